What follows belongs to an exercise in optimizing a design on an open flow for a short achievable clock period and few clock cycles per item; a production flow would make more cautious choices. RTL that was checked went through simulation tests only; none was proved equivalent to the original. Runs are listed by start time; runs that overlapped did not see each other's results, and the first one shown may already differ from the original design. The series may have gaps, and a smaller design here may also do less where the tests do not look. Function not checked in run 6: the RTL went through the layout flow alone. The clock input has no modelled driver; a real chip could not lean on it and would need a root buffer or a full tree. Power is estimated from default activity; no workload was simulated.

`flow/config.mk`:
```
export PLATFORM = sky130hd
export DESIGN_NAME = dnp3_rx
export DESIGN_NICKNAME = dnp3_rx
export VERILOG_FILES = /design/flow/design.v
export SDC_FILE = /design/flow/constraint.sdc
export NUM_CORES = 4
export LEC_CHECK = 0
export CAP_MARGIN = 20
export CORE_MARGIN = 2
export CORE_UTILIZATION = 40
export PLACE_DENSITY = 0.6
export SLEW_MARGIN = 20
```
`flow/design.v`:
```
module dnp3_rx (
    input  wire        clk,
    input  wire        rst,
    input  wire        cmd_valid,
    output wire        cmd_ready,
    input  wire [8:0]  cmd_len,
    input  wire        in_valid,
    output wire        in_ready,
    input  wire [31:0] in_data,
    output reg         res_valid,
    output reg  [3:0]  res_err,
    output reg  [16:0] res_mask,
    output reg  [6:0]  res_sum,
    output reg  [4:0]  res_nblk,
    output reg  [7:0]  res_len,
    output reg  [7:0]  res_ctrl,
    output reg  [15:0] res_dst,
    output reg  [15:0] res_src
);
    localparam [2:0] S_IDLE  = 3'd0,
                     S_DRAIN = 3'd1,
                     S_LOAD  = 3'd2,
                     S_BYTE  = 3'd3,
                     S_FIN   = 3'd4;
    localparam [3:0] E_OK       = 4'd0,
                     E_LENGTH   = 4'd1,
                     E_INTEGRITY= 4'd3,
                     E_CLEN     = 4'd4,
                     E_RANGE    = 4'd6,
                     E_BADFNC   = 4'd8,
                     E_ADDRESS  = 4'd9,
                     E_STARTMARK= 4'd10;
    function [15:0] crc_table;
        input [7:0] idx;
        begin
    case (idx)
      8'h00: crc_table = 16'h0000;
      8'h01: crc_table = 16'h365E;
      8'h02: crc_table = 16'h6CBC;
      8'h03: crc_table = 16'h5AE2;
      8'h04: crc_table = 16'hD978;
      8'h05: crc_table = 16'hEF26;
      8'h06: crc_table = 16'hB5C4;
      8'h07: crc_table = 16'h839A;
      8'h08: crc_table = 16'hFF89;
      8'h09: crc_table = 16'hC9D7;
      8'h0A: crc_table = 16'h9335;
      8'h0B: crc_table = 16'hA56B;
      8'h0C: crc_table = 16'h26F1;
      8'h0D: crc_table = 16'h10AF;
      8'h0E: crc_table = 16'h4A4D;
      8'h0F: crc_table = 16'h7C13;
      8'h10: crc_table = 16'hB26B;
      8'h11: crc_table = 16'h8435;
      8'h12: crc_table = 16'hDED7;
      8'h13: crc_table = 16'hE889;
      8'h14: crc_table = 16'h6B13;
      8'h15: crc_table = 16'h5D4D;
      8'h16: crc_table = 16'h07AF;
      8'h17: crc_table = 16'h31F1;
      8'h18: crc_table = 16'h4DE2;
      8'h19: crc_table = 16'h7BBC;
      8'h1A: crc_table = 16'h215E;
      8'h1B: crc_table = 16'h1700;
      8'h1C: crc_table = 16'h949A;
      8'h1D: crc_table = 16'hA2C4;
      8'h1E: crc_table = 16'hF826;
      8'h1F: crc_table = 16'hCE78;
      8'h20: crc_table = 16'h29AF;
      8'h21: crc_table = 16'h1FF1;
      8'h22: crc_table = 16'h4513;
      8'h23: crc_table = 16'h734D;
      8'h24: crc_table = 16'hF0D7;
      8'h25: crc_table = 16'hC689;
      8'h26: crc_table = 16'h9C6B;
      8'h27: crc_table = 16'hAA35;
      8'h28: crc_table = 16'hD626;
      8'h29: crc_table = 16'hE078;
      8'h2A: crc_table = 16'hBA9A;
      8'h2B: crc_table = 16'h8CC4;
      8'h2C: crc_table = 16'h0F5E;
      8'h2D: crc_table = 16'h3900;
      8'h2E: crc_table = 16'h63E2;
      8'h2F: crc_table = 16'h55BC;
      8'h30: crc_table = 16'h9BC4;
      8'h31: crc_table = 16'hAD9A;
      8'h32: crc_table = 16'hF778;
      8'h33: crc_table = 16'hC126;
      8'h34: crc_table = 16'h42BC;
      8'h35: crc_table = 16'h74E2;
      8'h36: crc_table = 16'h2E00;
      8'h37: crc_table = 16'h185E;
      8'h38: crc_table = 16'h644D;
      8'h39: crc_table = 16'h5213;
      8'h3A: crc_table = 16'h08F1;
      8'h3B: crc_table = 16'h3EAF;
      8'h3C: crc_table = 16'hBD35;
      8'h3D: crc_table = 16'h8B6B;
      8'h3E: crc_table = 16'hD189;
      8'h3F: crc_table = 16'hE7D7;
      8'h40: crc_table = 16'h535E;
      8'h41: crc_table = 16'h6500;
      8'h42: crc_table = 16'h3FE2;
      8'h43: crc_table = 16'h09BC;
      8'h44: crc_table = 16'h8A26;
      8'h45: crc_table = 16'hBC78;
      8'h46: crc_table = 16'hE69A;
      8'h47: crc_table = 16'hD0C4;
      8'h48: crc_table = 16'hACD7;
      8'h49: crc_table = 16'h9A89;
      8'h4A: crc_table = 16'hC06B;
      8'h4B: crc_table = 16'hF635;
      8'h4C: crc_table = 16'h75AF;
      8'h4D: crc_table = 16'h43F1;
      8'h4E: crc_table = 16'h1913;
      8'h4F: crc_table = 16'h2F4D;
      8'h50: crc_table = 16'hE135;
      8'h51: crc_table = 16'hD76B;
      8'h52: crc_table = 16'h8D89;
      8'h53: crc_table = 16'hBBD7;
      8'h54: crc_table = 16'h384D;
      8'h55: crc_table = 16'h0E13;
      8'h56: crc_table = 16'h54F1;
      8'h57: crc_table = 16'h62AF;
      8'h58: crc_table = 16'h1EBC;
      8'h59: crc_table = 16'h28E2;
      8'h5A: crc_table = 16'h7200;
      8'h5B: crc_table = 16'h445E;
      8'h5C: crc_table = 16'hC7C4;
      8'h5D: crc_table = 16'hF19A;
      8'h5E: crc_table = 16'hAB78;
      8'h5F: crc_table = 16'h9D26;
      8'h60: crc_table = 16'h7AF1;
      8'h61: crc_table = 16'h4CAF;
      8'h62: crc_table = 16'h164D;
      8'h63: crc_table = 16'h2013;
      8'h64: crc_table = 16'hA389;
      8'h65: crc_table = 16'h95D7;
      8'h66: crc_table = 16'hCF35;
      8'h67: crc_table = 16'hF96B;
      8'h68: crc_table = 16'h8578;
      8'h69: crc_table = 16'hB326;
      8'h6A: crc_table = 16'hE9C4;
      8'h6B: crc_table = 16'hDF9A;
      8'h6C: crc_table = 16'h5C00;
      8'h6D: crc_table = 16'h6A5E;
      8'h6E: crc_table = 16'h30BC;
      8'h6F: crc_table = 16'h06E2;
      8'h70: crc_table = 16'hC89A;
      8'h71: crc_table = 16'hFEC4;
      8'h72: crc_table = 16'hA426;
      8'h73: crc_table = 16'h9278;
      8'h74: crc_table = 16'h11E2;
      8'h75: crc_table = 16'h27BC;
      8'h76: crc_table = 16'h7D5E;
      8'h77: crc_table = 16'h4B00;
      8'h78: crc_table = 16'h3713;
      8'h79: crc_table = 16'h014D;
      8'h7A: crc_table = 16'h5BAF;
      8'h7B: crc_table = 16'h6DF1;
      8'h7C: crc_table = 16'hEE6B;
      8'h7D: crc_table = 16'hD835;
      8'h7E: crc_table = 16'h82D7;
      8'h7F: crc_table = 16'hB489;
      8'h80: crc_table = 16'hA6BC;
      8'h81: crc_table = 16'h90E2;
      8'h82: crc_table = 16'hCA00;
      8'h83: crc_table = 16'hFC5E;
      8'h84: crc_table = 16'h7FC4;
      8'h85: crc_table = 16'h499A;
      8'h86: crc_table = 16'h1378;
      8'h87: crc_table = 16'h2526;
      8'h88: crc_table = 16'h5935;
      8'h89: crc_table = 16'h6F6B;
      8'h8A: crc_table = 16'h3589;
      8'h8B: crc_table = 16'h03D7;
      8'h8C: crc_table = 16'h804D;
      8'h8D: crc_table = 16'hB613;
      8'h8E: crc_table = 16'hECF1;
      8'h8F: crc_table = 16'hDAAF;
      8'h90: crc_table = 16'h14D7;
      8'h91: crc_table = 16'h2289;
      8'h92: crc_table = 16'h786B;
      8'h93: crc_table = 16'h4E35;
      8'h94: crc_table = 16'hCDAF;
      8'h95: crc_table = 16'hFBF1;
      8'h96: crc_table = 16'hA113;
      8'h97: crc_table = 16'h974D;
      8'h98: crc_table = 16'hEB5E;
      8'h99: crc_table = 16'hDD00;
      8'h9A: crc_table = 16'h87E2;
      8'h9B: crc_table = 16'hB1BC;
      8'h9C: crc_table = 16'h3226;
      8'h9D: crc_table = 16'h0478;
      8'h9E: crc_table = 16'h5E9A;
      8'h9F: crc_table = 16'h68C4;
      8'hA0: crc_table = 16'h8F13;
      8'hA1: crc_table = 16'hB94D;
      8'hA2: crc_table = 16'hE3AF;
      8'hA3: crc_table = 16'hD5F1;
      8'hA4: crc_table = 16'h566B;
      8'hA5: crc_table = 16'h6035;
      8'hA6: crc_table = 16'h3AD7;
      8'hA7: crc_table = 16'h0C89;
      8'hA8: crc_table = 16'h709A;
      8'hA9: crc_table = 16'h46C4;
      8'hAA: crc_table = 16'h1C26;
      8'hAB: crc_table = 16'h2A78;
      8'hAC: crc_table = 16'hA9E2;
      8'hAD: crc_table = 16'h9FBC;
      8'hAE: crc_table = 16'hC55E;
      8'hAF: crc_table = 16'hF300;
      8'hB0: crc_table = 16'h3D78;
      8'hB1: crc_table = 16'h0B26;
      8'hB2: crc_table = 16'h51C4;
      8'hB3: crc_table = 16'h679A;
      8'hB4: crc_table = 16'hE400;
      8'hB5: crc_table = 16'hD25E;
      8'hB6: crc_table = 16'h88BC;
      8'hB7: crc_table = 16'hBEE2;
      8'hB8: crc_table = 16'hC2F1;
      8'hB9: crc_table = 16'hF4AF;
      8'hBA: crc_table = 16'hAE4D;
      8'hBB: crc_table = 16'h9813;
      8'hBC: crc_table = 16'h1B89;
      8'hBD: crc_table = 16'h2DD7;
      8'hBE: crc_table = 16'h7735;
      8'hBF: crc_table = 16'h416B;
      8'hC0: crc_table = 16'hF5E2;
      8'hC1: crc_table = 16'hC3BC;
      8'hC2: crc_table = 16'h995E;
      8'hC3: crc_table = 16'hAF00;
      8'hC4: crc_table = 16'h2C9A;
      8'hC5: crc_table = 16'h1AC4;
      8'hC6: crc_table = 16'h4026;
      8'hC7: crc_table = 16'h7678;
      8'hC8: crc_table = 16'h0A6B;
      8'hC9: crc_table = 16'h3C35;
      8'hCA: crc_table = 16'h66D7;
      8'hCB: crc_table = 16'h5089;
      8'hCC: crc_table = 16'hD313;
      8'hCD: crc_table = 16'hE54D;
      8'hCE: crc_table = 16'hBFAF;
      8'hCF: crc_table = 16'h89F1;
      8'hD0: crc_table = 16'h4789;
      8'hD1: crc_table = 16'h71D7;
      8'hD2: crc_table = 16'h2B35;
      8'hD3: crc_table = 16'h1D6B;
      8'hD4: crc_table = 16'h9EF1;
      8'hD5: crc_table = 16'hA8AF;
      8'hD6: crc_table = 16'hF24D;
      8'hD7: crc_table = 16'hC413;
      8'hD8: crc_table = 16'hB800;
      8'hD9: crc_table = 16'h8E5E;
      8'hDA: crc_table = 16'hD4BC;
      8'hDB: crc_table = 16'hE2E2;
      8'hDC: crc_table = 16'h6178;
      8'hDD: crc_table = 16'h5726;
      8'hDE: crc_table = 16'h0DC4;
      8'hDF: crc_table = 16'h3B9A;
      8'hE0: crc_table = 16'hDC4D;
      8'hE1: crc_table = 16'hEA13;
      8'hE2: crc_table = 16'hB0F1;
      8'hE3: crc_table = 16'h86AF;
      8'hE4: crc_table = 16'h0535;
      8'hE5: crc_table = 16'h336B;
      8'hE6: crc_table = 16'h6989;
      8'hE7: crc_table = 16'h5FD7;
      8'hE8: crc_table = 16'h23C4;
      8'hE9: crc_table = 16'h159A;
      8'hEA: crc_table = 16'h4F78;
      8'hEB: crc_table = 16'h7926;
      8'hEC: crc_table = 16'hFABC;
      8'hED: crc_table = 16'hCCE2;
      8'hEE: crc_table = 16'h9600;
      8'hEF: crc_table = 16'hA05E;
      8'hF0: crc_table = 16'h6E26;
      8'hF1: crc_table = 16'h5878;
      8'hF2: crc_table = 16'h029A;
      8'hF3: crc_table = 16'h34C4;
      8'hF4: crc_table = 16'hB75E;
      8'hF5: crc_table = 16'h8100;
      8'hF6: crc_table = 16'hDBE2;
      8'hF7: crc_table = 16'hEDBC;
      8'hF8: crc_table = 16'h91AF;
      8'hF9: crc_table = 16'hA7F1;
      8'hFA: crc_table = 16'hFD13;
      8'hFB: crc_table = 16'hCB4D;
      8'hFC: crc_table = 16'h48D7;
      8'hFD: crc_table = 16'h7E89;
      8'hFE: crc_table = 16'h246B;
      8'hFF: crc_table = 16'h1235;
      default: crc_table = 16'h0000;
    endcase
        end
    endfunction
    function tileable;
        input [8:0] t;
        reg   [8:0] r;
        begin
            r = (t - 9'd10) % 9'd18;
            tileable = (t >= 9'd10) && (t <= 9'd292) && (r != 9'd1) && (r != 9'd2);
        end
    endfunction
    reg  [2:0]  state;
    reg  [8:0]  tlen;         
    reg  [7:0]  beats_left;   
    reg  [31:0] word;         
    reg  [1:0]  bsel;         
    reg  [8:0]  pos;          
    reg  [4:0]  blk;          
    reg  [4:0]  bpos;         
    reg  [4:0]  nreg;         
    reg  [15:0] crc;          
    reg  [7:0]  crc_lo;       
    reg  [16:0] mask;         
    reg  [7:0]  start0, start1;
    reg  [7:0]  hlen, hctrl;
    reg  [15:0] hdst, hsrc;
    wire [9:0]  cmd_beats = ({1'b0, cmd_len} + 10'd3) >> 2;
    assign cmd_ready = (state == S_IDLE);
    assign in_ready  = (state == S_DRAIN) || (state == S_LOAD);
    wire [7:0]  cur_byte = word[8*bsel +: 8];
    wire [8:0]  left     = tlen - pos;
    wire [4:0]  cur_n    = (blk == 5'd0) ? 5'd8 :
                           (bpos != 5'd0) ? nreg :
                           (left > 9'd18) ? 5'd16 : left[4:0] - 5'd2;
    wire [15:0] crc_next = (crc >> 8) ^ crc_table(crc[7:0] ^ cur_byte);
    wire        prm      = hctrl[6];
    wire [3:0]  fnc      = hctrl[3:0];
    wire        fnc_ok   = prm ? (fnc == 4'd0 || fnc == 4'd1 || fnc == 4'd2 ||
                                  fnc == 4'd3 || fnc == 4'd4 || fnc == 4'd9)
                               : (fnc == 4'd0 || fnc == 4'd1 || fnc == 4'd11);
    wire        fcv_req  = (fnc == 4'd2) || (fnc == 4'd3);
    reg  [2:0]  hidx;
    reg  [3:0]  herr;
    always @(*) begin
        hidx = 3'd0;
        herr = E_OK;
        if (hlen < 8'd5) begin
            hidx = 3'd1; herr = E_RANGE;
        end else if (!fnc_ok) begin
            hidx = 3'd2; herr = E_BADFNC;
        end else if (prm && (hctrl[4] != fcv_req)) begin
            hidx = 3'd3; herr = E_RANGE;
        end else if (!prm && hctrl[5]) begin
            hidx = 3'd4; herr = E_RANGE;
        end else if (hsrc == 16'hFFFF) begin
            hidx = 3'd5; herr = E_ADDRESS;
        end else if (hdst == hsrc) begin
            hidx = 3'd6; herr = E_ADDRESS;
        end
    end
    wire [8:0]  payload  = tlen - 9'd8 - {3'd0, blk, 1'b0};
    wire        lenfail  = ({1'b0, hlen} != payload + 9'd5);
    wire        crcfail  = |mask;
    wire        start_ok = (start0 == 8'h05) && (start1 == 8'h64);
    wire [6:0]  summary  = {hidx, 1'b0, lenfail, (hidx != 3'd0), crcfail};
    always @(posedge clk) begin
        if (rst) begin
            state      <= S_IDLE;
            tlen       <= 9'd0;
            beats_left <= 8'd0;
            word       <= 32'd0;
            bsel       <= 2'd0;
            pos        <= 9'd0;
            blk        <= 5'd0;
            bpos       <= 5'd0;
            nreg       <= 5'd0;
            crc        <= 16'd0;
            crc_lo     <= 8'd0;
            mask       <= 17'd0;
            start0     <= 8'd0;
            start1     <= 8'd0;
            hlen       <= 8'd0;
            hctrl      <= 8'd0;
            hdst       <= 16'd0;
            hsrc       <= 16'd0;
            res_valid  <= 1'b0;
            res_err    <= 4'd0;
            res_mask   <= 17'd0;
            res_sum    <= 7'd0;
            res_nblk   <= 5'd0;
            res_len    <= 8'd0;
            res_ctrl   <= 8'd0;
            res_dst    <= 16'd0;
            res_src    <= 16'd0;
        end else begin
            res_valid <= 1'b0;
            case (state)
                S_IDLE: begin
                    if (cmd_valid) begin
                        tlen       <= cmd_len;
                        beats_left <= cmd_beats[7:0];
                        pos        <= 9'd0;
                        blk        <= 5'd0;
                        bpos       <= 5'd0;
                        crc        <= 16'd0;
                        mask       <= 17'd0;
                        if (tileable(cmd_len))
                            state <= S_LOAD;
                        else if (cmd_len == 9'd0)
                            state <= S_FIN;
                        else
                            state <= S_DRAIN;
                    end
                end
                S_DRAIN: begin
                    if (in_valid) begin
                        beats_left <= beats_left - 8'd1;
                        if (beats_left == 8'd1)
                            state <= S_FIN;
                    end
                end
                S_LOAD: begin
                    if (in_valid) begin
                        word  <= in_data;
                        bsel  <= 2'd0;
                        state <= S_BYTE;
                    end
                end
                S_BYTE: begin
                    case (pos)
                        9'd0: start0     <= cur_byte;
                        9'd1: start1     <= cur_byte;
                        9'd2: hlen       <= cur_byte;
                        9'd3: hctrl      <= cur_byte;
                        9'd4: hdst[7:0]  <= cur_byte;
                        9'd5: hdst[15:8] <= cur_byte;
                        9'd6: hsrc[7:0]  <= cur_byte;
                        9'd7: hsrc[15:8] <= cur_byte;
                        default: ;
                    endcase
                    if (bpos == 5'd0)
                        nreg <= cur_n;
                    if (bpos < cur_n) begin
                        crc  <= crc_next;
                        bpos <= bpos + 5'd1;
                    end else if (bpos == cur_n) begin
                        crc_lo <= cur_byte;
                        bpos   <= bpos + 5'd1;
                    end else begin
                        if ({cur_byte, crc_lo} != ~crc)
                            mask[blk] <= 1'b1;
                        blk  <= blk + 5'd1;
                        bpos <= 5'd0;
                        crc  <= 16'd0;
                    end
                    pos  <= pos + 9'd1;
                    bsel <= bsel + 2'd1;
                    if (pos == tlen - 9'd1)
                        state <= S_FIN;
                    else if (bsel == 2'd3)
                        state <= S_LOAD;
                end
                S_FIN: begin
                    res_valid <= 1'b1;
                    if (!tileable(tlen)) begin
                        res_err  <= E_LENGTH;
                        res_mask <= 17'd0;
                        res_sum  <= 7'd0;
                        res_nblk <= 5'd0;
                        res_len  <= 8'd0;
                        res_ctrl <= 8'd0;
                        res_dst  <= 16'd0;
                        res_src  <= 16'd0;
                    end else begin
                        res_mask <= mask;
                        res_nblk <= blk;
                        res_len  <= hlen;
                        res_ctrl <= hctrl;
                        res_dst  <= hdst;
                        res_src  <= hsrc;
                        if (!start_ok) begin
                            res_err <= E_STARTMARK;
                            res_sum <= 7'd0;
                        end else begin
                            res_sum <= summary;
                            if (crcfail)
                                res_err <= E_INTEGRITY;
                            else if (hidx != 3'd0)
                                res_err <= herr;
                            else if (lenfail)
                                res_err <= E_CLEN;
                            else
                                res_err <= E_OK;
                        end
                    end
                    state <= S_IDLE;
                end
                default: state <= S_IDLE;
            endcase
        end
    end
endmodule
```
`flow/constraint.sdc`:
```
create_clock -name core_clock -period 8.0 [get_ports {clk}]
set_input_delay 1.6000 -clock core_clock [delete_from_list [all_inputs] [get_ports {clk}]]
set_output_delay 1.6000 -clock core_clock [all_outputs]
set_load 0.01 [all_outputs]
```
`flow/run.sh`:
```
#!/bin/bash
# synth_recipe.tcl (not shown) runs the flow's synth.tcl, then flattens the netlist and writes it again
# the make line also repeats each setting of config.mk as NAME=value (left out here)
make -C /OpenROAD-flow-scripts/flow DESIGN_CONFIG=/design/flow/config.mk WORK_HOME=/design/flow/orfs CLKGATE_MAP_FILE= SYNTH_SCRIPT=/design/flow/synth_recipe.tcl finish
```
==> reports/metrics.cfg, run 1 <==
[power]
p_comb_frac = 0.416
powerDensity_nw_per_um2 = 266
p_leak_nw = 6.34
switchingPower_mw = 1.89
ir_drop_mv = 0.175
p_seq_frac = 0.300
power_frac_clock = 0.284
p_int_mw = 2.90
switching_share = 0.394

[final_layout]
area_growth_syn_to_layout_pct = 16.7
final_area_um2 = 18000
diodes = 0
finalNetCount = 2124
final_common_cell = dfxtp_1
drive_above_1_share = 0.0520
final_cell_mix = 264 x dfxtp_1, 243 x nand2_1, 236 x nor2_1

[floorplan]
fp.coreArea_um2 = 37800
fp.dieW_um = 200
dieHeight_um = 200
fp-row-count = 71
start_util = 0.408
io_pins = 129
die_area_um2 = 40200

[yosys]
yosysWarnings = 1
synthTopCellsByArea = dfxtp_1 34%, nand2_1 5.9%, nor2_1 5.8%
yosysSeqAreaShare = 0.342
synth_edf_count = 0
synth_top_cell_by_area = dfxtp_1
ys_ff_latch = 264
synth_area_per_cell_um2 = 7.87
synth_top_area_frac = 0.342
synth_async_sr_flop_share = 0
syn_inst = 1963
yosysUniqueCellTypes = 92
synthFlopType = dfxtp_1
netlist_area_um2 = 15400

[detailed_routing]
drtPass1Iterations = 5
ant_nets = 0
drt_iter0_drc = 982
drt_wl_total_um = 41700
vias = 14049
post-route-drc-count = 0
viasPerCell = 5.51
post_drt_wl_per_cell_um = 16.3

[setup_path]
worstSetupPathType = in2reg
endpoint_kind = flip-flop
cpMaxStageDelayCell = clkdlybuf4s50_1
cp_data_arrival_time_ps = 8020
max_stage_delay_ps = 620
required_ps = 8440
cp_max_fo = 10
start_kind = input port

[clock_network]
postCtsSetupRepairBufs = 0
cts_tree = built
htree_levels = 1
cts_sinks = 264
clock_latency_ps = 570
cts.clk_slew.worst_paths_ps = 60
cts_inserted_buffers = 29
postCtsHoldBufs = 0
root_buffer = clkbuf_16
cts_resized = 0
clk_path_buf_depth = 3

[outcome]
outcome = no timing/DRC/antenna violations

[placed_design]
gp_congestion = 0.848
placed_area_um2 = 17000
dp_hpwl_um = 29500
placement.io_buffers = 127

[min_path]
holdCritPathClass = reg2reg

[grt]
gr-usage-all-layers = 0.198
grt_max_degree = 94
grt_pass1_vias = 13229
grt_pass1_wl_um = 67700
overflow = 0
antenna_found_initial = 0

[sta]
max_freq_ghz = 0.132
rsz0062_at_grt = no
period_needed_ps = 7580
hold_viol_final = 0
slew_viol_final = 0
worstMarginPinSlew_ps = 1110
max-slew-margin-rel = 0.252
setup_violations = 0
fin_tns_setup_ps = 0
finalClockSkew_ps = 26.1
finalCritPeriodShare = 0.948

[job]
maxCapViolCount = 0

-- state kept, by name, indices dropped and copies added, names as in the netlist, 9 cells and up --
register,flops
tlen,9
pos,9
res_mask,17
crc,16
res_dst,16
res_src,16
hsrc,16
hdst,16
mask,17
word,32
-- power groups by stage --
stage / sequential (mW) / combinational, mW / clock [mW]
2_1_floorplan: 1.42 / 1.57 / 0
3_3_place_gp: 1.46 / 1.95 / 0
3_5_place_dp: 1.47 / 1.97 / 0
4_1_cts: 1.44 / 1.98 / 1.39
5_1_grt: 1.45 / 2.20 / 1.45
6_report: 1.44 / 1.99 / 1.36
-- per-layer routing --
layer	vias up	GRT usage	share of wire
li1	7044	-	-
met1	6554	0.276	0.48
met2	388	0.327	0.45
met3	63	0.0253	0.048
met4	0	0.0437	0.019
met5	-	0	0
-- kinds of logic (layout without fill, tap and decap cells) --
family / Yosys count / count (layout) / synth area share
flops: 264 / 264 / 0.342
compound gates: 473 / 473 / 0.196
simple gates: 764 / 764 / 0.226
xor+xnor: 135 / 135 / 0.0766
buf+inv: 177 / 252 / 0.0443
mux: 89 / 89 / 0.0644
fa+ha+maj: 60 / 60 / 0.0496
other cells: 1 / 1 / 0.000243
-- critical path: cells and delay by family --
kind / cells / cell delay (ps)
simple gates: 8 / 2110
compound gates: 10 / 2260
buf+inv: 4 / 1030
xor+xnor: 1 / 230
fa+ha+maj: 3 / 780
-- cell usage after synthesis, types with 10 or more instances --
| library cell | instances |
|---|---|
| xnor2_1 | 88 |
| nand3_1 | 108 |
| inv_1 | 61 |
| clkbuf_1 | 102 |
| mux2i_1 | 78 |
| a21oi_1 | 128 |
| ha_1 | 58 |
| nor2b_1 | 16 |
| a211oi_1 | 12 |
| or3_1 | 13 |
| nand2b_1 | 11 |
| nand2_1 | 243 |
| and3_1 | 10 |
| dfxtp_1 | 264 |
| a21o_1 | 15 |
| o211ai_1 | 14 |
| and2_1 | 11 |
| o31ai_1 | 12 |
| o21a_1 | 10 |
| nor3_1 | 28 |
| o21ai_0 | 115 |
| nand4_1 | 26 |
| o21ai_1 | 25 |
| nand3b_1 | 12 |
| a22oi_1 | 24 |
| nor4_1 | 16 |
| buf_2 | 10 |
| a31oi_1 | 21 |
| nor2_1 | 237 |
| xor2_1 | 47 |
-- per-stage QoR --
step	power (mW)	util	hold slack, ps	instances	setup slack (ps)
finish	4.79	0.476	445	2549	420
floorplan	2.99	-	433	1963	951
detailed placement	3.44	0.450	440	2498	136
global route	5.10	0.476	474	2549	81.8
CTS	4.81	0.475	449	2548	694
global placement	3.41	0.450	434	2498	325
-- layout make-up --
class / instances / area (µm²)
clock inverter: 9 / 138
tap: 511 / 639
sequential: 264 / 5290
multi-input combinational: 1522 / 9500
clock buffer: 41 / 841
inverter: 61 / 229
fill: 3804 / 19800
timing repair buffer: 141 / 1390
-- final timing paths --
kind / depth (start not counted) / slack (ps) / startpoint / to
worst min register to register: 2 / 450 / res_src[10] / res_src[10]
worst max register to register: 24 / 1250 / tlen[2] / res_src[6]
worst max-delay path: 26 / 420 / cmd_len[2] / state[1]
worst min-delay path: 2 / 450 / res_src[10] / res_src[10]
Testbench counts, summed over its fixed seeds: cycles 61,915, frames 320.
==> run 2: changes to the inputs <==
==> flow/design.v (replaced) <==
module dnp3_rx (
    input  wire        clk,
    input  wire        rst,
    input  wire        cmd_valid,
    output reg         cmd_ready,
    input  wire [8:0]  cmd_len,
    input  wire        in_valid,
    output reg         in_ready,
    input  wire [31:0] in_data,
    output reg         res_valid,
    output reg  [3:0]  res_err,
    output reg  [16:0] res_mask,
    output reg  [6:0]  res_sum,
    output reg  [4:0]  res_nblk,
    output reg  [7:0]  res_len,
    output reg  [7:0]  res_ctrl,
    output reg  [15:0] res_dst,
    output reg  [15:0] res_src
);
    localparam [3:0] E_OK       = 4'd0,
                     E_LENGTH   = 4'd1,
                     E_INTEGRITY= 4'd3,
                     E_CLEN     = 4'd4,
                     E_RANGE    = 4'd6,
                     E_BADFNC   = 4'd8,
                     E_ADDRESS  = 4'd9,
                     E_STARTMARK= 4'd10;
    localparam [15:0] RES1 = 16'hD2BD,
                      RES2 = 16'hE3B5,
                      RES3 = 16'h1AA2,
                      RES4 = 16'h66C5;
    function [15:0] crc4;
        input [15:0] s;
        input [31:0] d;
        integer i, j;
        reg [15:0] c;
        begin
            c = s;
            for (i = 0; i < 4; i = i + 1) begin
                c = c ^ {8'd0, d[8*i +: 8]};
                for (j = 0; j < 8; j = j + 1)
                    c = c[0] ? ((c >> 1) ^ 16'hA6BC) : (c >> 1);
            end
            crc4 = c;
        end
    endfunction
    function tileable;
        input [8:0] t;
        reg   [8:0] r;
        begin
            r = (t - 9'd10) % 9'd18;
            tileable = (t >= 9'd10) && (t <= 9'd292) && (r != 9'd1) && (r != 9'd2);
        end
    endfunction
    reg         in_v1, cmd_v1;
    reg  [31:0] in_d1;
    reg  [8:0]  cmd_len1;
    wire        cmd_x = cmd_valid & cmd_ready;
    always @(posedge clk) begin
        in_d1    <= in_data;
        cmd_len1 <= cmd_len;
        if (rst) begin
            in_v1  <= 1'b0;
            cmd_v1 <= 1'b0;
        end else begin
            in_v1  <= in_valid & in_ready;
            cmd_v1 <= cmd_x;
        end
    end
    reg  [8:0]  fq_t   [0:3];
    reg  [6:0]  fq_nm1 [0:3];    
    reg         fq_z   [0:3];    
    reg         fq_b1  [0:3];    
    reg         fq_b2  [0:3];    
    reg  [1:0]  fq_wp, fq_rp;
    reg  [2:0]  fq_cnt;
    reg         zpend;           
    wire [6:0]  c_nb   = cmd_len1[8:2] + {6'd0, |cmd_len1[1:0]};
    wire        c_zero = (cmd_len1 == 9'd0);
    wire [8:0]  h_t   = fq_t[fq_rp];
    wire [6:0]  h_nm1 = fq_nm1[fq_rp];
    wire        h_z   = fq_z[fq_rp];
    wire        h_b1  = fq_b1[fq_rp];
    wire        h_b2  = fq_b2[fq_rp];
    wire        h_ne  = (fq_cnt != 3'd0);
    reg         nf;         
    reg         nsec;       
    reg         nl;         
    reg  [3:0]  nph;        
    reg  [6:0]  rem;        
    reg  [1:0]  fk;         
    reg  [8:0]  ft;         
    reg  [4:0]  fblk;       
    wire        bv     = in_v1;
    wire        first  = nf;
    wire        last   = first ? h_b1 : nl;
    wire [1:0]  k      = first ? h_t[1:0] : fk;
    wire [8:0]  t_cur  = first ? h_t : ft;
    wire [3:0]  ph     = first ? 4'd0 : nph;
    wire [4:0]  blk    = first ? 5'd0 : fblk;
    wire        split  = (ph == 4'd2) && !last;
    wire        endb   = (ph == 4'd6) && !last;
    wire        fresh  = first || (ph == 4'd7);
    wire        contn  = !(fresh || split);
    wire        conte  = !fresh;
    wire        chk    = last || split || endb;
    reg  [3:0]  emask;
    reg  [15:0] eres;
    always @(*) begin
        if (last) begin
            case (k)
                2'd1:    begin emask = 4'b0001; eres = RES1; end
                2'd2:    begin emask = 4'b0011; eres = RES2; end
                2'd3:    begin emask = 4'b0111; eres = RES3; end
                default: begin emask = 4'b1111; eres = RES4; end
            endcase
        end else if (split) begin
            emask = 4'b0011; eres = RES2;
        end else begin
            emask = 4'b1111; eres = RES4;
        end
    end
    wire [3:0]  nmask  = split ? 4'b1100 : 4'b1111;
    function [31:0] bytemask;
        input [31:0] d;
        input [3:0]  m;
        begin
            bytemask = d & {{8{m[3]}}, {8{m[2]}}, {8{m[1]}}, {8{m[0]}}};
        end
    endfunction
    wire [15:0] dn_w = crc4(16'd0, bytemask(in_d1, nmask));
    wire [15:0] de_w = crc4(16'd0, bytemask(in_d1, emask)) ^ eres;
    wire        retire0 = nf && h_ne && h_z;      
    wire        pop     = (bv && first) || retire0;
    wire        push    = cmd_v1;
    reg         v2, contn2, conte2, chk2, tok2;
    reg  [15:0] dn2, de2;
    reg  [4:0]  blk2;
    reg  [8:0]  t2;
    reg  [7:0]  start0, start1, hlen, hctrl;
    reg  [15:0] hdst, hsrc;
    always @(posedge clk) begin
        if (push) begin
            fq_t[fq_wp]   <= cmd_len1;
            fq_nm1[fq_wp] <= c_nb - 7'd1;
            fq_z[fq_wp]   <= c_zero;
            fq_b1[fq_wp]  <= (c_nb == 7'd1);
            fq_b2[fq_wp]  <= (c_nb == 7'd2);
        end
        dn2    <= dn_w;
        de2    <= de_w;
        contn2 <= contn;
        conte2 <= conte;
        blk2   <= blk;
        t2     <= t_cur;
        if (bv) begin
            if (first) begin
                ft    <= h_t;
                fk    <= h_t[1:0];
                rem   <= h_nm1;
                nl    <= h_b2;
                nsec  <= !h_b1;
                start0 <= in_d1[7:0];
                start1 <= in_d1[15:8];
                hlen   <= in_d1[23:16];
                hctrl  <= in_d1[31:24];
            end else begin
                rem   <= rem - 7'd1;
                nl    <= (rem == 7'd2);
                nsec  <= 1'b0;
            end
            if (nsec && !first) begin
                hdst <= in_d1[15:0];
                hsrc <= in_d1[31:16];
            end
            nph  <= (ph == 4'd8) ? 4'd0 : ph + 4'd1;
            fblk <= chk ? blk + 5'd1 : blk;
        end
        if (rst) begin
            fq_wp  <= 2'd0;
            fq_rp  <= 2'd0;
            fq_cnt <= 3'd0;
            zpend  <= 1'b0;
            nf     <= 1'b1;
            v2     <= 1'b0;
            chk2   <= 1'b0;
            tok2   <= 1'b0;
            cmd_ready <= 1'b1;
            in_ready  <= 1'b0;
        end else begin
            in_ready <= 1'b1;
            if (push) fq_wp <= fq_wp + 2'd1;
            if (pop)  fq_rp <= fq_rp + 2'd1;
            fq_cnt <= fq_cnt + {2'd0, push} - {2'd0, pop};
            zpend  <= (push && c_zero) || (zpend && !retire0);
            cmd_ready <= !cmd_x && !(push && c_zero) && !(zpend && !retire0) &&
                         ({1'b0, fq_cnt} + {3'd0, push} < 4'd4);
            if (bv) nf <= last;
            v2   <= bv;
            chk2 <= bv && chk;
            tok2 <= (bv && last) || retire0;
        end
    end
    reg  [15:0] acc;
    reg  [15:0] x3;
    reg         chk3, tok3;
    reg  [4:0]  blk3;
    reg         tile3, start_ok3;
    reg  [8:0]  explen3;
    reg  [2:0]  hidx3;
    reg  [3:0]  herr3;
    reg  [7:0]  hlen3, hctrl3;
    reg  [15:0] hdst3, hsrc3;
    reg  [4:0]  nblk3;
    wire [15:0] acc_m = crc4(acc, 32'd0);
    wire        prm      = hctrl[6];
    wire [3:0]  fnc      = hctrl[3:0];
    wire        fnc_ok   = prm ? (fnc == 4'd0 || fnc == 4'd1 || fnc == 4'd2 ||
                                  fnc == 4'd3 || fnc == 4'd4 || fnc == 4'd9)
                               : (fnc == 4'd0 || fnc == 4'd1 || fnc == 4'd11);
    wire        fcv_req  = (fnc == 4'd2) || (fnc == 4'd3);
    reg  [2:0]  hidx;
    reg  [3:0]  herr;
    always @(*) begin
        hidx = 3'd0;
        herr = E_OK;
        if (hlen < 8'd5) begin
            hidx = 3'd1; herr = E_RANGE;
        end else if (!fnc_ok) begin
            hidx = 3'd2; herr = E_BADFNC;
        end else if (prm && (hctrl[4] != fcv_req)) begin
            hidx = 3'd3; herr = E_RANGE;
        end else if (!prm && hctrl[5]) begin
            hidx = 3'd4; herr = E_RANGE;
        end else if (hsrc == 16'hFFFF) begin
            hidx = 3'd5; herr = E_ADDRESS;
        end else if (hdst == hsrc) begin
            hidx = 3'd6; herr = E_ADDRESS;
        end
    end
    always @(posedge clk) begin
        if (v2)
            acc <= (contn2 ? acc_m : 16'd0) ^ dn2;
        x3        <= (conte2 ? acc_m : 16'd0) ^ de2;
        blk3      <= blk2;
        nblk3     <= blk2 + 5'd1;
        explen3   <= t2 - 9'd5 - {3'd0, blk2, 1'b0};
        tile3     <= tileable(t2);
        start_ok3 <= (start0 == 8'h05) && (start1 == 8'h64);
        hidx3     <= hidx;
        herr3     <= herr;
        hlen3     <= hlen;
        hctrl3    <= hctrl;
        hdst3     <= hdst;
        hsrc3     <= hsrc;
        if (rst) begin
            chk3 <= 1'b0;
            tok3 <= 1'b0;
        end else begin
            chk3 <= chk2;
            tok3 <= tok2;
        end
    end
    reg  [16:0] macc;       
    wire        fail3   = chk3 && (x3 != 16'd0);
    wire [16:0] fbit    = fail3 ? (17'd1 << blk3) : 17'd0;
    wire [16:0] maskf   = macc | fbit;
    wire        crcfail = |maskf;
    wire        lenfail = ({1'b0, hlen3} != explen3);
    always @(posedge clk) begin
        if (rst) begin
            macc      <= 17'd0;
            res_valid <= 1'b0;
        end else begin
            macc      <= tok3 ? 17'd0 : maskf;
            res_valid <= tok3;
        end
        if (!tile3) begin
            res_err  <= E_LENGTH;
            res_mask <= 17'd0;
            res_sum  <= 7'd0;
            res_nblk <= 5'd0;
            res_len  <= 8'd0;
            res_ctrl <= 8'd0;
            res_dst  <= 16'd0;
            res_src  <= 16'd0;
        end else begin
            res_mask <= maskf;
            res_nblk <= nblk3;
            res_len  <= hlen3;
            res_ctrl <= hctrl3;
            res_dst  <= hdst3;
            res_src  <= hsrc3;
            if (!start_ok3) begin
                res_err <= E_STARTMARK;
                res_sum <= 7'd0;
            end else begin
                res_sum <= {hidx3, 1'b0, lenfail, (hidx3 != 3'd0), crcfail};
                if (crcfail)
                    res_err <= E_INTEGRITY;
                else if (hidx3 != 3'd0)
                    res_err <= herr3;
                else if (lenfail)
                    res_err <= E_CLEN;
                else
                    res_err <= E_OK;
            end
        end
    end
endmodule
==> reports/metrics.cfg, run 2 <==
[yosys]
synth_top_cell_by_area = dfxtp_1
synth_async_sr_flop_share = 0
synth_top_area_frac = 0.263
yosysWarnings = 1
netlist_area_um2 = 22700
synth_edf_count = 185
synthTopCellsByArea = dfxtp_1 26%, edfxtp_1 24%, xnor2_1 14%
yosysSeqAreaShare = 0.508
synthFlopType = dfxtp_1
yosysUniqueCellTypes = 76
synth_most_common_cell = xnor2_1
synth_area_per_cell_um2 = 12.4
syn_inst = 1834
ys_ff_latch = 483
synth_commonest_cells = 373 x xnor2_1, 298 x dfxtp_1, 185 x edfxtp_1

[detailed_routing]
drt_iter0_drc = 770
post_drt_wl_per_cell_um = 17.8
met1Wirelength_um = 22300
met3_length_um = 2050
drtPass1Iterations = 5
viasPerCell = 4.78
ant_nets = 0
post-route-drc-count = 0
drt_wl_total_um = 49300
vias = 13189
dr.max_layer_used = met4
wl_met2_um = 24000

[setup_path]
r2r_slack_ps = 1740
cp_max_fo = 19
start_kind = flip-flop
worstReg2RegStart = nf
cp_data_arrival_time_ps = 6720
reg2regPathDepth = 14
rr_endpoint = de2[5]
endpoint_kind = flip-flop
worstSetupPathType = reg2reg
required_ps = 8470

[sta]
setup_slack_ps = 1740
slew_viol_final = 0
worstMarginPinSlew_ps = 1040
max_freq_ghz = 0.160
finalCritPeriodShare = 0.782
hold_viol_final = 0
setup_violations = 0
fin_tns_setup_ps = 0
finalClockSkew_ps = 19.5
timing.hold.ws_ps = 354
rsz0062_at_grt = no
max-slew-margin-rel = 0.304
period_needed_ps = 6260

[min_path]
min_to = hctrl3[7]
holdCritStartpoint = hctrl[7]
holdCritPathClass = reg2reg
min_path_cells = 0

[final_layout]
fin_cells = 2762
final_common_cell = xnor2_1
final_cell_mix = 373 x xnor2_1, 298 x dfxtp_1, 185 x edfxtp_1
drive_above_1_share = 0.103
nFillCells = 5057
top_regs = fq_t: 36 flops, in_d1: 32 flops, fq_nm1: 28 flops
register_area_um2 = 11500
largest_reg_flops = 36
top_register = fq_t
area_growth_syn_to_layout_pct = 16.4
multiInputGateArea_um2 = 10700
diodes = 0
finalNetCount = 2054

[job]
maxCapViolCount = 0

[grt]
overflow = 0
grt_max_degree = 60
grt_pass1_vias = 13596
gr-usage-all-layers = 0.168
grt_pass1_wl_um = 77200
antenna_found_initial = 5

[placed_design]
gp_congestion = 0.840
place_inst = 2671
pre_cts_slack_ps = 1740
placement.io_buffers = 127
dp_hpwl_um = 36800

[clock_network]
cts_sinks = 483
clock_latency_ps = 590
htree_levels = 2
postCtsHoldBufs = 0
root_buffer = clkbuf_16
cts_resized = 0
cts.clk_slew.worst_paths_ps = 70
cts_tree = built
cts_inserted_buffers = 49
postCtsSetupRepairBufs = 0
clk_path_buf_depth = 3

[floorplan]
fp-row-count = 87
fp.dieW_um = 242
die_area_um2 = 58600
io_pins = 129
fp.coreArea_um2 = 56300
dieHeight_um = 242
start_util = 0.403

[outcome]
outcome = no timing/DRC/antenna violations

## run 2: changes by cell type in the layout (fill, tap and decap cells not counted), moves of 28 or more
cell      delta
xnor2_1    +287
edfxtp_1   +185
nor2_1     -146
nand2_1    -129
nand3_1     -91
a21oi_1     -80
o21ai_0     -76
xor2_1      +73
mux2i_1     -72
and2_1      +54
dfxtp_1     +34
xnor3_1     +28
## run 2: critical path: stages, from the launching register on
cell and delay [ps]:
dfxtp_1 780, inv_1 410, a21boi_0 520, ha_1 520, inv_1 150, o21ai_1 180, xor2_1 420, xor3_2 490
xnor3_2 510, xor2_2 310, xnor3_2 450, xnor3_2 470, xnor2_2 370, xor3_1 400, xnor2_1 140
## run 2: how the worst max path moves through the flow
stage               cells after the start     end       from  slack, ps
floorplan                              17  de2[5]  flip-flop       2350
global route                           14  de2[5]         nf       1240
CTS                                    14  de2[5]         nf       1750
global placement                       14  de2[5]         nf       1930
finish                                 14  de2[5]         nf       1740
detailed placement                     14  de2[5]         nf       1740
## run 2: layout make-up
type / instances / area share
clock buffers: 64 / 0.0548
clock inverters: 27 / 0.00948
repair buffers: 136 / 0.0507
inverters: 49 / 0.00697
flip-flops and latches: 483 / 0.436
multi-input cells: 1247 / 0.406
well taps: 756 / 0.0358
## run 2: kinds of logic (layout without fill, tap and decap cells)
group                    after synthesis  after routing  synth area share
other                                  1              1          0.000165
AND/OR/NAND/NOR                      409            409            0.0902
flip-flops                           483            483             0.508
multiplexers                          39             39            0.0288
XOR/XNOR                             593            593             0.284
buffers and inverters                104            276            0.0196
AO/OA/AOI/OAI                        162            162            0.0453
adder cells (fa/ha/maj)               43             43            0.0244
## run 2: through the flow
stage               cell area (µm²)   util
floorplan                     22700      -
global placement              24700  0.439
detailed placement            24700  0.439
CTS                           26400  0.469
global route                  26400  0.469
finish                        26400  0.469
## run 2: per-layer routing
metal,global-route usage,up-vias
li1,-,6458
met1,0.220,6405
met2,0.288,273
met3,0.0245,53
met4,0.0490,0
met5,0,-
Testbench counts for the RTL of run 2, summed over its fixed seeds: cycles 12,395, frames 320.
Power of run 2 is left out: the tool's default activity adds up to more than one toggle a clock period on the data nets, which glitch-free logic cannot reach.
==> run 3: changes to the inputs <==
==> flow/design.v (replaced) <==
module dnp3_rx (
    input  wire        clk,
    input  wire        rst,
    input  wire        cmd_valid,
    output reg         cmd_ready,
    input  wire [8:0]  cmd_len,
    input  wire        in_valid,
    output reg         in_ready,
    input  wire [31:0] in_data,
    output reg         res_valid,
    output reg  [3:0]  res_err,
    output reg  [16:0] res_mask,
    output reg  [6:0]  res_sum,
    output reg  [4:0]  res_nblk,
    output reg  [7:0]  res_len,
    output reg  [7:0]  res_ctrl,
    output reg  [15:0] res_dst,
    output reg  [15:0] res_src
);
    localparam [3:0] E_OK       = 4'd0,
                     E_LENGTH   = 4'd1,
                     E_INTEGRITY= 4'd3,
                     E_CLEN     = 4'd4,
                     E_RANGE    = 4'd6,
                     E_BADFNC   = 4'd8,
                     E_ADDRESS  = 4'd9,
                     E_STARTMARK= 4'd10;
    localparam [15:0] RES1 = 16'hD2BD,
                      RES2 = 16'hE3B5,
                      RES3 = 16'h1AA2,
                      RES4 = 16'h66C5;
    function [15:0] crcb;
        input [15:0] s;
        input [7:0]  b;
        integer j;
        reg [15:0] c;
        begin
            c = s ^ {8'd0, b};
            for (j = 0; j < 8; j = j + 1)
                c = c[0] ? ((c >> 1) ^ 16'hA6BC) : (c >> 1);
            crcb = c;
        end
    endfunction
    function [15:0] lane_term;
        input integer ln;
        input integer d;
        input [7:0]   b;
        integer i;
        reg [15:0] c;
        begin
            c = 16'd0;
            for (i = 0; i < 4; i = i + 1)
                c = crcb(c, (i == ln) ? b : 8'd0);
            for (i = 0; i < 4 * d; i = i + 1)
                c = crcb(c, 8'd0);
            lane_term = c;
        end
    endfunction
    function tileable;
        input [8:0] t;
        reg   [8:0] r;
        begin
            r = (t - 9'd10) % 9'd18;
            tileable = (t >= 9'd10) && (t <= 9'd292) && (r != 9'd1) && (r != 9'd2);
        end
    endfunction
    function [14:0] beat_class;
        input [8:0] p;
        input       last;
        input [1:0] k;
        input       r1, r2, r3;
        reg         split, endb, chk;
        reg  [3:0]  emask, nmask, dn, pd;
        reg  [1:0]  esel;
        begin
            split = p[2] && !last;
            endb  = p[6] && !last;
            chk   = last || split || endb;
            if (last) begin
                esel = k;
                case (k)
                    2'd1:    emask = 4'b0001;
                    2'd2:    emask = 4'b0011;
                    2'd3:    emask = 4'b0111;
                    default: emask = 4'b1111;
                endcase
            end else if (split) begin
                esel = 2'd2;  emask = 4'b0011;
            end else if (endb) begin
                esel = 2'd0;  emask = 4'b1111;
            end else begin
                esel = 2'd0;  emask = 4'b0000;
            end
            nmask = (last || endb) ? 4'b0000 : split ? 4'b1100 : 4'b1111;
            pd = (p[7] || p[2]) ? 4'b1000 :
                 (p[8] || p[3]) ? 4'b0100 :
                 (p[0] || p[4]) ? 4'b0010 : 4'b0001;
            if (r1)                         dn = 4'b0001;
            else if (r2 && !pd[0])          dn = 4'b0010;
            else if (r3 && (pd[3] | pd[2])) dn = 4'b0100;
            else                            dn = pd;
            beat_class = {chk, emask, esel, nmask, dn};
        end
    endfunction
    reg         in_v1, cmd_v1;
    reg  [31:0] in_d1;
    reg  [8:0]  cmd_len1;
    wire        cmd_x = cmd_valid & cmd_ready;
    always @(posedge clk) begin
        in_d1    <= in_data;
        cmd_len1 <= cmd_len;
        if (rst) begin
            in_v1  <= 1'b0;
            cmd_v1 <= 1'b0;
        end else begin
            in_v1  <= in_valid & in_ready;
            cmd_v1 <= cmd_x;
        end
    end
    localparam integer FW = 1 + 1 + 15 + 2 + 7 + 3 + 1 + 8;
    reg  [FW-1:0] fq [0:3];
    reg  [1:0]  fq_wp, fq_rp;
    reg  [2:0]  fq_cnt;
    reg         zpend;           
    wire [6:0]  c_nb   = cmd_len1[8:2] + {6'd0, |cmd_len1[1:0]};
    wire        c_zero = (cmd_len1 == 9'd0);
    wire        c_b1   = (c_nb == 7'd1);
    wire [6:0]  c_r2   = c_nb - 7'd2;    
    wire [14:0] c_cls0 = beat_class(9'b1, c_b1, cmd_len1[1:0],
                                    c_nb == 7'd2, c_nb == 7'd3, c_nb == 7'd4);
    wire [7:0]  c_ex   = cmd_len1[7:0] - 8'd5;    
    wire [FW-1:0] c_ent = {c_zero, c_b1, c_cls0, cmd_len1[1:0], c_r2,
                           c_nb == 7'd2, c_nb == 7'd3, c_nb == 7'd4,
                           c_nb == 7'd5, c_ex};
    wire [FW-1:0] h_ent = fq[fq_rp];
    wire        h_z    = h_ent[FW-1];
    wire        h_b1   = h_ent[FW-2];
    wire [14:0] h_cls0 = h_ent[FW-3 -: 15];
    wire [1:0]  h_k    = h_ent[FW-18 -: 2];
    wire [6:0]  h_r2   = h_ent[FW-20 -: 7];
    wire        h_n2   = h_ent[11];
    wire        h_n3   = h_ent[10];
    wire        h_n4   = h_ent[9];
    wire        h_n5   = h_ent[8];
    wire [7:0]  h_ex   = h_ent[7:0];
    wire        h_ne   = (fq_cnt != 3'd0);
    reg         nf;         
    reg         nsec;       
    reg  [8:0]  np;         
    reg  [6:0]  nrem;       
    reg         nlast;      
    reg         nr1, nr2, nr3, nr4;   
    reg  [14:0] ncls;       
    reg  [1:0]  fk;         
    reg  [4:0]  fblk;       
    reg  [7:0]  fex;        
    reg         fb1;        
    wire        bv     = in_v1;
    wire        first  = nf;
    wire [14:0] cls    = first ? h_cls0 : ncls;
    wire        chk    = cls[14];
    wire [3:0]  emask  = cls[13:10];
    wire [1:0]  esel   = cls[9:8];
    wire [3:0]  nmask  = cls[7:4];
    wire [3:0]  dn     = cls[3:0];
    wire        last   = first ? h_b1 : nlast;
    wire [4:0]  blk    = first ? 5'd0 : fblk;
    wire [7:0]  ex     = first ? h_ex : fex;
    wire [1:0]  k_f    = first ? h_k : fk;
    wire [8:0]  p_n    = first ? 9'b10 : {np[7:0], np[8]};
    wire [6:0]  rem_n  = first ? h_r2 : nrem - 7'd1;
    wire        last_n = first ? h_n2 : nr1;
    wire        r1_n   = first ? h_n3 : nr2;
    wire        r2_n   = first ? h_n4 : nr3;
    wire        r3_n   = first ? h_n5 : nr4;
    wire [14:0] cls_n  = beat_class(p_n, last_n, k_f, r1_n, r2_n, r3_n);
    wire        retire0 = nf && h_ne && h_z;      
    wire        pop     = (bv && first) || retire0;
    wire        push    = cmd_v1;
    reg  [15:0] nl_w [0:3];
    reg  [15:0] el_w [0:3];
    integer li;
    always @(*) begin
        for (li = 0; li < 4; li = li + 1) begin
            el_w[li] = emask[li] ? lane_term(li, 0, in_d1[8*li +: 8]) : 16'd0;
            nl_w[li] = (nmask[li] && dn[0]) ? lane_term(li, 1, in_d1[8*li +: 8]) :
                       (nmask[li] && dn[1]) ? lane_term(li, 2, in_d1[8*li +: 8]) :
                       (nmask[li] && dn[2]) ? lane_term(li, 3, in_d1[8*li +: 8]) :
                       (nmask[li] && dn[3]) ? lane_term(li, 4, in_d1[8*li +: 8]) :
                       16'd0;
        end
    end
    reg         v2, chk2, tok2, tb1_2, tz2;
    reg  [15:0] nl2 [0:3];
    reg  [15:0] el2 [0:3];
    reg  [1:0]  esel2;
    reg  [16:0] bit2;
    reg  [4:0]  nblk2;
    reg  [7:0]  ex2;
    reg  [7:0]  start0, start1, hlen, hctrl;
    reg  [15:0] hdst, hsrc;
    always @(posedge clk) begin
        if (push) fq[fq_wp] <= c_ent;
        for (li = 0; li < 4; li = li + 1) begin
            nl2[li] <= nl_w[li];
            el2[li] <= el_w[li];
        end
        esel2 <= esel;
        bit2  <= 17'd1 << blk;
        nblk2 <= blk + 5'd1;
        ex2   <= ex;
        tb1_2 <= first;
        if (bv) begin
            np    <= p_n;
            nrem  <= rem_n;
            nlast <= last_n;
            nr1   <= r1_n;
            nr2   <= r2_n;
            nr3   <= r3_n;
            nr4   <= first ? (h_r2 == 7'd4) : (nrem == 7'd5);
            ncls  <= cls_n;
            fk    <= k_f;
            fblk  <= chk ? blk + 5'd1 : blk;
            fex   <= chk ? ex - 8'd2 : ex;
            nsec  <= first && !last;
            if (first) begin
                start0 <= in_d1[7:0];
                start1 <= in_d1[15:8];
                hlen   <= in_d1[23:16];
                hctrl  <= in_d1[31:24];
            end
            if (nsec && !first) begin
                hdst <= in_d1[15:0];
                hsrc <= in_d1[31:16];
            end
        end
        if (rst) begin
            fq_wp  <= 2'd0;
            fq_rp  <= 2'd0;
            fq_cnt <= 3'd0;
            zpend  <= 1'b0;
            nf     <= 1'b1;
            v2     <= 1'b0;
            chk2   <= 1'b0;
            tok2   <= 1'b0;
            tz2    <= 1'b0;
            cmd_ready <= 1'b1;
            in_ready  <= 1'b0;
        end else begin
            in_ready <= 1'b1;
            if (push) fq_wp <= fq_wp + 2'd1;
            if (pop)  fq_rp <= fq_rp + 2'd1;
            fq_cnt <= fq_cnt + {2'd0, push} - {2'd0, pop};
            zpend  <= (push && c_zero) || (zpend && !retire0);
            cmd_ready <= !cmd_x && !(push && c_zero) && !(zpend && !retire0) &&
                         ({1'b0, fq_cnt} + {3'd0, push} < 4'd4);
            if (bv) nf <= last;
            v2   <= bv;
            chk2 <= bv && chk;
            tok2 <= (bv && last) || retire0;
            tz2  <= retire0;
        end
    end
    reg  [8:0]  fq_t [0:3];
    reg  [8:0]  ftl;
    reg         ftile;
    always @(posedge clk) begin
        if (push) fq_t[fq_wp] <= cmd_len1;
        if (bv && first) ftl <= fq_t[fq_rp];
        ftile <= tileable(ftl);
    end
    reg         hf_len, hf_fnc, hf_fcv, hf_res, hf_srcff, hf_eq, hf_start;
    wire        prm      = hctrl[6];
    wire [3:0]  fnc      = hctrl[3:0];
    always @(posedge clk) begin
        hf_len   <= (hlen < 8'd5);
        hf_fnc   <= !(prm ? (fnc == 4'd0 || fnc == 4'd1 || fnc == 4'd2 ||
                             fnc == 4'd3 || fnc == 4'd4 || fnc == 4'd9)
                          : (fnc == 4'd0 || fnc == 4'd1 || fnc == 4'd11));
        hf_fcv   <= prm && (hctrl[4] != ((fnc == 4'd2) || (fnc == 4'd3)));
        hf_res   <= !prm && hctrl[5];
        hf_srcff <= (hsrc == 16'hFFFF);
        hf_eq    <= (hdst == hsrc);
        hf_start <= (start0 == 8'h05) && (start1 == 8'h64);
    end
    reg  [15:0] acc;
    reg  [15:0] x3;
    reg         chk3, tok3, tile3, start_ok3, lenfail3, hbad3;
    reg  [16:0] bit3;
    reg  [2:0]  hidx3;
    reg  [3:0]  errnc3;
    reg  [7:0]  hlen3, hctrl3;
    reg  [15:0] hdst3, hsrc3;
    reg  [4:0]  nblk3;
    wire [15:0] nsum = nl2[0] ^ nl2[1] ^ nl2[2] ^ nl2[3];
    wire [15:0] eres = (esel2 == 2'd1) ? RES1 : (esel2 == 2'd2) ? RES2 :
                       (esel2 == 2'd3) ? RES3 : RES4;
    wire [15:0] esum = el2[0] ^ el2[1] ^ el2[2] ^ el2[3] ^ eres;
    reg  [2:0]  hidx;
    reg  [3:0]  herr;
    always @(*) begin
        hidx = 3'd0;
        herr = E_OK;
        if (hf_len) begin
            hidx = 3'd1; herr = E_RANGE;
        end else if (hf_fnc) begin
            hidx = 3'd2; herr = E_BADFNC;
        end else if (hf_fcv) begin
            hidx = 3'd3; herr = E_RANGE;
        end else if (hf_res) begin
            hidx = 3'd4; herr = E_RANGE;
        end else if (hf_srcff) begin
            hidx = 3'd5; herr = E_ADDRESS;
        end else if (hf_eq) begin
            hidx = 3'd6; herr = E_ADDRESS;
        end
    end
    wire        tile2    = ftile && !tb1_2 && !tz2;
    always @(posedge clk) begin
        if (v2)
            acc <= (chk2 ? 16'd0 : acc) ^ nsum;
        x3        <= acc ^ esum;
        bit3      <= bit2;
        nblk3     <= nblk2;
        tile3     <= tile2;
        start_ok3 <= hf_start;
        lenfail3  <= (hlen != ex2);
        hidx3     <= hidx;
        hbad3     <= (hidx != 3'd0);
        errnc3    <= !tile2 ? E_LENGTH : !hf_start ? E_STARTMARK :
                     (hidx != 3'd0) ? herr : (hlen != ex2) ? E_CLEN : E_OK;
        hlen3     <= hlen;
        hctrl3    <= hctrl;
        hdst3     <= hdst;
        hsrc3     <= hsrc;
        if (rst) begin
            acc  <= 16'd0;
            chk3 <= 1'b0;
            tok3 <= 1'b0;
        end else begin
            chk3 <= chk2;
            tok3 <= tok2;
        end
    end
    reg  [16:0] macc;       
    reg         macc_any;
    wire        fail3   = chk3 && (x3 != 16'd0);
    wire [16:0] maskf   = macc | (bit3 & {17{fail3}});
    wire        crcfail = macc_any || fail3;
    always @(posedge clk) begin
        if (rst) begin
            macc      <= 17'd0;
            macc_any  <= 1'b0;
            res_valid <= 1'b0;
        end else begin
            macc      <= tok3 ? 17'd0 : maskf;
            macc_any  <= !tok3 && crcfail;
            res_valid <= tok3;
        end
        res_err  <= (tile3 && start_ok3 && crcfail) ? E_INTEGRITY : errnc3;
        res_mask <= tile3 ? maskf : 17'd0;
        res_sum  <= (tile3 && start_ok3) ?
                    {hidx3, 1'b0, lenfail3, hbad3, crcfail} : 7'd0;
        res_nblk <= tile3 ? nblk3 : 5'd0;
        res_len  <= tile3 ? hlen3 : 8'd0;
        res_ctrl <= tile3 ? hctrl3 : 8'd0;
        res_dst  <= tile3 ? hdst3 : 16'd0;
        res_src  <= tile3 ? hsrc3 : 16'd0;
    end
endmodule
--- a/flow/config.mk
+++ b/flow/config.mk
@@ -5,8 +5,10 @@
 export SDC_FILE = /design/flow/constraint.sdc
 export NUM_CORES = 4
 export LEC_CHECK = 0
+export ABC_CLOCK_PERIOD_IN_PS = 2500
 export CAP_MARGIN = 20
 export CORE_MARGIN = 2
 export CORE_UTILIZATION = 40
 export PLACE_DENSITY = 0.6
+export SETUP_SLACK_MARGIN = 5
 export SLEW_MARGIN = 20
==> reports/metrics.cfg, run 3 <==
[setup_path]
start_kind = flip-flop
path_cells = or3_4 > o211ai_1 > inv_1 > ha_4 > or4_4 > o21a_4 > o21ai_4 > nor2_2 > or3_4 > and3_4 > a21boi_4 > nor2_4 > xnor2_2 > ha_2 > o21ai_2 > xor2_1 > nor4_1 > o32ai_1
critPathMostFrequentCell = or3_4
cp_data_arrival_time_ps = 4950
worstSetupPathType = reg2reg
required_ps = 8470
max_stage_delay_ps = 550
cp_top_family = simple AND/OR/NAND/NOR gates
worst-path-buf-inv = 1
cp_max_fo = 6
cpMaxStageDelayCell = or4_4
endpoint_kind = flip-flop

[sta]
finalCritPeriodShare = 0.561
setup_violations = 0
worstMarginPinSlew_ps = 1090
finalClockSkew_ps = 20.7
period_needed_ps = 4480
rsz0062_at_grt = yes
setup_slack_ps = 3520
hold_viol_final = 0
max_freq_ghz = 0.223
max-slew-margin-rel = 0.271
fin_tns_setup_ps = 0
slew_viol_final = 0

[placed_design]
place_inst = 3459
dp_hpwl_um = 49100
gp_congestion = 0.889
placement.io_buffers = 127
pre_cts_slack_ps = 2560

[power]
switchingPower_mw = 3.59
p_int_mw = 7.65
power_mw = 11.2
p_comb_frac = 0.286
switching_share = 0.319
powerDensity_nw_per_um2 = 327
p_leak_nw = 12.7
power_frac_clock = 0.306
ir_drop_mv = 0.182
p_seq_frac = 0.408

[clock_network]
clock_latency_ps = 610
cts.clk_slew.worst_paths_ps = 60
cts_sinks = 710
postCtsHoldBufs = 0
htree_levels = 3
clk_path_buf_depth = 3
cts_tree = built
cts_inserted_buffers = 74
root_buffer = clkbuf_16

[grt]
grt_max_degree = 77
antenna_found_initial = 1
grt_pass1_vias = 18634
gr-usage-all-layers = 0.190
overflow = 0
grt_pass1_wl_um = 110000

[floorplan]
io_pins = 129
dieHeight_um = 274
fp.coreArea_um2 = 71700
start_util = 0.405
die_area_um2 = 74800
fp.dieW_um = 274
fp-row-count = 98

[yosys]
netlist_area_um2 = 29100
synth_commonest_cells = 443 x dfxtp_1, 339 x xnor2_1, 267 x edfxtp_1
synth_async_sr_flop_share = 0
yosysWarnings = 5
synth_top_area_frac = 0.305
synth_area_per_cell_um2 = 11.8
yosysUniqueCellTypes = 93
synth_most_common_cell = dfxtp_1
synthFlopType = dfxtp_1
synth_edf_count = 267
synth_top_cell_by_area = dfxtp_1
yosysSeqAreaShare = 0.581
synthTopCellsByArea = dfxtp_1 31%, edfxtp_1 28%, xnor2_1 10%
syn_inst = 2456
ys_ff_latch = 710

[final_layout]
top_register = fq
final_cell_mix = 428 x dfxtp_1, 330 x xnor2_1, 267 x edfxtp_1
final_common_cell = dfxtp_1
fin_cells = 3624
largest_reg_flops = 108
drive_above_1_share = 0.125
area_growth_syn_to_layout_pct = 18.4
nFillCells = 6419
finalNetCount = 2693
top_regs = fq: 108 flops, el2: 64 flops, nl2: 64 flops

[detailed_routing]
drt_wl_total_um = 71400
viasPerCell = 5.13
ant_nets = 0
drtPass1Iterations = 7
vias = 18589
drt_iter0_drc = 1417
post-route-drc-count = 0
post_drt_wl_per_cell_um = 19.7

[min_path]
holdCritPathClass = reg2reg

[job]
maxCapViolCount = 0

[outcome]
outcome = no timing/DRC/antenna violations

[run 3: cell count changes in the layout (fill, tap and decap cells not counted), moves of 59 or more]
cell,change
dfxtp_1,+130
nor2_1,+114
edfxtp_1,+82
a21oi_1,+59
dlygate4sd2_1,+83
clkdlybuf4s50_1,-83
buf_4,+60
[run 3: stage by stage]
stage | utilization | instance area (µm²) | hold WS, ps
after floorplan | - | 29100 | 310
after global placement | 0.439 | 31500 | 314
after detailed placement | 0.439 | 31500 | 312
after CTS | 0.477 | 34200 | 302
after global routing | 0.480 | 34400 | 323
final | 0.480 | 34400 | 314
[run 3: logic make-up after synthesis]
family                     Yosys count  share of synthesized area
DFF                                710                      0.581
and+or+nand+nor                    594                      0.101
xor gates and xnor gates           507                      0.153
AOI/OAI and AO/OA                  372                     0.0864
buffers and inverters              169                     0.0224
muxes                               67                     0.0403
adders and majority gates           36                     0.0158
other                                1                   0.000129
[run 3: worst paths after layout]
path | startpoint | to | slack [ps] | cells after the start
max | ftl[4] | ftile | 3520 | 18
min | nblk2[3] | nblk3[3] | 310 | 0
max reg2reg | ftl[4] | ftile | 3520 | 18
min reg2reg | nblk2[3] | nblk3[3] | 310 | 0
[run 3: layout make-up]
class                   count  area [µm²]  share of cell area
diodes                      1        2.50           0.0000727
clock buffers             101        2110              0.0615
clock inverters            36         389              0.0113
inverters                  47         183             0.00531
multi-input cells        1578       11900               0.345
flip-flops and latches    710       16900               0.492
well taps                 950        1190              0.0345
repair buffers            201        1760              0.0511
[run 3: timing repair]
action | 4_1_cts | 5_1_grt
setup buffers | 22 | 4
pin swaps | 16 | 14
gates cloned | 0 | 1
setup endpoints to repair | 187 | 70
resized for setup | 114 | 32
[run 3: per-layer routing]
metal / GRT usage / wire length, µm / up-vias / part of all wire
li1: - / - / 8849 / -
met1: 0.268 / 33300 / 9044 / 0.47
met2: 0.294 / 31600 / 589 / 0.44
met3: 0.0376 / 4720 / 107 / 0.066
met4: 0.0624 / 1700 / 0 / 0.024
met5: 0 / 0 / - / 0
[run 3: power groups by stage]
stage	combinational [mW]	sequential, mW	clock [mW]
2_1_floorplan	2.13	4.47	0
5_1_grt	3.50	4.63	3.69
6_report	3.22	4.59	3.45
3_5_place_dp	3.11	4.67	0
3_3_place_gp	3.08	4.66	0
4_1_cts	3.18	4.58	3.53
Testbench counts for the RTL of run 3, summed over its fixed seeds: cycles 12,395, frames 320.
==> run 4: changes to the inputs <==
--- a/flow/design.v
+++ b/flow/design.v
@@ -56,14 +56,6 @@
             lane_term = c;
         end
     endfunction
-    function tileable;
-        input [8:0] t;
-        reg   [8:0] r;
-        begin
-            r = (t - 9'd10) % 9'd18;
-            tileable = (t >= 9'd10) && (t <= 9'd292) && (r != 9'd1) && (r != 9'd2);
-        end
-    endfunction
     function [14:0] beat_class;
         input [8:0] p;
         input       last;
@@ -117,7 +109,7 @@
             cmd_v1 <= cmd_x;
         end
     end
-    localparam integer FW = 1 + 1 + 15 + 2 + 7 + 3 + 1 + 8;
+    localparam integer FW = 1 + 1 + 15 + 2 + 7 + 4 + 8 + 1;
     reg  [FW-1:0] fq [0:3];
     reg  [1:0]  fq_wp, fq_rp;
     reg  [2:0]  fq_cnt;
@@ -129,20 +121,22 @@
     wire [14:0] c_cls0 = beat_class(9'b1, c_b1, cmd_len1[1:0],
                                     c_nb == 7'd2, c_nb == 7'd3, c_nb == 7'd4);
     wire [7:0]  c_ex   = cmd_len1[7:0] - 8'd5;    
+    wire        c_range = (cmd_len1 >= 9'd10) && (cmd_len1 <= 9'd292);
     wire [FW-1:0] c_ent = {c_zero, c_b1, c_cls0, cmd_len1[1:0], c_r2,
                            c_nb == 7'd2, c_nb == 7'd3, c_nb == 7'd4,
-                           c_nb == 7'd5, c_ex};
+                           c_nb == 7'd5, c_ex, c_range};
     wire [FW-1:0] h_ent = fq[fq_rp];
     wire        h_z    = h_ent[FW-1];
     wire        h_b1   = h_ent[FW-2];
     wire [14:0] h_cls0 = h_ent[FW-3 -: 15];
     wire [1:0]  h_k    = h_ent[FW-18 -: 2];
     wire [6:0]  h_r2   = h_ent[FW-20 -: 7];
-    wire        h_n2   = h_ent[11];
-    wire        h_n3   = h_ent[10];
-    wire        h_n4   = h_ent[9];
-    wire        h_n5   = h_ent[8];
-    wire [7:0]  h_ex   = h_ent[7:0];
+    wire        h_n2   = h_ent[12];
+    wire        h_n3   = h_ent[11];
+    wire        h_n4   = h_ent[10];
+    wire        h_n5   = h_ent[9];
+    wire [7:0]  h_ex   = h_ent[8:1];
+    wire        h_range = h_ent[0];
     wire        h_ne   = (fq_cnt != 3'd0);
     reg         nf;         
     reg         nsec;       
@@ -154,7 +148,7 @@
     reg  [1:0]  fk;         
     reg  [4:0]  fblk;       
     reg  [7:0]  fex;        
-    reg         fb1;        
+    reg         frange;     
     wire        bv     = in_v1;
     wire        first  = nf;
     wire [14:0] cls    = first ? h_cls0 : ncls;
@@ -166,6 +160,11 @@
     wire        last   = first ? h_b1 : nlast;
     wire [4:0]  blk    = first ? 5'd0 : fblk;
     wire [7:0]  ex     = first ? h_ex : fex;
+    wire [8:0]  p_c    = first ? 9'b1 : np;
+    wire [1:0]  k_c    = first ? h_k : fk;
+    wire        rng    = first ? h_range : frange;
+    wire        tile_c = rng && !(p_c[2] && (k_c == 2'd3 || k_c == 2'd0)) &&
+                                !(p_c[7] && (k_c == 2'd1 || k_c == 2'd2));
     wire [1:0]  k_f    = first ? h_k : fk;
     wire [8:0]  p_n    = first ? 9'b10 : {np[7:0], np[8]};
     wire [6:0]  rem_n  = first ? h_r2 : nrem - 7'd1;
@@ -190,7 +189,7 @@
                        16'd0;
         end
     end
-    reg         v2, chk2, tok2, tb1_2, tz2;
+    reg         v2, chk2, tok2, tile2;
     reg  [15:0] nl2 [0:3];
     reg  [15:0] el2 [0:3];
     reg  [1:0]  esel2;
@@ -209,7 +208,7 @@
         bit2  <= 17'd1 << blk;
         nblk2 <= blk + 5'd1;
         ex2   <= ex;
-        tb1_2 <= first;
+        tile2 <= bv && tile_c;
         if (bv) begin
             np    <= p_n;
             nrem  <= rem_n;
@@ -220,6 +219,7 @@
             nr4   <= first ? (h_r2 == 7'd4) : (nrem == 7'd5);
             ncls  <= cls_n;
             fk    <= k_f;
+            frange <= rng;
             fblk  <= chk ? blk + 5'd1 : blk;
             fex   <= chk ? ex - 8'd2 : ex;
             nsec  <= first && !last;
@@ -243,7 +243,6 @@
             v2     <= 1'b0;
             chk2   <= 1'b0;
             tok2   <= 1'b0;
-            tz2    <= 1'b0;
             cmd_ready <= 1'b1;
             in_ready  <= 1'b0;
         end else begin
@@ -258,17 +257,8 @@
             v2   <= bv;
             chk2 <= bv && chk;
             tok2 <= (bv && last) || retire0;
-            tz2  <= retire0;
         end
     end
-    reg  [8:0]  fq_t [0:3];
-    reg  [8:0]  ftl;
-    reg         ftile;
-    always @(posedge clk) begin
-        if (push) fq_t[fq_wp] <= cmd_len1;
-        if (bv && first) ftl <= fq_t[fq_rp];
-        ftile <= tileable(ftl);
-    end
     reg         hf_len, hf_fnc, hf_fcv, hf_res, hf_srcff, hf_eq, hf_start;
     wire        prm      = hctrl[6];
     wire [3:0]  fnc      = hctrl[3:0];
@@ -315,7 +305,6 @@
             hidx = 3'd6; herr = E_ADDRESS;
         end
     end
-    wire        tile2    = ftile && !tb1_2 && !tz2;
     always @(posedge clk) begin
         if (v2)
             acc <= (chk2 ? 16'd0 : acc) ^ nsum;
==> reports/metrics.cfg, run 4 <==
[placed_design]
gp_congestion = 0.864
placement.io_buffers = 127
dp_hpwl_um = 45400
pre_cts_slack_ps = 4310

[detailed_routing]
vias = 16829
post_drt_wl_per_cell_um = 20.4
post-route-drc-count = 0
drt_wl_total_um = 67200
ant_nets = 0
viasPerCell = 5.12
drt_iter0_drc = 1284
drtPass1Iterations = 5

[setup_path]
cpMaxStageDelayCell = dfxtp_1
r2r_slack_ps = 5120
cp.depth = 1
reg2regPathDepth = 7
cp_data_arrival_time_ps = 1280
cp_top_family = flip-flops
cp_max_fo = 2
start_kind = flip-flop
required_ps = 6400
max_stage_delay_ps = 380
worstSetupPathType = reg2out
worst-path-buf-inv = 1
path_cells = dlygate4sd2_1
endpoint_kind = output pin
rr_endpoint = nl2[3][3]

[power]
p_comb_frac = 0.258
p_leak_nw = 12.2
p_seq_frac = 0.416
switching_share = 0.308
power_frac_clock = 0.326
switchingPower_mw = 3.18
p_int_mw = 7.15
powerDensity_nw_per_um2 = 322
power_mw = 10.3
ir_drop_mv = 0.154

[clock_network]
cts_inserted_buffers = 73
cts.clk_slew.worst_paths_ps = 60
cts_tree = built
clk_path_buf_depth = 3
clock_latency_ps = 630
root_buffer = clkbuf_16
cts_sinks = 676
postCtsHoldBufs = 0
htree_levels = 3

[final_layout]
finalNetCount = 2421
multiInputGateArea_um2 = 11000
area_growth_syn_to_layout_pct = 16.3
final_common_cell = dfxtp_1
top_register = fq
nFillCells = 6091
top_regs = fq: 120 flops, el2: 64 flops, nl2: 64 flops
drive_above_1_share = 0.104
register_area_um2 = 15900
final_cell_mix = 434 x dfxtp_1, 325 x xnor2_1, 235 x edfxtp_1
diodes = 0
largest_reg_flops = 120

[sta]
slew_viol_final = 0
worstMarginPinSlew_ps = 1060
max-slew-margin-rel = 0.295
finalCritPeriodShare = 0.361
setup_violations = 0
max_freq_ghz = 0.347
fin_tns_setup_ps = 0
rsz0062_at_grt = no
period_needed_ps = 2880
hold_viol_final = 0
finalClockSkew_ps = 22.2
setup_slack_ps = 5120

[yosys]
ys_ff_latch = 676
synth_edf_count = 235
syn_inst = 2235
yosysSeqAreaShare = 0.576
synthFlopType = dfxtp_1
synth_most_common_cell = dfxtp_1
synth_async_sr_flop_share = 0
yosysWarnings = 5
synth_top_cell_by_area = dfxtp_1
synth_commonest_cells = 441 x dfxtp_1, 326 x xnor2_1, 235 x edfxtp_1
synth_area_per_cell_um2 = 12.3
synthTopCellsByArea = dfxtp_1 32%, edfxtp_1 26%, xnor2_1 10%
netlist_area_um2 = 27600
yosysUniqueCellTypes = 82
synth_top_area_frac = 0.320

[floorplan]
fp.coreArea_um2 = 68500
dieHeight_um = 267
die_area_um2 = 71100
io_pins = 129
start_util = 0.403
fp-row-count = 96
fp.dieW_um = 267

[min_path]
holdCritStartpoint = bit2[8]
holdCritPathClass = reg2reg
min_to = bit3[8]
min_path_cells = 0

[grt]
grt_pass1_vias = 16776
grt_pass1_wl_um = 102000
overflow = 0
grt_max_degree = 77
antenna_found_initial = 2
gr-usage-all-layers = 0.189

[job]
maxCapViolCount = 0

[outcome]
outcome = no timing/DRC/antenna violations

## run 4: power by group through the flow
| stage | combinational (mW) | sequential, mW | clock, mW |
|---|---|---|---|
| 6_report | 2.67 | 4.29 | 3.37 |
| 3_3_place_gp | 2.65 | 4.36 | 0 |
| 3_5_place_dp | 2.65 | 4.36 | 0 |
| 4_1_cts | 2.67 | 4.29 | 3.44 |
| 5_1_grt | 2.91 | 4.33 | 3.57 |
| 2_1_floorplan | 2.01 | 4.24 | 0 |
## run 4: timing repair
action | CTS | global route
setup buffers | 0 | 1
endpoints found under the setup margin | 118 | 37
pin swaps | 0 | 1
resized for setup | 90 | 16
cloned | 1 | 0
## run 4: logic make-up (layout without fill, tap and decap cells)
kind of cell,after synthesis,after routing,share of synthesized area
xor+xnor,494,494,0.177
buf+inv,167,333,0.0273
simple gates,505,506,0.0933
other cells,1,1,0.000136
mux,62,62,0.0370
fa+ha+maj,31,31,0.0143
flops,676,676,0.576
compound gates,299,299,0.0753
## run 4: layout make-up
| class | instances | share of cell area |
|---|---|---|
| Clock inverter | 33 | 0.0120 |
| Sequential cell | 676 | 0.496 |
| Tap cell | 882 | 0.0344 |
| Timing Repair Buffer | 156 | 0.0439 |
| Inverter | 45 | 0.00531 |
| Multi-Input combinational cell | 1393 | 0.344 |
| Clock buffer | 99 | 0.0641 |
## run 4: worst max path at each step
stage / start / endpoint
floorplan: in_v1 / fq_cnt[2]
global placement: nf / fq_cnt[2]
detailed placement: nf / fq_cnt[2]
CTS: nf / fq_cnt[2]
global route: flip-flop / nl2[3][3]
finish: in_ready / in_ready
## run 4: stage by stage
step	cells	hold slack, ps	util	instance area [µm²]
floorplan	2235	310	-	27600
global placement	3150	312	0.433	29600
detailed placement	3150	312	0.433	29600
CTS	3283	325	0.467	32000
global route	3284	333	0.468	32100
finish	3284	324	0.468	32100
## run 4: metal layers
metal,vias up,track usage,wire length (µm)
met4,0,0.0746,2190
met2,445,0.300,30900
met1,8307,0.258,30800
met5,-,0,0
li1,7962,-,-
met3,115,0.0305,3290
Testbench counts for the RTL of run 4, summed over its fixed seeds: cycles 12,395, frames 320.
==> run 5: changes to the inputs <==
==> flow/flow/run.sh (new file) <==
#!/bin/bash
set -euo pipefail
export SETUP_SLACK_MARGIN=5.6
bash standard.sh > standard.log 2>&1
==> flow/standard.sh (new file) <==
#!/bin/bash
# synth_recipe.tcl (not shown) runs the flow's synth.tcl, then flattens the netlist and writes it again
# the make line also repeats each setting of config.mk as NAME=value (left out here)
make -C /OpenROAD-flow-scripts/flow DESIGN_CONFIG=/design/flow/config.mk WORK_HOME=/design/flow/orfs CLKGATE_MAP_FILE= SYNTH_SCRIPT=/design/flow/synth_recipe.tcl "${@:-finish}"
==> flow/config.mk (replaced) <==
export PLATFORM = sky130hd
export DESIGN_NAME = dnp3_rx
export DESIGN_NICKNAME = dnp3_rx
export VERILOG_FILES = /design/flow/design.v
export SDC_FILE = /design/flow/constraint.sdc
export NUM_CORES = 4
export LEC_CHECK = 0
export ABC_CLOCK_PERIOD_IN_PS = 2000
export CAP_MARGIN = 20
export CORE_MARGIN = 2
export CORE_UTILIZATION = 40
export PLACE_DENSITY = 0.6
export SLEW_MARGIN = 20
removed: flow/run.sh
==> reports/metrics.cfg, run 5 <==
[detailed_routing]
drt_wl_total_um = 71200
post-route-drc-count = 0
viasPerCell = 5.21
post_drt_wl_per_cell_um = 21.3
drt_iter0_drc = 1358
ant_nets = 0
drtPass1Iterations = 5
vias = 17405

[grt]
antenna_found_initial = 2
grt_pass1_vias = 17148
grt_pass1_wl_um = 104000
grt_max_degree = 77
gr-usage-all-layers = 0.193
overflow = 0

[sta]
slew_viol_final = 0
worstMarginPinSlew_ps = 1060
rsz0062_at_grt = yes
max-slew-margin-rel = 0.295
fin_tns_setup_ps = 0
finalClockSkew_ps = 18.2
max_freq_ghz = 0.374
finalCritPeriodShare = 0.334
setup_violations = 0
timing.hold.ws_ps = 323
period_needed_ps = 2680
hold_viol_final = 0

[power]
p_leak_nw = 12.6
p_int_mw = 7.73
p_seq_frac = 0.390
switching_share = 0.303
powerDensity_nw_per_um2 = 330
power_frac_clock = 0.332
switchingPower_mw = 3.36
p_comb_frac = 0.279
ir_drop_mv = 0.159

[setup_path]
required_ps = 6400
r2r_slack_ps = 5560
worstSetupPathType = reg2out
cpMaxStageDelayCell = dfxtp_2
cp_top_family = flip-flops
reg2regPathDepth = 7
worst-path-buf-inv = 1
cp.depth = 1
cp_data_arrival_time_ps = 1080
cp_max_fo = 2
path_cells = buf_6
start_kind = flip-flop
max_stage_delay_ps = 360
endpoint_kind = output pin
crit_start = in_ready

[placed_design]
gp_congestion = 0.894
placed_area_um2 = 29700
placement.io_buffers = 127
dp_hpwl_um = 45300

[yosys]
yosysUniqueCellTypes = 82
yosysSeqAreaShare = 0.576
synth_top_cell_by_area = dfxtp_1
synth_commonest_cells = 441 x dfxtp_1, 326 x xnor2_1, 235 x edfxtp_1
synthTopCellsByArea = dfxtp_1 32%, edfxtp_1 26%, xnor2_1 10%
synth_area_per_cell_um2 = 12.3
synth_async_sr_flop_share = 0
synth_top_area_frac = 0.320
netlist_area_um2 = 27600
yosysWarnings = 5
synthFlopType = dfxtp_1
synth_edf_count = 235
syn_inst = 2235
ys_ff_latch = 676
synth_most_common_cell = dfxtp_1

[final_layout]
largest_reg_flops = 120
final_cell_mix = 362 x dfxtp_1, 319 x xnor2_1, 235 x edfxtp_1
top_register = fq
diodes = 0
final_area_um2 = 33600
area_growth_syn_to_layout_pct = 21.6
final_common_cell = dfxtp_1
final_core_util = 0.490
drive_above_1_share = 0.215
finalNetCount = 2475
top_regs = fq: 120 flops, el2: 64 flops, nl2: 64 flops

[clock_network]
clock_latency_ps = 620
clk_path_buf_depth = 3
cts_inserted_buffers = 74
cts.clk_slew.worst_paths_ps = 60
cts_tree = built
cts_sinks = 676
postCtsHoldBufs = 0
htree_levels = 3
root_buffer = clkbuf_16

[job]
maxCapViolCount = 0

[floorplan]
fp.dieW_um = 267
io_pins = 129
fp-row-count = 96
fp.coreArea_um2 = 68500
start_util = 0.403
die_area_um2 = 71100
dieHeight_um = 267

[outcome]
outcome = no timing/DRC/antenna violations

[min_path]
holdCritPathClass = reg2reg
holdCritStartpoint = bit2[2]
min_path_cells = 0

## run 5: kinds of logic (layout without fill, tap and decap cells)
group / Yosys count / count (layout) / share of synthesized area
xor gates and xnor gates: 494 / 494 / 0.177
buffers and inverters: 167 / 390 / 0.0273
muxes: 62 / 62 / 0.0370
other: 1 / 1 / 0.000136
and+or+nand+nor: 505 / 506 / 0.0933
adders and majority gates: 31 / 31 / 0.0143
AOI/OAI and AO/OA: 299 / 301 / 0.0753
DFF: 676 / 676 / 0.576
## run 5: cell type report
| class | instances | area (µm²) |
|---|---|---|
| flip-flops and latches | 676 | 16000 |
| inverters | 45 | 188 |
| clock inverters | 39 | 527 |
| multi-input cells | 1395 | 11500 |
| fillers | 5954 | 34900 |
| clock buffers | 99 | 2150 |
| well taps | 882 | 1100 |
| repair buffers | 207 | 2090 |
## run 5: final timing paths
| kind | endpoint |
|---|---|
| worst min-delay path | bit3[2] |
| worst max register to register | nl2[1][7] |
| worst max-delay path | in_ready |
| worst min register to register | bit3[2] |
## run 5: timing repair
item | in CTS | in global routing
setup buffers | 24 | 25
endpoints found under the setup margin | 298 | 189
resized for setup | 485 | 97
hold endpoints to repair | 0 | 0
cloned | 3 | 9
pin swaps | 8 | 19
## run 5: power by group through the flow
| stage | Combinational, mW | Clock, mW | Sequential (mW) |
|---|---|---|---|
| after floorplan | 2.03 | 0 | 4.24 |
| after global placement | 2.60 | 0 | 4.41 |
| after detailed placement | 2.61 | 0 | 4.40 |
| after CTS | 2.76 | 3.75 | 4.31 |
| after global routing | 3.30 | 3.89 | 4.35 |
| final | 3.09 | 3.68 | 4.32 |
## run 5: through the flow
step	setup WS [ps]	power (mW)	cells
finish	5320	11.1	3343
detailed placement	4800	7.01	3144
global route	5290	11.5	3343
global placement	4900	7.00	3144
floorplan	5590	6.27	2235
CTS	5290	10.8	3309
## run 5: routing by layer
layer  routed length, µm  vias up  track usage
met2               33600      581        0.314
met1               31200     8580        0.260
met4                2470        0       0.0720
met3                4000      141       0.0293
li1                    -     8103            -
met5                   0        -            0
==> run 6: changes to the inputs <==
--- a/flow/design.v
+++ b/flow/design.v
@@ -110,9 +110,9 @@
         end
     end
     localparam integer FW = 1 + 1 + 15 + 2 + 7 + 4 + 8 + 1;
-    reg  [FW-1:0] fq [0:3];
-    reg  [1:0]  fq_wp, fq_rp;
-    reg  [2:0]  fq_cnt;
+    reg  [FW-1:0] fq [0:1];
+    reg         fq_wp, fq_rp;
+    reg  [1:0]  fq_cnt;
     reg         zpend;           
     wire [6:0]  c_nb   = cmd_len1[8:2] + {6'd0, |cmd_len1[1:0]};
     wire        c_zero = (cmd_len1 == 9'd0);
@@ -137,7 +137,7 @@
     wire        h_n5   = h_ent[9];
     wire [7:0]  h_ex   = h_ent[8:1];
     wire        h_range = h_ent[0];
-    wire        h_ne   = (fq_cnt != 3'd0);
+    wire        h_ne   = (fq_cnt != 2'd0);
     reg         nf;         
     reg         nsec;       
     reg  [8:0]  np;         
@@ -193,10 +193,10 @@
     reg  [15:0] nl2 [0:3];
     reg  [15:0] el2 [0:3];
     reg  [1:0]  esel2;
-    reg  [16:0] bit2;
-    reg  [4:0]  nblk2;
+    reg  [4:0]  nblk2, blk2;
     reg  [7:0]  ex2;
-    reg  [7:0]  start0, start1, hlen, hctrl;
+    reg         hstart;
+    reg  [7:0]  hlen, hctrl;
     reg  [15:0] hdst, hsrc;
     always @(posedge clk) begin
         if (push) fq[fq_wp] <= c_ent;
@@ -205,7 +205,7 @@
             el2[li] <= el_w[li];
         end
         esel2 <= esel;
-        bit2  <= 17'd1 << blk;
+        blk2  <= blk;
         nblk2 <= blk + 5'd1;
         ex2   <= ex;
         tile2 <= bv && tile_c;
@@ -224,8 +224,7 @@
             fex   <= chk ? ex - 8'd2 : ex;
             nsec  <= first && !last;
             if (first) begin
-                start0 <= in_d1[7:0];
-                start1 <= in_d1[15:8];
+                hstart <= (in_d1[15:0] == 16'h6405);
                 hlen   <= in_d1[23:16];
                 hctrl  <= in_d1[31:24];
             end
@@ -235,9 +234,9 @@
             end
         end
         if (rst) begin
-            fq_wp  <= 2'd0;
-            fq_rp  <= 2'd0;
-            fq_cnt <= 3'd0;
+            fq_wp  <= 1'b0;
+            fq_rp  <= 1'b0;
+            fq_cnt <= 2'd0;
             zpend  <= 1'b0;
             nf     <= 1'b1;
             v2     <= 1'b0;
@@ -247,12 +246,12 @@
             in_ready  <= 1'b0;
         end else begin
             in_ready <= 1'b1;
-            if (push) fq_wp <= fq_wp + 2'd1;
-            if (pop)  fq_rp <= fq_rp + 2'd1;
-            fq_cnt <= fq_cnt + {2'd0, push} - {2'd0, pop};
+            if (push) fq_wp <= !fq_wp;
+            if (pop)  fq_rp <= !fq_rp;
+            fq_cnt <= fq_cnt + {1'b0, push} - {1'b0, pop};
             zpend  <= (push && c_zero) || (zpend && !retire0);
             cmd_ready <= !cmd_x && !(push && c_zero) && !(zpend && !retire0) &&
-                         ({1'b0, fq_cnt} + {3'd0, push} < 4'd4);
+                         ({1'b0, fq_cnt} + {2'd0, push} < 3'd2);
             if (bv) nf <= last;
             v2   <= bv;
             chk2 <= bv && chk;
@@ -271,12 +270,12 @@
         hf_res   <= !prm && hctrl[5];
         hf_srcff <= (hsrc == 16'hFFFF);
         hf_eq    <= (hdst == hsrc);
-        hf_start <= (start0 == 8'h05) && (start1 == 8'h64);
+        hf_start <= hstart;
     end
     reg  [15:0] acc;
     reg  [15:0] x3;
     reg         chk3, tok3, tile3, start_ok3, lenfail3, hbad3;
-    reg  [16:0] bit3;
+    reg  [4:0]  blk3;
     reg  [2:0]  hidx3;
     reg  [3:0]  errnc3;
     reg  [7:0]  hlen3, hctrl3;
@@ -309,7 +308,7 @@
         if (v2)
             acc <= (chk2 ? 16'd0 : acc) ^ nsum;
         x3        <= acc ^ esum;
-        bit3      <= bit2;
+        blk3      <= blk2;
         nblk3     <= nblk2;
         tile3     <= tile2;
         start_ok3 <= hf_start;
@@ -334,6 +333,7 @@
     reg  [16:0] macc;       
     reg         macc_any;
     wire        fail3   = chk3 && (x3 != 16'd0);
+    wire [16:0] bit3    = 17'd1 << blk3;
     wire [16:0] maskf   = macc | (bit3 & {17{fail3}});
     wire        crcfail = macc_any || fail3;
     always @(posedge clk) begin
--- a/flow/config.mk
+++ b/flow/config.mk
@@ -8,6 +8,8 @@
 export ABC_CLOCK_PERIOD_IN_PS = 2000
 export CAP_MARGIN = 20
 export CORE_MARGIN = 2
-export CORE_UTILIZATION = 40
-export PLACE_DENSITY = 0.6
+export CORE_UTILIZATION = 60
+export CTS_CLUSTER_DIAMETER = 70
+export CTS_CLUSTER_SIZE = 50
+export PLACE_DENSITY = 0.7
 export SLEW_MARGIN = 20
==> reports/metrics.cfg, run 6 <==
[setup_path]
cp_max_fo = 4
critPathMostFrequentCell = xnor2_2
cpMaxStageDelayCell = xnor3_2
worstSetupPathType = reg2reg
cp_data_arrival_time_ps = 4330
endpoint_kind = flip-flop
max_stage_delay_ps = 490
start_kind = flip-flop
path_cells = buf_12 > buf_4 > buf_12 > xnor3_1 > xnor2_2 > xnor3_2 > xnor2_2 > xor3_1 > xnor3_2 > xnor2_2 > xor2_1 > o221ai_1 > a22o_1
required_ps = 8520

[final_layout]
nFillCells = 2642
area_growth_syn_to_layout_pct = 29.0
final_common_cell = xnor2_1
top_regs = el2: 64 flops, nl2: 64 flops, fq: 60 flops
finalNetCount = 2702
final_cell_mix = 350 x xnor2_1, 333 x dfxtp_1, 205 x buf_4
fin_cells = 3247
drive_above_1_share = 0.287

[power]
powerDensity_nw_per_um2 = 431
power_mw = 14.4
ir_drop_mv = 1.65
switching_share = 0.383
p_leak_nw = 13.0
switchingPower_mw = 5.52
p_int_mw = 8.89
power_frac_clock = 0.137
p_seq_frac = 0.259
p_comb_frac = 0.604

[sta]
rsz0062_at_grt = yes
finalClockSkew_ps = 61.4
setup_slack_ps = 4190
slew_viol_final = 0
hold_viol_final = 0
period_needed_ps = 3810
setup_violations = 0
fin_tns_setup_ps = 0
max-slew-margin-rel = 0.260
timing.hold.ws_ps = 338
finalCritPeriodShare = 0.476
max_freq_ghz = 0.262
worstMarginPinSlew_ps = 1110

[floorplan]
dieHeight_um = 212
die_area_um2 = 44900
start_util = 0.604
fp-row-count = 76
fp.dieW_um = 212
io_pins = 129
fp.coreArea_um2 = 42900

[yosys]
ys_ff_latch = 573
synthTopCellsByArea = dfxtp_1 32%, edfxtp_1 19%, xnor2_1 15%
syn_inst = 2323
synth_commonest_cells = 443 x xnor2_1, 413 x dfxtp_1, 206 x nor2_1
netlist_area_um2 = 25900
synthFlopType = dfxtp_1
synth_top_cell_by_area = dfxtp_1
yosysSeqAreaShare = 0.504
synth_most_common_cell = xnor2_1
yosysUniqueCellTypes = 69
yosysWarnings = 5
synth_edf_count = 160
synth_area_per_cell_um2 = 11.2
synth_top_area_frac = 0.319
synth_async_sr_flop_share = 0

[clock_network]
cts_inserted_buffers = 30
cts.clk_slew.worst_paths_ps = 120
postCtsHoldBufs = 0
htree_levels = 1
root_buffer = clkbuf_16
clk_path_buf_depth = 3
cts_tree = built
cts_sinks = 573
clock_latency_ps = 650

[detailed_routing]
drt_iter0_drc = 1743
post-route-drc-count = 0
drt_wl_total_um = 77800
post_drt_wl_per_cell_um = 24.0
ant_nets = 0
drtPass1Iterations = 5
viasPerCell = 5.74
vias = 18654

[placed_design]
dp_hpwl_um = 49400
gp_congestion = 0.912
placement.io_buffers = 127
place_inst = 2952
pre_cts_slack_ps = 3600

[grt]
gr-usage-all-layers = 0.326
grt_pass1_vias = 17510
overflow = 0
antenna_found_initial = 6
grt_max_degree = 58
grt_pass1_wl_um = 109000

[job]
maxCapViolCount = 0

[outcome]
outcome = no timing/DRC/antenna violations

[min_path]
holdCritPathClass = reg2reg

## run 6: changes by cell type after synthesis, moves of 30 or more
cell      previous run  this run
buf_2               49         9
mux4_2              30         0
xor2_1             125       179
nor2_1             172       206
xnor2_1            326       443
edfxtp_1           235       160
## run 6: layer usage
| layer | track usage | share of wire | up-vias |
|---|---|---|---|
| met5 | 0 | 0.00010 | - |
| met4 | 0.0942 | 0.038 | 2 |
| met3 | 0.0546 | 0.084 | 233 |
| met2 | 0.516 | 0.46 | 950 |
| met1 | 0.463 | 0.42 | 9061 |
| li1 | - | - | 8408 |
## run 6: final cells by class
type                       count  area (µm²)  share of cell area
sequential                   573       13200               0.396
inverter                      37         164             0.00490
timing repair buffer         397        3660               0.109
antenna                        3        7.51            0.000225
multi-input combinational   1595       14400               0.431
timing repair inverter         1        5.00            0.000150
clock inverter                24         408              0.0122
clock buffer                  32         801              0.0239
tap                          585         732              0.0219
## run 6: cells by family (layout without fill, tap and decap cells)
family | Yosys count | in the layout | share of synthesized area
multiplexers | 41 | 41 | 0.0162
flip-flops | 573 | 573 | 0.504
AO/OA/AOI/OAI | 324 | 324 | 0.0799
buffers and inverters | 156 | 491 | 0.0251
AND/OR/NAND/NOR | 516 | 517 | 0.0965
adder cells (fa/ha/maj) | 22 | 22 | 0.0106
XOR/XNOR | 690 | 690 | 0.267
other | 1 | 4 | 0.000145
## run 6: path summary, 6_finish.rpt
| kind | cells past startpoint | start | slack, ps | end |
|---|---|---|---|---|
| setup / recovery | 13 | in_d1[2] | 4190 | nl2[0][11] |
| hold / removal | 0 | nblk2[3] | 340 | nblk3[3] |
| setup reg to reg | 13 | in_d1[2] | 4190 | nl2[0][11] |
| hold reg to reg | 0 | nblk2[3] | 340 | nblk3[3] |
## run 6: worst max-delay path: cells and delay by family (launching register included)
| family | cells | cell delay [ps] |
|---|---|---|
| XOR/XNOR | 8 | 2600 |
| AO/OA/AOI/OAI | 2 | 360 |
| flip-flops | 1 | 350 |
| buffers and inverters | 3 | 380 |
## run 6: per-stage QoR
| step | utilization | area, µm² |
|---|---|---|
| after floorplan | - | 26500 |
| after global placement | 0.658 | 28200 |
| after detailed placement | 0.658 | 28200 |
| after CTS | 0.742 | 31800 |
| after global routing | 0.780 | 33400 |
| final | 0.780 | 33400 |
## run 6: timing repair
item	CTS	global route
pin swaps	83	72
setup buffers	148	84
setup endpoints to repair	253	183
resized for setup	643	176
gates cloned	2	2
## run 6: power by group through the flow
stage / clock network, mW / logic, mW / registers [mW]
floorplan: 0 / 5.54 / 3.64
global placement: 0 / 6.68 / 3.78
detailed placement: 0 / 6.70 / 3.79
CTS: 1.98 / 7.97 / 3.72
global route: 2.10 / 9.18 / 3.75
finish: 1.98 / 8.71 / 3.73
==> run 7: changes to the inputs <==
--- a/flow/design.v
+++ b/flow/design.v
@@ -176,35 +176,21 @@
     wire        retire0 = nf && h_ne && h_z;      
     wire        pop     = (bv && first) || retire0;
     wire        push    = cmd_v1;
-    reg  [15:0] nl_w [0:3];
-    reg  [15:0] el_w [0:3];
-    integer li;
-    always @(*) begin
-        for (li = 0; li < 4; li = li + 1) begin
-            el_w[li] = emask[li] ? lane_term(li, 0, in_d1[8*li +: 8]) : 16'd0;
-            nl_w[li] = (nmask[li] && dn[0]) ? lane_term(li, 1, in_d1[8*li +: 8]) :
-                       (nmask[li] && dn[1]) ? lane_term(li, 2, in_d1[8*li +: 8]) :
-                       (nmask[li] && dn[2]) ? lane_term(li, 3, in_d1[8*li +: 8]) :
-                       (nmask[li] && dn[3]) ? lane_term(li, 4, in_d1[8*li +: 8]) :
-                       16'd0;
-        end
-    end
-    reg         v2, chk2, tok2, tile2;
-    reg  [15:0] nl2 [0:3];
-    reg  [15:0] el2 [0:3];
+    reg         v2, chk2, tok2, tile2, first2, sec2;
+    reg  [31:0] d2;
+    reg  [3:0]  emask2, nmask2, dn2;
     reg  [1:0]  esel2;
     reg  [4:0]  nblk2, blk2;
     reg  [7:0]  ex2;
-    reg         hstart;
-    reg  [7:0]  hlen, hctrl;
-    reg  [15:0] hdst, hsrc;
     always @(posedge clk) begin
         if (push) fq[fq_wp] <= c_ent;
-        for (li = 0; li < 4; li = li + 1) begin
-            nl2[li] <= nl_w[li];
-            el2[li] <= el_w[li];
-        end
-        esel2 <= esel;
+        d2     <= in_d1;
+        emask2 <= emask;
+        nmask2 <= nmask;
+        dn2    <= dn;
+        esel2  <= esel;
+        first2 <= bv && first;
+        sec2   <= bv && nsec && !first;
         blk2  <= blk;
         nblk2 <= blk + 5'd1;
         ex2   <= ex;
@@ -223,15 +209,6 @@
             fblk  <= chk ? blk + 5'd1 : blk;
             fex   <= chk ? ex - 8'd2 : ex;
             nsec  <= first && !last;
-            if (first) begin
-                hstart <= (in_d1[15:0] == 16'h6405);
-                hlen   <= in_d1[23:16];
-                hctrl  <= in_d1[31:24];
-            end
-            if (nsec && !first) begin
-                hdst <= in_d1[15:0];
-                hsrc <= in_d1[31:16];
-            end
         end
         if (rst) begin
             fq_wp  <= 1'b0;
@@ -258,6 +235,57 @@
             tok2 <= (bv && last) || retire0;
         end
     end
+    reg  [15:0] nl_w [0:3];
+    reg  [15:0] el_w [0:3];
+    integer li;
+    always @(*) begin
+        for (li = 0; li < 4; li = li + 1) begin
+            el_w[li] = emask2[li] ? lane_term(li, 0, d2[8*li +: 8]) : 16'd0;
+            nl_w[li] = (nmask2[li] && dn2[0]) ? lane_term(li, 1, d2[8*li +: 8]) :
+                       (nmask2[li] && dn2[1]) ? lane_term(li, 2, d2[8*li +: 8]) :
+                       (nmask2[li] && dn2[2]) ? lane_term(li, 3, d2[8*li +: 8]) :
+                       (nmask2[li] && dn2[3]) ? lane_term(li, 4, d2[8*li +: 8]) :
+                       16'd0;
+        end
+    end
+    wire [15:0] eres = (esel2 == 2'd1) ? RES1 : (esel2 == 2'd2) ? RES2 :
+                       (esel2 == 2'd3) ? RES3 : RES4;
+    reg         v3, chk3, tok3, tile3;
+    reg  [15:0] nl3 [0:3];
+    reg  [15:0] esum3;
+    reg  [4:0]  nblk3, blk3;
+    reg  [7:0]  ex3;
+    reg         hstart;
+    reg  [7:0]  hlen, hctrl;
+    reg  [15:0] hdst, hsrc;
+    always @(posedge clk) begin
+        for (li = 0; li < 4; li = li + 1) begin
+            nl3[li] <= nl_w[li];
+        end
+        esum3 <= el_w[0] ^ el_w[1] ^ el_w[2] ^ el_w[3] ^ eres;
+        blk3  <= blk2;
+        nblk3 <= nblk2;
+        ex3   <= ex2;
+        tile3 <= tile2;
+        if (first2) begin
+            hstart <= (d2[15:0] == 16'h6405);
+            hlen   <= d2[23:16];
+            hctrl  <= d2[31:24];
+        end
+        if (sec2) begin
+            hdst <= d2[15:0];
+            hsrc <= d2[31:16];
+        end
+        if (rst) begin
+            v3   <= 1'b0;
+            chk3 <= 1'b0;
+            tok3 <= 1'b0;
+        end else begin
+            v3   <= v2;
+            chk3 <= chk2;
+            tok3 <= tok2;
+        end
+    end
     reg         hf_len, hf_fnc, hf_fcv, hf_res, hf_srcff, hf_eq, hf_start;
     wire        prm      = hctrl[6];
     wire [3:0]  fnc      = hctrl[3:0];
@@ -273,18 +301,15 @@
         hf_start <= hstart;
     end
     reg  [15:0] acc;
-    reg  [15:0] x3;
-    reg         chk3, tok3, tile3, start_ok3, lenfail3, hbad3;
-    reg  [4:0]  blk3;
-    reg  [2:0]  hidx3;
-    reg  [3:0]  errnc3;
-    reg  [7:0]  hlen3, hctrl3;
-    reg  [15:0] hdst3, hsrc3;
-    reg  [4:0]  nblk3;
-    wire [15:0] nsum = nl2[0] ^ nl2[1] ^ nl2[2] ^ nl2[3];
-    wire [15:0] eres = (esel2 == 2'd1) ? RES1 : (esel2 == 2'd2) ? RES2 :
-                       (esel2 == 2'd3) ? RES3 : RES4;
-    wire [15:0] esum = el2[0] ^ el2[1] ^ el2[2] ^ el2[3] ^ eres;
+    reg  [15:0] x4;
+    reg         chk4, tok4, tile4, start_ok4, lenfail4, hbad4;
+    reg  [4:0]  blk4;
+    reg  [2:0]  hidx4;
+    reg  [3:0]  errnc4;
+    reg  [7:0]  hlen4, hctrl4;
+    reg  [15:0] hdst4, hsrc4;
+    reg  [4:0]  nblk4;
+    wire [15:0] nsum = nl3[0] ^ nl3[1] ^ nl3[2] ^ nl3[3];
     reg  [2:0]  hidx;
     reg  [3:0]  herr;
     always @(*) begin
@@ -305,55 +330,55 @@
         end
     end
     always @(posedge clk) begin
-        if (v2)
-            acc <= (chk2 ? 16'd0 : acc) ^ nsum;
-        x3        <= acc ^ esum;
-        blk3      <= blk2;
-        nblk3     <= nblk2;
-        tile3     <= tile2;
-        start_ok3 <= hf_start;
-        lenfail3  <= (hlen != ex2);
-        hidx3     <= hidx;
-        hbad3     <= (hidx != 3'd0);
-        errnc3    <= !tile2 ? E_LENGTH : !hf_start ? E_STARTMARK :
-                     (hidx != 3'd0) ? herr : (hlen != ex2) ? E_CLEN : E_OK;
-        hlen3     <= hlen;
-        hctrl3    <= hctrl;
-        hdst3     <= hdst;
-        hsrc3     <= hsrc;
+        if (v3)
+            acc <= (chk3 ? 16'd0 : acc) ^ nsum;
+        x4        <= acc ^ esum3;
+        blk4      <= blk3;
+        nblk4     <= nblk3;
+        tile4     <= tile3;
+        start_ok4 <= hf_start;
+        lenfail4  <= (hlen != ex3);
+        hidx4     <= hidx;
+        hbad4     <= (hidx != 3'd0);
+        errnc4    <= !tile3 ? E_LENGTH : !hf_start ? E_STARTMARK :
+                     (hidx != 3'd0) ? herr : (hlen != ex3) ? E_CLEN : E_OK;
+        hlen4     <= hlen;
+        hctrl4    <= hctrl;
+        hdst4     <= hdst;
+        hsrc4     <= hsrc;
         if (rst) begin
             acc  <= 16'd0;
-            chk3 <= 1'b0;
-            tok3 <= 1'b0;
+            chk4 <= 1'b0;
+            tok4 <= 1'b0;
         end else begin
-            chk3 <= chk2;
-            tok3 <= tok2;
+            chk4 <= chk3;
+            tok4 <= tok3;
         end
     end
     reg  [16:0] macc;       
     reg         macc_any;
-    wire        fail3   = chk3 && (x3 != 16'd0);
-    wire [16:0] bit3    = 17'd1 << blk3;
-    wire [16:0] maskf   = macc | (bit3 & {17{fail3}});
-    wire        crcfail = macc_any || fail3;
+    wire        fail4   = chk4 && (x4 != 16'd0);
+    wire [16:0] bit4    = 17'd1 << blk4;
+    wire [16:0] maskf   = macc | (bit4 & {17{fail4}});
+    wire        crcfail = macc_any || fail4;
     always @(posedge clk) begin
         if (rst) begin
             macc      <= 17'd0;
             macc_any  <= 1'b0;
             res_valid <= 1'b0;
         end else begin
-            macc      <= tok3 ? 17'd0 : maskf;
-            macc_any  <= !tok3 && crcfail;
-            res_valid <= tok3;
-        end
-        res_err  <= (tile3 && start_ok3 && crcfail) ? E_INTEGRITY : errnc3;
-        res_mask <= tile3 ? maskf : 17'd0;
-        res_sum  <= (tile3 && start_ok3) ?
-                    {hidx3, 1'b0, lenfail3, hbad3, crcfail} : 7'd0;
-        res_nblk <= tile3 ? nblk3 : 5'd0;
-        res_len  <= tile3 ? hlen3 : 8'd0;
-        res_ctrl <= tile3 ? hctrl3 : 8'd0;
-        res_dst  <= tile3 ? hdst3 : 16'd0;
-        res_src  <= tile3 ? hsrc3 : 16'd0;
+            macc      <= tok4 ? 17'd0 : maskf;
+            macc_any  <= !tok4 && crcfail;
+            res_valid <= tok4;
+        end
+        res_err  <= (tile4 && start_ok4 && crcfail) ? E_INTEGRITY : errnc4;
+        res_mask <= tile4 ? maskf : 17'd0;
+        res_sum  <= (tile4 && start_ok4) ?
+                    {hidx4, 1'b0, lenfail4, hbad4, crcfail} : 7'd0;
+        res_nblk <= tile4 ? nblk4 : 5'd0;
+        res_len  <= tile4 ? hlen4 : 8'd0;
+        res_ctrl <= tile4 ? hctrl4 : 8'd0;
+        res_dst  <= tile4 ? hdst4 : 16'd0;
+        res_src  <= tile4 ? hsrc4 : 16'd0;
     end
 endmodule
==> flow/config.mk (replaced) <==
export PLATFORM = sky130hd
export DESIGN_NAME = dnp3_rx
export DESIGN_NICKNAME = dnp3_rx
export VERILOG_FILES = /design/flow/design.v
export SDC_FILE = /design/flow/constraint.sdc
export NUM_CORES = 4
export LEC_CHECK = 0
export ABC_CLOCK_PERIOD_IN_PS = 1400
export CAP_MARGIN = 20
export CORE_MARGIN = 2
export CORE_UTILIZATION = 40
export PLACE_DENSITY = 0.6
export SLEW_MARGIN = 20
==> reports/metrics.cfg, run 7 <==
[placed_design]
pre_cts_slack_ps = 4030
place_inst = 3177
dp_hpwl_um = 48600
gp_congestion = 0.900
placement.io_buffers = 127

[clock_network]
cts_inserted_buffers = 60
cts.clk_slew.worst_paths_ps = 60
postCtsHoldBufs = 0
cts_tree = built
clk_path_buf_depth = 3
clock_latency_ps = 630
htree_levels = 2
root_buffer = clkbuf_16
cts_sinks = 591

[min_path]
min_path_cells = 0
holdCritPathClass = reg2reg

[sta]
setup_violations = 0
rsz0062_at_grt = yes
slew_viol_final = 0
max-slew-margin-rel = 0.267
fin_tns_setup_ps = 0
worstMarginPinSlew_ps = 1100
setup_slack_ps = 4640
max_freq_ghz = 0.297
period_needed_ps = 3360
finalCritPeriodShare = 0.420
finalClockSkew_ps = 20.2
hold_viol_final = 0

[yosys]
synth_edf_count = 160
synthTopCellsByArea = dfxtp_1 34%, edfxtp_1 19%, xnor2_1 15%
synth_async_sr_flop_share = 0
syn_inst = 2294
synth_top_area_frac = 0.337
yosysSeqAreaShare = 0.524
synth_area_per_cell_um2 = 11.2
yosysUniqueCellTypes = 71
synth_top_cell_by_area = dfxtp_1
ys_ff_latch = 591
yosysWarnings = 4
synth_most_common_cell = xnor2_1
synth_commonest_cells = 435 x xnor2_1, 431 x dfxtp_1, 205 x xor2_1
netlist_area_um2 = 25600
synthFlopType = dfxtp_1

[final_layout]
fin_cells = 3490
area_growth_syn_to_layout_pct = 31.8
final_cell_mix = 350 x dfxtp_1, 332 x xnor2_1, 170 x buf_4
top_register = nl3
final_common_cell = dfxtp_1
finalNetCount = 2658
largest_reg_flops = 64
drive_above_1_share = 0.282
top_regs = nl3: 64 flops, fq: 60 flops
nFillCells = 5288
final_core_util = 0.534

[detailed_routing]
dr.max_layer_used = met4
post-route-drc-count = 0
wl_met2_um = 33000
viasPerCell = 5.01
drt_wl_total_um = 72300
drtPass1Iterations = 5
vias = 17474
met3_length_um = 4600
met1Wirelength_um = 32600
post_drt_wl_per_cell_um = 20.7
ant_nets = 0
drt_iter0_drc = 1191

[grt]
grt_pass1_vias = 17454
grt_max_degree = 77
gr-usage-all-layers = 0.212
overflow = 0
grt_pass1_wl_um = 107000
antenna_found_initial = 2

[power]
power_frac_clock = 0.229
p_comb_frac = 0.458
powerDensity_nw_per_um2 = 356
switching_share = 0.348
ir_drop_mv = 0.245
p_int_mw = 7.83
power_mw = 12.0
p_leak_nw = 13.0
p_seq_frac = 0.313
switchingPower_mw = 4.18

[setup_path]
required_ps = 8540
start_kind = flip-flop
cp_max_fo = 6
cp_data_arrival_time_ps = 3900
endpoint_kind = flip-flop
reg2regPathDepth = 11
worstSetupPathType = reg2reg

[floorplan]
io_pins = 129
dieHeight_um = 257
die_area_um2 = 66100
fp-row-count = 92
fp.dieW_um = 257
start_util = 0.405
fp.coreArea_um2 = 63200

[job]
maxCapViolCount = 0

[outcome]
outcome = no timing/DRC/antenna violations

run 7: kinds of logic after synthesis:
family                     share of synthesized area
muxes                                         0.0157
adders and majority gates                     0.0103
AOI/OAI and AO/OA                             0.0783
buffers and inverters                         0.0250
xor gates and xnor gates                       0.253
and+or+nand+nor                               0.0936
other                                       0.000146
DFF                                            0.524
run 7: worst max-delay path: stages, from the launching register on:
cell and delay, ps:
dfxtp_2 330, buf_12 120, ha_4 380, xnor2_4 110, xnor2_2 300, xor3_1 530
buf_6 150, xor2_4 150, xnor2_2 200, xnor3_2 490, xnor3_1 370, o21ai_1 140
run 7: power groups by stage:
| stage | Clock (mW) | Sequential, mW | Combinational [mW] |
|---|---|---|---|
| 3_5_place_dp | 0 | 3.82 | 4.05 |
| 3_3_place_gp | 0 | 3.82 | 4.04 |
| 6_report | 2.74 | 3.76 | 5.50 |
| 5_1_grt | 2.93 | 3.79 | 5.81 |
| 2_1_floorplan | 0 | 3.69 | 3.19 |
| 4_1_cts | 2.79 | 3.76 | 4.78 |
run 7: layer usage:
layer,global-route usage,up-vias
met4,0.0656,0
met2,0.336,598
met5,0,-
met3,0.0355,115
met1,0.296,8508
li1,-,8253
run 7: area by class of cell:
cell class	instances	area [µm²]	area share
inverter	45	188	0.00556
clock inverter	30	264	0.00782
timing repair inverter	1	5.00	0.000148
tap	846	1060	0.0314
antenna	2	5.00	0.000148
clock buffer	82	1690	0.0500
sequential	591	13600	0.403
multi-input combinational	1543	13800	0.409
timing repair buffer	350	3150	0.0933
run 7: worst paths after layout:
kind	start	endpoint	slack [ps]
worst max-delay path	d2[2]	nl3[0][8]	4640
worst min-delay path	in_d1[21]	d2[21]	320
worst max register to register	d2[2]	nl3[0][8]	4640
worst min register to register	in_d1[21]	d2[21]	320
run 7: through the flow:
stage,hold slack (ps),cell area (µm²)
floorplan,310,26200
global placement,311,28100
detailed placement,312,28100
CTS,326,32000
global route,329,33700
finish,324,33800
run 7: repair_timing:
action	4_1_cts	5_1_grt
pin swaps	86	83
setup buffers	115	83
cloned	0	1
endpoints found under the setup margin	207	183
resized for setup	593	192
Testbench counts for the RTL of run 7, summed over its fixed seeds: cycles 12,403, frames 320.
==> run 8: changes to the inputs <==
--- a/flow/config.mk
+++ b/flow/config.mk
@@ -5,7 +5,7 @@
 export SDC_FILE = /design/flow/constraint.sdc
 export NUM_CORES = 4
 export LEC_CHECK = 0
-export ABC_CLOCK_PERIOD_IN_PS = 1400
+export ABC_CLOCK_PERIOD_IN_PS = 1000
 export CAP_MARGIN = 20
 export CORE_MARGIN = 2
 export CORE_UTILIZATION = 40
==> reports/metrics.cfg, run 8 <==
[outcome]
outcome = no timing/DRC/antenna violations

[placed_design]
placed_area_um2 = 28100
dp_hpwl_um = 48600
placement.io_buffers = 127
gp_congestion = 0.900

[yosys]
synth_area_per_cell_um2 = 11.2
netlist_area_um2 = 25600
yosysSeqAreaShare = 0.524
synthFlopType = dfxtp_1
synth_top_cell_by_area = dfxtp_1
yosysUniqueCellTypes = 71
synth_edf_count = 160
ys_ff_latch = 591
synth_async_sr_flop_share = 0
syn_inst = 2294
synth_most_common_cell = xnor2_1
synthTopCellsByArea = dfxtp_1 34%, edfxtp_1 19%, xnor2_1 15%
synth_commonest_cells = 435 x xnor2_1, 431 x dfxtp_1, 205 x xor2_1
synth_top_area_frac = 0.337
yosysWarnings = 4

[setup_path]
cpMaxStageDelayCell = xor3_1
cp_data_arrival_time_ps = 3900
r2r_slack_ps = 4640
endpoint_kind = flip-flop
start_kind = flip-flop
worstSetupPathType = reg2reg
max_stage_delay_ps = 530
required_ps = 8540
critPathMostFrequentCell = xnor2_2
path_cells = buf_12 > ha_4 > xnor2_4 > xnor2_2 > xor3_1 > buf_6 > xor2_4 > xnor2_2 > xnor3_2 > xnor3_1 > o21ai_1
cp_max_fo = 6

[sta]
hold_viol_final = 0
rsz0062_at_grt = yes
fin_tns_setup_ps = 0
worstMarginPinSlew_ps = 1100
slew_viol_final = 0
period_needed_ps = 3360
finalClockSkew_ps = 20.2
timing.hold.ws_ps = 324
finalCritPeriodShare = 0.420
max_freq_ghz = 0.297
setup_violations = 0
max-slew-margin-rel = 0.267

[grt]
grt_max_degree = 77
overflow = 0
grt_pass1_vias = 17454
grt_pass1_wl_um = 107000
antenna_found_initial = 2
gr-usage-all-layers = 0.212

[final_layout]
final_cell_mix = 350 x dfxtp_1, 332 x xnor2_1, 170 x buf_4
top_register = nl3
largest_reg_flops = 64
final_area_um2 = 33800
top_regs = nl3: 64 flops, fq: 60 flops
finalNetCount = 2658
final_common_cell = dfxtp_1
drive_above_1_share = 0.282
final_core_util = 0.534
nFillCells = 5288
area_growth_syn_to_layout_pct = 31.8

[clock_network]
htree_levels = 2
cts_sinks = 591
postCtsHoldBufs = 0
clk_path_buf_depth = 3
cts_tree = built
root_buffer = clkbuf_16
cts.clk_slew.worst_paths_ps = 60
clock_latency_ps = 630
cts_inserted_buffers = 60

[power]
ir_drop_mv = 0.245
powerDensity_nw_per_um2 = 356
p_leak_nw = 13.0
power_mw = 12.0

[min_path]
holdCritPathClass = reg2reg

[detailed_routing]
ant_nets = 0
drt_wl_total_um = 72300
drtPass1Iterations = 5
vias = 17474
post_drt_wl_per_cell_um = 20.7
viasPerCell = 5.01
drt_iter0_drc = 1191
post-route-drc-count = 0

[floorplan]
start_util = 0.405
fp.dieW_um = 257
dieHeight_um = 257
fp-row-count = 92
io_pins = 129
die_area_um2 = 66100
fp.coreArea_um2 = 63200

[job]
maxCapViolCount = 0

-- run 8: cell counts after synthesis --
Identical to the previous run, type by type.
-- run 8: final cells by class --
| class | instances | area [µm²] | area share |
|---|---|---|---|
| diodes | 2 | 5.00 | 0.000148 |
| clock buffers | 82 | 1690 | 0.0500 |
| clock inverters | 30 | 264 | 0.00782 |
| inverters | 45 | 188 | 0.00556 |
| multi-input cells | 1543 | 13800 | 0.409 |
| flip-flops and latches | 591 | 13600 | 0.403 |
| well taps | 846 | 1060 | 0.0314 |
| repair buffers | 350 | 3150 | 0.0933 |
| repair inverters | 1 | 5.00 | 0.000148 |
-- run 8: critical path, delay by kind of cell (launching register included) --
| kind | cells | cell delay, ps |
|---|---|---|
| AO/OA/AOI/OAI | 1 | 140 |
| flip-flops | 1 | 330 |
| buffers and inverters | 2 | 270 |
| XOR/XNOR | 7 | 2150 |
| adder cells (fa/ha/maj) | 1 | 380 |
-- run 8: cells by family (layout without fill, tap and decap cells) --
group                    Yosys count  count (layout)  share of synthesized area
XOR/XNOR                         681             681                      0.253
flip-flops                       591             591                      0.524
AND/OR/NAND/NOR                  494             494                     0.0936
AO/OA/AOI/OAI                    307             307                     0.0783
buffers and inverters            160             508                     0.0250
multiplexers                      39              39                     0.0157
adder cells (fa/ha/maj)           21              21                     0.0103
other                              1               3                   0.000146
-- run 8: final timing paths --
check,from,to,cells past startpoint
setup / recovery,d2[2],nl3[0][8],11
hold / removal,in_d1[21],d2[21],0
setup reg to reg,d2[2],nl3[0][8],11
hold reg to reg,in_d1[21],d2[21],0
-- run 8: repair_timing --
action	4_1_cts	5_1_grt
pin swaps	86	83
setup buffers	115	83
gates resized for setup	593	192
setup endpoints to repair	207	183
cloned	0	1
-- run 8: power breakdown --
group / switching, mW / internal, mW
Clock: 1.17 / 1.58
Combinational: 2.74 / 2.76
Sequential: 0.272 / 3.49
Total: 4.18 / 7.83
-- run 8: routing by layer --
metal,wire (µm),global-route usage,vias to the layer above
met2,33000,0.336,598
met1,32600,0.296,8508
li1,-,-,8253
met4,2120,0.0656,0
met5,0,0,-
met3,4600,0.0355,115
-- run 8: per-stage QoR --
step / cells / setup slack [ps]
6_report: 3490 / 4640
4_1_cts: 3404 / 4710
5_1_grt: 3488 / 4570
3_3_place_gp: 3177 / 4150
2_1_floorplan: 2294 / 4670
3_5_place_dp: 3177 / 4030
==> run 9: changes to the inputs <==
==> flow/flow/run.sh (replaced) <==
#!/bin/bash
set -euo pipefail
export SETUP_SLACK_MARGIN=5.6
export POST_CTS_TCL="$PWD/flow/clock_top.tcl"
bash standard.sh > standard.log 2>&1
==> flow/flow/clock_top.tcl (new file) <==
# Rebuild the top of the clock tree that CTS made. CTS gives a root buffer,
# one H-tree level of buffers and the leaf buffers that drive the flip-flops.
# Here the root and H-tree buffers are replaced by NROOT buffers placed next
# to the clock port, each driving the leaf buffers of one part of the die, so
# every flip-flop's clock passes two buffers instead of three. The leaf
# buffers and their flip-flop clusters are kept as CTS made them.
proc rebuild_clock_top {nroot} {
  set db [ord::get_db]
  set block [ord::get_db_block]
  set clknet [$block findNet clk]
  set master [$db findMaster sky130_fd_sc_hd__clkbuf_16]

  # walk the buffer tree from the clock port: a buffer that drives a
  # flip-flop is a leaf; one that drives buffers is above the leaves; cells
  # whose output drives nothing are CTS's dummy loads
  set tree {}
  set leaves {}
  set front [list $clknet]
  while {[llength $front]} {
    set next {}
    foreach net $front {
      foreach it [$net getITerms] {
        if {[$it isOutputSignal]} continue
        set inst [$it getInst]
        set on "NULL"
        foreach ot [$inst getITerms] {
          if {[$ot isOutputSignal] && [$ot getNet] ne "NULL"} { set on [$ot getNet] }
        }
        if {$on eq "NULL"} { lappend tree $inst; continue }
        if {![string match "sky130_fd_sc_hd__clkbuf_*" [[$inst getMaster] getName]]} {
          error "clock top: unexpected cell [$inst getName] in the clock tree"
        }
        set nff 0
        foreach lt [$on getITerms] {
          if {[$lt getInst] == $inst} continue
          if {[string match "*__*df*" [[[$lt getInst] getMaster] getName]]} { incr nff }
        }
        if {$nff > 0} {
          lappend leaves $inst
        } else {
          lappend tree $inst
          lappend next $on
        }
      }
    }
    set front $next
  }
  puts "clock top: [llength $tree] root/H-tree/dummy buffers, [llength $leaves] leaf buffers"

  # leaf buffers' inputs are left unconnected for now
  foreach leaf $leaves { [$leaf findITerm A] disconnect }
  foreach inst $tree {
    set nets {}
    foreach it [$inst getITerms] {
      if {[$it getNet] ne "NULL" && [$it isOutputSignal]} { lappend nets [$it getNet] }
      $it disconnect
    }
    odb::dbInst_destroy $inst
    foreach on $nets {
      if {[llength [$on getITerms]] == 0 && [llength [$on getBTerms]] == 0} { odb::dbNet_destroy $on }
    }
  }

  # clock port position, pulled inside the core
  set bt [$block findBTerm clk]
  set bb [$bt getBBox]
  set px [expr {([$bb xMin] + [$bb xMax]) / 2}]
  set py [expr {([$bb yMin] + [$bb yMax]) / 2}]
  set core [$block getCoreArea]
  set px [expr {max([$core xMin], min([$core xMax] - 20000, $px))}]
  set py [expr {max([$core yMin], min([$core yMax] - 5440, $py))}]

  # split the leaves into nroot groups by angle around the die centre
  set die [$block getDieArea]
  set cx [expr {([$die xMin] + [$die xMax]) / 2.0}]
  set cy [expr {([$die yMin] + [$die yMax]) / 2.0}]
  set keyed {}
  foreach leaf $leaves {
    set b [$leaf getBBox]
    set x [expr {([$b xMin] + [$b xMax]) / 2.0}]
    set y [expr {([$b yMin] + [$b yMax]) / 2.0}]
    lappend keyed [list [expr {atan2($y - $cy, $x - $cx)}] $leaf]
  }
  set keyed [lsort -real -index 0 $keyed]
  set n [llength $keyed]
  for {set r 0} {$r < $nroot} {incr r} {
    set inst [odb::dbInst_create $block $master "clkbuf_root_${r}_clk"]
    $inst setLocation $px $py
    $inst setPlacementStatus PLACED
    [$inst findITerm A] connect $clknet
    set net [odb::dbNet_create $block "clknet_root_${r}_clk"]
    $net setSigType CLOCK
    [$inst findITerm X] connect $net
    set lo [expr {($n * $r) / $nroot}]
    set hi [expr {($n * ($r + 1)) / $nroot}]
    for {set i $lo} {$i < $hi} {incr i} {
      [[lindex $keyed $i 1] findITerm A] connect $net
    }
    puts "clock top: [$inst getName] drives [expr {$hi - $lo}] leaf buffers"
  }
  global_connect
}

# Run as ORFS's POST_CTS_TCL hook, after CTS and its timing repair.
rebuild_clock_top 4
detailed_placement
check_placement -verbose
estimate_parasitics -placement
report_clock_latency
--- a/flow/config.mk
+++ b/flow/config.mk
@@ -5,7 +5,7 @@
 export SDC_FILE = /design/flow/constraint.sdc
 export NUM_CORES = 4
 export LEC_CHECK = 0
-export ABC_CLOCK_PERIOD_IN_PS = 1000
+export ABC_CLOCK_PERIOD_IN_PS = 2000
 export CAP_MARGIN = 20
 export CORE_MARGIN = 2
 export CORE_UTILIZATION = 40
==> reports/metrics.cfg, run 9 <==
[yosys]
yosysUniqueCellTypes = 71
synthFlopType = dfxtp_1
syn_inst = 2294
yosysSeqAreaShare = 0.524
netlist_area_um2 = 25600
synth_top_area_frac = 0.337
ys_ff_latch = 591
synth_top_cell_by_area = dfxtp_1
synth_area_per_cell_um2 = 11.2
synth_async_sr_flop_share = 0
synth_commonest_cells = 435 x xnor2_1, 431 x dfxtp_1, 205 x xor2_1
synthTopCellsByArea = dfxtp_1 34%, edfxtp_1 19%, xnor2_1 15%
synth_most_common_cell = xnor2_1
synth_edf_count = 160
yosysWarnings = 4

[placed_design]
gp_congestion = 0.900
placement.io_buffers = 127
dp_hpwl_um = 48600
place_inst = 3177

[final_layout]
drive_above_1_share = 0.284
area_growth_syn_to_layout_pct = 31.9
fin_cells = 3488
top_register = nl3
diodes = 0
nFillCells = 5271
top_regs = nl3: 64 flops, fq: 60 flops
largest_reg_flops = 64
final_common_cell = dfxtp_1
finalNetCount = 2663
final_cell_mix = 349 x dfxtp_1, 329 x xnor2_1, 173 x buf_4

[sta]
hold_viol_final = 0
max-slew-margin-rel = 0.273
finalClockSkew_ps = 55.3
rsz0062_at_grt = yes
max_freq_ghz = 0.298
slew_viol_final = 0
period_needed_ps = 3350
finalCritPeriodShare = 0.419
fin_tns_setup_ps = 0
worstMarginPinSlew_ps = 1090
setup_violations = 0

[power]
ir_drop_mv = 0.466
powerDensity_nw_per_um2 = 354
power_mw = 12.0
p_leak_nw = 13.0

[grt]
grt_pass1_wl_um = 107000
antenna_found_initial = 3
gr-usage-all-layers = 0.209
overflow = 0
grt_pass1_vias = 17407
grt_max_degree = 77

[floorplan]
fp.coreArea_um2 = 63200
io_pins = 129
fp-row-count = 92
start_util = 0.405
dieHeight_um = 257
fp.dieW_um = 257
die_area_um2 = 66100

[clock_network]
cts_tree = built
cts_sinks = 591
clock_latency_ps = 460
cts.clk_slew.worst_paths_ps = 60

[detailed_routing]
vias = 17331
post-route-drc-count = 0
ant_nets = 0
post_drt_wl_per_cell_um = 20.7
met1Wirelength_um = 32100
drtPass1Iterations = 5
drt_iter0_drc = 1089
drt_wl_total_um = 72200
met3_length_um = 5260
wl_met2_um = 31900
dr.max_layer_used = met4
viasPerCell = 4.97

[min_path]
min_to = ex3[3]
min_path_cells = 0
holdCritStartpoint = ex2[3]
holdCritPathClass = reg2reg

[setup_path]
r2r_slack_ps = 4650
worstSetupPathType = reg2reg
worstReg2RegStart = d2[2]
endpoint_kind = flip-flop
rr_endpoint = nl3[0][8]
reg2regPathDepth = 11
start_kind = flip-flop
cp_data_arrival_time_ps = 3740
cp_max_fo = 6
required_ps = 8380

[job]
maxCapViolCount = 0

[outcome]
outcome = no timing/DRC/antenna violations

run 9: cell counts after synthesis:
No cell type changed its count.
run 9: layout make-up, clock buffers not listed:
class,instances,area (µm²),share of cell area
flip-flops and latches,591,13600,0.403
inverters,45,190,0.00563
plain buffers,4,100,0.00296
multi-input cells,1544,13900,0.410
repair buffers,352,3180,0.0942
clock inverters,29,244,0.00722
repair inverters,1,5.00,0.000148
well taps,846,1060,0.0313
run 9: kinds of logic after synthesis:
kind of cell,Yosys count,share of synthesized area
AO/OA/AOI/OAI,307,0.0783
adder cells (fa/ha/maj),21,0.0103
AND/OR/NAND/NOR,494,0.0936
buffers and inverters,160,0.0250
other,1,0.000146
multiplexers,39,0.0157
flip-flops,591,0.524
XOR/XNOR,681,0.253
run 9: routing by layer:
metal  GRT usage  vias up
met4      0.0696        0
met1       0.290     8366
met5           0        -
met3      0.0413      151
met2       0.327      563
li1            -     8251
run 9: where the power goes:
part | internal [mW] | switching, mW
clock network | 1.53 | 1.14
logic | 2.78 | 2.75
registers | 3.49 | 0.272
run 9: worst max-delay path, cell delays in order, from the launching register on:
cell and delay [ps]:
dfxtp_2 330, buf_12 120, ha_4 370, xnor2_4 110, xnor2_2 310, xor3_1 530
buf_6 150, xor2_4 150, xnor2_2 210, xnor3_2 500, xnor3_1 360, o21ai_1 140
run 9: worst max path at each step:
stage / start / endpoint / slack [ps] / depth (start not counted)
2_1_floorplan: d2[8] / nl3[1][8] / 4670 / 14
6_report: d2[2] / nl3[0][8] / 4650 / 11
3_5_place_dp: d2[9] / nl3[1][8] / 4030 / 11
3_3_place_gp: d2[9] / nl3[1][8] / 4150 / 11
5_1_grt: d2[2] / nl3[0][8] / 4580 / 11
run 9: through the flow:
step,util,instance area [µm²],worst slack (ps),hold slack (ps)
floorplan,-,26200,4670,310
detailed placement,0.445,28100,4030,312
global route,0.535,33800,4580,300
finish,0.535,33800,4650,309
global placement,0.445,28100,4150,311
==> run 10: changes to the inputs <==
==> flow/flow/run.sh (replaced) <==
#!/bin/bash
set -euo pipefail
export SETUP_SLACK_MARGIN=5.6
bash standard.sh > standard.log 2>&1
--- a/flow/config.mk
+++ b/flow/config.mk
@@ -5,7 +5,7 @@
 export SDC_FILE = /design/flow/constraint.sdc
 export NUM_CORES = 4
 export LEC_CHECK = 0
-export ABC_CLOCK_PERIOD_IN_PS = 2000
+export ABC_CLOCK_PERIOD_IN_PS = 300
 export CAP_MARGIN = 20
 export CORE_MARGIN = 2
 export CORE_UTILIZATION = 40
removed: flow/flow/clock_top.tcl
==> reports/metrics.cfg, run 10 <==
[outcome]
outcome = no timing/DRC/antenna violations

[final_layout]
drive_above_1_share = 0.282
top_regs = nl3: 64 flops, fq: 60 flops
largest_reg_flops = 64
area_growth_syn_to_layout_pct = 31.8
final_area_um2 = 33800
final_cell_mix = 350 x dfxtp_1, 332 x xnor2_1, 170 x buf_4
top_register = nl3
final_common_cell = dfxtp_1
nFillCells = 5288
fin_cells = 3490
finalNetCount = 2658

[yosys]
yosys.area_share.simple = 0.0936
synth_top_cell_by_area = dfxtp_1
netlist_area_um2 = 25600
synth_edf_count = 160
yosys.area_share.adder = 0.0103
syn_inst = 2294
synth_async_sr_flop_share = 0
synth_comb_area_leader = XOR/XNOR gates
synth_compound_area_frac = 0.0783
synthFlopType = dfxtp_1
synth_top_area_frac = 0.337
yosysUniqueCellTypes = 71
yosysWarnings = 4
ys_ff_latch = 591
synth_area_per_cell_um2 = 11.2
synth_most_common_cell = xnor2_1
synth_mux_area_frac = 0.0157
synth_xor_area_frac = 0.253
synth_commonest_cells = 435 x xnor2_1, 431 x dfxtp_1, 205 x xor2_1
yosysSeqAreaShare = 0.524
synthTopCellsByArea = dfxtp_1 34%, edfxtp_1 19%, xnor2_1 15%

[detailed_routing]
drt_wl_total_um = 72300
drt_iter0_drc = 1191
viasPerCell = 5.01
post_drt_wl_per_cell_um = 20.7
vias = 17474
drtPass1Iterations = 5
post-route-drc-count = 0
ant_nets = 0

[grt]
grt_pass1_wl_um = 107000
gr-usage-all-layers = 0.212
antenna_found_initial = 2
overflow = 0
grt_max_degree = 77
grt_pass1_vias = 17454

[floorplan]
dieHeight_um = 257
fp-row-count = 92
fp.dieW_um = 257
io_pins = 129
start_util = 0.405
die_area_um2 = 66100
fp.coreArea_um2 = 63200

[power]
powerDensity_nw_per_um2 = 356
ir_drop_mv = 0.245
p_leak_nw = 13.0
power_mw = 12.0

[sta]
finalCritPeriodShare = 0.420
rsz0062_at_grt = yes
hold_viol_final = 0
finalClockSkew_ps = 20.2
max-slew-margin-rel = 0.267
timing.hold.ws_ps = 324
max_freq_ghz = 0.297
worstMarginPinSlew_ps = 1100
slew_viol_final = 0
period_needed_ps = 3360
fin_tns_setup_ps = 0
setup_violations = 0

[clock_network]
cts_sinks = 591
root_buffer = clkbuf_16
cts_inserted_buffers = 60
clock_latency_ps = 630
cts.clk_slew.worst_paths_ps = 60
clk_path_buf_depth = 3
htree_levels = 2
cts_tree = built

[min_path]
min_path_cells = 0
holdCritPathClass = reg2reg

[setup_path]
worstSetupPathType = reg2reg
worst-path-buf-inv = 2
cp_max_fo = 6
critPathMostFrequentCell = xnor2_2
cpMaxStageDelayCell = xor3_1
endpoint_kind = flip-flop
cp_data_arrival_time_ps = 3900
max_stage_delay_ps = 530
r2r_slack_ps = 4640
path_cells = buf_12 > ha_4 > xnor2_4 > xnor2_2 > xor3_1 > buf_6 > xor2_4 > xnor2_2 > xnor3_2 > xnor3_1 > o21ai_1
cp_top_family = XOR/XNOR gates
start_kind = flip-flop
reg2regPathDepth = 11
cp.depth = 11
required_ps = 8540

[placed_design]
placed_area_um2 = 28100
gp_congestion = 0.900
dp_hpwl_um = 48600
placement.io_buffers = 127
place_inst = 3177

[job]
maxCapViolCount = 0

run 10: report_power, final:
| group | leakage (nW) | total (mW) | switching [mW] | internal [mW] |
|---|---|---|---|---|
| Combinational | 6.96 | 5.50 | 2.74 | 2.76 |
| Sequential | 5.06 | 3.76 | 0.272 | 3.49 |
| Clock | 0.953 | 2.74 | 1.17 | 1.58 |
| Total | 13.0 | 12.0 | 4.18 | 7.83 |
run 10: area by class of cell:
class,instances,area (µm²),share of cell area
clock inverter,30,264,0.00782
tap,846,1060,0.0314
clock buffer,82,1690,0.0500
timing repair inverter,1,5.00,0.000148
multi-input combinational,1543,13800,0.409
antenna,2,5.00,0.000148
sequential,591,13600,0.403
inverter,45,188,0.00556
timing repair buffer,350,3150,0.0933
run 10: per-stage QoR:
stage,setup WS [ps],utilization
5_1_grt,4570,0.534
2_1_floorplan,4670,-
4_1_cts,4710,0.507
3_3_place_gp,4150,0.445
6_report,4640,0.534
3_5_place_dp,4030,0.445
run 10: logic make-up (layout without fill, tap and decap cells):
kind of cell	Yosys count	in the layout
compound gates	307	307
xor+xnor	681	681
fa+ha+maj	21	21
buf+inv	160	508
flops	591	591
mux	39	39
other cells	1	3
simple gates	494	494
run 10: path summary, 6_finish.rpt:
path / from / endpoint
hold / removal: in_d1[21] / d2[21]
setup / recovery: d2[2] / nl3[0][8]
setup reg to reg: d2[2] / nl3[0][8]
hold reg to reg: in_d1[21] / d2[21]
run 10: metal layers:
metal  up-vias  part of all wire  track usage
li1       8253                 -            -
met1      8508              0.45        0.296
met2       598              0.46        0.336
met3       115             0.064       0.0355
met4         0             0.029       0.0656
met5         -                 0            0
run 10: worst reg2reg max path, stage by stage (launching register included):
cell and delay (ps):
dfxtp_2 330, buf_12 120, ha_4 380, xnor2_4 120, xnor2_2 310, xor3_1 530, buf_6 150, xor2_4 150
xnor2_2 200, xnor3_2 490, xnor3_1 370, o21ai_1 140
run 10: what timing repair did:
item                       CTS  global route
pin swaps                   86            83
resized for setup          593           192
setup endpoints to repair  207           183
setup buffers              115            83
cloned                       0             1
hold buffers                 0             0
==> run 11: changes to the inputs <==
--- a/flow/design.v
+++ b/flow/design.v
@@ -29,33 +29,6 @@
                       RES2 = 16'hE3B5,
                       RES3 = 16'h1AA2,
                       RES4 = 16'h66C5;
-    function [15:0] crcb;
-        input [15:0] s;
-        input [7:0]  b;
-        integer j;
-        reg [15:0] c;
-        begin
-            c = s ^ {8'd0, b};
-            for (j = 0; j < 8; j = j + 1)
-                c = c[0] ? ((c >> 1) ^ 16'hA6BC) : (c >> 1);
-            crcb = c;
-        end
-    endfunction
-    function [15:0] lane_term;
-        input integer ln;
-        input integer d;
-        input [7:0]   b;
-        integer i;
-        reg [15:0] c;
-        begin
-            c = 16'd0;
-            for (i = 0; i < 4; i = i + 1)
-                c = crcb(c, (i == ln) ? b : 8'd0);
-            for (i = 0; i < 4 * d; i = i + 1)
-                c = crcb(c, 8'd0);
-            lane_term = c;
-        end
-    endfunction
     function [14:0] beat_class;
         input [8:0] p;
         input       last;
@@ -235,24 +208,32 @@
             tok2 <= (bv && last) || retire0;
         end
     end
+    wire [15:0] lt_w [0:3][0:4];
+    genvar gl, gd;
+    generate
+        for (gl = 0; gl < 4; gl = gl + 1) begin : g_lane
+            for (gd = 0; gd < 5; gd = gd + 1) begin : g_dist
+                dnp3_rx_lane #(.LN(gl), .D(gd)) u_map (
+                    .b(d2[8*gl +: 8]), .y(lt_w[gl][gd]));
+            end
+        end
+    endgenerate
     reg  [15:0] nl_w [0:3];
     reg  [15:0] el_w [0:3];
     integer li;
     always @(*) begin
         for (li = 0; li < 4; li = li + 1) begin
-            el_w[li] = emask2[li] ? lane_term(li, 0, d2[8*li +: 8]) : 16'd0;
-            nl_w[li] = (nmask2[li] && dn2[0]) ? lane_term(li, 1, d2[8*li +: 8]) :
-                       (nmask2[li] && dn2[1]) ? lane_term(li, 2, d2[8*li +: 8]) :
-                       (nmask2[li] && dn2[2]) ? lane_term(li, 3, d2[8*li +: 8]) :
-                       (nmask2[li] && dn2[3]) ? lane_term(li, 4, d2[8*li +: 8]) :
-                       16'd0;
+            el_w[li] = {16{emask2[li]}} & lt_w[li][0];
+            nl_w[li] = ({16{nmask2[li] & dn2[0]}} & lt_w[li][1]) |
+                       ({16{nmask2[li] & dn2[1]}} & lt_w[li][2]) |
+                       ({16{nmask2[li] & dn2[2]}} & lt_w[li][3]) |
+                       ({16{nmask2[li] & dn2[3]}} & lt_w[li][4]);
         end
     end
-    wire [15:0] eres = (esel2 == 2'd1) ? RES1 : (esel2 == 2'd2) ? RES2 :
-                       (esel2 == 2'd3) ? RES3 : RES4;
     reg         v3, chk3, tok3, tile3;
     reg  [15:0] nl3 [0:3];
-    reg  [15:0] esum3;
+    reg  [15:0] el3 [0:3];
+    reg  [1:0]  esel3;
     reg  [4:0]  nblk3, blk3;
     reg  [7:0]  ex3;
     reg         hstart;
@@ -261,8 +242,9 @@
     always @(posedge clk) begin
         for (li = 0; li < 4; li = li + 1) begin
             nl3[li] <= nl_w[li];
+            el3[li] <= el_w[li];
         end
-        esum3 <= el_w[0] ^ el_w[1] ^ el_w[2] ^ el_w[3] ^ eres;
+        esel3 <= esel2;
         blk3  <= blk2;
         nblk3 <= nblk2;
         ex3   <= ex2;
@@ -310,6 +292,9 @@
     reg  [15:0] hdst4, hsrc4;
     reg  [4:0]  nblk4;
     wire [15:0] nsum = nl3[0] ^ nl3[1] ^ nl3[2] ^ nl3[3];
+    wire [15:0] eres = (esel3 == 2'd1) ? RES1 : (esel3 == 2'd2) ? RES2 :
+                       (esel3 == 2'd3) ? RES3 : RES4;
+    wire [15:0] esum = el3[0] ^ el3[1] ^ el3[2] ^ el3[3] ^ eres;
     reg  [2:0]  hidx;
     reg  [3:0]  herr;
     always @(*) begin
@@ -332,7 +317,7 @@
     always @(posedge clk) begin
         if (v3)
             acc <= (chk3 ? 16'd0 : acc) ^ nsum;
-        x4        <= acc ^ esum3;
+        x4        <= acc ^ esum;
         blk4      <= blk3;
         nblk4     <= nblk3;
         tile4     <= tile3;
@@ -382,3 +367,37 @@
         res_src  <= tile4 ? hsrc4 : 16'd0;
     end
 endmodule
+module dnp3_rx_lane #(
+    parameter integer LN = 0,
+    parameter integer D  = 0
+) (
+    input  wire [7:0]  b,
+    output wire [15:0] y
+);
+    function [15:0] crcb;
+        input [15:0] s;
+        input [7:0]  v;
+        integer j;
+        reg [15:0] c;
+        begin
+            c = s ^ {8'd0, v};
+            for (j = 0; j < 8; j = j + 1)
+                c = c[0] ? ((c >> 1) ^ 16'hA6BC) : (c >> 1);
+            crcb = c;
+        end
+    endfunction
+    function [15:0] lane_term;
+        input [7:0] v;
+        integer i;
+        reg [15:0] c;
+        begin
+            c = 16'd0;
+            for (i = 0; i < 4; i = i + 1)
+                c = crcb(c, (i == LN) ? v : 8'd0);
+            for (i = 0; i < 4 * D; i = i + 1)
+                c = crcb(c, 8'd0);
+            lane_term = c;
+        end
+    endfunction
+    assign y = lane_term(b);
+endmodule
==> flow/flow/run.sh (replaced) <==
#!/bin/bash
set -euo pipefail
export SETUP_SLACK_MARGIN=5.6
export POST_CTS_TCL="$PWD/flow/clock_top.tcl"
bash standard.sh > standard.log 2>&1
==> flow/flow/clock_top.tcl: back to that of run 9 <==
--- a/flow/config.mk
+++ b/flow/config.mk
@@ -5,9 +5,10 @@
 export SDC_FILE = /design/flow/constraint.sdc
 export NUM_CORES = 4
 export LEC_CHECK = 0
-export ABC_CLOCK_PERIOD_IN_PS = 300
+export ABC_CLOCK_PERIOD_IN_PS = 2000
 export CAP_MARGIN = 20
 export CORE_MARGIN = 2
 export CORE_UTILIZATION = 40
 export PLACE_DENSITY = 0.6
 export SLEW_MARGIN = 20
+export SYNTH_HIERARCHICAL = 1
==> reports/metrics.cfg, run 11 <==
[detailed_routing]
viasPerCell = 4.76
vias = 16066
drtPass1Iterations = 5
ant_nets = 0
post_drt_wl_per_cell_um = 17.9
drt_iter0_drc = 1020
drt_wl_total_um = 60500
post-route-drc-count = 0

[clock_network]
cts.clk_slew.worst_paths_ps = 60
clock_latency_ps = 480
cts_tree = built
cts_sinks = 641

[floorplan]
fp.coreArea_um2 = 68600
dieHeight_um = 267
die_area_um2 = 71300
io_pins = 129
start_util = 0.403
fp.dieW_um = 267
fp-row-count = 96

[sta]
setup_violations = 0
rsz0062_at_grt = yes
max-slew-margin-rel = 0.284
finalCritPeriodShare = 0.315
hold_viol_final = 0
slew_viol_final = 0
period_needed_ps = 2520
worstMarginPinSlew_ps = 1070
finalClockSkew_ps = 37.8
fin_tns_setup_ps = 0
max_freq_ghz = 0.397

[final_layout]
final_cell_mix = 439 x dfxtp_1, 383 x xnor2_1, 160 x edfxtp_1
nFillCells = 6142
area_growth_syn_to_layout_pct = 15.4
top_regs = el3: 64 flops, nl3: 64 flops, fq: 60 flops
final_core_util = 0.465
register_area_um2 = 14500
diodes = 0
drive_above_1_share = 0.153
finalNetCount = 2463
final_common_cell = dfxtp_1
multiInputGateArea_um2 = 12400

[yosys]
synthTopCellsByArea = dfxtp_1 35%, edfxtp_1 17%, xnor2_1 12%
yosys.area_share.simple = 0.0907
yosys.area_share.adder = 0.00859
netlist_area_um2 = 27700
synthFlopType = dfxtp_1
synth_area_per_cell_um2 = 12.1
ys_ff_latch = 641
synth_xor_area_frac = 0.261
synth_top_cell_by_area = dfxtp_1
synth_comb_area_leader = XOR/XNOR gates
syn_inst = 2293
yosysWarnings = 35
synth_async_sr_flop_share = 0
synth_top_area_frac = 0.348
yosysUniqueCellTypes = 75
synth_mux_area_frac = 0.0162
yosysSeqAreaShare = 0.522
synth_edf_count = 160
synth_most_common_cell = dfxtp_1
synth_compound_area_frac = 0.0641
synth_commonest_cells = 481 x dfxtp_1, 385 x xnor2_1, 160 x edfxtp_1

[placed_design]
dp_hpwl_um = 39800
placement.io_buffers = 127
gp_congestion = 0.811

[setup_path]
max_stage_delay_ps = 330
path_cells = buf_6
endpoint_kind = output pin
worstSetupPathType = reg2out
worst-path-buf-inv = 1
start_kind = flip-flop
cp_top_family = flip-flops
required_ps = 6400
cpMaxStageDelayCell = dfxtp_2
cp_data_arrival_time_ps = 920
cp_max_fo = 1

[grt]
grt_pass1_vias = 16368
overflow = 0
grt_pass1_wl_um = 94400
grt_max_degree = 80
gr-usage-all-layers = 0.167
antenna_found_initial = 0

[power]
p_leak_nw = 12.6
powerDensity_nw_per_um2 = 283
ir_drop_mv = 0.997

[outcome]
outcome = no timing/DRC/antenna violations

[job]
maxCapViolCount = 0

[min_path]
holdCritPathClass = reg2reg

run 11: changes by cell type in the layout (fill, tap and decap cells not counted), moves of 48 or more:
cell,previous run,this run
xnor2_2,74,15
a21oi_1,77,29
nor2_1,138,82
a22oi_1,4,129
buf_6,88,37
and2_1,69,134
xnor2_1,332,383
buf_4,170,53
dfxtp_1,350,439
run 11: cell families after synthesis:
| kind of cell | count (synthesis) |
|---|---|
| xor+xnor | 652 |
| simple gates | 476 |
| other cells | 4 |
| fa+ha+maj | 19 |
| mux | 41 |
| flops | 641 |
| compound gates | 252 |
| buf+inv | 208 |
run 11: area by class of cell, clock buffers not listed:
class	instances	area share
clock inverter	32	0.0107
tap	931	0.0365
timing repair buffer	186	0.0493
multi-input combinational	1454	0.389
sequential	641	0.454
buffer	4	0.00314
inverter	42	0.00494
run 11: layer usage:
layer  up-vias  wire (µm)  part of all wire  track usage
li1       7845          -                 -            -
met1      7748      27600              0.46        0.229
met2       368      28100              0.46        0.277
met3       105       3070             0.051       0.0233
met4         0       1810             0.030       0.0434
met5         -          0                 0            0
run 11: metrics by stage:
stage	hold WS (ps)	area (µm²)	power, mW	setup slack [ps]	cells
global placement	311	29700	6.06	4560	3242
global route	329	31900	9.51	5430	3374
finish	321	31900	9.05	5480	3374
detailed placement	312	29700	6.08	4460	3242
floorplan	310	27800	5.57	5600	2303
run 11: where the power goes:
group / leakage [nW] / internal (mW) / switching, mW
logic: 6.13 / 1.00 / 1.06
registers: 5.47 / 3.74 / 0.222
clock network: 1.04 / 1.77 / 1.26
total: 12.6 / 6.51 / 2.53
run 11: final timing paths:
kind                                   from    endpoint  slack, ps  depth (start not counted)
worst min register to register       ex2[1]      ex3[1]        320                          0
worst min-delay path                 ex2[1]      ex3[1]        320                          0
worst max register to register  cmd_len1[0]   fq[0][23]       5700                         10
worst max-delay path             res_len[6]  res_len[6]       5480                          1
run 11: worst reg2reg max path, stage by stage, from the launching register on:
cell,delay (ps)
dfxtp_4,360
inv_2,70
ha_1,210
inv_2,90
ha_4,170
ha_4,180
nand3_4,110
nor2_4,190
xnor2_4,160
nand3_2,120
or3_4,390
Testbench counts for the RTL of run 11, summed over its fixed seeds: cycles 12,403, frames 320.
==> run 12: changes to the inputs <==
--- a/flow/config.mk
+++ b/flow/config.mk
@@ -9,6 +9,7 @@
 export CAP_MARGIN = 20
 export CORE_MARGIN = 2
 export CORE_UTILIZATION = 40
+export CTS_BUF_LIST = sky130_fd_sc_hd__clkbuf_8
 export PLACE_DENSITY = 0.6
 export SLEW_MARGIN = 20
 export SYNTH_HIERARCHICAL = 1
==> reports/metrics.cfg, run 12 <==
[setup_path]
cpMaxStageDelayCell = dfxtp_2
rr_endpoint = fq[0][23]
required_ps = 6400
start_kind = flip-flop
reg2regPathDepth = 10
endpoint_kind = output pin
cp_top_family = flip-flops
worstSetupPathType = reg2out
path_cells = buf_6
crit_end = res_len[3]
cp_data_arrival_time_ps = 910
cp.depth = 1
crit_start = res_len[3]
worst-path-buf-inv = 1
worstReg2RegStart = cmd_len1[0]
cp_max_fo = 1
max_stage_delay_ps = 330
r2r_slack_ps = 5690

[sta]
hold_viol_final = 0
rsz0062_at_grt = yes
slew_viol_final = 0
worstMarginPinSlew_ps = 1080
finalClockSkew_ps = 40.9
finalCritPeriodShare = 0.314
max_freq_ghz = 0.398
setup_violations = 0
fin_tns_setup_ps = 0
setup_slack_ps = 5490
max-slew-margin-rel = 0.278
period_needed_ps = 2510

[final_layout]
final_common_cell = dfxtp_1
final_core_util = 0.467
final_cell_mix = 441 x dfxtp_1, 383 x xnor2_1, 160 x edfxtp_1
final_area_um2 = 32000
finalNetCount = 2497
drive_above_1_share = 0.171
diodes = 0
top_regs = el3: 64 flops, nl3: 64 flops, fq: 60 flops
area_growth_syn_to_layout_pct = 15.8

[yosys]
synth_most_common_cell = dfxtp_1
synth_edf_count = 160
synth_top_area_frac = 0.348
synth_top_cell_by_area = dfxtp_1
yosysUniqueCellTypes = 75
synth_commonest_cells = 481 x dfxtp_1, 385 x xnor2_1, 160 x edfxtp_1
synth_compound_area_frac = 0.0641
synth_xor_area_frac = 0.261
synth_mux_area_frac = 0.0162
synthFlopType = dfxtp_1
yosys.area_share.simple = 0.0907
yosys.area_share.adder = 0.00859
synth_area_per_cell_um2 = 12.1
synthTopCellsByArea = dfxtp_1 35%, edfxtp_1 17%, xnor2_1 12%
ys_ff_latch = 641
synth_async_sr_flop_share = 0
netlist_area_um2 = 27700
yosysSeqAreaShare = 0.522
synth_comb_area_leader = XOR/XNOR gates
syn_inst = 2293
yosysWarnings = 35

[power]
ir_drop_mv = 0.968
p_leak_nw = 12.9
power_mw = 9.02
powerDensity_nw_per_um2 = 281

[floorplan]
io_pins = 129
fp.dieW_um = 267
start_util = 0.403
die_area_um2 = 71300
dieHeight_um = 267
fp-row-count = 96
fp.coreArea_um2 = 68600

[detailed_routing]
post_drt_wl_per_cell_um = 17.6
drtPass1Iterations = 5
drt_wl_total_um = 60600
post-route-drc-count = 0
drt_iter0_drc = 997
ant_nets = 0
viasPerCell = 4.72
vias = 16229

[placed_design]
dp_hpwl_um = 39800
placement.io_buffers = 127
pre_cts_slack_ps = 4460
placed_area_um2 = 29700
gp_congestion = 0.811

[outcome]
outcome = no timing/DRC/antenna violations

[clock_network]
cts_sinks = 641
cts.clk_slew.worst_paths_ps = 60
cts_tree = built
clock_latency_ps = 470

[grt]
antenna_found_initial = 1
grt_pass1_vias = 16646
gr-usage-all-layers = 0.166
grt_max_degree = 80
grt_pass1_wl_um = 94100
overflow = 0

[job]
maxCapViolCount = 0

[min_path]
holdCritPathClass = reg2reg

## run 12: cell counts after synthesis
Identical to the previous run, type by type.
## run 12: report_power, final
part           switching (mW)  internal (mW)
clock                    1.27           1.72
sequential              0.223           3.74
combinational            1.05           1.00
## run 12: cell families after synthesis
family / count (synthesis)
multiplexers: 41
adder cells (fa/ha/maj): 19
other: 4
AND/OR/NAND/NOR: 476
XOR/XNOR: 652
AO/OA/AOI/OAI: 252
buffers and inverters: 208
flip-flops: 641
## run 12: metrics by stage
| stage | cells | hold slack [ps] |
|---|---|---|
| floorplan | 2303 | 310 |
| finish | 3440 | 317 |
| detailed placement | 3242 | 312 |
| global placement | 3242 | 311 |
| global route | 3440 | 323 |
## run 12: routing by layer
layer / GRT usage / up-vias / wire (µm)
met2: 0.274 / 344 / 28100
met5: 0 / - / 13
li1: - / 7923 / -
met4: 0.0469 / 2 / 1750
met3: 0.0237 / 105 / 2840
met1: 0.227 / 7855 / 27900
## run 12: how the worst min path moves through the flow
| stage | from | to | slack [ps] | cells after the start |
|---|---|---|---|---|
| 6_report | in_d1[2] | d2[2] | 320 | 0 |
| 3_5_place_dp | ex2[3] | ex3[3] | 310 | 0 |
| 3_3_place_gp | nblk2[4] | nblk3[4] | 310 | 0 |
| 2_1_floorplan | blk2[0] | blk3[0] | 310 | 0 |
| 5_1_grt | in_d1[2] | d2[2] | 320 | 0 |
## run 12: cell type report, clock buffers not listed
cell class | count | area [µm²]
well taps | 931 | 1160
plain buffers | 4 | 100
repair buffers | 185 | 1540
flip-flops and latches | 641 | 14500
multi-input cells | 1454 | 12400
inverters | 42 | 158
fillers | 6145 | 36600
clock inverters | 53 | 379
==> run 13: changes to the inputs <==
--- a/flow/config.mk
+++ b/flow/config.mk
@@ -9,7 +9,8 @@
 export CAP_MARGIN = 20
 export CORE_MARGIN = 2
 export CORE_UTILIZATION = 40
-export CTS_BUF_LIST = sky130_fd_sc_hd__clkbuf_8
+export CTS_CLUSTER_DIAMETER = 60
+export CTS_CLUSTER_SIZE = 25
 export PLACE_DENSITY = 0.6
 export SLEW_MARGIN = 20
 export SYNTH_HIERARCHICAL = 1
==> reports/metrics.cfg, run 13 <==
[placed_design]
pre_cts_slack_ps = 4460
dp_hpwl_um = 39800
gp_congestion = 0.811
placement.io_buffers = 127

[yosys]
yosysWarnings = 35
yosysSeqAreaShare = 0.522
syn_inst = 2293
ys_ff_latch = 641
synth_async_sr_flop_share = 0
synthTopCellsByArea = dfxtp_1 35%, edfxtp_1 17%, xnor2_1 12%
synth_commonest_cells = 481 x dfxtp_1, 385 x xnor2_1, 160 x edfxtp_1
synth_area_per_cell_um2 = 12.1
synthFlopType = dfxtp_1
synth_top_cell_by_area = dfxtp_1
synth_edf_count = 160
synth_most_common_cell = dfxtp_1
synth_top_area_frac = 0.348
yosysUniqueCellTypes = 75
netlist_area_um2 = 27700

[floorplan]
start_util = 0.403
fp-row-count = 96
dieHeight_um = 267
fp.coreArea_um2 = 68600
die_area_um2 = 71300
fp.dieW_um = 267
io_pins = 129

[setup_path]
worstSetupPathType = reg2out
start_kind = flip-flop
worst-path-buf-inv = 1
r2r_slack_ps = 5690
reg2regPathDepth = 10
cp_max_fo = 1
cp_data_arrival_time_ps = 910
path_cells = buf_6
cp_top_family = flip-flops
endpoint_kind = output pin
rr_endpoint = fq[0][23]
cpMaxStageDelayCell = dfxtp_2
required_ps = 6400
worstReg2RegStart = cmd_len1[1]
max_stage_delay_ps = 340

[sta]
rsz0062_at_grt = yes
max-slew-margin-rel = 0.300
finalCritPeriodShare = 0.314
slew_viol_final = 0
hold_viol_final = 0
worstMarginPinSlew_ps = 1050
fin_tns_setup_ps = 0
period_needed_ps = 2510
finalClockSkew_ps = 55.6
setup_slack_ps = 5490
setup_violations = 0
max_freq_ghz = 0.398

[final_layout]
area_growth_syn_to_layout_pct = 14.5
nFillCells = 6127
top_regs = el3: 64 flops, nl3: 64 flops, fq: 60 flops
finalNetCount = 2443
final_core_util = 0.462
final_cell_mix = 440 x dfxtp_1, 383 x xnor2_1, 160 x edfxtp_1
diodes = 0
drive_above_1_share = 0.153
final_common_cell = dfxtp_1

[grt]
grt_pass1_wl_um = 93600
grt_pass1_vias = 16103
antenna_found_initial = 0
grt_max_degree = 80
gr-usage-all-layers = 0.166
overflow = 0

[detailed_routing]
drtPass1Iterations = 5
drt_wl_total_um = 60100
wl_met2_um = 27800
met3_length_um = 2810
viasPerCell = 4.76
post-route-drc-count = 0
vias = 15941
met1Wirelength_um = 27800
dr.max_layer_used = met4
drt_iter0_drc = 1074
post_drt_wl_per_cell_um = 18.0
ant_nets = 0

[min_path]
min_path_cells = 0
holdCritPathClass = reg2reg
min_to = d2[2]
holdCritStartpoint = in_d1[2]

[power]
p_int_mw = 6.17
p_leak_nw = 12.5
ir_drop_mv = 0.839
p_seq_frac = 0.449
p_comb_frac = 0.234
power_mw = 8.81
switchingPower_mw = 2.64
switching_share = 0.300
power_frac_clock = 0.317
powerDensity_nw_per_um2 = 278

[outcome]
outcome = no timing/DRC/antenna violations

[job]
maxCapViolCount = 0

[clock_network]
cts.clk_slew.worst_paths_ps = 90
clock_latency_ps = 460
cts_sinks = 641
cts_tree = built

run 13: changes by cell type in the layout (fill, tap and decap cells not counted), sizes merged:
cell,previous run,this run
bufbuf,0,1
bufinv,6,4
clkbuf,136,55
clkinvlp,2,3
inv,75,63
run 13: logic make-up after synthesis:
| family | share of synthesized area |
|---|---|
| DFF | 0.522 |
| and+or+nand+nor | 0.0907 |
| other | 0.000543 |
| adders and majority gates | 0.00859 |
| xor gates and xnor gates | 0.261 |
| muxes | 0.0162 |
| buffers and inverters | 0.0366 |
| AOI/OAI and AO/OA | 0.0641 |
run 13: layout make-up, clock buffers not listed:
type | count | area (µm²) | share of cell area
well taps | 931 | 1160 | 0.0368
clock inverters | 40 | 573 | 0.0181
repair buffers | 185 | 1560 | 0.0492
multi-input cells | 1454 | 12400 | 0.392
inverters | 42 | 158 | 0.00498
flip-flops and latches | 641 | 14500 | 0.457
plain buffers | 4 | 100 | 0.00316
run 13: layer usage:
layer	GRT usage	vias to the layer above
li1	-	7810
met1	0.230	7708
met2	0.274	335
met3	0.0222	88
met4	0.0416	0
met5	0	-
run 13: worst reg2reg max path: stages, from the launching register on:
cell and delay [ps]:
dfxtp_4 370, inv_1 80, ha_1 200, inv_2 90
ha_4 160, ha_4 180, nand3_4 110, nor2_4 200
xnor2_4 160, nand3_2 130, or3_4 390
run 13: worst max-delay path by stage:
stage | from | depth (start not counted) | endpoint
2_1_floorplan | rst | 4 | macc[4]
3_3_place_gp | rst | 5 | macc[6]
3_5_place_dp | rst | 5 | macc[6]
5_1_grt | cmd_ready | 1 | cmd_ready
6_report | res_len[3] | 1 | res_len[3]
run 13: per-stage QoR:
step	std cells	hold WS, ps	area (µm²)
after global routing	3347	320	31700
final	3347	318	31700
after detailed placement	3242	312	29700
after global placement	3242	311	29700
after floorplan	2303	310	27800
run 13: power by group through the flow:
| stage | sequential, mW | combinational [mW] | clock (mW) |
|---|---|---|---|
| after global routing | 4.01 | 2.25 | 3.02 |
| final | 3.96 | 2.06 | 2.79 |
| after detailed placement | 4.05 | 2.03 | 0 |
| after global placement | 4.04 | 2.02 | 0 |
| after floorplan | 3.98 | 1.59 | 0 |
==> run 14: changes to the inputs <==
==> flow/flow/clock_top.tcl.proc (new file) <==
# Rebuild the top of the clock tree that CTS made. CTS gives a root buffer,
# one H-tree level of buffers and the leaf buffers that drive the flip-flops.
# Here the root and H-tree buffers are replaced by NROOT buffers placed next
# to the clock port, each driving the leaf buffers of one part of the die, so
# every flip-flop's clock passes two buffers instead of three. The leaf
# buffers and their flip-flop clusters are kept as CTS made them.
proc rebuild_clock_top {nroot} {
  set db [ord::get_db]
  set block [ord::get_db_block]
  set clknet [$block findNet clk]
  set master [$db findMaster sky130_fd_sc_hd__clkbuf_16]

  # walk the buffer tree from the clock port: a buffer that drives a
  # flip-flop is a leaf; one that drives buffers is above the leaves; cells
  # whose output drives nothing are CTS's dummy loads
  set tree {}
  set leaves {}
  set front [list $clknet]
  while {[llength $front]} {
    set next {}
    foreach net $front {
      foreach it [$net getITerms] {
        if {[$it isOutputSignal]} continue
        set inst [$it getInst]
        set on "NULL"
        foreach ot [$inst getITerms] {
          if {[$ot isOutputSignal] && [$ot getNet] ne "NULL"} { set on [$ot getNet] }
        }
        if {$on eq "NULL"} { lappend tree $inst; continue }
        if {![string match "sky130_fd_sc_hd__clkbuf_*" [[$inst getMaster] getName]]} {
          error "clock top: unexpected cell [$inst getName] in the clock tree"
        }
        set nff 0
        foreach lt [$on getITerms] {
          if {[$lt getInst] == $inst} continue
          if {[string match "*__*df*" [[[$lt getInst] getMaster] getName]]} { incr nff }
        }
        if {$nff > 0} {
          lappend leaves $inst
        } else {
          lappend tree $inst
          lappend next $on
        }
      }
    }
    set front $next
  }
  puts "clock top: [llength $tree] root/H-tree/dummy buffers, [llength $leaves] leaf buffers"

  # leaf buffers' inputs are left unconnected for now
  foreach leaf $leaves { [$leaf findITerm A] disconnect }
  foreach inst $tree {
    set nets {}
    foreach it [$inst getITerms] {
      if {[$it getNet] ne "NULL" && [$it isOutputSignal]} { lappend nets [$it getNet] }
      $it disconnect
    }
    odb::dbInst_destroy $inst
    foreach on $nets {
      if {[llength [$on getITerms]] == 0 && [llength [$on getBTerms]] == 0} { odb::dbNet_destroy $on }
    }
  }

  # clock port position, pulled inside the core
  set bt [$block findBTerm clk]
  set bb [$bt getBBox]
  set px [expr {([$bb xMin] + [$bb xMax]) / 2}]
  set py [expr {([$bb yMin] + [$bb yMax]) / 2}]
  set core [$block getCoreArea]
  set px [expr {max([$core xMin], min([$core xMax] - 20000, $px))}]
  set py [expr {max([$core yMin], min([$core yMax] - 5440, $py))}]

  # split the leaves into nroot groups by angle around the die centre
  set die [$block getDieArea]
  set cx [expr {([$die xMin] + [$die xMax]) / 2.0}]
  set cy [expr {([$die yMin] + [$die yMax]) / 2.0}]
  set keyed {}
  foreach leaf $leaves {
    set b [$leaf getBBox]
    set x [expr {([$b xMin] + [$b xMax]) / 2.0}]
    set y [expr {([$b yMin] + [$b yMax]) / 2.0}]
    lappend keyed [list [expr {atan2($y - $cy, $x - $cx)}] $leaf]
  }
  set keyed [lsort -real -index 0 $keyed]
  set n [llength $keyed]
  for {set r 0} {$r < $nroot} {incr r} {
    set inst [odb::dbInst_create $block $master "clkbuf_root_${r}_clk"]
    $inst setLocation $px $py
    $inst setPlacementStatus PLACED
    [$inst findITerm A] connect $clknet
    set net [odb::dbNet_create $block "clknet_root_${r}_clk"]
    $net setSigType CLOCK
    [$inst findITerm X] connect $net
    set lo [expr {($n * $r) / $nroot}]
    set hi [expr {($n * ($r + 1)) / $nroot}]
    for {set i $lo} {$i < $hi} {incr i} {
      [[lindex $keyed $i 1] findITerm A] connect $net
    }
    puts "clock top: [$inst getName] drives [expr {$hi - $lo}] leaf buffers"
  }
  global_connect
}

--- a/flow/config.mk
+++ b/flow/config.mk
@@ -8,9 +8,7 @@
 export ABC_CLOCK_PERIOD_IN_PS = 2000
 export CAP_MARGIN = 20
 export CORE_MARGIN = 2
-export CORE_UTILIZATION = 40
-export CTS_CLUSTER_DIAMETER = 60
-export CTS_CLUSTER_SIZE = 25
-export PLACE_DENSITY = 0.6
+export CORE_UTILIZATION = 65
+export PLACE_DENSITY = 0.75
 export SLEW_MARGIN = 20
 export SYNTH_HIERARCHICAL = 1
==> reports/metrics.cfg, run 14 <==
[outcome]
outcome = no timing/DRC/antenna violations

[sta]
setup_violations = 0
period_needed_ps = 2470
setup_slack_ps = 5530
max_freq_ghz = 0.404
slew_viol_final = 0
finalClockSkew_ps = 29.4
hold_viol_final = 0
rsz0062_at_grt = yes
finalCritPeriodShare = 0.309
fin_tns_setup_ps = 0
worstMarginPinSlew_ps = 914
max-slew-margin-rel = 0.390

[floorplan]
fp.dieW_um = 210
die_area_um2 = 44200
fp.coreArea_um2 = 41900
dieHeight_um = 210
start_util = 0.659
fp-row-count = 75
io_pins = 129

[setup_path]
r2r_slack_ps = 5680
worst-path-buf-inv = 1
start_kind = flip-flop
worstReg2RegStart = cmd_len1[0]
endpoint_kind = output pin
cp_data_arrival_time_ps = 870
worstSetupPathType = reg2out
reg2regPathDepth = 10
cp_max_fo = 1
rr_endpoint = fq[0][23]
cp_top_family = flip-flops
max_stage_delay_ps = 310
cpMaxStageDelayCell = dfxtp_1
required_ps = 6400
path_cells = buf_2

[final_layout]
drive_above_1_share = 0.152
final_cell_mix = 445 x dfxtp_1, 383 x xnor2_1, 160 x edfxtp_1
final_common_cell = dfxtp_1
fin_cells = 2967
finalNetCount = 2447
area_growth_syn_to_layout_pct = 13.2
final_area_um2 = 31300
top_regs = el3: 64 flops, nl3: 64 flops, fq: 60 flops

[grt]
antenna_found_initial = 0
grt_pass1_wl_um = 86900
grt_pass1_vias = 15656
grt_max_degree = 80
gr-usage-all-layers = 0.249
overflow = 0

[yosys]
yosysWarnings = 35
synth_area_per_cell_um2 = 12.1
ys_ff_latch = 641
synth_commonest_cells = 481 x dfxtp_1, 385 x xnor2_1, 160 x edfxtp_1
netlist_area_um2 = 27700
synth_top_cell_by_area = dfxtp_1
yosysUniqueCellTypes = 75
synth_top_area_frac = 0.348
synth_edf_count = 160
synthTopCellsByArea = dfxtp_1 35%, edfxtp_1 17%, xnor2_1 12%
synth_most_common_cell = dfxtp_1
synthFlopType = dfxtp_1
yosysSeqAreaShare = 0.522
synth_async_sr_flop_share = 0
syn_inst = 2293

[placed_design]
dp_hpwl_um = 36800
gp_congestion = 0.847
placed_area_um2 = 29200
place_inst = 2843
pre_cts_slack_ps = 4560
placement.io_buffers = 127

[detailed_routing]
drtPass1Iterations = 6
post-route-drc-count = 0
post_drt_wl_per_cell_um = 19.1
drt_wl_total_um = 56500
viasPerCell = 5.43
drt_iter0_drc = 1408
vias = 16124
ant_nets = 0

[power]
p_leak_nw = 12.6
power_mw = 8.93
powerDensity_nw_per_um2 = 285
ir_drop_mv = 0.842

[min_path]
min_to = d2[3]
holdCritStartpoint = in_d1[3]
holdCritPathClass = reg2reg
min_path_cells = 0

[clock_network]
cts.clk_slew.worst_paths_ps = 70
clock_latency_ps = 440
cts_sinks = 641
cts_tree = built

[job]
maxCapViolCount = 0

==> run 14: cell counts after synthesis <==
Identical to the previous run, type by type.
==> run 14: cell type report, clock buffers not listed <==
class	count	area, µm²
Sequential cell	641	14500
Multi-Input combinational cell	1454	12400
Fill cell	2773	10600
Timing Repair Buffer	181	1500
Tap cell	539	674
Clock inverter	28	355
Inverter	42	158
Buffer	4	100
Antenna cell	1	2.50
==> run 14: cells by family after synthesis <==
group | after synthesis | share of synthesized area
buffers and inverters | 208 | 0.0366
multiplexers | 41 | 0.0162
XOR/XNOR | 652 | 0.261
AO/OA/AOI/OAI | 252 | 0.0641
flip-flops | 641 | 0.522
AND/OR/NAND/NOR | 476 | 0.0907
other | 4 | 0.000543
adder cells (fa/ha/maj) | 19 | 0.00859
==> run 14: report_power, final <==
group | switching, mW | internal (mW) | leakage [nW]
sequential | 0.243 | 3.74 | 5.47
clock | 1.18 | 1.74 | 1.02
combinational | 1.02 | 1.00 | 6.11
==> run 14: how the worst max path moves through the flow <==
| stage | slack [ps] | endpoint | depth (start not counted) | start |
|---|---|---|---|---|
| floorplan | 5600 | macc[4] | 4 | rst |
| global placement | 4640 | macc[6] | 5 | rst |
| detailed placement | 4560 | macc[6] | 5 | rst |
| global route | 5490 | res_mask[8] | 1 | res_mask[8] |
| finish | 5530 | res_mask[8] | 1 | res_mask[8] |
==> run 14: routing by layer <==
layer / routed length [µm] / vias up / share of wire / global-route usage
li1: - / 7815 / - / -
met4: 1430 / 0 / 0.025 / 0.0582
met5: 0 / - / 0 / 0
met1: 25200 / 7768 / 0.45 / 0.353
met3: 2970 / 78 / 0.053 / 0.0255
met2: 27000 / 463 / 0.48 / 0.416
==> run 14: stage by stage <==
step	hold slack (ps)	utilization
finish	321	0.746
global route	318	0.746
detailed placement	312	0.695
global placement	310	0.695
floorplan	310	-
==> run 15: changes to the inputs <==
--- a/flow/config.mk
+++ b/flow/config.mk
@@ -9,6 +9,8 @@
 export CAP_MARGIN = 20
 export CORE_MARGIN = 2
 export CORE_UTILIZATION = 65
+export CTS_CLUSTER_DIAMETER = 70
+export CTS_CLUSTER_SIZE = 40
 export PLACE_DENSITY = 0.75
 export SLEW_MARGIN = 20
 export SYNTH_HIERARCHICAL = 1
==> reports/metrics.cfg, run 15 <==
[outcome]
outcome = no timing/DRC/antenna violations

[yosys]
synth_area_per_cell_um2 = 12.1
synth_async_sr_flop_share = 0
synthTopCellsByArea = dfxtp_1 35%, edfxtp_1 17%, xnor2_1 12%
synth_top_cell_by_area = dfxtp_1
synthFlopType = dfxtp_1
yosysWarnings = 35
synth_mux_area_frac = 0.0162
yosys.area_share.simple = 0.0907
yosysSeqAreaShare = 0.522
ys_ff_latch = 641
synth_top_area_frac = 0.348
synth_edf_count = 160
synth_compound_area_frac = 0.0641
yosysUniqueCellTypes = 75
synth_commonest_cells = 481 x dfxtp_1, 385 x xnor2_1, 160 x edfxtp_1
yosys.area_share.adder = 0.00859
synth_comb_area_leader = XOR/XNOR gates
synth_xor_area_frac = 0.261
netlist_area_um2 = 27700
synth_most_common_cell = dfxtp_1
syn_inst = 2293

[detailed_routing]
drt_wl_total_um = 55100
vias = 15927
post-route-drc-count = 0
viasPerCell = 5.46
drtPass1Iterations = 7
drt_iter0_drc = 1258
post_drt_wl_per_cell_um = 18.9
ant_nets = 0

[setup_path]
endpoint_kind = output pin
cpMaxStageDelayCell = dfxtp_1
max_stage_delay_ps = 330
worstSetupPathType = reg2out
required_ps = 6400
cp_data_arrival_time_ps = 890
path_cells = buf_2
worst-path-buf-inv = 1
cp_top_family = flip-flops
start_kind = flip-flop
cp_max_fo = 1

[clock_network]
cts_sinks = 641
clock_latency_ps = 430
cts_tree = built
cts.clk_slew.worst_paths_ps = 110

[job]
maxCapViolCount = 0

[final_layout]
finalNetCount = 2419
register_area_um2 = 14500
nFillCells = 2898
drive_above_1_share = 0.136
fin_cells = 2915
multiInputGateArea_um2 = 12400
final_core_util = 0.724
final_common_cell = dfxtp_1
area_growth_syn_to_layout_pct = 9.81
final_area_um2 = 30400
top_regs = el3: 64 flops, nl3: 64 flops, fq: 60 flops
final_cell_mix = 446 x dfxtp_1, 383 x xnor2_1, 160 x edfxtp_1
diodes = 0

[power]
powerDensity_nw_per_um2 = 263
ir_drop_mv = 0.643
p_leak_nw = 12.1

[grt]
gr-usage-all-layers = 0.244
grt_pass1_vias = 15200
grt_pass1_wl_um = 85000
grt_max_degree = 80
antenna_found_initial = 1
overflow = 0

[sta]
hold_viol_final = 0
worstMarginPinSlew_ps = 927
finalCritPeriodShare = 0.311
max_freq_ghz = 0.402
finalClockSkew_ps = 61.7
period_needed_ps = 2490
fin_tns_setup_ps = 0
slew_viol_final = 0
rsz0062_at_grt = yes
setup_violations = 0
max-slew-margin-rel = 0.381

[placed_design]
place_inst = 2843
dp_hpwl_um = 36800
gp_congestion = 0.847
placed_area_um2 = 29200
placement.io_buffers = 127

[floorplan]
fp.coreArea_um2 = 41900
start_util = 0.659
die_area_um2 = 44200
fp-row-count = 75
dieHeight_um = 210
io_pins = 129
fp.dieW_um = 210

[min_path]
holdCritPathClass = reg2reg

[run 15: cell counts after synthesis]
Identical to the previous run, type by type.
[run 15: through the flow]
step | worst slack [ps] | hold WS, ps | total power, mW
after detailed placement | 4560 | 312 | 6.04
after floorplan | 5600 | 310 | 5.57
after global placement | 4640 | 310 | 5.99
after global routing | 5480 | 337 | 8.34
final | 5510 | 330 | 7.98
[run 15: kinds of logic after synthesis]
family / after synthesis
XOR/XNOR: 652
adder cells (fa/ha/maj): 19
AND/OR/NAND/NOR: 476
AO/OA/AOI/OAI: 252
other: 4
multiplexers: 41
flip-flops: 641
buffers and inverters: 208
[run 15: layer usage]
layer / track usage / up-vias / wire length, µm
met1: 0.350 / 7699 / 24800
met4: 0.0626 / 0 / 1520
li1: - / 7726 / -
met3: 0.0253 / 77 / 2850
met2: 0.400 / 425 / 25800
met5: 0 / - / 0
[run 15: worst paths after layout]
kind,start,endpoint,slack (ps),cells after the start
max,res_mask[8],res_mask[8],5510,1
min,in_d1[15],d2[15],330,0
max reg2reg,cmd_len1[0],fq[1][23],5700,10
min reg2reg,in_d1[15],d2[15],330,0
[run 15: layout make-up, clock buffers not listed]
| cell class | instances | area share |
|---|---|---|
| flip-flops and latches | 641 | 0.477 |
| multi-input cells | 1454 | 0.409 |
| repair buffers | 180 | 0.0489 |
| well taps | 539 | 0.0222 |
| clock inverters | 18 | 0.00746 |
| inverters | 42 | 0.00519 |
| plain buffers | 4 | 0.00330 |
[run 15: power by group]
part / leakage (nW) / total (mW) / switching [mW] / internal, mW
registers: 5.47 / 3.98 / 0.240 / 3.74
logic: 6.10 / 2.01 / 1.01 / 1.00
clock network: 0.551 / 1.99 / 1.09 / 0.899
total: 12.1 / 7.98 / 2.34 / 5.64
==> run 16: changes to the inputs <==
--- a/flow/flow/clock_top.tcl
+++ b/flow/flow/clock_top.tcl
@@ -3,7 +3,7 @@
 # Here the root and H-tree buffers are replaced by NROOT buffers placed next
 # to the clock port, each driving the leaf buffers of one part of the die, so
 # every flip-flop's clock passes two buffers instead of three. The leaf
-# buffers and their flip-flop clusters are kept as CTS made them.
+# buffers' flip-flop clusters are kept as CTS made them.
 proc rebuild_clock_top {nroot} {
   set db [ord::get_db]
   set block [ord::get_db_block]
@@ -98,6 +98,14 @@
     }
     puts "clock top: [$inst getName] drives [expr {$hi - $lo}] leaf buffers"
   }
+  # a lightly loaded leaf is faster as clkbuf_8, and loads its root less
+  set m8 [$db findMaster sky130_fd_sc_hd__clkbuf_8]
+  set n8 0
+  foreach leaf $leaves {
+    set on [[$leaf findITerm X] getNet]
+    if {[llength [$on getITerms]] <= 21} { $leaf swapMaster $m8; incr n8 }
+  }
+  puts "clock top: $n8 leaf buffers resized to clkbuf_8"
   global_connect
 }
 
--- a/flow/config.mk
+++ b/flow/config.mk
@@ -9,8 +9,6 @@
 export CAP_MARGIN = 20
 export CORE_MARGIN = 2
 export CORE_UTILIZATION = 65
-export CTS_CLUSTER_DIAMETER = 70
-export CTS_CLUSTER_SIZE = 40
 export PLACE_DENSITY = 0.75
 export SLEW_MARGIN = 20
 export SYNTH_HIERARCHICAL = 1
removed: flow/flow/clock_top.tcl.proc
==> reports/metrics.cfg, run 16 <==
[outcome]
outcome = no timing/DRC/antenna violations

[sta]
hold_viol_final = 0
timing.hold.ws_ps = 318
slew_viol_final = 0
finalClockSkew_ps = 48.1
rsz0062_at_grt = yes
setup_violations = 0
max_freq_ghz = 0.407
fin_tns_setup_ps = 0
worstMarginPinSlew_ps = 897
finalCritPeriodShare = 0.307
setup_slack_ps = 5540
max-slew-margin-rel = 0.401
period_needed_ps = 2460

[yosys]
synth_top_cell_by_area = dfxtp_1
synth_top_area_frac = 0.348
synth_commonest_cells = 481 x dfxtp_1, 385 x xnor2_1, 160 x edfxtp_1
yosysUniqueCellTypes = 75
synthTopCellsByArea = dfxtp_1 35%, edfxtp_1 17%, xnor2_1 12%
netlist_area_um2 = 27700
yosysSeqAreaShare = 0.522
synth_edf_count = 160
synth_async_sr_flop_share = 0
syn_inst = 2293
yosysWarnings = 35
synthFlopType = dfxtp_1
synth_most_common_cell = dfxtp_1
ys_ff_latch = 641
synth_area_per_cell_um2 = 12.1

[setup_path]
worstSetupPathType = reg2out
cp_data_arrival_time_ps = 860
endpoint_kind = output pin
cp_max_fo = 1
worst-path-buf-inv = 1
max_stage_delay_ps = 320
cpMaxStageDelayCell = dfxtp_1
start_kind = flip-flop
path_cells = buf_2
cp_top_family = flip-flops
required_ps = 6400

[grt]
grt_pass1_vias = 15663
antenna_found_initial = 2
grt_max_degree = 80
grt_pass1_wl_um = 86900
gr-usage-all-layers = 0.249
overflow = 0

[floorplan]
io_pins = 129
fp.coreArea_um2 = 41900
start_util = 0.659
dieHeight_um = 210
fp-row-count = 75
die_area_um2 = 44200
fp.dieW_um = 210

[final_layout]
final_cell_mix = 445 x dfxtp_1, 383 x xnor2_1, 160 x edfxtp_1
top_regs = el3: 64 flops, nl3: 64 flops, fq: 60 flops
area_growth_syn_to_layout_pct = 10.9
final_area_um2 = 30700
finalNetCount = 2447
drive_above_1_share = 0.152
final_core_util = 0.731
final_common_cell = dfxtp_1

[detailed_routing]
drtPass1Iterations = 5
post-route-drc-count = 0
drt_wl_total_um = 56500
viasPerCell = 5.44
post_drt_wl_per_cell_um = 19.0
ant_nets = 0
vias = 16160
drt_iter0_drc = 1364

[power]
p_leak_nw = 12.3
p_int_mw = 5.90
switching_share = 0.286
switchingPower_mw = 2.36
ir_drop_mv = 0.678
p_seq_frac = 0.482
p_comb_frac = 0.244
powerDensity_nw_per_um2 = 269
power_frac_clock = 0.274

[placed_design]
placement.io_buffers = 127
pre_cts_slack_ps = 4560
gp_congestion = 0.847
placed_area_um2 = 29200
dp_hpwl_um = 36800

[clock_network]
cts_sinks = 641
cts_tree = built
clock_latency_ps = 420
cts.clk_slew.worst_paths_ps = 100

[min_path]
holdCritPathClass = reg2reg

[job]
maxCapViolCount = 0

-- run 16: worst reg2reg max path: cells and delay by family, from the launching register on --
family / cells / cell delay (ps)
xor+xnor: 1 / 160
fa+ha+maj: 3 / 550
buf+inv: 2 / 180
flops: 1 / 390
simple gates: 4 / 790
-- run 16: layout make-up, clock buffers not listed --
| type | instances | area [µm²] |
|---|---|---|
| well taps | 539 | 674 |
| flip-flops and latches | 641 | 14500 |
| plain buffers | 4 | 100 |
| inverters | 42 | 158 |
| clock inverters | 28 | 355 |
| diodes | 2 | 5.00 |
| repair buffers | 181 | 1500 |
| multi-input cells | 1454 | 12400 |
| fillers | 2864 | 11300 |
-- run 16: kinds of logic after synthesis --
kind of cell / synth area share
fa+ha+maj: 0.00859
compound gates: 0.0641
mux: 0.0162
xor+xnor: 0.261
flops: 0.522
buf+inv: 0.0366
simple gates: 0.0907
other cells: 0.000543
-- run 16: metal layers --
metal	up-vias	track usage	share of wire
li1	7807	-	-
met3	90	0.0267	0.056
met1	7777	0.352	0.44
met4	2	0.0582	0.026
met5	-	0	0.00030
met2	484	0.416	0.48
-- run 16: final timing paths --
kind         cells after the start   startpoint  slack (ps)     endpoint
max                              1  res_ctrl[7]        5540  res_ctrl[7]
min                              0     in_d1[3]         320        d2[3]
max reg2reg                     10  cmd_len1[0]        5670    fq[1][23]
min reg2reg                      0     in_d1[3]         320        d2[3]
-- run 16: power groups by stage --
| stage | logic, mW | registers (mW) | clock network [mW] |
|---|---|---|---|
| 6_report | 2.02 | 3.98 | 2.26 |
| 5_1_grt | 2.19 | 4.02 | 2.43 |
| 3_5_place_dp | 1.97 | 4.07 | 0 |
| 3_3_place_gp | 1.94 | 4.05 | 0 |
| 2_1_floorplan | 1.59 | 3.98 | 0 |
-- run 16: per-stage QoR --
step	power (mW)	std cells
global route	8.64	2966
finish	8.26	2968
detailed placement	6.04	2843
global placement	5.99	2843
floorplan	5.57	2303
==> run 17: changes to the inputs <==
==> flow/flow/run.sh (replaced) <==
#!/bin/bash
set -euo pipefail
export SETUP_SLACK_MARGIN=6.0
export POST_CTS_TCL="$PWD/flow/clock_top.tcl"
bash standard.sh > standard.log 2>&1
--- a/flow/config.mk
+++ b/flow/config.mk
@@ -8,7 +8,7 @@
 export ABC_CLOCK_PERIOD_IN_PS = 2000
 export CAP_MARGIN = 20
 export CORE_MARGIN = 2
-export CORE_UTILIZATION = 65
-export PLACE_DENSITY = 0.75
+export CORE_UTILIZATION = 70
+export PLACE_DENSITY = 0.8
 export SLEW_MARGIN = 20
 export SYNTH_HIERARCHICAL = 1
==> reports/metrics.cfg, run 17 <==
[power]
power_frac_clock = 0.253
ir_drop_mv = 0.695
powerDensity_nw_per_um2 = 265
switchingPower_mw = 2.46
p_comb_frac = 0.268
switching_share = 0.296
p_int_mw = 5.85
p_seq_frac = 0.479
p_leak_nw = 12.6

[yosys]
synth_edf_count = 160
synth_commonest_cells = 481 x dfxtp_1, 385 x xnor2_1, 160 x edfxtp_1
yosysUniqueCellTypes = 75
synth_most_common_cell = dfxtp_1
synth_async_sr_flop_share = 0
synth_top_cell_by_area = dfxtp_1
netlist_area_um2 = 27700
synthFlopType = dfxtp_1
synthTopCellsByArea = dfxtp_1 35%, edfxtp_1 17%, xnor2_1 12%
yosysWarnings = 35
yosysSeqAreaShare = 0.522
synth_top_area_frac = 0.348
syn_inst = 2293
synth_area_per_cell_um2 = 12.1
ys_ff_latch = 641

[min_path]
holdCritPathClass = reg2reg
holdCritStartpoint = in_d1[11]

[outcome]
outcome = no timing/DRC/antenna violations

[setup_path]
cp.depth = 1
worst-path-buf-inv = 1
reg2regPathDepth = 12
path_cells = buf_2
rr_endpoint = fq[1][30]
max_stage_delay_ps = 320
r2r_slack_ps = 5840
cpMaxStageDelayCell = dfxtp_2
crit_end = res_mask[16]
worstReg2RegStart = cmd_len1[1]
start_kind = flip-flop
cp_top_family = flip-flops
crit_start = res_mask[16]
required_ps = 6400
cp_max_fo = 1
cp_data_arrival_time_ps = 850
worstSetupPathType = reg2out
endpoint_kind = output pin

[placed_design]
placement.io_buffers = 127
pre_cts_slack_ps = 4720
dp_hpwl_um = 36600
gp_congestion = 0.903

[detailed_routing]
viasPerCell = 5.66
post_drt_wl_per_cell_um = 20.6
drt_wl_total_um = 61400
wl_met2_um = 30200
drtPass1Iterations = 6
ant_nets = 0
met1Wirelength_um = 25600
post-route-drc-count = 0
dr.max_layer_used = met5
vias = 16882
drt_iter0_drc = 1325
met3_length_um = 3920

[sta]
finalClockSkew_ps = 30.7
setup_violations = 0
fin_tns_setup_ps = 0
hold_viol_final = 0
max_freq_ghz = 0.408
max-slew-margin-rel = 0.328
setup_slack_ps = 5550
period_needed_ps = 2450
slew_viol_final = 0
worstMarginPinSlew_ps = 1010
rsz0062_at_grt = yes
finalCritPeriodShare = 0.307

[clock_network]
cts_sinks = 641
cts.clk_slew.worst_paths_ps = 90
cts_tree = built
clock_latency_ps = 410

[final_layout]
diodes = 0
drive_above_1_share = 0.178
top_regs = el3: 64 flops, nl3: 64 flops, fq: 60 flops
finalNetCount = 2485
multiInputGateArea_um2 = 12800
nFillCells = 2276
area_growth_syn_to_layout_pct = 13.5
final_cell_mix = 439 x dfxtp_1, 380 x xnor2_1, 160 x edfxtp_1
final_common_cell = dfxtp_1
register_area_um2 = 14500

[floorplan]
fp.coreArea_um2 = 38800
dieHeight_um = 203
die_area_um2 = 41100
fp.dieW_um = 203
start_util = 0.712
io_pins = 129
fp-row-count = 72

[grt]
gr-usage-all-layers = 0.284
antenna_found_initial = 2
overflow = 0
grt_max_degree = 80
grt_pass1_wl_um = 92100
grt_pass1_vias = 16581

[job]
maxCapViolCount = 0

==> run 17: cell count changes in the layout (fill, tap and decap cells not counted), moves of 5 or more <==
cell      previous run  this run
buf_8                2         7
dfxtp_1            445       439
clkinv_1             3         9
nor3_1              14         8
dfxtp_4              5        11
nor3_4               0         9
xor2_1             149       144
nor2_4               2         7
clkbuf_8            65        60
buf_4               48        55
buf_6               29        49
xor2_2              14        19
==> run 17: worst min path at each step <==
| stage | slack, ps | depth (start not counted) | end |
|---|---|---|---|
| 6_report | 320 | 0 | d2[11] |
| 5_1_grt | 330 | 0 | nblk3[2] |
| 3_5_place_dp | 310 | 0 | blk4[0] |
| 3_3_place_gp | 310 | 0 | blk4[2] |
| 2_1_floorplan | 310 | 0 | d2[0] |
==> run 17: metal layers <==
layer / vias up / global-route usage
met1: 8252 / 0.385
met4: 4 / 0.0693
met2: 633 / 0.490
met3: 128 / 0.0315
li1: 7865 / -
met5: - / 0
==> run 17: worst reg2reg max path: cells and delay by family, from the launching register on <==
kind,cells,cell delay [ps]
compound gates,1,60
fa+ha+maj,3,480
buf+inv,5,490
flops,1,360
simple gates,3,620
==> run 17: area by class of cell, clock buffers not listed <==
class / count / area share
plain buffers: 4 / 0.00319
flip-flops and latches: 641 / 0.462
clock inverters: 31 / 0.00988
inverters: 42 / 0.00562
well taps: 518 / 0.0206
repair buffers: 220 / 0.0647
multi-input cells: 1454 / 0.406
==> run 17: kinds of logic (layout without fill, tap and decap cells) <==
kind of cell | after synthesis | in the layout | share of synthesized area
compound gates | 252 | 252 | 0.0641
xor+xnor | 652 | 652 | 0.261
fa+ha+maj | 19 | 19 | 0.00859
buf+inv | 208 | 370 | 0.0366
flops | 641 | 641 | 0.522
mux | 41 | 41 | 0.0162
other cells | 4 | 14 | 0.000543
simple gates | 476 | 476 | 0.0907
==> run 17: metrics by stage <==
step                      instance area (µm²)  instances  utilization  total power, mW  hold WS (ps)
after floorplan                         27900       2303            -             5.58           310
after global placement                  29200       2818        0.752             5.99           310
after detailed placement                29200       2818        0.752             6.05           312
after global routing                    31400       2983        0.809             8.65           325
final                                   31400       2983        0.809             8.31           324
==> run 17: power by group through the flow <==
stage / clock (mW) / sequential [mW] / combinational [mW]
global placement: 0 / 4.04 / 1.95
floorplan: 0 / 3.98 / 1.60
global route: 2.26 / 4.02 / 2.37
detailed placement: 0 / 4.06 / 1.99
finish: 2.10 / 3.98 / 2.22
==> run 18: changes to the inputs <==
--- a/flow/design.v
+++ b/flow/design.v
@@ -149,25 +149,22 @@
     wire        retire0 = nf && h_ne && h_z;      
     wire        pop     = (bv && first) || retire0;
     wire        push    = cmd_v1;
-    reg         v2, chk2, tok2, tile2, first2, sec2;
-    reg  [31:0] d2;
-    reg  [3:0]  emask2, nmask2, dn2;
-    reg  [1:0]  esel2;
-    reg  [4:0]  nblk2, blk2;
-    reg  [7:0]  ex2;
+    wire        v2     = bv;
+    wire        chk2   = bv && chk;
+    wire        tok2   = (bv && last) || retire0;
+    wire        tile2  = bv && tile_c;
+    wire        first2 = bv && first;
+    wire        sec2   = bv && nsec && !first;
+    wire [31:0] d2     = in_d1;
+    wire [3:0]  emask2 = emask;
+    wire [3:0]  nmask2 = nmask;
+    wire [3:0]  dn2    = dn;
+    wire [1:0]  esel2  = esel;
+    wire [4:0]  blk2   = blk;
+    wire [4:0]  nblk2  = blk + 5'd1;
+    wire [7:0]  ex2    = ex;
     always @(posedge clk) begin
         if (push) fq[fq_wp] <= c_ent;
-        d2     <= in_d1;
-        emask2 <= emask;
-        nmask2 <= nmask;
-        dn2    <= dn;
-        esel2  <= esel;
-        first2 <= bv && first;
-        sec2   <= bv && nsec && !first;
-        blk2  <= blk;
-        nblk2 <= blk + 5'd1;
-        ex2   <= ex;
-        tile2 <= bv && tile_c;
         if (bv) begin
             np    <= p_n;
             nrem  <= rem_n;
@@ -189,9 +186,6 @@
             fq_cnt <= 2'd0;
             zpend  <= 1'b0;
             nf     <= 1'b1;
-            v2     <= 1'b0;
-            chk2   <= 1'b0;
-            tok2   <= 1'b0;
             cmd_ready <= 1'b1;
             in_ready  <= 1'b0;
         end else begin
@@ -203,9 +197,6 @@
             cmd_ready <= !cmd_x && !(push && c_zero) && !(zpend && !retire0) &&
                          ({1'b0, fq_cnt} + {2'd0, push} < 3'd2);
             if (bv) nf <= last;
-            v2   <= bv;
-            chk2 <= bv && chk;
-            tok2 <= (bv && last) || retire0;
         end
     end
     wire [15:0] lt_w [0:3][0:4];
==> reports/metrics.cfg, run 18 <==
[final_layout]
final_core_util = 0.826
nFillCells = 2026
drive_above_1_share = 0.210
fin_cells = 2819
area_growth_syn_to_layout_pct = 15.8
register_area_um2 = 13200
final_common_cell = xnor2_1
final_cell_mix = 382 x xnor2_1, 367 x dfxtp_1, 160 x edfxtp_1
multiInputGateArea_um2 = 12600
diodes = 0
top_regs = el3: 64 flops, nl3: 64 flops, fq: 60 flops
final_area_um2 = 30300
finalNetCount = 2375

[clock_network]
clock_latency_ps = 400
cts.clk_slew.worst_paths_ps = 80
cts_tree = built
cts_sinks = 573

[grt]
grt_pass1_wl_um = 88900
overflow = 0
gr-usage-all-layers = 0.295
grt_max_degree = 77
grt_pass1_vias = 15728
antenna_found_initial = 0

[yosys]
synth_area_per_cell_um2 = 12.3
syn_inst = 2136
synth_async_sr_flop_share = 0
yosysUniqueCellTypes = 71
synthTopCellsByArea = dfxtp_1 32%, edfxtp_1 18%, xnor2_1 13%
yosysSeqAreaShare = 0.499
netlist_area_um2 = 26200
yosysWarnings = 35
synth_top_area_frac = 0.316
synthFlopType = dfxtp_1
synth_most_common_cell = dfxtp_1
synth_top_cell_by_area = dfxtp_1
ys_ff_latch = 573
synth_commonest_cells = 413 x dfxtp_1, 386 x xnor2_1, 160 x edfxtp_1
synth_edf_count = 160

[detailed_routing]
post-route-drc-count = 0
drt_wl_total_um = 60200
drt_iter0_drc = 1207
vias = 16031
ant_nets = 0
viasPerCell = 5.69
post_drt_wl_per_cell_um = 21.3
drtPass1Iterations = 6

[sta]
hold_viol_final = 0
setup_violations = 0
finalClockSkew_ps = 29.6
rsz0062_at_grt = yes
max_freq_ghz = 0.407
finalCritPeriodShare = 0.307
fin_tns_setup_ps = 0
period_needed_ps = 2450
worstMarginPinSlew_ps = 1040
max-slew-margin-rel = 0.302
slew_viol_final = 0

[floorplan]
fp.coreArea_um2 = 36700
fp-row-count = 70
die_area_um2 = 39000
fp.dieW_um = 197
dieHeight_um = 197
start_util = 0.713
io_pins = 129

[min_path]
min_to = blk4[1]
holdCritStartpoint = blk3[1]
holdCritPathClass = reg2reg
min_path_cells = 0

[setup_path]
start_kind = flip-flop
max_stage_delay_ps = 360
path_cells = buf_6
cp_max_fo = 1
cpMaxStageDelayCell = dfxtp_2
r2r_slack_ps = 5840
cp_top_family = flip-flops
rr_endpoint = fq[1][34]
reg2regPathDepth = 12
cp_data_arrival_time_ps = 850
required_ps = 6400
worstSetupPathType = reg2out
endpoint_kind = output pin
worstReg2RegStart = cmd_len1[1]
worst-path-buf-inv = 1

[power]
p_leak_nw = 12.2
powerDensity_nw_per_um2 = 260
power_mw = 7.90
ir_drop_mv = 0.478

[placed_design]
dp_hpwl_um = 35000
gp_congestion = 0.878
place_inst = 2611
placement.io_buffers = 127
placed_area_um2 = 27600

[job]
maxCapViolCount = 0

[outcome]
outcome = no timing/DRC/antenna violations

-- run 18: cell type report, clock buffers not listed --
type                       count  area share
sequential                   573       0.435
inverter                      45     0.00631
multi-input combinational   1373       0.417
buffer                         4     0.00330
timing repair buffer         261      0.0784
tap                          468      0.0193
clock inverter                21     0.00862
-- run 18: where the power goes --
| part | total (mW) | leakage [nW] | switching, mW | internal, mW |
|---|---|---|---|---|
| Combinational | 2.19 | 6.64 | 1.06 | 1.13 |
| Clock | 2.10 | 0.685 | 1.01 | 1.08 |
| Sequential | 3.61 | 4.90 | 0.244 | 3.36 |
-- run 18: logic make-up after synthesis --
kind of cell / after synthesis / share of synthesized area
other: 4 / 0.000573
DFF: 573 / 0.499
AOI/OAI and AO/OA: 242 / 0.0733
muxes: 40 / 0.0169
xor gates and xnor gates: 653 / 0.277
buffers and inverters: 202 / 0.0377
adders and majority gates: 19 / 0.00908
and+or+nand+nor: 403 / 0.0864
-- run 18: stage by stage --
step | hold WS [ps] | setup WS, ps
floorplan | 310 | 5770
global placement | 312 | 5090
detailed placement | 313 | 5090
global route | 334 | 5520
finish | 333 | 5550
-- run 18: worst max path at each step --
stage	startpoint	endpoint	slack [ps]	depth (start not counted)
after floorplan	rst	macc[10]	5770	4
after global placement	rst	macc_any	5090	4
after detailed placement	rst	macc[6]	5090	4
after global routing	res_valid	res_valid	5520	1
final	res_valid	res_valid	5550	1
-- run 18: per-layer routing --
layer / global-route usage / routed length, µm
met1: 0.408 / 25500
met3: 0.0318 / 3990
met4: 0.0919 / 1720
met2: 0.492 / 29000
met5: 0 / 0
Testbench counts for the RTL of run 18, summed over its fixed seeds: cycles 12,395, frames 320.
==> run 19: changes to the inputs <==
--- a/flow/config.mk
+++ b/flow/config.mk
@@ -8,7 +8,7 @@
 export ABC_CLOCK_PERIOD_IN_PS = 2000
 export CAP_MARGIN = 20
 export CORE_MARGIN = 2
-export CORE_UTILIZATION = 70
-export PLACE_DENSITY = 0.8
+export CORE_UTILIZATION = 78
+export PLACE_DENSITY = 0.88
 export SLEW_MARGIN = 20
 export SYNTH_HIERARCHICAL = 1
==> reports/metrics.cfg, run 19 <==
[yosys]
synth_area_per_cell_um2 = 12.3
synth_async_sr_flop_share = 0
synth_top_area_frac = 0.316
synth_top_cell_by_area = dfxtp_1
synth_edf_count = 160
synth_commonest_cells = 413 x dfxtp_1, 386 x xnor2_1, 160 x edfxtp_1
synthFlopType = dfxtp_1
synthTopCellsByArea = dfxtp_1 32%, edfxtp_1 18%, xnor2_1 13%
ys_ff_latch = 573
yosysUniqueCellTypes = 71
yosysWarnings = 35
synth_most_common_cell = dfxtp_1
syn_inst = 2136
netlist_area_um2 = 26200
yosysSeqAreaShare = 0.499

[detailed_routing]
drtPass1Iterations = 6
ant_nets = 0
viasPerCell = 6.71
post_drt_wl_per_cell_um = 29.1
drt_wl_total_um = 81700
post-route-drc-count = 0
vias = 18810
drt_iter0_drc = 2568

[setup_path]
worst-path-buf-inv = 1
endpoint_kind = output pin
max_stage_delay_ps = 370
cpMaxStageDelayCell = dfxtp_2
start_kind = flip-flop
required_ps = 6400
worstSetupPathType = reg2out
r2r_slack_ps = 5770
cp_max_fo = 1
path_cells = buf_6
cp_data_arrival_time_ps = 900
cp_top_family = flip-flops

[power]
power_mw = 8.17
p_leak_nw = 12.2
ir_drop_mv = 0.409
powerDensity_nw_per_um2 = 267

[final_layout]
drive_above_1_share = 0.230
final_cell_mix = 383 x xnor2_1, 335 x dfxtp_1, 160 x edfxtp_1
final_common_cell = xnor2_1
area_growth_syn_to_layout_pct = 16.9
finalNetCount = 2380
fin_cells = 2802
top_regs = el3: 64 flops, nl3: 64 flops, fq: 60 flops

[placed_design]
pre_cts_slack_ps = 5080
gp_congestion = 0.855
dp_hpwl_um = 36400
placement.io_buffers = 127
place_inst = 2591

[floorplan]
dieHeight_um = 187
fp.dieW_um = 187
io_pins = 129
start_util = 0.787
fp.coreArea_um2 = 33300
die_area_um2 = 35000
fp-row-count = 67

[sta]
finalCritPeriodShare = 0.312
slew_viol_final = 0
max-slew-margin-rel = 0.294
setup_violations = 0
fin_tns_setup_ps = 0
setup_slack_ps = 5500
hold_viol_final = 0
finalClockSkew_ps = 40.5
timing.hold.ws_ps = 328
worstMarginPinSlew_ps = 1060
period_needed_ps = 2500
rsz0062_at_grt = yes
max_freq_ghz = 0.400

[clock_network]
cts_tree = built
cts.clk_slew.worst_paths_ps = 100
clock_latency_ps = 410
cts_sinks = 573

[outcome]
outcome = no timing/DRC/antenna violations

[grt]
grt_pass1_wl_um = 109000
grt_max_degree = 77
grt_pass1_vias = 18165
antenna_found_initial = 1
overflow = 0
gr-usage-all-layers = 0.407

[min_path]
holdCritPathClass = reg2reg

[job]
maxCapViolCount = 0

## run 19: cell types whose count changed in the layout (fill, tap and decap cells not counted), moves of 6 or more
cell / delta
buf_2: -34
dfxtp_1: -32
buf_6: +37
dfxtp_2: +31
clkbuf_16: -6
clkinv_2: -6
## run 19: per-stage QoR
stage               cell area (µm²)   util
floorplan                     26500      -
global placement              27600  0.830
detailed placement            27600  0.830
global route                  30600  0.919
finish                        30600  0.919
## run 19: per-layer routing
layer  global-route usage  up-vias  wire (µm)
li1                     -     7546          -
met1                0.522     9026      28100
met2                0.689     1761      38600
met3               0.0617      477       9030
met4                0.181        0       5940
met5                    0        -          0
## run 19: cell families (layout without fill, tap and decap cells)
family / after synthesis / count (layout) / share of synthesized area
AO/OA/AOI/OAI: 242 / 242 / 0.0733
buffers and inverters: 202 / 407 / 0.0377
other: 4 / 15 / 0.000573
multiplexers: 40 / 40 / 0.0169
AND/OR/NAND/NOR: 403 / 405 / 0.0864
adder cells (fa/ha/maj): 19 / 19 / 0.00908
XOR/XNOR: 653 / 653 / 0.277
flip-flops: 573 / 573 / 0.499
## run 19: path summary, 6_finish.rpt
path / from / end / depth (start not counted)
min reg2reg: hctrl[7] / hctrl4[7] / 0
max: res_mask[2] / res_mask[2] / 1
min: hctrl[7] / hctrl4[7] / 0
max reg2reg: cmd_len1[0] / fq[0][23] / 10
## run 19: power by group
group	leakage, nW	internal (mW)	switching, mW
registers	4.92	3.36	0.276
clock network	0.623	0.985	1.10
logic	6.70	1.14	1.30
total	12.2	5.49	2.68
## run 19: worst reg2reg max path, stage by stage, from the launching register on
cell	delay, ps
dfxtp_4	380
inv_6	40
ha_4	170
inv_4	60
ha_4	160
ha_4	180
nand3_4	120
nor2_4	180
xnor2_4	160
nand3_2	130
or3_4	410
## run 19: final cells by class, clock buffers not listed
type / instances / area (µm²)
repair buffers: 266 / 2630
clock inverters: 18 / 198
diodes: 1 / 2.50
well taps: 448 / 561
fillers: 1092 / 2690
inverters: 45 / 199
flip-flops and latches: 573 / 13200
multi-input cells: 1373 / 12700
plain buffers: 4 / 100
==> run 20: changes to the inputs <==
--- a/flow/flow/clock_top.tcl
+++ b/flow/flow/clock_top.tcl
@@ -1,6 +1,7 @@
 # Rebuild the top of the clock tree that CTS made. CTS gives a root buffer,
 # one H-tree level of buffers and the leaf buffers that drive the flip-flops.
-# Here the root and H-tree buffers are replaced by NROOT buffers placed next
+# Here the root and H-tree buffers are replaced by NROOT buffers (buf_16,
+# which drives the long root wires faster than clkbuf_16) placed next
 # to the clock port, each driving the leaf buffers of one part of the die, so
 # every flip-flop's clock passes two buffers instead of three. The leaf
 # buffers' flip-flop clusters are kept as CTS made them.
@@ -8,7 +9,7 @@
   set db [ord::get_db]
   set block [ord::get_db_block]
   set clknet [$block findNet clk]
-  set master [$db findMaster sky130_fd_sc_hd__clkbuf_16]
+  set master [$db findMaster sky130_fd_sc_hd__buf_16]
 
   # walk the buffer tree from the clock port: a buffer that drives a
   # flip-flop is a leaf; one that drives buffers is above the leaves; cells
@@ -98,14 +99,14 @@
     }
     puts "clock top: [$inst getName] drives [expr {$hi - $lo}] leaf buffers"
   }
-  # a lightly loaded leaf is faster as clkbuf_8, and loads its root less
-  set m8 [$db findMaster sky130_fd_sc_hd__clkbuf_8]
+  # a lightly loaded leaf is faster as buf_8, and loads its root less
+  set m8 [$db findMaster sky130_fd_sc_hd__buf_8]
   set n8 0
   foreach leaf $leaves {
     set on [[$leaf findITerm X] getNet]
     if {[llength [$on getITerms]] <= 21} { $leaf swapMaster $m8; incr n8 }
   }
-  puts "clock top: $n8 leaf buffers resized to clkbuf_8"
+  puts "clock top: $n8 leaf buffers resized to buf_8"
   global_connect
 }
 
--- a/flow/config.mk
+++ b/flow/config.mk
@@ -8,7 +8,7 @@
 export ABC_CLOCK_PERIOD_IN_PS = 2000
 export CAP_MARGIN = 20
 export CORE_MARGIN = 2
-export CORE_UTILIZATION = 78
-export PLACE_DENSITY = 0.88
+export CORE_UTILIZATION = 70
+export PLACE_DENSITY = 0.8
 export SLEW_MARGIN = 20
 export SYNTH_HIERARCHICAL = 1
==> reports/metrics.cfg, run 20 <==
[outcome]
outcome = no timing/DRC/antenna violations

[setup_path]
reg2regPathDepth = 12
path_cells = buf_6
rr_endpoint = fq[1][34]
worstReg2RegStart = cmd_len1[1]
max_stage_delay_ps = 360
cp_top_family = flip-flops
cp_max_fo = 1
cp_data_arrival_time_ps = 830
cpMaxStageDelayCell = dfxtp_2
required_ps = 6400
worstSetupPathType = reg2out
endpoint_kind = output pin
r2r_slack_ps = 5820
start_kind = flip-flop
worst-path-buf-inv = 1

[yosys]
synth_most_common_cell = dfxtp_1
synthFlopType = dfxtp_1
synth_commonest_cells = 413 x dfxtp_1, 386 x xnor2_1, 160 x edfxtp_1
netlist_area_um2 = 26200
yosysWarnings = 35
synth_area_per_cell_um2 = 12.3
synth_async_sr_flop_share = 0
synth_top_cell_by_area = dfxtp_1
syn_inst = 2136
synth_edf_count = 160
synth_top_area_frac = 0.316
yosysUniqueCellTypes = 71
yosysSeqAreaShare = 0.499
synthTopCellsByArea = dfxtp_1 32%, edfxtp_1 18%, xnor2_1 13%
ys_ff_latch = 573

[min_path]
min_to = blk4[1]
holdCritStartpoint = blk3[1]
min_path_cells = 0
holdCritPathClass = reg2reg

[power]
power_mw = 8.10
powerDensity_nw_per_um2 = 266
p_leak_nw = 12.3
ir_drop_mv = 0.799

[final_layout]
area_growth_syn_to_layout_pct = 16.2
register_area_um2 = 13200
multiInputGateArea_um2 = 12700
final_common_cell = xnor2_1
final_cell_mix = 382 x xnor2_1, 367 x dfxtp_1, 160 x edfxtp_1
finalNetCount = 2376
fin_cells = 2820
drive_above_1_share = 0.211
diodes = 0
top_regs = el3: 64 flops, nl3: 64 flops, fq: 60 flops
nFillCells = 1968

[sta]
period_needed_ps = 2430
setup_violations = 0
worstMarginPinSlew_ps = 1050
hold_viol_final = 0
rsz0062_at_grt = yes
max_freq_ghz = 0.411
finalClockSkew_ps = 28.8
finalCritPeriodShare = 0.304
max-slew-margin-rel = 0.297
fin_tns_setup_ps = 0
slew_viol_final = 0

[floorplan]
fp.coreArea_um2 = 36700
io_pins = 129
dieHeight_um = 197
die_area_um2 = 39000
start_util = 0.713
fp.dieW_um = 197
fp-row-count = 70

[detailed_routing]
vias = 16230
drtPass1Iterations = 5
post-route-drc-count = 0
viasPerCell = 5.76
drt_wl_total_um = 60600
drt_iter0_drc = 1303
ant_nets = 0
post_drt_wl_per_cell_um = 21.5

[job]
maxCapViolCount = 0

[clock_network]
cts_sinks = 573
clock_latency_ps = 370
cts_tree = built
cts.clk_slew.worst_paths_ps = 70

[grt]
antenna_found_initial = 0
grt_pass1_wl_um = 89100
grt_max_degree = 77
grt_pass1_vias = 15764
gr-usage-all-layers = 0.295
overflow = 0

[placed_design]
place_inst = 2611
dp_hpwl_um = 35000
gp_congestion = 0.878
placement.io_buffers = 127

## run 20: final cells by class, clock buffers not listed
class / instances / area share
clock inverters: 21 / 0.00860
well taps: 468 / 0.0192
plain buffers: 4 / 0.00362
multi-input cells: 1374 / 0.416
inverters: 45 / 0.00629
flip-flops and latches: 573 / 0.433
repair buffers: 261 / 0.0787
## run 20: worst max path at each step
stage              start   endpoint  slack, ps  cells past startpoint
3_3_place_gp         rst   macc_any       5090                      4
3_5_place_dp         rst    macc[6]       5090                      4
2_1_floorplan        rst   macc[10]       5770                      4
5_1_grt        res_valid  res_valid       5550                      1
6_report       res_valid  res_valid       5570                      1
## run 20: where the power goes
part           switching, mW  internal (mW)
registers              0.245           3.37
logic                   1.07           1.13
clock network           1.07           1.21
## run 20: kinds of logic (layout without fill, tap and decap cells)
logic type / Yosys count / after routing / synth area share
flops: 573 / 573 / 0.499
other cells: 4 / 14 / 0.000573
buf+inv: 202 / 405 / 0.0377
compound gates: 242 / 242 / 0.0733
simple gates: 403 / 406 / 0.0864
mux: 40 / 40 / 0.0169
xor+xnor: 653 / 653 / 0.277
fa+ha+maj: 19 / 19 / 0.00908
## run 20: worst reg2reg max path, stage by stage, from the launching register on
cell      delay [ps]
dfxtp_4          350
clkinv_4          50
ha_4             130
inv_2             40
ha_4             170
ha_4             180
buf_6            120
nor3_4           140
a41oi_4           70
nor2_4           320
clkinv_4         110
buf_12           160
nor3_4           190
## run 20: metrics by stage
stage / hold WS (ps) / worst slack [ps] / util / cell area [µm²]
2_1_floorplan: 310 / 5770 / - / 26500
3_3_place_gp: 312 / 5090 / 0.753 / 27600
3_5_place_dp: 313 / 5090 / 0.753 / 27600
5_1_grt: 333 / 5550 / 0.829 / 30400
6_report: 330 / 5570 / 0.829 / 30400
## run 20: routing by layer
layer  up-vias  GRT usage  share of wire
met1      7956      0.409           0.41
li1       7559          -              -
met2       620      0.493           0.49
met4         0     0.0922          0.029
met5         -          0              0
met3        95     0.0324          0.071
==> run 21: changes to the inputs <==
==> flow/flow/clock_top.tcl (replaced) <==
# Rebuild the clock tree that CTS made. CTS gives a root buffer, one H-tree
# level of buffers and the leaf buffers that drive the flip-flops, three
# buffers (six inverting stages) on every clock path. Here:
#  - the root and H-tree buffers are replaced by NROOT inverters (inv_16)
#    placed next to the clock port, each driving the leaf stage of one part
#    of the die;
#  - each leaf buffer is replaced, in place, by an inverter (inv_8) that
#    drives the same flip-flop cluster.
# Every flip-flop's clock then passes two inverters, so it keeps its
# polarity; the clusters are kept as CTS made them, so the tree stays
# balanced.
proc rebuild_clock_tree {nroot} {
  set db [ord::get_db]
  set block [ord::get_db_block]
  set clknet [$block findNet clk]
  set mroot [$db findMaster sky130_fd_sc_hd__inv_16]
  set mleaf [$db findMaster sky130_fd_sc_hd__inv_8]

  # walk the buffer tree from the clock port: a buffer that drives a
  # flip-flop is a leaf; one that drives buffers is above the leaves; cells
  # whose output drives nothing are CTS's dummy loads
  set tree {}
  set leaves {}
  set front [list $clknet]
  while {[llength $front]} {
    set next {}
    foreach net $front {
      foreach it [$net getITerms] {
        if {[$it isOutputSignal]} continue
        set inst [$it getInst]
        set on "NULL"
        foreach ot [$inst getITerms] {
          if {[$ot isOutputSignal] && [$ot getNet] ne "NULL"} { set on [$ot getNet] }
        }
        if {$on eq "NULL"} { lappend tree $inst; continue }
        if {![string match "sky130_fd_sc_hd__clkbuf_*" [[$inst getMaster] getName]]} {
          error "clock tree: unexpected cell [$inst getName] in the clock tree"
        }
        set nff 0
        foreach lt [$on getITerms] {
          if {[$lt getInst] == $inst} continue
          if {[string match "*__*df*" [[[$lt getInst] getMaster] getName]]} { incr nff }
        }
        if {$nff > 0} {
          lappend leaves $inst
        } else {
          lappend tree $inst
          lappend next $on
        }
      }
    }
    set front $next
  }
  puts "clock tree: [llength $tree] root/H-tree/dummy buffers, [llength $leaves] leaf buffers"

  # leaf buffers become inverters in the same place, inputs left open for now
  set leafinv {}
  set k 0
  foreach leaf $leaves {
    set on [[$leaf findITerm X] getNet]
    set loc [$leaf getLocation]
    foreach it [$leaf getITerms] { $it disconnect }
    odb::dbInst_destroy $leaf
    set inst [odb::dbInst_create $block $mleaf "clkinv_leaf_${k}_clk"]
    $inst setLocation [lindex $loc 0] [lindex $loc 1]
    $inst setPlacementStatus PLACED
    [$inst findITerm Y] connect $on
    lappend leafinv $inst
    incr k
  }
  foreach inst $tree {
    set nets {}
    foreach it [$inst getITerms] {
      if {[$it getNet] ne "NULL" && [$it isOutputSignal]} { lappend nets [$it getNet] }
      $it disconnect
    }
    odb::dbInst_destroy $inst
    foreach on $nets {
      if {[llength [$on getITerms]] == 0 && [llength [$on getBTerms]] == 0} { odb::dbNet_destroy $on }
    }
  }

  # clock port position, pulled inside the core
  set bt [$block findBTerm clk]
  set bb [$bt getBBox]
  set px [expr {([$bb xMin] + [$bb xMax]) / 2}]
  set py [expr {([$bb yMin] + [$bb yMax]) / 2}]
  set core [$block getCoreArea]
  set px [expr {max([$core xMin], min([$core xMax] - 20000, $px))}]
  set py [expr {max([$core yMin], min([$core yMax] - 5440, $py))}]

  # split the leaves into nroot groups by angle around the die centre
  set die [$block getDieArea]
  set cx [expr {([$die xMin] + [$die xMax]) / 2.0}]
  set cy [expr {([$die yMin] + [$die yMax]) / 2.0}]
  set keyed {}
  foreach leaf $leafinv {
    set b [$leaf getBBox]
    set x [expr {([$b xMin] + [$b xMax]) / 2.0}]
    set y [expr {([$b yMin] + [$b yMax]) / 2.0}]
    lappend keyed [list [expr {atan2($y - $cy, $x - $cx)}] $leaf]
  }
  set keyed [lsort -real -index 0 $keyed]
  set n [llength $keyed]
  for {set r 0} {$r < $nroot} {incr r} {
    set inst [odb::dbInst_create $block $mroot "clkinv_root_${r}_clk"]
    $inst setLocation $px $py
    $inst setPlacementStatus PLACED
    [$inst findITerm A] connect $clknet
    set net [odb::dbNet_create $block "clknet_root_${r}_clk"]
    $net setSigType CLOCK
    [$inst findITerm Y] connect $net
    set lo [expr {($n * $r) / $nroot}]
    set hi [expr {($n * ($r + 1)) / $nroot}]
    for {set i $lo} {$i < $hi} {incr i} {
      [[lindex $keyed $i 1] findITerm A] connect $net
    }
    puts "clock tree: [$inst getName] drives [expr {$hi - $lo}] leaf inverters"
  }
  global_connect
}

# Run as ORFS's POST_CTS_TCL hook, after CTS and its timing repair.
rebuild_clock_tree 4
detailed_placement
check_placement -verbose
estimate_parasitics -placement
report_clock_latency
==> reports/metrics.cfg, run 21 <==
[power]
p_int_mw = 5.18
p_comb_frac = 0.282
p_leak_nw = 12.2
power_mw = 7.79
power_frac_clock = 0.255
ir_drop_mv = 0.700
switching_share = 0.335
switchingPower_mw = 2.61
powerDensity_nw_per_um2 = 257
p_seq_frac = 0.463

[detailed_routing]
post-route-drc-count = 0
vias = 16250
ant_nets = 0
post_drt_wl_per_cell_um = 21.4
drt_wl_total_um = 60400
drtPass1Iterations = 5
viasPerCell = 5.76
drt_iter0_drc = 1195

[final_layout]
register_area_um2 = 13200
area_growth_syn_to_layout_pct = 15.8
nFillCells = 2004
finalNetCount = 2379
final_core_util = 0.826
diodes = 0
drive_above_1_share = 0.217
final_cell_mix = 382 x xnor2_1, 367 x dfxtp_1, 160 x edfxtp_1
multiInputGateArea_um2 = 12700
final_common_cell = xnor2_1
top_regs = el3: 64 flops, nl3: 64 flops, fq: 60 flops

[grt]
antenna_found_initial = 0
grt_pass1_wl_um = 88900
grt_max_degree = 77
overflow = 0
grt_pass1_vias = 15746
gr-usage-all-layers = 0.295

[clock_network]
cts_sinks = 573
clock_latency_ps = 220
cts.clk_slew.worst_paths_ps = 70

[yosys]
synthFlopType = dfxtp_1
synth_compound_area_frac = 0.0733
syn_inst = 2136
ys_ff_latch = 573
synth_xor_area_frac = 0.277
yosysSeqAreaShare = 0.499
synth_commonest_cells = 413 x dfxtp_1, 386 x xnor2_1, 160 x edfxtp_1
synth_async_sr_flop_share = 0
synth_most_common_cell = dfxtp_1
netlist_area_um2 = 26200
synth_comb_area_leader = XOR/XNOR gates
synth_top_cell_by_area = dfxtp_1
yosys.area_share.simple = 0.0864
yosysUniqueCellTypes = 71
synth_area_per_cell_um2 = 12.3
synth_top_area_frac = 0.316
synth_mux_area_frac = 0.0169
yosysWarnings = 35
synth_edf_count = 160
yosys.area_share.adder = 0.00908
synthTopCellsByArea = dfxtp_1 32%, edfxtp_1 18%, xnor2_1 13%

[placed_design]
placement.io_buffers = 127
gp_congestion = 0.878
dp_hpwl_um = 35000

[sta]
fin_tns_setup_ps = 0
period_needed_ps = 2270
setup_violations = 0
max_freq_ghz = 0.441
slew_viol_final = 0
finalCritPeriodShare = 0.283
worstMarginPinSlew_ps = 1050
rsz0062_at_grt = yes
finalClockSkew_ps = 30.1
hold_viol_final = 0
max-slew-margin-rel = 0.302

[min_path]
holdCritPathClass = reg2reg
holdCritStartpoint = blk3[1]

[setup_path]
worstSetupPathType = reg2out
start_kind = flip-flop
cpMaxStageDelayCell = dfxtp_2
endpoint_kind = output pin
worst-path-buf-inv = 1
cp_max_fo = 1
cp_data_arrival_time_ps = 670
max_stage_delay_ps = 330
required_ps = 6400
path_cells = buf_6
cp_top_family = flip-flops
crit_start = res_valid
worstReg2RegStart = cmd_len1[1]

[floorplan]
fp.coreArea_um2 = 36700
io_pins = 129
dieHeight_um = 197
die_area_um2 = 39000
fp.dieW_um = 197
start_util = 0.713
fp-row-count = 70

[outcome]
outcome = no timing/DRC/antenna violations

[job]
maxCapViolCount = 0

[run 21: cell counts after synthesis]
No cell type changed its count.
[run 21: final timing paths]
check / slack [ps] / to / cells past startpoint
setup / recovery: 5730 / res_valid / 1
hold / removal: 330 / blk4[1] / 0
setup reg to reg: 5830 / fq[0][29] / 11
hold reg to reg: 330 / blk4[1] / 0
[run 21: power groups by stage]
stage | clock, mW | combinational (mW) | sequential [mW]
floorplan | 0 | 1.59 | 3.59
global placement | 0 | 1.88 | 3.71
detailed placement | 0 | 1.93 | 3.72
global route | 2.12 | 2.35 | 3.63
finish | 1.98 | 2.20 | 3.61
[run 21: cell families (layout without fill, tap and decap cells)]
group / Yosys count / in the layout
AOI/OAI and AO/OA: 242 / 242
xor gates and xnor gates: 653 / 653
adders and majority gates: 19 / 19
buffers and inverters: 202 / 408
DFF: 573 / 573
muxes: 40 / 40
other: 4 / 14
and+or+nand+nor: 403 / 406
[run 21: through the flow]
step	instance area, µm²	cells	setup slack, ps	hold slack (ps)
after floorplan	26500	2146	5770	310
after global placement	27600	2610	5090	312
after detailed placement	27600	2611	5090	313
after global routing	30300	2823	5720	333
final	30300	2823	5730	331
[run 21: layout make-up, clock buffers not listed]
class / count / share of cell area
sequential: 573 / 0.435
multi-input combinational: 1374 / 0.419
timing repair buffer: 264 / 0.0806
inverter: 99 / 0.0275
tap: 468 / 0.0193
clock inverter: 21 / 0.00863
[run 21: per-layer routing]
metal  up-vias  wire [µm]  track usage
li1       7574          -            -
met1      7927      25200        0.410
met2       649      29000        0.489
met3       100       4310       0.0326
met4         0       1900       0.0925
met5         -          0            0
==> run 22: changes to the inputs <==
--- a/flow/config.mk
+++ b/flow/config.mk
@@ -8,7 +8,7 @@
 export ABC_CLOCK_PERIOD_IN_PS = 2000
 export CAP_MARGIN = 20
 export CORE_MARGIN = 2
-export CORE_UTILIZATION = 70
-export PLACE_DENSITY = 0.8
+export CORE_UTILIZATION = 60
+export PLACE_DENSITY = 0.7
 export SLEW_MARGIN = 20
 export SYNTH_HIERARCHICAL = 1
==> reports/metrics.cfg, run 22 <==
[final_layout]
top_regs = el3: 64 flops, nl3: 64 flops, fq: 60 flops
nFillCells = 3193
diodes = 0
register_area_um2 = 13200
drive_above_1_share = 0.207
area_growth_syn_to_layout_pct = 15.2
finalNetCount = 2357
final_cell_mix = 383 x xnor2_1, 359 x dfxtp_1, 160 x edfxtp_1
multiInputGateArea_um2 = 12700
final_common_cell = xnor2_1

[sta]
timing.hold.ws_ps = 324
setup_violations = 0
rsz0062_at_grt = yes
period_needed_ps = 2280
max-slew-margin-rel = 0.322
hold_viol_final = 0
slew_viol_final = 0
worstMarginPinSlew_ps = 1020
finalCritPeriodShare = 0.285
fin_tns_setup_ps = 0
finalClockSkew_ps = 29.2
max_freq_ghz = 0.439

[power]
p_leak_nw = 12.0
p_seq_frac = 0.475
powerDensity_nw_per_um2 = 251
switching_share = 0.341
p_comb_frac = 0.290
p_int_mw = 4.98
ir_drop_mv = 0.649
switchingPower_mw = 2.58
power_frac_clock = 0.235

[detailed_routing]
post-route-drc-count = 0
drt_wl_total_um = 58100
vias = 15645
ant_nets = 0
drtPass1Iterations = 5
drt_iter0_drc = 1248
post_drt_wl_per_cell_um = 19.9
viasPerCell = 5.36

[yosys]
synth_edf_count = 160
ys_ff_latch = 573
synthFlopType = dfxtp_1
synth_most_common_cell = dfxtp_1
synthTopCellsByArea = dfxtp_1 32%, edfxtp_1 18%, xnor2_1 13%
syn_inst = 2136
synth_commonest_cells = 413 x dfxtp_1, 386 x xnor2_1, 160 x edfxtp_1
synth_area_per_cell_um2 = 12.3
synth_async_sr_flop_share = 0
yosysSeqAreaShare = 0.499
yosysWarnings = 35
netlist_area_um2 = 26200
synth_top_cell_by_area = dfxtp_1
yosysUniqueCellTypes = 71
synth_top_area_frac = 0.316

[setup_path]
max_stage_delay_ps = 350
worst-path-buf-inv = 1
required_ps = 6400
start_kind = flip-flop
cpMaxStageDelayCell = dfxtp_2
endpoint_kind = output pin
cp_data_arrival_time_ps = 680
cp_max_fo = 1
path_cells = buf_6
worstSetupPathType = reg2out
cp_top_family = flip-flops

[grt]
grt_max_degree = 77
grt_pass1_wl_um = 87000
overflow = 0
grt_pass1_vias = 15294
antenna_found_initial = 0
gr-usage-all-layers = 0.248

[floorplan]
start_util = 0.608
fp.coreArea_um2 = 43100
die_area_um2 = 45300
io_pins = 129
fp.dieW_um = 213
fp-row-count = 76
dieHeight_um = 213

[placed_design]
gp_congestion = 0.796
dp_hpwl_um = 35700
placement.io_buffers = 127

[clock_network]
clock_latency_ps = 220
cts_sinks = 573
cts.clk_slew.worst_paths_ps = 70

[job]
maxCapViolCount = 0

[outcome]
outcome = no timing/DRC/antenna violations

[min_path]
holdCritPathClass = reg2reg

run 22: cell count changes in the layout (fill, tap and decap cells not counted), moves of 3 or more:
cell / delta
clkbuf_8: -3
buf_6: +4
clkinvlp_4: +3
dfxtp_2: +8
bufinv_16: -5
buf_2: -8
dfxtp_1: -8
buf_8: -3
buf_4: -21
clkbuf_1: +10
clkinv_2: -3
run 22: logic make-up (layout without fill, tap and decap cells):
family,after synthesis,count (layout),share of synthesized area
flip-flops,573,573,0.499
buffers and inverters,202,386,0.0377
AND/OR/NAND/NOR,403,406,0.0864
XOR/XNOR,653,653,0.277
other,4,14,0.000573
AO/OA/AOI/OAI,242,242,0.0733
multiplexers,40,40,0.0169
adder cells (fa/ha/maj),19,19,0.00908
run 22: final timing paths:
path / start / slack [ps] / end / depth (start not counted)
hold reg to reg: blk3[2] / 320 / blk4[2] / 0
setup / recovery: res_len[3] / 5720 / res_len[3] / 1
setup reg to reg: cmd_len1[1] / 5830 / fq[0][29] / 11
hold / removal: blk3[2] / 320 / blk4[2] / 0
run 22: stage by stage:
step / power [mW] / utilization / std cells / area [µm²] / setup slack [ps]
floorplan: 5.18 / - / 2146 / 26500 / 5770
global placement: 5.61 / 0.645 / 2729 / 27800 / 5090
detailed placement: 5.65 / 0.645 / 2730 / 27800 / 5070
global route: 7.91 / 0.700 / 2918 / 30200 / 5700
finish: 7.56 / 0.700 / 2918 / 30200 / 5720
run 22: routing by layer:
metal | track usage | vias to the layer above | share of wire
met5 | 0 | - | 0
met2 | 0.411 | 444 | 0.47
met4 | 0.0576 | 0 | 0.023
li1 | - | 7525 | -
met1 | 0.348 | 7594 | 0.44
met3 | 0.0350 | 82 | 0.060
run 22: final cells by class, clock buffers not listed:
cell class              instances  share of cell area
flip-flops and latches        573               0.437
multi-input cells            1374               0.421
repair buffers                240              0.0771
inverters                     100              0.0281
well taps                     585              0.0243
clock inverters                17             0.00406
run 22: power groups by stage:
stage	clock network (mW)	logic (mW)	registers, mW
after floorplan	0	1.59	3.59
after global placement	0	1.92	3.70
after detailed placement	0	1.95	3.70
after global routing	1.93	2.35	3.62
final	1.77	2.20	3.59
==> run 23: changes to the inputs <==
==> flow/flow/run.sh (replaced) <==
#!/bin/bash
set -euo pipefail
export SETUP_SLACK_MARGIN=6.5
export POST_CTS_TCL="$PWD/flow/clock_top.tcl"
bash standard.sh > standard.log 2>&1
--- a/flow/config.mk
+++ b/flow/config.mk
@@ -8,7 +8,7 @@
 export ABC_CLOCK_PERIOD_IN_PS = 2000
 export CAP_MARGIN = 20
 export CORE_MARGIN = 2
-export CORE_UTILIZATION = 60
-export PLACE_DENSITY = 0.7
+export CORE_UTILIZATION = 70
+export PLACE_DENSITY = 0.8
 export SLEW_MARGIN = 20
 export SYNTH_HIERARCHICAL = 1
==> reports/metrics.cfg, run 23 <==
[setup_path]
start_kind = flip-flop
worstSetupPathType = reg2reg
cp_data_arrival_time_ps = 2480
cp_max_fo = 6
required_ps = 7990
endpoint_kind = flip-flop

[yosys]
synth_most_common_cell = dfxtp_1
synth_top_cell_by_area = dfxtp_1
synth_commonest_cells = 413 x dfxtp_1, 386 x xnor2_1, 160 x edfxtp_1
netlist_area_um2 = 26200
synth_area_per_cell_um2 = 12.3
ys_ff_latch = 573
yosysSeqAreaShare = 0.499
syn_inst = 2136
synth_async_sr_flop_share = 0
synth_top_area_frac = 0.316
yosysWarnings = 35
yosysUniqueCellTypes = 71
synth_edf_count = 160
synthFlopType = dfxtp_1
synthTopCellsByArea = dfxtp_1 32%, edfxtp_1 18%, xnor2_1 13%

[outcome]
outcome = no timing/DRC/antenna violations

[sta]
max-slew-margin-rel = 0.245
fin_tns_setup_ps = 0
worstMarginPinSlew_ps = 1120
rsz0062_at_grt = yes
finalClockSkew_ps = 41.6
finalCritPeriodShare = 0.311
max_freq_ghz = 0.402
slew_viol_final = 0
hold_viol_final = 0
period_needed_ps = 2490
setup_violations = 0

[clock_network]
clock_latency_ps = 240
cts_sinks = 573
cts.clk_slew.worst_paths_ps = 90

[power]
p_comb_frac = 0.383
p_leak_nw = 14.1
power_frac_clock = 0.210
p_seq_frac = 0.407
p_int_mw = 5.53
ir_drop_mv = 0.651
switching_share = 0.391
switchingPower_mw = 3.55
powerDensity_nw_per_um2 = 260

[final_layout]
top_regs = el3: 64 flops, nl3: 64 flops, fq: 60 flops
multiInputGateArea_um2 = 14500
final_area_um2 = 35000
nFillCells = 768
area_growth_syn_to_layout_pct = 33.6
finalNetCount = 2588
final_common_cell = xnor2_1
final_cell_mix = 348 x xnor2_1, 285 x dfxtp_1, 172 x buf_6
drive_above_1_share = 0.407
register_area_um2 = 13300

[floorplan]
fp.coreArea_um2 = 36700
dieHeight_um = 197
io_pins = 129
die_area_um2 = 39000
fp-row-count = 70
start_util = 0.713
fp.dieW_um = 197

[placed_design]
placement.io_buffers = 127
dp_hpwl_um = 35200
gp_congestion = 0.868
placed_area_um2 = 28200

[grt]
overflow = 0
met3_usage = 0.0954
grt_pass1_wl_um = 125000
antenna_found_initial = 6
grt_pass1_vias = 20141
use_met1 = 0.521
grt_max_degree = 76
busiest_layer = met2
use_met2 = 0.719
gr-usage-all-layers = 0.429

[detailed_routing]
post-route-drc-count = 0
ant_nets = 0
drt_wl_total_um = 103000
post_drt_wl_per_cell_um = 34.1
drt_iter0_drc = 3435
drtPass1Iterations = 7
viasPerCell = 7.06
vias = 21433

[job]
maxCapViolCount = 0

[min_path]
holdCritPathClass = reg2reg

[run 23: changes by cell type in the layout (fill, tap and decap cells not counted), sizes merged, moves of 2 or more]
| cell | before | now |
|---|---|---|
| buf | 190 | 432 |
| clkdlybuf4s50 | 41 | 0 |
| clkbuf | 35 | 59 |
| diode | 0 | 6 |
| inv | 100 | 104 |
| bufinv | 1 | 3 |
| clkinvlp | 4 | 2 |
| dlymetal6s2s | 2 | 0 |
[run 23: area by class of cell, clock buffers not listed]
class | instances | area share
timing repair inverter | 1 | 0.000250
timing repair buffer | 470 | 0.152
clock inverter | 22 | 0.00598
sequential | 573 | 0.381
antenna | 6 | 0.000429
tap | 468 | 0.0167
multi-input combinational | 1377 | 0.415
inverter | 97 | 0.0237
[run 23: power groups by stage]
stage               clock network (mW)  registers (mW)  logic (mW)
detailed placement                   0            3.74        1.93
floorplan                            0            3.60        1.65
global placement                     0            3.73        1.88
finish                            1.90            3.69        3.48
global route                      1.97            3.70        3.50
[run 23: stage by stage]
stage / std cells / hold slack, ps / utilization / setup slack, ps / power, mW
6_report: 3036 / 339 / 0.953 / 5510 / 9.08
5_1_grt: 3030 / 340 / 0.953 / 5460 / 9.16
3_5_place_dp: 2593 / 315 / 0.768 / 5100 / 5.67
3_3_place_gp: 2593 / 312 / 0.768 / 5120 / 5.61
2_1_floorplan: 2146 / 310 / - / 5770 / 5.24
[run 23: logic make-up (layout without fill, tap and decap cells)]
logic type | after synthesis | after routing | share of synthesized area
buffers and inverters | 202 | 612 | 0.0377
AO/OA/AOI/OAI | 242 | 242 | 0.0733
multiplexers | 40 | 40 | 0.0169
flip-flops | 573 | 573 | 0.499
adder cells (fa/ha/maj) | 19 | 19 | 0.00908
AND/OR/NAND/NOR | 403 | 409 | 0.0864
XOR/XNOR | 653 | 653 | 0.277
other | 4 | 20 | 0.000573
[run 23: worst max-delay path: stages, from the launching register on]
cell and delay, ps:
dfxtp_4 380, inv_6 80, ha_4 150, inv_4 40, ha_4 170, ha_4 180
buf_6 130, nor3_4 180, a41oi_4 70, nor2_4 330, inv_2 220, or2_4 320
[run 23: worst paths after layout]
kind / from / end / slack (ps) / depth (start not counted)
worst max-delay path: cmd_len1[0] / fq[0][29] / 5510 / 11
worst max register to register: cmd_len1[0] / fq[0][29] / 5510 / 11
worst min register to register: nblk3[4] / nblk4[4] / 340 / 0
worst min-delay path: nblk3[4] / nblk4[4] / 340 / 0
[run 23: layer usage]
metal  part of all wire  vias to the layer above
li1                   -                     8013
met4               0.11                        6
met2               0.44                     2429
met5            0.00048                        -
met3               0.14                      922
met1               0.31                    10063
==> run 24: changes to the inputs <==
==> flow/flow/run.sh (replaced) <==
#!/bin/bash
set -euo pipefail
export SETUP_SLACK_MARGIN=6.0
export POST_CTS_TCL="$PWD/flow/clock_top.tcl"
bash standard.sh > standard.log 2>&1
--- a/flow/flow/clock_top.tcl
+++ b/flow/flow/clock_top.tcl
@@ -13,8 +13,8 @@
   set db [ord::get_db]
   set block [ord::get_db_block]
   set clknet [$block findNet clk]
-  set mroot [$db findMaster sky130_fd_sc_hd__inv_16]
-  set mleaf [$db findMaster sky130_fd_sc_hd__inv_8]
+  set mroot [$db findMaster sky130_fd_sc_hd__inv_12]
+  set mleaf [$db findMaster sky130_fd_sc_hd__inv_6]
 
   # walk the buffer tree from the clock port: a buffer that drives a
   # flip-flop is a leaf; one that drives buffers is above the leaves; cells
==> reports/metrics.cfg, run 24 <==
[floorplan]
start_util = 0.713
fp.dieW_um = 197
die_area_um2 = 39000
dieHeight_um = 197
fp.coreArea_um2 = 36700
fp-row-count = 70
io_pins = 129

[sta]
timing.hold.ws_ps = 334
max-slew-margin-rel = 0.316
worstMarginPinSlew_ps = 1020
finalCritPeriodShare = 0.284
max_freq_ghz = 0.440
slew_viol_final = 0
finalClockSkew_ps = 29.8
period_needed_ps = 2270
fin_tns_setup_ps = 0
rsz0062_at_grt = yes
setup_violations = 0
setup_slack_ps = 5730
hold_viol_final = 0

[detailed_routing]
post-route-drc-count = 0
vias = 16184
drt_wl_total_um = 60000
ant_nets = 0
drt_iter0_drc = 1216
viasPerCell = 5.73
drtPass1Iterations = 6
post_drt_wl_per_cell_um = 21.3

[setup_path]
cp_max_fo = 1
cpMaxStageDelayCell = dfxtp_2
start_kind = flip-flop
cp_data_arrival_time_ps = 670
worstSetupPathType = reg2out
max_stage_delay_ps = 360
path_cells = buf_6
endpoint_kind = output pin
required_ps = 6400
worst-path-buf-inv = 1
cp_top_family = flip-flops

[power]
power_frac_clock = 0.240
ir_drop_mv = 0.588
switching_share = 0.330
switchingPower_mw = 2.51
powerDensity_nw_per_um2 = 253
p_seq_frac = 0.473
p_int_mw = 5.11
p_leak_nw = 12.1
power_mw = 7.63
p_comb_frac = 0.288

[grt]
use_met1 = 0.410
grt_max_degree = 77
gr-usage-all-layers = 0.294
antenna_found_initial = 0
grt_pass1_vias = 15744
use_met2 = 0.489
overflow = 0
grt_pass1_wl_um = 88900
met3_usage = 0.0330
busiest_layer = met2

[final_layout]
diodes = 0
finalNetCount = 2379
final_cell_mix = 382 x xnor2_1, 367 x dfxtp_1, 160 x edfxtp_1
final_common_cell = xnor2_1
final_core_util = 0.821
final_area_um2 = 30100
drive_above_1_share = 0.217
top_regs = el3: 64 flops, nl3: 64 flops, fq: 60 flops
fin_cells = 2823
area_growth_syn_to_layout_pct = 15.1

[yosys]
syn_inst = 2136
yosysUniqueCellTypes = 71
synthTopCellsByArea = dfxtp_1 32%, edfxtp_1 18%, xnor2_1 13%
synth_commonest_cells = 413 x dfxtp_1, 386 x xnor2_1, 160 x edfxtp_1
synth_async_sr_flop_share = 0
synthFlopType = dfxtp_1
ys_ff_latch = 573
yosysWarnings = 35
synth_edf_count = 160
netlist_area_um2 = 26200
yosysSeqAreaShare = 0.499
synth_area_per_cell_um2 = 12.3
synth_most_common_cell = dfxtp_1
synth_top_cell_by_area = dfxtp_1
synth_top_area_frac = 0.316

[placed_design]
place_inst = 2611
gp_congestion = 0.878
dp_hpwl_um = 35000
placement.io_buffers = 127
pre_cts_slack_ps = 5090
placed_area_um2 = 27600

[clock_network]
clock_latency_ps = 220
cts.clk_slew.worst_paths_ps = 90
cts_sinks = 573

[min_path]
holdCritPathClass = reg2reg

[job]
maxCapViolCount = 0

[outcome]
outcome = no timing/DRC/antenna violations

run 24: changes by cell type in the layout (fill, tap and decap cells not counted), moves of 26 or more:
cell	delta
clkdlybuf4s50_1	+41
buf_6	-134
inv_8	-49
buf_4	-81
buf_12	-44
xnor2_1	+34
nor2_4	-26
nor2_1	+32
dfxtp_1	+82
buf_2	+62
a21oi_1	+30
dfxtp_2	-68
inv_6	+47
clkbuf_2	-28
run 24: area by class of cell, clock buffers not listed:
| cell class | instances | area [µm²] |
|---|---|---|
| clock inverter | 21 | 262 |
| fill | 2037 | 6560 |
| inverter | 99 | 694 |
| multi-input combinational | 1374 | 12700 |
| sequential | 573 | 13200 |
| tap | 468 | 586 |
| timing repair buffer | 264 | 2420 |
run 24: kinds of logic after synthesis:
kind of cell	count (synthesis)	synth area share
simple gates	403	0.0864
compound gates	242	0.0733
fa+ha+maj	19	0.00908
buf+inv	202	0.0377
xor+xnor	653	0.277
flops	573	0.499
mux	40	0.0169
other cells	4	0.000573
run 24: worst paths after layout:
check | startpoint | endpoint | slack [ps] | depth (start not counted)
max | res_valid | res_valid | 5730 | 1
min | blk3[1] | blk4[1] | 330 | 0
max reg2reg | cmd_len1[1] | fq[0][30] | 5800 | 12
min reg2reg | blk3[1] | blk4[1] | 330 | 0
run 24: metal layers:
metal / part of all wire / vias up / wire length [µm]
met5: 0 / - / 0
met4: 0.030 / 0 / 1790
met3: 0.067 / 96 / 4040
met2: 0.48 / 573 / 29000
met1: 0.42 / 7943 / 25200
li1: - / 7572 / -
run 24: power groups by stage:
stage | Combinational (mW) | Sequential (mW) | Clock (mW)
floorplan | 1.59 | 3.59 | 0
global placement | 1.88 | 3.71 | 0
detailed placement | 1.93 | 3.72 | 0
global route | 2.35 | 3.63 | 1.96
finish | 2.20 | 3.61 | 1.83
==> run 25: changes to the inputs <==
--- a/flow/flow/clock_top.tcl
+++ b/flow/flow/clock_top.tcl
@@ -13,8 +13,8 @@
   set db [ord::get_db]
   set block [ord::get_db_block]
   set clknet [$block findNet clk]
-  set mroot [$db findMaster sky130_fd_sc_hd__inv_12]
-  set mleaf [$db findMaster sky130_fd_sc_hd__inv_6]
+  set mroot [$db findMaster sky130_fd_sc_hd__inv_16]
+  set mleaf [$db findMaster sky130_fd_sc_hd__inv_8]
 
   # walk the buffer tree from the clock port: a buffer that drives a
   # flip-flop is a leaf; one that drives buffers is above the leaves; cells
--- a/flow/config.mk
+++ b/flow/config.mk
@@ -9,6 +9,8 @@
 export CAP_MARGIN = 20
 export CORE_MARGIN = 2
 export CORE_UTILIZATION = 70
+export CTS_CLUSTER_DIAMETER = 50
+export CTS_CLUSTER_SIZE = 20
 export PLACE_DENSITY = 0.8
 export SLEW_MARGIN = 20
 export SYNTH_HIERARCHICAL = 1
==> reports/metrics.cfg, run 25 <==
[yosys]
synth_area_per_cell_um2 = 12.3
yosysUniqueCellTypes = 71
synth_async_sr_flop_share = 0
yosysSeqAreaShare = 0.499
ys_ff_latch = 573
syn_inst = 2136
synth_top_area_frac = 0.316
yosysWarnings = 35
synth_top_cell_by_area = dfxtp_1
netlist_area_um2 = 26200
synthTopCellsByArea = dfxtp_1 32%, edfxtp_1 18%, xnor2_1 13%
synth_edf_count = 160
synth_commonest_cells = 413 x dfxtp_1, 386 x xnor2_1, 160 x edfxtp_1
synth_most_common_cell = dfxtp_1
synthFlopType = dfxtp_1

[sta]
finalCritPeriodShare = 0.288
hold_viol_final = 0
slew_viol_final = 0
rsz0062_at_grt = yes
max-slew-margin-rel = 0.319
setup_violations = 0
fin_tns_setup_ps = 0
period_needed_ps = 2310
finalClockSkew_ps = 53.4
max_freq_ghz = 0.433
worstMarginPinSlew_ps = 1020
timing.hold.ws_ps = 327

[final_layout]
final_area_um2 = 30000
nFillCells = 2055
finalNetCount = 2372
final_cell_mix = 381 x xnor2_1, 368 x dfxtp_1, 160 x edfxtp_1
area_growth_syn_to_layout_pct = 14.8
final_common_cell = xnor2_1
drive_above_1_share = 0.215
diodes = 0
top_regs = el3: 64 flops, nl3: 64 flops, fq: 60 flops
fin_cells = 2804

[detailed_routing]
vias = 16280
viasPerCell = 5.81
ant_nets = 0
post-route-drc-count = 0
drtPass1Iterations = 5
drt_wl_total_um = 60100
post_drt_wl_per_cell_um = 21.4
drt_iter0_drc = 1210

[power]
powerDensity_nw_per_um2 = 247
p_leak_nw = 12.0
ir_drop_mv = 0.612

[setup_path]
path_cells = buf_6
cp_top_family = flip-flops
start_kind = flip-flop
cpMaxStageDelayCell = dfxtp_2
required_ps = 6400
max_stage_delay_ps = 380
cp_max_fo = 2
worstReg2RegStart = cmd_len1[1]
cp_data_arrival_time_ps = 710
crit_start = cmd_ready
worst-path-buf-inv = 1
worstSetupPathType = reg2out
endpoint_kind = output pin

[grt]
antenna_found_initial = 0
gr-usage-all-layers = 0.290
grt_pass1_vias = 15612
grt_max_degree = 77
grt_pass1_wl_um = 87800
overflow = 0

[placed_design]
place_inst = 2611
dp_hpwl_um = 35000
gp_congestion = 0.878
placement.io_buffers = 127
placed_area_um2 = 27600

[floorplan]
fp-row-count = 70
die_area_um2 = 39000
start_util = 0.713
fp.coreArea_um2 = 36700
io_pins = 129
fp.dieW_um = 197
dieHeight_um = 197

[min_path]
holdCritStartpoint = blk3[1]
holdCritPathClass = reg2reg

[job]
maxCapViolCount = 0

[clock_network]
cts_sinks = 573
cts.clk_slew.worst_paths_ps = 100
clock_latency_ps = 220

[outcome]
outcome = no timing/DRC/antenna violations

## run 25: final timing paths
| kind | endpoint | slack [ps] | cells after the start |
|---|---|---|---|
| max | cmd_ready | 5690 | 1 |
| min | blk4[1] | 330 | 0 |
| max reg2reg | fq[1][18] | 5820 | 12 |
| min reg2reg | blk4[1] | 330 | 0 |
## run 25: through the flow
step,worst slack (ps),util,power (mW)
6_report,5690,0.819,7.43
5_1_grt,5680,0.819,7.73
3_5_place_dp,5090,0.753,5.64
3_3_place_gp,5090,0.753,5.58
2_1_floorplan,5770,-,5.18
## run 25: logic make-up (layout without fill, tap and decap cells)
logic type,count (synthesis),count (layout),share of synthesized area
other,4,14,0.000573
flip-flops,573,573,0.499
AO/OA/AOI/OAI,242,242,0.0733
XOR/XNOR,653,653,0.277
multiplexers,40,40,0.0169
buffers and inverters,202,389,0.0377
AND/OR/NAND/NOR,403,406,0.0864
adder cells (fa/ha/maj),19,19,0.00908
## run 25: cell type report, clock buffers not listed
cell class	instances	area (µm²)	share of cell area
flip-flops and latches	573	13200	0.439
multi-input cells	1374	12800	0.425
repair buffers	269	2510	0.0837
inverters	88	711	0.0237
well taps	468	586	0.0195
clock inverters	20	183	0.00608
## run 25: power by group
part	total (mW)	leakage [nW]	internal, mW	switching (mW)
sequential	3.61	4.90	3.36	0.246
combinational	2.27	6.74	1.18	1.09
clock	1.55	0.402	0.344	1.20
total	7.43	12.0	4.89	2.54
## run 25: routing by layer
layer	GRT usage	up-vias	share of wire
met4	0.0794	0	0.026
met1	0.405	7988	0.42
met2	0.484	650	0.48
met3	0.0328	88	0.071
met5	0	-	0
li1	-	7554	-
==> run 26: changes to the inputs <==
--- a/flow/flow/clock_top.tcl
+++ b/flow/flow/clock_top.tcl
@@ -1,10 +1,10 @@
 # Rebuild the clock tree that CTS made. CTS gives a root buffer, one H-tree
 # level of buffers and the leaf buffers that drive the flip-flops, three
 # buffers (six inverting stages) on every clock path. Here:
-#  - the root and H-tree buffers are replaced by NROOT inverters (inv_16)
+#  - the root and H-tree buffers are replaced by NROOT inverters (inv_12)
 #    placed next to the clock port, each driving the leaf stage of one part
 #    of the die;
-#  - each leaf buffer is replaced, in place, by an inverter (inv_8) that
+#  - each leaf buffer is replaced, in place, by an inverter (inv_6) that
 #    drives the same flip-flop cluster.
 # Every flip-flop's clock then passes two inverters, so it keeps its
 # polarity; the clusters are kept as CTS made them, so the tree stays
@@ -13,8 +13,8 @@
   set db [ord::get_db]
   set block [ord::get_db_block]
   set clknet [$block findNet clk]
-  set mroot [$db findMaster sky130_fd_sc_hd__inv_16]
-  set mleaf [$db findMaster sky130_fd_sc_hd__inv_8]
+  set mroot [$db findMaster sky130_fd_sc_hd__inv_12]
+  set mleaf [$db findMaster sky130_fd_sc_hd__inv_6]
 
   # walk the buffer tree from the clock port: a buffer that drives a
   # flip-flop is a leaf; one that drives buffers is above the leaves; cells
--- a/flow/config.mk
+++ b/flow/config.mk
@@ -9,8 +9,6 @@
 export CAP_MARGIN = 20
 export CORE_MARGIN = 2
 export CORE_UTILIZATION = 70
-export CTS_CLUSTER_DIAMETER = 50
-export CTS_CLUSTER_SIZE = 20
 export PLACE_DENSITY = 0.8
 export SLEW_MARGIN = 20
 export SYNTH_HIERARCHICAL = 1
==> reports/metrics.cfg, run 26 <==
[outcome]
outcome = no timing/DRC/antenna violations

[setup_path]
r2r_slack_ps = 5800
rr_endpoint = fq[0][30]
worstReg2RegStart = cmd_len1[1]
endpoint_kind = output pin
cp_max_fo = 1
required_ps = 6400
cp_top_family = flip-flops
path_cells = buf_6
max_stage_delay_ps = 360
cpMaxStageDelayCell = dfxtp_2
cp_data_arrival_time_ps = 670
reg2regPathDepth = 12
worst-path-buf-inv = 1
start_kind = flip-flop
worstSetupPathType = reg2out

[sta]
max_freq_ghz = 0.440
hold_viol_final = 0
fin_tns_setup_ps = 0
period_needed_ps = 2270
finalClockSkew_ps = 29.8
rsz0062_at_grt = yes
max-slew-margin-rel = 0.316
slew_viol_final = 0
finalCritPeriodShare = 0.284
setup_violations = 0
worstMarginPinSlew_ps = 1020

[placed_design]
placement.io_buffers = 127
placed_area_um2 = 27600
dp_hpwl_um = 35000
gp_congestion = 0.878

[yosys]
synth_commonest_cells = 413 x dfxtp_1, 386 x xnor2_1, 160 x edfxtp_1
yosysUniqueCellTypes = 71
synthTopCellsByArea = dfxtp_1 32%, edfxtp_1 18%, xnor2_1 13%
netlist_area_um2 = 26200
yosysWarnings = 35
synth_top_area_frac = 0.316
yosysSeqAreaShare = 0.499
synth_most_common_cell = dfxtp_1
synthFlopType = dfxtp_1
ys_ff_latch = 573
synth_top_cell_by_area = dfxtp_1
synth_area_per_cell_um2 = 12.3
synth_edf_count = 160
synth_async_sr_flop_share = 0
syn_inst = 2136

[floorplan]
die_area_um2 = 39000
fp.coreArea_um2 = 36700
start_util = 0.713
fp.dieW_um = 197
dieHeight_um = 197
fp-row-count = 70
io_pins = 129

[job]
maxCapViolCount = 0

[grt]
antenna_found_initial = 0
grt_max_degree = 77
grt_pass1_wl_um = 88900
grt_pass1_vias = 15744
gr-usage-all-layers = 0.294
overflow = 0

[clock_network]
cts.clk_slew.worst_paths_ps = 90
cts_sinks = 573
clock_latency_ps = 220

[min_path]
holdCritPathClass = reg2reg
holdCritStartpoint = blk3[1]
min_to = blk4[1]
min_path_cells = 0

[detailed_routing]
ant_nets = 0
met3_length_um = 4040
post_drt_wl_per_cell_um = 21.3
vias = 16184
viasPerCell = 5.73
post-route-drc-count = 0
met1Wirelength_um = 25200
drt_wl_total_um = 60000
drt_iter0_drc = 1216
drtPass1Iterations = 6
wl_met2_um = 29000
dr.max_layer_used = met4

[final_layout]
final_common_cell = xnor2_1
diodes = 0
multiInputGateArea_um2 = 12700
register_area_um2 = 13200
drive_above_1_share = 0.217
finalNetCount = 2379
final_cell_mix = 382 x xnor2_1, 367 x dfxtp_1, 160 x edfxtp_1
nFillCells = 2037
final_area_um2 = 30100
top_regs = el3: 64 flops, nl3: 64 flops, fq: 60 flops
area_growth_syn_to_layout_pct = 15.1

[power]
p_leak_nw = 12.1
powerDensity_nw_per_um2 = 253
ir_drop_mv = 0.588
power_mw = 7.63

==> run 26: kinds of logic after synthesis <==
group	count (synthesis)	share of synthesized area
fa+ha+maj	19	0.00908
simple gates	403	0.0864
buf+inv	202	0.0377
xor+xnor	653	0.277
mux	40	0.0169
flops	573	0.499
other cells	4	0.000573
compound gates	242	0.0733
==> run 26: layout make-up, clock buffers not listed <==
cell class              instances  share of cell area
flip-flops and latches        573               0.438
clock inverters                21             0.00868
repair buffers                264              0.0804
well taps                     468              0.0194
multi-input cells            1374               0.421
inverters                      99              0.0230
==> run 26: worst max-delay path by stage <==
stage | start | to | slack [ps] | cells after the start
floorplan | rst | macc[10] | 5770 | 4
global placement | rst | macc_any | 5090 | 4
detailed placement | rst | macc[6] | 5090 | 4
global route | cmd_ready | cmd_ready | 5700 | 1
finish | res_valid | res_valid | 5730 | 1
==> run 26: power breakdown <==
group	total [mW]	internal, mW	switching (mW)
registers	3.61	3.36	0.244
clock network	1.83	0.617	1.21
logic	2.20	1.13	1.06
==> run 26: routing by layer <==
layer / track usage / up-vias
li1: - / 7572
met1: 0.410 / 7943
met2: 0.489 / 573
met3: 0.0330 / 96
met4: 0.0913 / 0
met5: 0 / -
==> run 26: through the flow <==
stage                     hold slack [ps]  std cells  worst slack, ps  utilization
after detailed placement              313       2611             5090        0.753
after global routing                  336       2823             5700        0.821
after global placement                312       2610             5090        0.753
final                                 334       2823             5730        0.821
after floorplan                       310       2146             5770            -

-- port drivers added, routing unchanged --
No port has a modelled driver above. Below, the same layouts with a new extraction and two added sets of constraints. Step 1, drivers: a clkbuf_16 drives clk and a buf_2 each remaining input, both assumed. Step 2 also shifts input and output timing later by t, the mid clock arrival at the registers, as if the neighbouring blocks saw the same clock. a / b / c = ideal ports / drivers / drivers and shift; a / b = the first two.
| run | t (ns) | setup slack, ns | slew at the worst register clock pin (ns) | worst data-port slew with drivers (ns) | cell pins on the clock port's net |
|---|---|---|---|---|---|
| run 1 | 0.608 | 0.420 / 0.448 / -0.160 | 0.07 / 0.07 | 0.05 | 1 |
| run 2 | 0.643 | 1.744 / 1.744 / 1.744 | 0.07 / 0.07 | 0.05 | 1 |
| run 3 | 0.663 | 3.516 / 3.516 / 3.516 | 0.06 / 0.06 | 0.04 | 1 |
| run 4 | 0.675 | 5.116 / 5.057 / 4.805 | 0.07 / 0.07 | 0.06 | 1 |
| run 5 | 0.669 | 5.324 / 5.263 / 5.037 | 0.06 / 0.06 | 0.06 | 1 |
| run 6 | 0.685 | 4.189 / 4.189 / 4.189 | 0.12 / 0.12 | 0.08 | 1 |
| run 7 | 0.670 | 4.638 / 4.638 / 4.638 | 0.06 / 0.06 | 0.06 | 1 |
| run 8 | 0.670 | 4.638 / 4.638 / 4.638 | 0.06 / 0.06 | 0.06 | 1 |
| run 9 | 0.483 | 4.645 / 4.645 / 4.645 | 0.06 / 0.06 | 0.06 | 4 |
| run 10 | 0.670 | 4.638 / 4.638 / 4.638 | 0.06 / 0.06 | 0.06 | 1 |
| run 11 | 0.514 | 5.481 / 5.430 / 5.270 | 0.07 / 0.07 | 0.04 | 4 |
| run 12 | 0.499 | 5.490 / 5.438 / 5.211 | 0.07 / 0.07 | 0.04 | 4 |
| run 13 | 0.484 | 5.489 / 5.438 / 5.279 | 0.09 / 0.09 | 0.04 | 4 |
| run 14 | 0.479 | 5.525 / 5.472 / 5.194 | 0.07 / 0.07 | 0.04 | 4 |
| run 15 | 0.448 | 5.515 / 5.462 / 5.341 | 0.11 / 0.11 | 0.04 | 4 |
| run 16 | 0.447 | 5.540 / 5.488 / 5.195 | 0.10 / 0.10 | 0.04 | 4 |
| run 17 | 0.445 | 5.548 / 5.493 / 5.376 | 0.09 / 0.09 | 0.05 | 4 |
| run 18 | 0.435 | 5.545 / 5.492 / 5.600 | 0.10 / 0.10 | 0.04 | 4 |
| run 19 | 0.454 | 5.502 / 5.443 / 5.533 | 0.11 / 0.11 | 0.08 | 4 |
| run 20 | 0.435 | 5.566 / 5.487 / 5.617 | 0.09 / 0.09 | 0.04 | 4 |
| run 21 | 0.375 | 5.734 / 5.566 / 5.685 | 0.08 / 0.09 | 0.07 | 4 |
| run 22 | 0.374 | 5.723 / 5.556 / 5.685 | 0.08 / 0.08 | 0.07 | 4 |
| run 23 | 0.387 | 5.510 / 5.509 / 5.509 | 0.10 / 0.10 | 0.07 | 4 |
| run 24 | 0.346 | 5.726 / 5.587 / 5.689 | 0.10 / 0.10 | 0.07 | 4 |
| run 25 | 0.358 | 5.693 / 5.524 / 5.669 | 0.10 / 0.10 | 0.07 | 4 |
| run 26 | 0.346 | 5.726 / 5.587 / 5.689 | 0.10 / 0.10 | 0.07 | 4 |
Met with ideal ports but missed after step 2: setup timing in run 1. The setup slack of run 1, which loses most, moves by +0.028 ns with the drivers and by -0.580 ns with both steps.
